Context: an optimization exercise on an open-source flow, tuned for small area, a short achievable clock period and few clock cycles. The choices shown serve that exercise and are no tape-out recipe.
Where RTL was checked, it was by simulation tests only, not by an equivalence proof against the original.
The runs stand in the order in which they began. Some may have run side by side, so a run need not build on the results above it, and the first need not be the original design.
Not every run is shown, and edits may drop behaviour that the tests do not exercise.
Only the layout flow was run in runs 3 to 8, 10, 13, 14 and 19; the RTL was not checked for function there.

==> design/flow/design.v <==
module ups_deframer (
    input  wire       clk,
    input  wire       rst,
    input  wire       in_valid,
    input  wire [7:0] in_byte,
    output wire       in_ready,
    output wire       out_valid,
    input  wire       out_ready,
    output wire [7:0] out_data,
    output wire       out_len,
    output wire [1:0] dfr_state,
    output wire [7:0] emits,
    output wire [7:0] pos_push,
    output wire [7:0] pos_look,
    output wire [7:0] pos_start
);
    localparam [7:0] MAGIC = 8'h55;
    localparam [7:0] NMAX  = 8'd64;
    localparam [1:0] ST_SEARCH = 2'd0;
    localparam [1:0] ST_HDR    = 2'd1;
    localparam [1:0] ST_BODY   = 2'd2;
    localparam [2:0] PH_IDLE = 3'd0;   
    localparam [2:0] PH_STEP = 3'd1;   
    localparam [2:0] PH_SUM  = 3'd2;   
    localparam [2:0] PH_LEN  = 3'd3;   
    localparam [2:0] PH_DATA = 3'd4;   
    reg [7:0] ring [0:63];
    reg [6:0] push;
    reg [6:0] look;
    reg [6:0] start;
    reg [1:0] state;
    reg [7:0] emit_cnt;
    reg [2:0] phase;
    reg [6:0] k;        
    reg [7:0] cs;       
    function [7:0] chk_step;
        input [7:0] c;
        input [7:0] b;
        begin
            chk_step = (c ^ b) + 8'd1;
        end
    endfunction
    wire [5:0] a0 = start[5:0];
    wire [5:0] a1 = start[5:0] + 6'd1;
    wire [5:0] a2 = start[5:0] + 6'd2;
    wire [5:0] ak = start[5:0] + k[5:0];
    wire [7:0] r0 = ring[a0];
    wire [7:0] r1 = ring[a1];
    wire [7:0] r2 = ring[a2];
    wire [7:0] rk = ring[ak];
    wire [7:0] rl = ring[look[5:0]];
    wire [6:0] avail   = push - start;    
    wire [7:0] hcs     = chk_step(chk_step(8'd0, r0), r1);
    wire       hdr_ok  = (hcs == r2) && (r1 >= 8'd3) && (r1 <= NMAX);
    wire [6:0] last_k  = r1[6:0] - 7'd1;   
    wire [6:0] end_k   = r1[6:0] - 7'd2;   
    assign in_ready  = (phase == PH_IDLE);
    assign out_valid = (phase == PH_LEN) || (phase == PH_DATA);
    assign out_len   = (phase == PH_LEN);
    assign out_data  = (phase == PH_LEN) ? (r1 - 8'd4) : rk;
    assign dfr_state = state;
    assign emits     = emit_cnt;
    assign pos_push  = {1'b0, push};
    assign pos_look  = {1'b0, look};
    assign pos_start = (state == ST_SEARCH) ? 8'hFF : {1'b0, start};
    always @(posedge clk) begin
        if (phase == PH_IDLE && in_valid && !rst)
            ring[push[5:0]] <= in_byte;
    end
    always @(posedge clk) begin
        if (rst) begin
            push     <= 7'd0;
            look     <= 7'd0;
            start    <= 7'd0;
            state    <= ST_SEARCH;
            emit_cnt <= 8'd0;
            phase    <= PH_IDLE;
            k        <= 7'd0;
            cs       <= 8'd0;
        end else begin
            case (phase)
                PH_IDLE: begin
                    if (in_valid) begin
                        push     <= push + 7'd1;
                        emit_cnt <= 8'd0;
                        phase    <= PH_STEP;
                    end
                end
                PH_STEP: begin
                    case (state)
                        ST_SEARCH: begin
                            if (look == push) begin
                                phase <= PH_IDLE;
                            end else if (rl == MAGIC) begin
                                start <= look;
                                look  <= look + 7'd1;
                                state <= ST_HDR;
                            end else begin
                                look <= look + 7'd1;
                            end
                        end
                        ST_HDR: begin
                            if (avail < 7'd3)
                                phase <= PH_IDLE;
                            else if (hdr_ok)
                                state <= ST_BODY;
                            else
                                state <= ST_SEARCH;   
                        end
                        default: begin   
                            if ({1'b0, avail} < r1) begin
                                phase <= PH_IDLE;
                            end else if (r1 == 8'd3) begin
                                state <= ST_SEARCH;   
                            end else begin
                                k     <= 7'd0;
                                cs    <= r2;
                                phase <= PH_SUM;
                            end
                        end
                    endcase
                end
                PH_SUM: begin
                    if (k == last_k) begin
                        if (cs == rk) begin
                            phase <= PH_LEN;
                        end else begin
                            state <= ST_SEARCH;
                            phase <= PH_STEP;
                        end
                    end else begin
                        cs <= chk_step(cs, rk);
                        k  <= k + 7'd1;
                    end
                end
                PH_LEN: begin
                    if (out_ready) begin
                        k <= 7'd3;
                        if (r1 == 8'd4) begin
                            emit_cnt <= emit_cnt + 8'd1;
                            state    <= ST_SEARCH;
                            phase    <= PH_STEP;
                        end else begin
                            phase <= PH_DATA;
                        end
                    end
                end
                PH_DATA: begin
                    if (out_ready) begin
                        if (k == end_k) begin
                            emit_cnt <= emit_cnt + 8'd1;
                            state    <= ST_SEARCH;
                            phase    <= PH_STEP;
                        end else begin
                            k <= k + 7'd1;
                        end
                    end
                end
                default: phase <= PH_IDLE;
            endcase
        end
    end
endmodule
==> design/flow/run.sh <==
#!/bin/bash
# synth_recipe.tcl (not shown) runs the flow's synth.tcl, then flattens the netlist and writes it again
# the make line also repeats each setting of config.mk as NAME=value (left out here)
make -C /OpenROAD-flow-scripts/flow DESIGN_CONFIG=/design/flow/config.mk WORK_HOME=/design/flow/orfs CLKGATE_MAP_FILE= SYNTH_SCRIPT=/design/flow/synth_recipe.tcl finish
==> design/flow/config.mk <==
export PLATFORM = sky130hd
export DESIGN_NAME = ups_deframer
export DESIGN_NICKNAME = ups_deframer
export VERILOG_FILES = /design/flow/design.v
export SDC_FILE = /design/flow/constraint.sdc
export NUM_CORES = 4
export LEC_CHECK = 0
export CAP_MARGIN = 20
export CORE_MARGIN = 2
export CORE_UTILIZATION = 40
export PLACE_DENSITY = 0.6
export SLEW_MARGIN = 20
==> design/flow/constraint.sdc <==
create_clock -name core_clock -period 10.0 [get_ports {clk}]
set_input_delay 2.0000 -clock core_clock [delete_from_list [all_inputs] [get_ports {clk}]]
set_output_delay 2.0000 -clock core_clock [all_outputs]
set_load 0.01 [all_outputs]
==> run notes, run 1 <==
status=finished clean; CTS buffer count=70; synth warn=1; Final ANT Viol Nets=0; largest net degree at the start of global routing=71; Worst R2R Start=start[0]$_SDFFE_PP0P_; initial drt markers=5236; final setup TNS=0 ns; Initial Utilization=between 40% and 50%; CP Capture Type=primary output; initial antenna violation count=6; Worst-Skew Late Latency=roughly 0.65 ns; DR pass1 iterations=6; nets=2705; DRC=0; met1 Usage GRT=42.1%; CTS root buf=clkbuf_16; largest family of logic cells by synthesized area=multiplexers; MaxCap Viol Count=0; Simple-Gate Fraction of Synth Area=around 8.8%; DR vias=roughly 30000; critical path launch point type=flip-flop; Hold Fails Final Rpt=0; RSZ-0062 raised after global routing=no; share of layout cells above drive strength 1=30.8%; Most used DFF post-synth=edfxtp_1; Rel. slew slack=16.7%; Die Footprint=0.102 mm²; vias in the first global route=approximately 29000; Worst Tran Pin Value=1.25 ns; Yosys reg bits=~570; post-synthesis mux area share=36.9%; H-tree depth=3; Hold WC Path Type=flip-flop to flip-flop; Clock Path Buffers=3; Post-Route Utilization=around 45%; dpl hpwl=110 mm; critical path required time=roughly 8 ns; number of synthesized flops with an enable pin=around 510; Site Rows=about 120; register area share after synthesis=41.5%; Mapped Area=0.0400 mm²; post-cts gate resize count=0; IO buf count=54; Mapped Cells=2671; WL per Instance=39.3 µm; Most Used Layer, Global Route=met2; Core Footprint=0.0987 mm²; Final Max Tran Viols=0; Synth async-reset ratio=0%; Clock Skew=0.0236 ns; total gr overflow=0; routability cong.=1.00; crit path DAT=approximately 6.7 ns; CP Class=flip-flop to primary output; synth unique cells=99; fmax=115 MHz; clock sink count=573; WHS=0.487 ns; Min Clock Period, post-route=8.69 ns; hold bufs inserted after CTS=0; Syn Area/Cell=between 10 and 15 µm²; die width=about 320 µm; final setup fails=0; Die Y=320 µm; Clock transition at path regs=around 0.060 ns; CP max FO=40; Setup crit start=start[0]$_SDFFE_PP0P_; Final Cycle Share=86.9%; I/O pins=57; first-pass GRT wire length=222 mm; GR Layer Usage met3=9.50%; grt met2 use=44.5%; final wirelength=157 mm; Syn-to-layout area delta=10.1%; hold path startpoint=emit_cnt[7]$_SDFFE_PP0P_; post-synthesis adder-cell area fraction=1.13%; Post-CTS Setup Bufs=0; XOR/XNOR Fraction of Synth Area=2.05%; Compound-Gate Fraction of Synth Area=between 6 and 7%; CTS tree=built; GRT Util Overall=30.5%; Fillers=between 8000 and 9000; Via density=7.49
## routing by layer
metal,wire [µm],part of all wire [%]
met1,58400,37
met2,68400,43
met3,22500,14
met4,7900,5.0
met5,60,0.038
## worst paths after layout
kind	endpoint	slack (ns)	depth (start not counted)
worst min-delay path	emit_cnt[7]$_SDFFE_PP0P_	0.49	2
worst min register to register	emit_cnt[7]$_SDFFE_PP0P_	0.49	2
worst max-delay path	out_data[6]	1.31	16
worst max register to register	k[5]$_SDFFE_PP0P_	2.94	16
## state kept, by name, indices dropped and copies added, names as in the netlist, 3 cells and up, named ones only
name,count
start,7
phase,3
push,7
k,7
emit_cnt,8
look,7
cs,8
ring,512
## cells in the mapped netlist (22+ instances only)
library cell / number / area, µm²
a21oi_1: 67 / 335
a22oi_1: 29 / 218
and2_1: 24 / 150
buf_1: 28 / 105
buf_2: 45 / 225
buf_4: 25 / 188
clkbuf_1: 90 / 338
dfxtp_1: 61 / 1220
edfxtp_1: 512 / 15400
ha_1: 33 / 413
inv_1: 59 / 221
mux2i_1: 128 / 1280
mux4_2: 594 / 13400
nand2_1: 126 / 473
nand3_1: 53 / 265
nand4_1: 25 / 156
nor2_1: 156 / 586
nor2b_1: 22 / 138
nor3_1: 37 / 185
nor3b_1: 29 / 218
nor4bb_1: 32 / 320
o21ai_0: 46 / 230
xnor2_1: 50 / 438
xor2_1: 33 / 289
## critical path, stage by stage, from the launching register on
cell             delay [ns]
dfxtp_4                0.84
buf_4                  0.65
and2_0                 0.48
o211ai_1               0.50
buf_4                  0.34
a221oi_1               0.42
a2111oi_0              0.13
buf_4                  0.21
mux2i_1                0.15
buf_4                  0.23
ha_1                   0.38
nand2_1                0.08
or3_1                  0.34
nand2_1                0.17
xor2_1                 0.09
o21ai_0                0.33
clkdlybuf4s50_1        0.62
## cell usage in the layout (no fill, tap or decap), drive strengths merged, types with 8 or more instances in the layout
cell,n
mux4,595
edfxtp,512
nor2,156
mux2i,130
nand2,126
clkbuf,86
buf,82
a21oi,67
inv,67
dfxtp,61
nand3,53
xnor2,52
o21ai,48
clkdlybuf4s50,45
nor3,38
xor2,34
ha,33
nor4bb,32
a22oi,29
nor3b,29
and2,27
nand4,25
a31oi,22
nor2b,22
a211oi,22
nor4b,21
nand4b,21
clkinv,21
and3,16
a221oi,16
nand3b,15
or3,14
a21o,12
o211ai,11
nand2b,10
a311oi,10
a41oi,9
nor4,9
bufinv,8
## per-stage QoR
step                std cells  worst slack [ns]  area [µm²]
floorplan                2672              4.15       40000
global placement         3873              2.24       41600
detailed placement       3873              2.14       41600
CTS                      3995              1.45       44000
global route             3996              1.07       44000
finish                   3997              1.31       44000
## kinds of logic (layout without fill, tap and decap cells)
logic type      count (synthesis)  after routing
compound gates                334            334
xor+xnor                       88             88
fa+ha+maj                      35             35
buf+inv                       275            311
flops                         573            573
mux                           729            729
other cells                     1              4
simple gates                  636            636
## final cells by class
cell class / instances / area [µm²] / area share, %
diodes: 2 / 5.00 / 0.0114
well taps: 1287 / 1610 / 3.66
clock buffers: 86 / 1910 / 4.33
multi-input cells: 1824 / 22100 / 50.3
inverters: 62 / 233 / 0.529
flip-flops and latches: 573 / 16600 / 37.8
repair buffers: 127 / 1090 / 2.49
clock inverters: 36 / 405 / 0.921
Testbench counts, summed over its fixed seeds: cycles 123,211.
Power of run 1 is not shown: the default activity estimate is doubtful for this run.
==> inputs of run 2 (changes only) <==
==> design/flow/design.v (replaced) <==
module ups_deframer (
    input  wire       clk,
    input  wire       rst,
    input  wire       in_valid,
    input  wire [7:0] in_byte,
    output wire       in_ready,
    output wire       out_valid,
    input  wire       out_ready,
    output wire [7:0] out_data,
    output wire       out_len,
    output wire [1:0] dfr_state,
    output wire [7:0] emits,
    output wire [7:0] pos_push,
    output wire [7:0] pos_look,
    output wire [7:0] pos_start
);
    localparam [7:0] MAGIC = 8'h55;
    localparam [1:0] ST_SEARCH = 2'd0;
    localparam [1:0] ST_HDR    = 2'd1;
    localparam [1:0] ST_BODY   = 2'd2;
    localparam [1:0] W_SCAN = 2'd0;   
    localparam [1:0] W_SIZE = 2'd1;   
    localparam [1:0] W_SUM  = 2'd2;   
    reg [7:0] ring [0:63];
    reg [63:0] cand;
    reg [6:0] push;
    reg [6:0] look;
    reg [6:0] start;
    reg [1:0] state;
    reg [7:0] emit_cnt;
    reg [7:0] prev;      
    reg [6:0] size;      
    reg [7:0] cs;        
    reg       eng;       
    reg [1:0] wst;
    reg [5:0] k;         
    reg       em;        
    reg       o_len;
    reg [7:0] o_data;
    reg [5:0] e_addr;
    reg [5:0] e_left;
    function [7:0] chk_step;
        input [7:0] c;
        input [7:0] b;
        begin
            chk_step = (c ^ b) + 8'd1;
        end
    endfunction
    function [7:0] hcs_of;
        input [7:0] s;
        begin
            hcs_of = chk_step(8'h56, s);
        end
    endfunction
    function [7:0] cs3_of;
        input [7:0] s;
        reg [7:0] h;
        begin
            h = hcs_of(s);
            cs3_of = chk_step(chk_step(chk_step(h, MAGIC), s), h);
        end
    endfunction
    wire take = in_valid && !eng && !em;
    wire in_magic   = (in_byte == MAGIC);
    wire prev_magic = (prev == MAGIC);
    wire prev_szok  = (prev >= 8'd3) && (prev <= 8'd64);
    wire hv_now     = (in_byte == hcs_of(prev)) && prev_szok;
    wire [6:0] push1 = push + 7'd1;
    wire [6:0] avail  = push - start;    
    wire [5:0] l6 = look[5:0];
    wire [5:0] p6 = push[5:0];
    wire [63:0] ge_l = {64{1'b1}} << l6;    
    wire [63:0] ge_p = {64{1'b1}} << p6;    
    wire        wrap = (l6 > p6) || ((l6 == p6) && (look != push));
    wire [63:0] in_rng = wrap ? (ge_l | ~ge_p) : (ge_l & ~ge_p);
    wire [63:0] m    = cand & in_rng;
    wire [63:0] m_hi = m & ge_l;
    wire [63:0] m_s  = (|m_hi) ? m_hi : m;
    reg  [5:0]  f6;
    integer i;
    always @(*) begin
        f6 = 6'd0;
        for (i = 63; i >= 0; i = i - 1)
            if (m_s[i]) f6 = i[5:0];
    end
    wire        found = |m;
    wire [6:0]  fpos  = look + {1'b0, f6 - l6};
    wire [6:0]  fdist = push - fpos;
    wire [5:0] rd_addr = em ? e_addr : (start[5:0] + k);
    wire [7:0] rd = ring[rd_addr];
    assign in_ready  = !eng && !em;
    assign out_valid = em;
    assign out_len   = o_len;
    assign out_data  = o_data;
    assign dfr_state = state;
    assign emits     = emit_cnt;
    assign pos_push  = {1'b0, push};
    assign pos_look  = {1'b0, look};
    assign pos_start = (state == ST_SEARCH) ? 8'hFF : {1'b0, start};
    always @(posedge clk) begin
        if (take && !rst)
            ring[p6] <= in_byte;
    end
    always @(posedge clk) begin
        if (take) begin
            cand[p6]         <= in_magic;
            cand[p6 - 6'd2]  <= cand[p6 - 6'd2] & hv_now;
            prev             <= in_byte;
        end
    end
    always @(posedge clk) begin
        if (rst) begin
            push     <= 7'd0;
            look     <= 7'd0;
            start    <= 7'd0;
            state    <= ST_SEARCH;
            emit_cnt <= 8'd0;
            eng      <= 1'b0;
            wst      <= W_SCAN;
            em       <= 1'b0;
        end else begin
            if (em && out_ready) begin
                if (e_left == 6'd0) begin
                    em <= 1'b0;
                end else begin
                    o_len  <= 1'b0;
                    o_data <= rd;
                    e_addr <= e_addr + 6'd1;
                    e_left <= e_left - 6'd1;
                end
            end
            if (take) begin
                push     <= push1;
                emit_cnt <= 8'd0;
                case (state)
                    ST_SEARCH: begin
                        look <= push1;
                        if (in_magic) begin
                            start <= push;
                            state <= ST_HDR;
                        end
                    end
                    ST_HDR: begin
                        if (avail == 7'd2) begin
                            if (hv_now && prev == 8'd3) begin
                                look  <= push1;
                                state <= ST_SEARCH;
                            end else if (hv_now) begin
                                state <= ST_BODY;
                                size  <= prev[6:0];
                                cs    <= cs3_of(prev);
                            end else if (prev_magic) begin
                                start <= push - 7'd1;
                                look  <= push;
                            end else if (in_magic) begin
                                start <= push;
                                look  <= push1;
                            end else begin
                                look  <= push1;
                                state <= ST_SEARCH;
                            end
                        end
                    end
                    default: begin   
                        if (avail == size - 7'd1) begin
                            if (cs == in_byte) begin
                                em       <= 1'b1;
                                o_len    <= 1'b1;
                                o_data   <= {1'b0, size} - 8'd4;
                                e_addr   <= start[5:0] + 6'd3;
                                e_left   <= size[5:0] - 6'd4;
                                emit_cnt <= 8'd1;
                            end
                            look  <= start + 7'd1;
                            state <= ST_SEARCH;
                            eng   <= 1'b1;
                            wst   <= W_SCAN;
                        end else begin
                            cs <= chk_step(cs, in_byte);
                        end
                    end
                endcase
            end else if (eng) begin
                case (wst)
                    W_SCAN: begin
                        if (!found) begin
                            look <= push;
                            eng  <= 1'b0;
                        end else begin
                            start <= fpos;
                            look  <= fpos + 7'd1;
                            if (fdist < 7'd3) begin
                                state <= ST_HDR;
                                eng   <= 1'b0;
                            end else begin
                                state <= ST_BODY;
                                wst   <= W_SIZE;
                                k     <= 6'd1;
                            end
                        end
                    end
                    W_SIZE: begin
                        if (!em) begin
                            size <= rd[6:0];
                            cs   <= cs3_of(rd);
                            k    <= 6'd3;
                            if (rd == 8'd3) begin
                                state <= ST_SEARCH;
                                wst   <= W_SCAN;
                            end else begin
                                wst   <= W_SUM;
                            end
                        end
                    end
                    default: begin   
                        if (!em) begin
                            if ({1'b0, k} == avail) begin
                                eng <= 1'b0;
                                wst <= W_SCAN;
                            end else if ({1'b0, k} == size - 7'd1) begin
                                if (cs == rd) begin
                                    em       <= 1'b1;
                                    o_len    <= 1'b1;
                                    o_data   <= {1'b0, size} - 8'd4;
                                    e_addr   <= start[5:0] + 6'd3;
                                    e_left   <= size[5:0] - 6'd4;
                                    emit_cnt <= emit_cnt + 8'd1;
                                end
                                state <= ST_SEARCH;
                                wst   <= W_SCAN;
                            end else begin
                                cs <= chk_step(cs, rd);
                                k  <= k + 6'd1;
                            end
                        end
                    end
                endcase
            end
        end
    end
endmodule
==> run notes, run 2 <==
status=finished clean; die width=314 µm (-1.8%); Final ANT Viol Nets=0 (unchanged); crit path DAT=9.54 ns (+2.85 ns); Worst Tran Pin Value=1.16 ns (-0.0907 ns); register area share after synthesis=50.6% (+9.1 points); final setup TNS=0 ns (unchanged); final cell count without fillers=4921 (+23%); Initial Utilization=40.5% (about the same); total gr overflow=0 (unchanged); critical path required time=10.34 ns (+2.34 ns); Mapped Area=0.0385 mm² (-3.6%); most frequent cells in the layout=626 x edfxtp_1, 418 x nand2_1, 317 x nor2_1; Die Footprint=0.0988 mm² (-3.6%); Levels on crit path=39 (+23); synth top area cells=edfxtp_1 49%, mux4_2 6.0%, nand2_1 4.1%, mux2i_1 3.9%, nor2_1 3.1%; worst r2r path cells=39 (+23); Top Family by Delay on Critical Path=simple AND/OR/NAND/NOR gates; DR vias=30400 (+1.4%); CP max-delay cell=or4_1; final wirelength=140 mm (-11%); largest net degree at the start of global routing=91 (+28%); RSZ-0062 raised after global routing=no; hold depth=2 (unchanged); Critical Path Most Common Cell=inv_1; routability cong.=1.02 (+2.4%); Post-Route Utilization=45.5% (+0.90 points); placed insts=4781 (+23%); Final Max Tran Viols=0 (unchanged); commonest non-fill, non-tap cell in the layout=edfxtp_1; Core Footprint=0.0952 mm² (-3.6%); Die Y=314 µm (-1.8%); Clock Path Buffers=3 (unchanged); CP Class=flip-flop to flip-flop; first-pass GRT wire length=203 mm (-8.7%); final setup fails=0 (unchanged); IO buf count=54 (unchanged); Syn Area/Cell=11.0 µm² (-27%); cell with the most instances after synthesis=edfxtp_1; Post-CTS Setup Bufs=0 (unchanged); Syn-to-layout area delta=12.3%; GRT Util Overall=28.0% (-2.5 points); synth warn=1 (unchanged); DR pass1 iterations=5 (-1); clock sink count=661 (+15%); Mapped Cells=3510 (+31%); CP max FO=16 (-60%); Most used DFF post-synth=edfxtp_1; Clock transition at path regs=0.06 ns (about the same); max reg flops=512 (unchanged); critical path launch point type=flip-flop; Synth top area share=48.8% (+10 points); synth unique cells=97 (-2.0%); DRC=0 (unchanged); Rel. slew slack=22.7% (+6.1 points); Worst-Skew Late Latency=0.64 ns (about the same); Placed Area=0.0409 mm² (-1.7%); CP Capture Type=flip-flop; fin area=0.0433 mm² (-1.7%); dpl hpwl=101 mm (-8.3%); Worst Path Buf+Inv=8 (+3); Hold WC Path Type=flip-flop to flip-flop; I/O pins=57 (unchanged); vias in the first global route=29200 (+2.3%); Min Clock Period, post-route=9.20 ns (+0.506 ns); CTS tree=built; Hold Fails Final Rpt=0 (unchanged); Yosys reg bits=661 (+15%); initial antenna violation count=2 (-4); Site Rows=113 (-1.7%); number of synthesized flops with an enable pin=626 (+22%); Commonest cells post-synth=626 x edfxtp_1, 420 x nand2_1, 321 x nor2_1; WL per Instance=28.5 µm (-27%); CTS buffer count=76 (+8.6%); nets=3682 (+36%); Final Cycle Share=92.0% (+5.1 points); H-tree depth=3 (unchanged); share of layout cells above drive strength 1=11.9% (-19 points); Clock Skew=0.0304 ns (+0.00682 ns); Via density=6.17 (-18%); fmax=109 MHz (-5.5%); MaxCap Viol Count=0 (unchanged); CTS root buf=clkbuf_16; max incr delay on CP=0.53 ns (-0.31 ns); largest area contributor in the netlist=edfxtp_1; Synth async-reset ratio=0% (unchanged); initial drt markers=3253 (-38%)
## run 2: cell types whose count changed in the layout (fill, tap and decap cells not counted), sizes merged, moves of 37 or more
| cell | previous run | this run |
|---|---|---|
| a21o | 12 | 81 |
| a21oi | 67 | 223 |
| a22oi | 29 | 69 |
| buf | 82 | 172 |
| edfxtp | 512 | 626 |
| ha | 33 | 70 |
| mux4 | 595 | 105 |
| nand2 | 126 | 420 |
| nand3 | 53 | 122 |
| nor2 | 156 | 322 |
| o211ai | 11 | 49 |
| o21ai | 48 | 179 |
| xnor2 | 52 | 108 |
## run 2: worst reg2reg max path: cells and delay by family, from the launching register on
kind                     cells  cell delay [ns]
flip-flops                   1             0.41
buffers and inverters        8             1.20
XOR/XNOR                     2             0.28
adder cells (fa/ha/maj)      6             2.11
AO/OA/AOI/OAI               10             2.10
AND/OR/NAND/NOR             13             2.82
## run 2: path summary, 6_finish.rpt
check / slack, ns / start / endpoint
setup / recovery: 0.80 / push[0]$_SDFFE_PP0P_ / k[2]$_DFFE_PP_
hold / removal: 0.53 / emit_cnt[6]$_SDFFE_PP0P_ / emit_cnt[6]$_SDFFE_PP0P_
setup reg to reg: 0.80 / push[0]$_SDFFE_PP0P_ / k[2]$_DFFE_PP_
hold reg to reg: 0.53 / emit_cnt[6]$_SDFFE_PP0P_ / emit_cnt[6]$_SDFFE_PP0P_
## run 2: layer usage
layer / track usage (%) / share of wire, % / up-vias
met5: 0 / 0 / -
met3: 4.17 / 6.9 / 366
met2: 45.0 / 46 / 1504
met4: 14.8 / 5.9 / 0
li1: - / - / 13500
met1: 36.8 / 41 / 15000
## run 2: cell families after synthesis
logic type / count (synthesis) / synth area share, %
adders and majority gates: 96 / 3.08
DFF: 661 / 50.6
muxes: 269 / 10.5
other: 1 / 0.00973
xor gates and xnor gates: 160 / 3.64
AOI/OAI and AO/OA: 867 / 14.8
buffers and inverters: 290 / 3.50
and+or+nand+nor: 1166 / 13.9
## run 2: metrics by stage
step / setup WS (ns) / hold WS, ns
floorplan: 1.01 / 0.514
global placement: 0.888 / 0.504
detailed placement: 0.854 / 0.527
CTS: 0.820 / 0.537
global route: 0.0218 / 0.561
finish: 0.802 / 0.533
## run 2: timing repair
action | CTS | global route
hold endpoints to repair | 0 | 0
resized for setup | 0 | 1
hold buffers | 0 | 0
endpoints found under the setup margin | 0 | 8
## run 2: layout make-up
| class | instances | area [µm²] |
|---|---|---|
| tap | 1265 | 1580 |
| fill | 8778 | 51900 |
| timing repair buffer | 218 | 1840 |
| sequential | 661 | 19500 |
| multi-input combinational | 2560 | 17700 |
| clock inverter | 39 | 293 |
| antenna | 1 | 2.50 |
| clock buffer | 99 | 2020 |
| inverter | 78 | 295 |
Testbench counts for the RTL of run 2, summed over its fixed seeds: cycles 46,311.
Power of run 2 is not shown: the default activity estimate is doubtful for this run.
==> inputs of run 3 (changes only) <==
--- a/design/flow/design.v
+++ b/design/flow/design.v
@@ -69,23 +69,35 @@
     wire [6:0] avail  = push - start;    
     wire [5:0] l6 = look[5:0];
     wire [5:0] p6 = push[5:0];
-    wire [63:0] ge_l = {64{1'b1}} << l6;    
-    wire [63:0] ge_p = {64{1'b1}} << p6;    
-    wire        wrap = (l6 > p6) || ((l6 == p6) && (look != push));
-    wire [63:0] in_rng = wrap ? (ge_l | ~ge_p) : (ge_l & ~ge_p);
-    wire [63:0] m    = cand & in_rng;
-    wire [63:0] m_hi = m & ge_l;
-    wire [63:0] m_s  = (|m_hi) ? m_hi : m;
-    reg  [5:0]  f6;
-    integer i;
+    wire [2:0] lg = l6[5:3];
+    wire [7:0] lo_ge = 8'hFF << l6[2:0];
+    reg  [7:0] gany;
+    integer g;
+    always @(*)
+        for (g = 0; g < 8; g = g + 1)
+            gany[g] = |cand[8*g +: 8];
+    wire [7:0] lgrp = cand[8*lg +: 8];
+    wire       lhi  = |(lgrp & lo_ge);
+    reg  [2:0] gsel;
+    integer j;
     always @(*) begin
-        f6 = 6'd0;
-        for (i = 63; i >= 0; i = i - 1)
-            if (m_s[i]) f6 = i[5:0];
-    end
-    wire        found = |m;
-    wire [6:0]  fpos  = look + {1'b0, f6 - l6};
-    wire [6:0]  fdist = push - fpos;
+        gsel = lg;
+        for (j = 7; j >= 1; j = j - 1)
+            if (gany[(lg + j) & 7]) gsel = (lg + j) & 7;
+        if (lhi) gsel = lg;
+    end
+    wire [7:0] grp = cand[8*gsel +: 8] & (lhi ? lo_ge : 8'hFF);
+    reg  [2:0] gbit;
+    integer t;
+    always @(*) begin
+        gbit = 3'd0;
+        for (t = 7; t >= 0; t = t - 1)
+            if (grp[t]) gbit = t[2:0];
+    end
+    wire [5:0] f6    = {gsel, gbit};
+    wire       found = (|gany) && ((f6 - l6) < (p6 - l6));
+    wire [6:0] fpos  = {look[6] ^ (f6 < l6), f6};
+    wire       fnear = (f6 == p6 - 6'd1) || (f6 == p6 - 6'd2);   
     wire [5:0] rd_addr = em ? e_addr : (start[5:0] + k);
     wire [7:0] rd = ring[rd_addr];
     assign in_ready  = !eng && !em;
@@ -97,16 +109,19 @@
     assign pos_push  = {1'b0, push};
     assign pos_look  = {1'b0, look};
     assign pos_start = (state == ST_SEARCH) ? 8'hFF : {1'b0, start};
+    wire [63:0] wdec = 64'd1 << p6;
+    wire [63:0] we   = wdec & {64{take}};
+    integer w;
     always @(posedge clk) begin
-        if (take && !rst)
-            ring[p6] <= in_byte;
-    end
-    always @(posedge clk) begin
-        if (take) begin
-            cand[p6]         <= in_magic;
-            cand[p6 - 6'd2]  <= cand[p6 - 6'd2] & hv_now;
-            prev             <= in_byte;
-        end
+        for (w = 0; w < 64; w = w + 1) begin
+            if (we[w]) ring[w] <= in_byte;
+            if (we[w])
+                cand[w] <= in_magic;
+            else if (we[(w + 2) & 63] && !hv_now)
+                cand[w] <= 1'b0;
+        end
+        if (take)
+            prev <= in_byte;
     end
     always @(posedge clk) begin
         if (rst) begin
@@ -189,7 +204,7 @@
                         end else begin
                             start <= fpos;
                             look  <= fpos + 7'd1;
-                            if (fdist < 7'd3) begin
+                            if (fnear) begin
                                 state <= ST_HDR;
                                 eng   <= 1'b0;
                             end else begin
--- a/design/flow/config.mk
+++ b/design/flow/config.mk
@@ -5,8 +5,10 @@
 export SDC_FILE = /design/flow/constraint.sdc
 export NUM_CORES = 4
 export LEC_CHECK = 0
+export ABC_AREA = 1
 export CAP_MARGIN = 20
 export CORE_MARGIN = 2
 export CORE_UTILIZATION = 40
 export PLACE_DENSITY = 0.6
+export SETUP_SLACK_MARGIN = 5
 export SLEW_MARGIN = 20
==> run notes, run 3 <==
status=finished clean; Site Rows=107 (-5.3%); Initial Utilization=40.4% (-0.090 points); first-pass GRT wire length=175 mm (-14%); final wirelength=120 mm (-15%); register area share after synthesis=56.7% (+6.1 points); vias in the first global route=27600 (-5.4%); CTS buffer count=74 (-2.6%); I/O pins=57 (unchanged); CTS root buf=clkbuf_16; crit path DAT=6.57 ns (-2.97 ns); share of layout cells above drive strength 1=21.5% (+9.6 points); CP max-delay cell=fa_2; Mapped Cells=3818 (+8.8%); dpl hpwl=79.2 mm (-21%); DR pass1 iterations=6 (+1); CP Class=flip-flop to flip-flop; CTS tree=built; Synth async-reset ratio=0% (unchanged); Clock transition at path regs=0.06 ns (about the same); Rel. slew slack=21.9% (-0.86 points); final setup fails=0 (unchanged); Commonest cells post-synth=1107 x nand2_1, 626 x edfxtp_1, 528 x nor2_1; fmax=167 MHz (+53%); Mapped Area=0.0344 mm² (-11%); Core Footprint=0.0851 mm² (-11%); Yosys reg bits=661 (unchanged); Syn-to-layout area delta=27.1%; Worst R2R Start=cand[60]$_SDFFCE_PN0P_; Clock Skew=0.0463 ns (+0.0160 ns); number of synthesized flops with an enable pin=626 (unchanged); max reg flops=512 (unchanged); Via density=5.46 (-12%); Final Max Tran Viols=0 (unchanged); Synth top area share=54.7% (+5.9 points); WL per Instance=22.2 µm (-22%); nets=4269 (+16%); Most used DFF post-synth=edfxtp_1; critical path required time=10.58 ns (+0.24 ns); Syn Area/Cell=9.01 µm² (-18%); max incr delay on CP=0.54 ns (about the same); CP Capture Type=flip-flop; most frequent cells in the layout=999 x nand2_1, 626 x edfxtp_1, 408 x nor2_1; Hold WC Path Type=flip-flop to flip-flop; Clock Path Buffers=3 (unchanged); GRT Util Overall=26.2% (-1.8 points); H-tree depth=3 (unchanged); synth unique cells=66 (-32%); IO buf count=54 (unchanged); Critical Path Most Common Cell=nand2_1; Hold Fails Final Rpt=0 (unchanged); Final Cycle Share=60.0% (-32 points); cell with the most instances after synthesis=nand2_1; CP max FO=7 (-9); largest area contributor in the netlist=edfxtp_1; synth warn=2 (+1); hold bufs inserted after CTS=0 (unchanged); final setup TNS=0 ns (unchanged); Setup crit start=cand[60]$_SDFFCE_PN0P_; largest net degree at the start of global routing=75 (-18%); critical path launch point type=flip-flop; Min Clock Period, post-route=6.00 ns (-3.20 ns); synth top area cells=edfxtp_1 55%, nand2_1 12%, nor2_1 5.8%, inv_1 4.0%, o21ai_0 2.9%; die width=297 µm (-5.4%); hold path startpoint=wst[0]$_SDFFE_PP0P_; Final ANT Viol Nets=0 (unchanged); Worst-Skew Late Latency=0.66 ns (+0.02 ns); total gr overflow=0 (unchanged); Die Footprint=0.0884 mm² (-11%); initial antenna violation count=0 (-2); routability cong.=0.944 (-7.9%); Worst Tran Pin Value=1.17 ns (+0.0124 ns); Die Y=297 µm (-5.4%); MaxCap Viol Count=0 (unchanged); DR vias=29400 (-3.0%); DRC=0 (unchanged); clock sink count=661 (unchanged); antenna diode count=0 (-1); RSZ-0062 raised after global routing=yes; initial drt markers=3118 (-4.2%); commonest non-fill, non-tap cell in the layout=nand2_1
run 3: changes by cell type after synthesis, sizes merged, moves of 81 or more:
cell | before | now
nand2 | 420 | 1117
inv | 76 | 386
nor2 | 322 | 562
mux2i | 151 | 0
a21oi | 223 | 112
mux4 | 105 | 0
nand3 | 122 | 209
a21o | 81 | 0
run 3: cells by family after synthesis:
logic type | count (synthesis) | synth area share (%)
and+or+nand+nor | 2059 | 25.1
DFF | 661 | 56.7
buffers and inverters | 487 | 5.57
AOI/OAI and AO/OA | 444 | 7.60
xor gates and xnor gates | 103 | 2.62
adders and majority gates | 63 | 2.38
other | 1 | 0.0109
run 3: layer usage:
metal	global-route usage [%]	vias to the layer above	part of all wire (%)	routed length (µm)
li1	-	13700	-	-
met1	35.7	14100	41	49700
met2	42.1	1421	46	54700
met3	3.92	293	8.3	10000
met4	10.5	0	4.5	5440
met5	0	-	0	0
run 3: worst paths after layout:
path | to | slack, ns | cells after the start
setup reg to reg | state[0]$_SDFFE_PP0P_ | 4.00 | 41
hold / removal | wst[0]$_SDFFE_PP0P_ | 0.48 | 2
hold reg to reg | wst[0]$_SDFFE_PP0P_ | 0.48 | 2
setup / recovery | state[0]$_SDFFE_PP0P_ | 4.00 | 41
run 3: critical path: cells and delay by family (launching register included):
family	cells	cell delay, ns
simple gates	26	2.81
flops	1	0.42
buf+inv	3	0.33
compound gates	10	1.60
fa+ha+maj	2	0.73
run 3: timing repair:
item,in CTS,in global routing
pin swaps,144,147
setup buffers,163,81
resized for setup,388,214
setup endpoints to repair,79,74
cloned,18,3
run 3: per-stage QoR:
step	setup slack [ns]	cells	cell area, µm²	hold WS, ns	utilization (%)
2_1_floorplan	4.52	3819	34500	0.450	-
3_3_place_gp	2.45	4992	36500	0.478	42.9
3_5_place_dp	2.39	4997	36600	0.466	43.0
4_1_cts	4.23	5311	42100	0.476	49.5
5_1_grt	3.74	5395	43700	0.509	51.3
6_report	4.00	5395	43700	0.478	51.3
run 3: cell type report:
type / instances / area (µm²)
Multi-Input combinational cell: 2685 / 15300
Timing Repair Buffer: 379 / 3390
Inverter: 391 / 1590
Sequential cell: 661 / 19500
Fill cell: 7770 / 41400
Timing Repair inverter: 2 / 22.5
Clock inverter: 53 / 534
Tap cell: 1144 / 1430
Clock buffer: 80 / 1880
Power of run 3 is not shown: the default activity estimate is doubtful for this run.
==> inputs of run 4 (changes only) <==
--- a/design/flow/config.mk
+++ b/design/flow/config.mk
@@ -5,7 +5,7 @@
 export SDC_FILE = /design/flow/constraint.sdc
 export NUM_CORES = 4
 export LEC_CHECK = 0
-export ABC_AREA = 1
+export ABC_CLOCK_PERIOD_IN_PS = 4000
 export CAP_MARGIN = 20
 export CORE_MARGIN = 2
 export CORE_UTILIZATION = 40
==> run notes, run 4 <==
RSZ-0062 raised after global routing=yes; Synth top area share=54.7% (+0.082 points); CTS tree=built; hold bufs inserted after CTS=0 (unchanged); largest net degree at the start of global routing=73 (-2.7%); CTS root buf=clkbuf_16; fin area=0.0405 mm² (-7.3%); post-synthesis adder-cell area fraction=2.38% (+0.0036 points); commonest non-fill, non-tap cell in the layout=edfxtp_1; Post-Route Utilization=47.6% (-3.7 points); first-pass GRT wire length=194 mm (+11%); critical path required time=10.50 ns (-0.08 ns); total gr overflow=0 (unchanged); XOR/XNOR Fraction of Synth Area=3.89% (+1.3 points); Final Max Tran Viols=0 (unchanged); post-synthesis mux area share=3.08% (+3.1 points); Site Rows=107 (unchanged); Via density=6.58 (+21%); I/O pins=57 (unchanged); cell with the most instances after synthesis=edfxtp_1; DR vias=28300 (-3.8%); max reg flops=512 (unchanged); number of synthesized flops with an enable pin=626 (unchanged); share of layout cells above drive strength 1=17.0% (-4.5 points); Commonest cells post-synth=626 x edfxtp_1, 231 x nand2_1, 219 x nor2_1; synth warn=2 (unchanged); crit path DAT=7.78 ns (+1.21 ns); Final Cycle Share=72.8% (+13 points); Clock transition at path regs=0.06 ns (about the same); Worst-Skew Late Latency=0.63 ns (-0.03 ns); most frequent cells in the layout=626 x edfxtp_1, 216 x nand2_1, 215 x nor2_1; DRC=0 (unchanged); Initial Utilization=40.3% (-0.060 points); Final ANT Viol Nets=0 (unchanged); WL per Instance=31.7 µm (+42%); vias in the first global route=26800 (-3.0%); max incr delay on CP=0.56 ns (+0.02 ns); Synth async-reset ratio=0% (unchanged); MaxCap Viol Count=0 (unchanged); IO buf count=54 (unchanged); synth top area cells=edfxtp_1 55%, nand2_1 2.5%, xnor2_1 2.5%, nor2_1 2.4%, o21ai_0 2.2%; synth unique cells=121 (+83%); Most used DFF post-synth=edfxtp_1; CP Class=flip-flop to flip-flop; initial drt markers=3833 (+23%); CTS buffer count=71 (-4.1%); final wirelength=136 mm (+14%); Critical Path Most Common Cell=nand2_1; Hold Fails Final Rpt=0 (unchanged); Syn Area/Cell=11.5 µm² (+27%); Hold WC Path Type=flip-flop to flip-flop; CP Capture Type=flip-flop; H-tree depth=3 (unchanged); routability cong.=0.971 (+2.8%); DR pass1 iterations=6 (unchanged); Compound-Gate Fraction of Synth Area=17.4% (+9.8 points); initial antenna violation count=0 (unchanged); fmax=137 MHz (-18%); GRT Util Overall=29.9% (+3.7 points); Clock Path Buffers=3 (unchanged); dpl hpwl=91.3 mm (+15%); final setup TNS=0 ns (unchanged); Simple-Gate Fraction of Synth Area=12.7% (-12 points); final cell count without fillers=4305 (-20%); Die Footprint=0.0882 mm² (-0.15%); Yosys reg bits=661 (unchanged); reg2reg setup slack=2.72 ns (-1.29 ns); placed insts=4076 (-18%); Placed Area=0.0366 mm² (about the same); status=finished clean; clock sink count=661 (unchanged); Min Clock Period, post-route=7.28 ns (+1.29 ns); Rel. slew slack=24.8% (+2.9 points); Mapped Cells=2993 (-22%); CP max FO=4 (-3); CP max-delay cell=or4_4; Clock Skew=0.0349 ns (-0.0114 ns); register area share after synthesis=56.8% (+0.085 points); Mapped Area=0.0343 mm² (-0.15%); critical path launch point type=flip-flop; largest family of logic cells by synthesized area=compound AO/OA/AOI/OAI gates; Core Footprint=0.0851 mm² (unchanged); Worst Tran Pin Value=1.12 ns (-0.0508 ns); die width=297 µm (about the same); Syn-to-layout area delta=18.0%; final setup fails=0 (unchanged); Die Y=297 µm (about the same); largest area contributor in the netlist=edfxtp_1; nets=3185 (-25%)
run 4: changes by cell type after synthesis, sizes merged, moves of 56 or more:
cell and change:
nand2 -885, clkbuf +56, inv -264, xnor2 +65, a22oi +67, mux2i +59, nor2 -340, nand3 -72
run 4: final timing paths:
check                      startpoint                        to  cells past startpoint
max reg2reg    cand[60]$_SDFFCE_PN0P_     state[0]$_SDFFE_PP0P_                     32
min reg2reg  emit_cnt[7]$_SDFFE_PP0P_  emit_cnt[7]$_SDFFE_PP0P_                      2
min          emit_cnt[7]$_SDFFE_PP0P_  emit_cnt[7]$_SDFFE_PP0P_                      2
max            cand[60]$_SDFFCE_PN0P_     state[0]$_SDFFE_PP0P_                     32
run 4: cells by family after synthesis:
group,count (synthesis)
AO/OA/AOI/OAI,821
other,1
buffers and inverters,318
XOR/XNOR,151
multiplexers,89
adder cells (fa/ha/maj),63
AND/OR/NAND/NOR,889
flip-flops,661
run 4: repair_timing:
action / CTS / global route
setup endpoints to repair: 85 / 83
gates cloned: 1 / 1
gates resized for setup: 135 / 31
setup buffers: 80 / 22
pin swaps: 49 / 14
run 4: metrics by stage:
stage / worst slack, ns / hold WS (ns)
CTS: 2.75 / 0.510
finish: 2.72 / 0.508
global route: 2.32 / 0.533
detailed placement: 1.49 / 0.503
floorplan: 3.05 / 0.502
global placement: 1.46 / 0.475
run 4: final cells by class:
type                    instances  area, µm²
well taps                    1144       1430
diodes                          1       2.50
flip-flops and latches        661      19500
repair buffers                235       2060
clock buffers                  89       1880
inverters                     124        519
clock inverters                34        405
fillers                      7720      44600
multi-input cells            2017      14700
run 4: routing by layer:
metal | GRT usage [%] | wire length [µm] | vias up
met5 | 0 | 0 | -
met4 | 13.4 | 7510 | 0
met3 | 6.18 | 15700 | 358
met2 | 46.1 | 60400 | 1972
met1 | 40.8 | 52800 | 14100
li1 | - | - | 11900
run 4: worst max-delay path: cells and delay by family (launching register included):
| family | cells | cell delay [ns] |
|---|---|---|
| compound gates | 12 | 2.14 |
| fa+ha+maj | 3 | 0.82 |
| buf+inv | 3 | 0.33 |
| flops | 1 | 0.51 |
| mux | 2 | 0.76 |
| simple gates | 12 | 2.56 |
Power of run 4 is not shown: the default activity estimate is doubtful for this run.
==> inputs of run 5 (changes only) <==
==> design/flow/design.v (replaced) <==
module ups_deframer (
    input  wire       clk,
    input  wire       rst,
    input  wire       in_valid,
    input  wire [7:0] in_byte,
    output wire       in_ready,
    output wire       out_valid,
    input  wire       out_ready,
    output wire [7:0] out_data,
    output wire       out_len,
    output wire [1:0] dfr_state,
    output wire [7:0] emits,
    output wire [7:0] pos_push,
    output wire [7:0] pos_look,
    output wire [7:0] pos_start
);
    localparam [7:0] MAGIC = 8'h55;
    localparam [1:0] ST_SEARCH = 2'd0;
    localparam [1:0] ST_HDR    = 2'd1;
    localparam [1:0] ST_BODY   = 2'd2;
    localparam [2:0] W_SCAN0 = 3'd0;   
    localparam [2:0] W_SCAN1 = 3'd1;   
    localparam [2:0] W_ADDR  = 3'd2;   
    localparam [2:0] W_SIZE  = 3'd3;   
    localparam [2:0] W_SUM   = 3'd4;   
    reg [7:0]  ring [0:63];
    reg [63:0] cand;
    reg [6:0] push;
    reg [6:0] look;
    reg [6:0] start;
    reg [1:0] state;
    reg [7:0] emit_cnt;
    reg [7:0] prev;      
    reg [6:0] size;      
    reg [7:0] cs;        
    reg       eng;       
    reg [2:0] wst;
    reg [5:0] k;         
    reg       first;     
    reg       em;        
    reg       o_len;
    reg [7:0] o_data;
    reg [5:0] e_left;    
    reg [5:0] raddr;     
    reg       sc_found;  
    reg       sc_near;
    reg [6:0] sc_pos;
    function [7:0] chk_step;
        input [7:0] c;
        input [7:0] b;
        begin
            chk_step = (c ^ b) + 8'd1;
        end
    endfunction
    function [7:0] hcs_of;
        input [7:0] s;
        begin
            hcs_of = chk_step(8'h56, s);
        end
    endfunction
    function [7:0] cs3_of;
        input [7:0] s;
        reg [7:0] h;
        begin
            h = hcs_of(s);
            cs3_of = chk_step(chk_step(chk_step(h, MAGIC), s), h);
        end
    endfunction
    wire busy = eng || em;
    wire take = in_valid && !busy;
    wire in_magic   = (in_byte == MAGIC);
    wire prev_magic = (prev == MAGIC);
    wire prev_szok  = (prev >= 8'd3) && (prev <= 8'd64);
    wire hv_now     = (in_byte == hcs_of(prev)) && prev_szok;
    wire [6:0] push1 = push + 7'd1;
    wire [6:0] avail = push - start;    
    wire [5:0] s6    = start[5:0];
    wire [5:0]  l6 = look[5:0];
    wire [5:0]  p6 = push[5:0];
    wire [5:0]  n6 = p6 - 6'd2;
    wire [6:0]  avail_l = push - look;    
    wire [63:0] ge_l = {64{1'b1}} << l6;    
    wire [63:0] ge_p = {64{1'b1}} << p6;    
    wire [63:0] ge_n = {64{1'b1}} << n6;    
    wire        wrap = (l6 > p6) || ((l6 == p6) && (look != push));
    wire [63:0] in_rng = wrap ? (ge_l | ~ge_p) : (ge_l & ~ge_p);
    wire        wrapn = (l6 > n6) || ((l6 == n6) && (look != push - 7'd2));
    wire [63:0] far_rng = (avail_l < 7'd3) ? 64'd0 :
                          (wrapn ? (ge_l | ~ge_n) : (ge_l & ~ge_n));
    wire [63:0] m    = cand & in_rng;
    wire [63:0] m_hi = m & ge_l;
    wire        any_hi = |m_hi;
    reg  [5:0]  f_hi, f_all;
    integer i;
    always @(*) begin
        f_hi  = 6'd0;
        f_all = 6'd0;
        for (i = 63; i >= 0; i = i - 1) begin
            if (m_hi[i]) f_hi  = i[5:0];
            if (m[i])    f_all = i[5:0];
        end
    end
    wire       found = |m;
    wire       fnear = found && !(|(cand & far_rng));
    wire [6:0] fpos  = any_hi ? {look[6], f_hi} : {~look[6], f_all};
    wire [7:0] rd = ring[raddr];
    wire [7:0] cs_cur = first ? cs3_of({1'b0, size}) : cs;
    assign in_ready  = !busy;
    assign out_valid = em;
    assign out_len   = o_len;
    assign out_data  = o_data;
    assign dfr_state = state;
    assign emits     = emit_cnt;
    assign pos_push  = {1'b0, push};
    assign pos_look  = {1'b0, look};
    assign pos_start = (state == ST_SEARCH) ? 8'hFF : {1'b0, start};
    wire [63:0] wdec = 64'd1 << p6;
    wire [63:0] we   = wdec & {64{take}};
    integer w;
    always @(posedge clk) begin
        for (w = 0; w < 64; w = w + 1) begin
            if (we[w]) ring[w] <= in_byte;
            if (we[w])
                cand[w] <= in_magic;
            else if (we[(w + 2) & 63] && !hv_now)
                cand[w] <= 1'b0;
        end
        if (take)
            prev <= in_byte;
        sc_found <= found;
        sc_near  <= fnear;
        sc_pos   <= fpos;
    end
    always @(posedge clk) begin
        if (rst) begin
            push     <= 7'd0;
            look     <= 7'd0;
            start    <= 7'd0;
            state    <= ST_SEARCH;
            emit_cnt <= 8'd0;
            eng      <= 1'b0;
            wst      <= W_SCAN0;
            em       <= 1'b0;
        end else begin
            if (em && out_ready) begin
                if (e_left == 6'd0) begin
                    em <= 1'b0;
                end else begin
                    o_len  <= 1'b0;
                    o_data <= rd;
                    raddr  <= raddr + 6'd1;
                    e_left <= e_left - 6'd1;
                end
            end
            if (take) begin
                push     <= push1;
                emit_cnt <= 8'd0;
                case (state)
                    ST_SEARCH: begin
                        look <= push1;
                        if (in_magic) begin
                            start <= push;
                            state <= ST_HDR;
                        end
                    end
                    ST_HDR: begin
                        if (avail == 7'd2) begin
                            if (hv_now && prev == 8'd3) begin
                                look  <= push1;
                                state <= ST_SEARCH;
                            end else if (hv_now) begin
                                state <= ST_BODY;
                                size  <= prev[6:0];
                                cs    <= cs3_of(prev);
                            end else if (prev_magic) begin
                                start <= push - 7'd1;
                                look  <= push;
                            end else if (in_magic) begin
                                start <= push;
                                look  <= push1;
                            end else begin
                                look  <= push1;
                                state <= ST_SEARCH;
                            end
                        end
                    end
                    default: begin   
                        if (avail == size - 7'd1) begin
                            if (cs == in_byte) begin
                                em       <= 1'b1;
                                o_len    <= 1'b1;
                                o_data   <= {1'b0, size} - 8'd4;
                                e_left   <= size[5:0] - 6'd4;
                                raddr    <= s6 + 6'd3;
                                emit_cnt <= 8'd1;
                            end
                            look  <= start + 7'd1;
                            state <= ST_SEARCH;
                            eng   <= 1'b1;
                            wst   <= W_SCAN0;
                        end else begin
                            cs <= chk_step(cs, in_byte);
                        end
                    end
                endcase
            end else if (eng) begin
                case (wst)
                    W_SCAN0: wst <= W_SCAN1;
                    W_SCAN1: begin
                        if (!sc_found) begin
                            look <= push;
                            eng  <= 1'b0;
                        end else begin
                            start <= sc_pos;
                            look  <= sc_pos + 7'd1;
                            if (sc_near) begin
                                state <= ST_HDR;
                                eng   <= 1'b0;
                            end else begin
                                state <= ST_BODY;
                                wst   <= W_ADDR;
                            end
                        end
                    end
                    W_ADDR: begin
                        if (!em) begin
                            raddr <= s6 + 6'd1;
                            wst   <= W_SIZE;
                        end
                    end
                    W_SIZE: begin
                        size  <= rd[6:0];
                        first <= 1'b1;
                        k     <= 6'd3;
                        raddr <= s6 + 6'd3;
                        if (rd == 8'd3) begin
                            state <= ST_SEARCH;
                            wst   <= W_SCAN1;
                        end else begin
                            wst   <= W_SUM;
                        end
                    end
                    default: begin   
                        first <= 1'b0;
                        if ({1'b0, k} == avail) begin
                            cs  <= cs_cur;
                            eng <= 1'b0;
                            wst <= W_SCAN0;
                        end else if ({1'b0, k} == size - 7'd1) begin
                            if (cs_cur == rd) begin
                                em       <= 1'b1;
                                o_len    <= 1'b1;
                                o_data   <= {1'b0, size} - 8'd4;
                                e_left   <= size[5:0] - 6'd4;
                                raddr    <= s6 + 6'd3;
                                emit_cnt <= emit_cnt + 8'd1;
                            end
                            state <= ST_SEARCH;
                            wst   <= W_SCAN1;
                        end else begin
                            cs    <= chk_step(cs_cur, rd);
                            k     <= k + 6'd1;
                            raddr <= raddr + 6'd1;
                        end
                    end
                endcase
            end
        end
    end
endmodule
--- a/design/flow/config.mk
+++ b/design/flow/config.mk
@@ -5,7 +5,7 @@
 export SDC_FILE = /design/flow/constraint.sdc
 export NUM_CORES = 4
 export LEC_CHECK = 0
-export ABC_CLOCK_PERIOD_IN_PS = 4000
+export ABC_AREA = 1
 export CAP_MARGIN = 20
 export CORE_MARGIN = 2
 export CORE_UTILIZATION = 40
==> run notes, run 5 <==
fin area=0.0432 mm² (+6.6%); Synth async-reset ratio=0% (unchanged); hold depth=2 (unchanged); max reg flops=512 (unchanged); RSZ-0062 raised after global routing=yes; initial antenna violation count=1 (+1); synth unique cells=73 (-40%); die width=307 µm (+3.4%); Compound-Gate Fraction of Synth Area=14.1% (-3.3 points); first-pass GRT wire length=198 mm (+2.0%); IO buf count=54 (unchanged); synth warn=2 (unchanged); Die Y=307 µm (+3.4%); status=finished clean; MaxCap Viol Count=0 (unchanged); vias in the first global route=29700 (+11%); final wirelength=137 mm (+0.67%); Clock Path Buffers=3 (unchanged); cell with the most instances after synthesis=nand2_1; area of the multi-input gates=0.0157 mm² (+6.6%); post-synthesis mux area share=0.0273% (-3.1 points); Placed Area=0.0389 mm² (+6.4%); Final Max Tran Viols=0 (unchanged); Reg area=0.0197 mm² (+1.2%); Hold Path End=emit_cnt[1]$_SDFFE_PP0P_; Final Cycle Share=52.6% (-20 points); post-synthesis adder-cell area fraction=2.44% (+0.056 points); reg2reg setup slack=4.74 ns (+2.02 ns); clock sink count=672 (+1.7%); Final ANT Viol Nets=0 (unchanged); synth top area cells=edfxtp_1 51%, nand2_1 9.5%, nor2_1 5.9%, inv_1 4.5%, o21ai_0 4.4%; Clock Skew=0.0442 ns (+0.00927 ns); XOR/XNOR Fraction of Synth Area=2.57% (-1.3 points); max incr delay on CP=0.34 ns (-0.22 ns); I/O pins=57 (unchanged); worst r2r path cells=72 (+130%); dpl hpwl=99.1 mm (+8.6%); Synth top area share=51.3% (-3.5 points); Syn Area/Cell=8.90 µm² (-22%); DR pass1 iterations=8 (+2); Hold WC Path Type=flip-flop to flip-flop; crit path DAT=5.83 ns (-1.95 ns); largest family of logic cells by synthesized area=simple AND/OR/NAND/NOR gates; WL per Instance=24.7 µm (-22%); Clock transition at path regs=0.06 ns (about the same); largest area contributor in the netlist=edfxtp_1; final setup fails=0 (unchanged); Yosys reg bits=672 (+1.7%); total gr overflow=0 (unchanged); fmax=190 MHz (+38%); commonest non-fill, non-tap cell in the layout=nand2_1; Simple-Gate Fraction of Synth Area=21.1% (+8.3 points); Die Footprint=0.0943 mm² (+6.9%); GRT Util Overall=28.4% (-1.5 points); CTS root buf=clkbuf_16; H-tree depth=3 (unchanged); hold path startpoint=emit_cnt[1]$_SDFFE_PP0P_; Min Clock Period, post-route=5.26 ns (-2.02 ns); CTS buffer count=76 (+7.0%); Worst R2R Start=push[2]$_SDFFE_PP0P_; register area share after synthesis=53.7% (-3.1 points); CTS tree=built; final setup TNS=0 ns (unchanged); largest net degree at the start of global routing=81 (+11%); Site Rows=111 (+3.7%); DRC=0 (unchanged); nets=4396 (+38%); CP Class=flip-flop to flip-flop; critical path launch point type=flip-flop; Hold Fails Final Rpt=0 (unchanged); Via density=5.82 (-11%); Most used DFF post-synth=edfxtp_1; Fillers=8624 (+12%); initial drt markers=4226 (+10%); Worst-Skew Late Latency=0.67 ns (+0.04 ns); Initial Utilization=40.2% (-0.14 points); CP Capture Type=flip-flop; Mapped Cells=4129 (+38%); Critical Path Most Common Cell=nand2_1; critical path required time=10.57 ns (+0.07 ns); Syn-to-layout area delta=17.6%; number of synthesized flops with an enable pin=627 (+0.16%); routability cong.=1.06 (+9.7%); CP max-delay cell=dfxtp_2; most frequent cells in the layout=912 x nand2_1, 627 x edfxtp_1, 521 x nor2_1; Worst Tran Pin Value=1.24 ns (+0.125 ns); share of layout cells above drive strength 1=11.6% (-5.5 points); Core Footprint=0.0914 mm² (+7.3%); Rel. slew slack=16.9% (-8.0 points); Mapped Area=0.0367 mm² (+7.0%); DR vias=32400 (+14%); CP max FO=6 (+2); Commonest cells post-synth=932 x nand2_1, 627 x edfxtp_1, 579 x nor2_1; Reg-to-Reg End=sc_pos[0]$_DFF_P_
==> run 5: changes by cell type after synthesis, sizes merged, moves of 26 or more <==
cell    change
xnor2      -66
a221oi     -28
and3       -30
nand4      +44
mux2i      -58
buf        -51
a22o       +43
inv       +331
nand2     +705
nor2      +365
clkbuf     -31
a32oi      -28
a211oi     -26
o21ai     +172
==> run 5: timing repair <==
| action | in CTS | in global routing |
|---|---|---|
| gates resized for setup | 131 | 128 |
| setup buffers | 40 | 32 |
| pin swaps | 20 | 37 |
| cloned | 5 | 1 |
| setup endpoints to repair | 41 | 42 |
| hold buffers | 0 | 0 |
==> run 5: cell families after synthesis <==
family / count (synthesis)
compound gates: 830
simple gates: 1872
other cells: 1
fa+ha+maj: 71
xor+xnor: 107
buf+inv: 575
mux: 1
flops: 672
==> run 5: layout make-up <==
type,count,share of cell area [%]
Clock buffer,87,4.55
Multi-Input combinational cell,2886,36.3
Clock inverter,51,1.32
Inverter,463,4.13
Timing Repair Buffer,217,4.54
Antenna cell,1,0.00579
Sequential cell,672,45.7
Tap cell,1186,3.43
==> run 5: per-layer routing <==
layer | vias up | share of wire (%) | GRT usage (%) | wire length [µm]
li1 | 14700 | - | - | -
met1 | 15500 | 41 | 39.0 | 56500
met2 | 1814 | 44 | 44.0 | 60800
met3 | 319 | 9.6 | 5.05 | 13200
met4 | 0 | 5.0 | 12.5 | 6850
met5 | - | 0 | 0 | 0
==> run 5: metrics by stage <==
stage / setup slack (ns) / hold WS [ns] / std cells / util, %
after global placement: 3.68 / 0.481 / 5344 / 42.6
final: 4.74 / 0.509 / 5563 / 47.3
after floorplan: 5.15 / 0.466 / 4130 / -
after detailed placement: 3.56 / 0.490 / 5345 / 42.6
after global routing: 4.19 / 0.534 / 5562 / 47.3
after CTS: 4.90 / 0.499 / 5528 / 46.4
==> run 5: worst max-delay path by stage <==
stage | from | endpoint | slack [ns] | cells after the start
after floorplan | push[5]$_SDFFE_PP0P_ | sc_pos[0]$_DFF_P_ | 5.15 | 74
after global placement | raddr[0]$_DFFE_PN_ | e_left[0]$_DFFE_PN_ | 3.68 | 26
after detailed placement | raddr[0]$_DFFE_PN_ | e_left[0]$_DFFE_PN_ | 3.56 | 26
after CTS | push[3]$_SDFFE_PP0P_ | sc_pos[0]$_DFF_P_ | 4.90 | 73
after global routing | push[5]$_SDFFE_PP0P_ | sc_pos[0]$_DFF_P_ | 4.19 | 70
final | push[2]$_SDFFE_PP0P_ | sc_pos[0]$_DFF_P_ | 4.74 | 72
==> run 5: worst max-delay path: cells and delay by family, from the launching register on <==
kind	cells	cell delay [ns]
adder cells (fa/ha/maj)	1	0.33
AO/OA/AOI/OAI	1	0.09
flip-flops	1	0.34
buffers and inverters	2	0.24
AND/OR/NAND/NOR	68	4.12
Power of run 5 is not shown: the default activity estimate is doubtful for this run.
==> inputs of run 6 (changes only) <==
--- a/design/flow/design.v
+++ b/design/flow/design.v
@@ -18,7 +18,6 @@
     localparam [1:0] ST_SEARCH = 2'd0;
     localparam [1:0] ST_HDR    = 2'd1;
     localparam [1:0] ST_BODY   = 2'd2;
-    localparam [2:0] W_SCAN0 = 3'd0;   
     localparam [2:0] W_SCAN1 = 3'd1;   
     localparam [2:0] W_ADDR  = 3'd2;   
     localparam [2:0] W_SIZE  = 3'd3;   
@@ -42,9 +41,6 @@
     reg [7:0] o_data;
     reg [5:0] e_left;    
     reg [5:0] raddr;     
-    reg       sc_found;  
-    reg       sc_near;
-    reg [6:0] sc_pos;
     function [7:0] chk_step;
         input [7:0] c;
         input [7:0] b;
@@ -75,34 +71,28 @@
     wire [6:0] push1 = push + 7'd1;
     wire [6:0] avail = push - start;    
     wire [5:0] s6    = start[5:0];
-    wire [5:0]  l6 = look[5:0];
-    wire [5:0]  p6 = push[5:0];
-    wire [5:0]  n6 = p6 - 6'd2;
-    wire [6:0]  avail_l = push - look;    
-    wire [63:0] ge_l = {64{1'b1}} << l6;    
-    wire [63:0] ge_p = {64{1'b1}} << p6;    
-    wire [63:0] ge_n = {64{1'b1}} << n6;    
-    wire        wrap = (l6 > p6) || ((l6 == p6) && (look != push));
-    wire [63:0] in_rng = wrap ? (ge_l | ~ge_p) : (ge_l & ~ge_p);
-    wire        wrapn = (l6 > n6) || ((l6 == n6) && (look != push - 7'd2));
-    wire [63:0] far_rng = (avail_l < 7'd3) ? 64'd0 :
-                          (wrapn ? (ge_l | ~ge_n) : (ge_l & ~ge_n));
-    wire [63:0] m    = cand & in_rng;
-    wire [63:0] m_hi = m & ge_l;
-    wire        any_hi = |m_hi;
-    reg  [5:0]  f_hi, f_all;
+    wire [5:0] p6    = push[5:0];
+    wire [6:0]  avail_l = push - look;           
+    wire [2:0]  lo      = look[2:0];
+    wire [7:0]  grp     = cand[{look[5:3], 3'd0} +: 8];
+    wire [3:0]  room    = 4'd8 - {1'b0, lo};     
+    reg  [7:0]  vmask;
     integer i;
+    always @(*)
+        for (i = 0; i < 8; i = i + 1)
+            vmask[i] = (i >= lo) && ({4'd0, i[2:0]} - {4'd0, lo} < avail_l);
+    wire [7:0]  v = grp & vmask;
+    reg  [2:0]  vb;
     always @(*) begin
-        f_hi  = 6'd0;
-        f_all = 6'd0;
-        for (i = 63; i >= 0; i = i - 1) begin
-            if (m_hi[i]) f_hi  = i[5:0];
-            if (m[i])    f_all = i[5:0];
-        end
+        vb = 3'd0;
+        for (i = 7; i >= 0; i = i - 1)
+            if (v[i]) vb = i[2:0];
     end
-    wire       found = |m;
-    wire       fnear = found && !(|(cand & far_rng));
-    wire [6:0] fpos  = any_hi ? {look[6], f_hi} : {~look[6], f_all};
+    wire       found = |v;
+    wire [6:0] fpos  = {look[6:3], vb};
+    wire [6:0] fdist = push - fpos;
+    wire       fnear = (fdist < 7'd3);
+    wire       s_end = (avail_l <= {3'd0, room});   
     wire [7:0] rd = ring[raddr];
     wire [7:0] cs_cur = first ? cs3_of({1'b0, size}) : cs;
     assign in_ready  = !busy;
@@ -127,9 +117,6 @@
         end
         if (take)
             prev <= in_byte;
-        sc_found <= found;
-        sc_near  <= fnear;
-        sc_pos   <= fpos;
     end
     always @(posedge clk) begin
         if (rst) begin
@@ -139,7 +126,7 @@
             state    <= ST_SEARCH;
             emit_cnt <= 8'd0;
             eng      <= 1'b0;
-            wst      <= W_SCAN0;
+            wst      <= W_SCAN1;
             em       <= 1'b0;
         end else begin
             if (em && out_ready) begin
@@ -171,7 +158,7 @@
                             end else if (hv_now) begin
                                 state <= ST_BODY;
                                 size  <= prev[6:0];
-                                cs    <= cs3_of(prev);
+                                first <= 1'b1;
                             end else if (prev_magic) begin
                                 start <= push - 7'd1;
                                 look  <= push;
@@ -186,7 +173,7 @@
                     end
                     default: begin   
                         if (avail == size - 7'd1) begin
-                            if (cs == in_byte) begin
+                            if (cs_cur == in_byte) begin
                                 em       <= 1'b1;
                                 o_len    <= 1'b1;
                                 o_data   <= {1'b0, size} - 8'd4;
@@ -197,23 +184,27 @@
                             look  <= start + 7'd1;
                             state <= ST_SEARCH;
                             eng   <= 1'b1;
-                            wst   <= W_SCAN0;
-                        end else begin
-                            cs <= chk_step(cs, in_byte);
+                            wst   <= W_SCAN1;
+                        end else begin
+                            cs    <= chk_step(cs_cur, in_byte);
+                            first <= 1'b0;
                         end
                     end
                 endcase
             end else if (eng) begin
                 case (wst)
-                    W_SCAN0: wst <= W_SCAN1;
                     W_SCAN1: begin
-                        if (!sc_found) begin
-                            look <= push;
-                            eng  <= 1'b0;
-                        end else begin
-                            start <= sc_pos;
-                            look  <= sc_pos + 7'd1;
-                            if (sc_near) begin
+                        if (!found) begin
+                            if (s_end) begin
+                                look <= push;
+                                eng  <= 1'b0;
+                            end else begin
+                                look <= {look[6:3] + 4'd1, 3'd0};
+                            end
+                        end else begin
+                            start <= fpos;
+                            look  <= fpos + 7'd1;
+                            if (fnear) begin
                                 state <= ST_HDR;
                                 eng   <= 1'b0;
                             end else begin
@@ -241,11 +232,9 @@
                         end
                     end
                     default: begin   
-                        first <= 1'b0;
                         if ({1'b0, k} == avail) begin
-                            cs  <= cs_cur;
                             eng <= 1'b0;
-                            wst <= W_SCAN0;
+                            wst <= W_SCAN1;
                         end else if ({1'b0, k} == size - 7'd1) begin
                             if (cs_cur == rd) begin
                                 em       <= 1'b1;
@@ -259,6 +248,7 @@
                             wst   <= W_SCAN1;
                         end else begin
                             cs    <= chk_step(cs_cur, rd);
+                            first <= 1'b0;
                             k     <= k + 6'd1;
                             raddr <= raddr + 6'd1;
                         end
==> run notes, run 6 <==
Mapped Cells=3563 (-14%); dpl hpwl=80.9 mm (-18%); Mapped Area=0.0338 mm² (-7.8%); final setup TNS=0 ns (unchanged); die width=295 µm (-3.9%); CP Capture Type=flip-flop; Rel. slew slack=14.3% (-2.6 points); Most used DFF post-synth=edfxtp_1; Final ANT Viol Nets=0 (unchanged); max reg flops=512 (unchanged); fmax=203 MHz (+6.6%); Worst-Skew Late Latency=0.65 ns (-0.02 ns); Site Rows=106 (-4.5%); Final Cycle Share=49.3% (-3.3 points); Simple-Gate Fraction of Synth Area=21.1% (about the same); DR pass1 iterations=6 (-2); DR vias=27100 (-16%); synth unique cells=59 (-19%); Worst R2R Start=push[0]$_SDFFE_PP0P_; critical path required time=10.33 ns (-0.24 ns); first-pass GRT wire length=167 mm (-16%); DRC=0 (unchanged); Commonest cells post-synth=818 x nand2_1, 627 x edfxtp_1, 447 x nor2_1; IO buf count=54 (unchanged); H-tree depth=3 (unchanged); Min Clock Period, post-route=4.93 ns (-0.327 ns); hold bufs inserted after CTS=0 (unchanged); final wirelength=117 mm (-15%); CTS tree=built; most frequent cells in the layout=803 x nand2_1, 627 x edfxtp_1, 405 x inv_1; Clock transition at path regs=0.06 ns (about the same); Reg-to-Reg End=wst[0]$_SDFFE_PP1P_; WL per Instance=23.7 µm (-3.8%); Syn-to-layout area delta=16.2%; Syn Area/Cell=9.50 µm² (+6.8%); largest net degree at the start of global routing=77 (-4.9%); Hold Fails Final Rpt=0 (unchanged); MaxCap Viol Count=0 (unchanged); number of synthesized flops with an enable pin=627 (unchanged); register area share after synthesis=57.8% (+4.0 points); Worst Tran Pin Value=1.28 ns (+0.0419 ns); GRT Util Overall=26.3% (-2.0 points); status=finished clean; final setup fails=0 (unchanged); Synth async-reset ratio=0% (unchanged); worst r2r path cells=34 (-53%); CP Class=input pin to flip-flop; Compound-Gate Fraction of Synth Area=8.61% (-5.5 points); Core Footprint=0.0837 mm² (-8.4%); Via density=5.52 (-5.3%); total gr overflow=0 (unchanged); clock sink count=663 (-1.3%); CP max FO=69 (+63); commonest non-fill, non-tap cell in the layout=nand2_1; largest area contributor in the netlist=edfxtp_1; critical path launch point type=input pin; antenna diode count=0 (-1); Clock Skew=0.0287 ns (-0.0155 ns); Clock Path Buffers=3 (unchanged); synth warn=2 (unchanged); post-synthesis adder-cell area fraction=4.02% (+1.6 points); vias in the first global route=24700 (-17%); largest family of logic cells by synthesized area=simple AND/OR/NAND/NOR gates; post-synthesis mux area share=0.0296% (+0.0023 points); nets=3841 (-13%); hold depth=1 (-1); Synth top area share=55.6% (+4.4 points); cell with the most instances after synthesis=nand2_1; CTS root buf=clkbuf_16; Fillers=7847 (-9.0%); Die Y=295 µm (-3.9%); initial drt markers=3395 (-20%); Die Footprint=0.0870 mm² (-7.7%); Hold Path End=emit_cnt[7]$_SDFFE_PP0P_; routability cong.=0.920 (-14%); crit path DAT=5.26 ns (-0.57 ns); I/O pins=57 (unchanged); Final Max Tran Viols=0 (unchanged); reg2reg setup slack=5.12 ns (+0.38 ns); Yosys reg bits=663 (-1.3%); share of layout cells above drive strength 1=11.3% (-0.21 points); synth top area cells=edfxtp_1 56%, nand2_1 9.1%, nor2_1 5.0%, inv_1 4.6%, ha_1 3.8%; Hold WC Path Type=flip-flop to flip-flop; hold path startpoint=emit_cnt[7]$_SDFFE_PP0P_; XOR/XNOR Fraction of Synth Area=2.38% (-0.19 points); RSZ-0062 raised after global routing=yes; initial antenna violation count=5 (+4); CTS buffer count=73 (-3.9%); Initial Utilization=40.4% (+0.25 points)
## run 6: cell types whose count changed after synthesis, sizes merged, moves of 16 or more
| cell | delta |
|---|---|
| nor2 | -122 |
| nand2 | -108 |
| o21ai | -99 |
| a22o | -53 |
| a21oi | -46 |
| a22oi | -44 |
| ha | +38 |
| clkbuf | -27 |
| inv | -27 |
| nor3 | +23 |
| a31oi | -20 |
| a221oi | -16 |
| xnor2 | -16 |
## run 6: cell type report
type	instances	area [µm²]	share of cell area, %
inverter	435	1690	4.29
timing repair buffer	178	1490	3.78
timing repair inverter	1	5.00	0.0127
sequential	663	19600	49.8
multi-input combinational	2370	12800	32.4
tap	1134	1420	3.61
clock buffer	86	1910	4.85
clock inverter	47	483	1.23
## run 6: worst max-delay path, cell delays in order
cell and delay [ns]:
clkdlybuf4s50_1 0.47, nand2_2 0.05, buf_4 0.34, nor2_1 0.19, inv_1 0.47, nor2_2 1.18, inv_1 0.24, o21ai_0 0.27
## run 6: worst max path at each step
stage,to,start
2_1_floorplan,wst[1]$_SDFFE_PP0P_,look[3]$_SDFFE_PP0P_
3_3_place_gp,wst[0]$_SDFFE_PP1P_,look[4]$_SDFFE_PP0P_
3_5_place_dp,wst[0]$_SDFFE_PP1P_,look[4]$_SDFFE_PP0P_
4_1_cts,wst[0]$_SDFFE_PP1P_,push[0]$_SDFFE_PP0P_
5_1_grt,wst[0]$_SDFFE_PP1P_,push[0]$_SDFFE_PP0P_
6_report,cand[6]$_SDFFCE_PN0P_,in_valid
## run 6: cells by family after synthesis
family / after synthesis
AO/OA/AOI/OAI: 493
XOR/XNOR: 92
adder cells (fa/ha/maj): 107
buffers and inverters: 532
flip-flops: 663
multiplexers: 1
other: 1
AND/OR/NAND/NOR: 1674
## run 6: through the flow
step,std cells,area [µm²],worst slack (ns),hold WS (ns),util [%]
3_3_place_gp,4732,36000,4.09,0.435,43.0
6_report,4914,39300,5.07,0.458,47.0
5_1_grt,4914,39300,4.85,0.486,47.0
4_1_cts,4885,38700,5.00,0.467,46.3
3_5_place_dp,4732,36000,3.95,0.458,43.0
2_1_floorplan,3564,33900,5.06,0.443,-
## run 6: what timing repair did
action,CTS,global route
pin swaps,11,31
endpoints found under the setup margin,16,44
resized for setup,64,85
setup buffers,19,27
gates cloned,1,1
## run 6: per-layer routing
metal  GRT usage, %  up-vias  routed length (µm)
li1               -    12500                   -
met1           37.2    13000               48400
met2           40.1     1421               51100
met3           4.35      243               11700
met4           11.3        2                5410
met5              0        -                  13
Power of run 6 is not shown: the default activity estimate is doubtful for this run.
==> inputs of run 7 (changes only) <==
--- a/design/flow/design.v
+++ b/design/flow/design.v
@@ -105,14 +105,14 @@
     assign pos_look  = {1'b0, look};
     assign pos_start = (state == ST_SEARCH) ? 8'hFF : {1'b0, start};
     wire [63:0] wdec = 64'd1 << p6;
-    wire [63:0] we   = wdec & {64{take}};
+    wire [63:0] we   = wdec & {64{!busy}};
     integer w;
     always @(posedge clk) begin
         for (w = 0; w < 64; w = w + 1) begin
             if (we[w]) ring[w] <= in_byte;
             if (we[w])
                 cand[w] <= in_magic;
-            else if (we[(w + 2) & 63] && !hv_now)
+            else if (we[(w + 2) & 63] && in_valid && !hv_now)
                 cand[w] <= 1'b0;
         end
         if (take)
==> run notes, run 7 <==
status=finished clean; Clock Path Buffers=3 (unchanged); nets=3938 (+2.5%); CP max FO=16 (-77%); Worst Tran Pin Value=1.19 ns (-0.0966 ns); largest area contributor in the netlist=edfxtp_1; CTS root buf=clkbuf_16; commonest non-fill, non-tap cell in the layout=nand2_1; number of synthesized flops with an enable pin=627 (unchanged); Clock Skew=0.0386 ns (+0.00989 ns); CP Capture Type=flip-flop; share of layout cells above drive strength 1=10.7% (-0.67 points); worst r2r path cells=21 (-38%); DRC=0 (unchanged); Synth async-reset ratio=0% (unchanged); GRT Util Overall=24.6% (-1.7 points); Most used DFF post-synth=edfxtp_1; Fillers=7992 (+1.8%); DR pass1 iterations=6 (unchanged); WL per Instance=22.3 µm (-6.1%); hold path startpoint=wst[0]$_SDFFE_PP1P_; Hold WC Path Type=flip-flop to flip-flop; first-pass GRT wire length=163 mm (-2.2%); Yosys reg bits=663 (unchanged); Mapped Cells=3671 (+3.0%); CP Class=flip-flop to flip-flop; Min Clock Period, post-route=4.87 ns (-0.0600 ns); initial drt markers=3100 (-8.7%); critical path launch point type=flip-flop; Via density=5.44 (-1.5%); fmax=205 MHz (+1.2%); Rel. slew slack=20.2% (+5.9 points); largest net degree at the start of global routing=78 (+1.3%); Final Max Tran Viols=0 (unchanged); Site Rows=107 (+0.94%); Synth top area share=54.9% (-0.68 points); Syn-to-layout area delta=15.5%; Worst-Skew Late Latency=0.65 ns (about the same); H-tree depth=3 (unchanged); Core Footprint=0.0850 mm² (+1.6%); Die Footprint=0.0880 mm² (+1.2%); DR vias=27300 (+0.67%); Final ANT Viol Nets=0 (unchanged); Initial Utilization=40.3% (-0.14 points); Final Cycle Share=48.7% (-0.60 points); IO buf count=54 (unchanged); final setup fails=0 (unchanged); Commonest cells post-synth=925 x nand2_1, 627 x edfxtp_1, 462 x nor2_1; cell with the most instances after synthesis=nand2_1; critical path required time=10.36 ns (+0.03 ns); clock sink count=663 (unchanged); final setup TNS=0 ns (unchanged); total gr overflow=0 (unchanged); Worst R2R Start=raddr[0]$_DFFE_PN_; CTS tree=built; Setup crit start=raddr[0]$_DFFE_PN_; most frequent cells in the layout=909 x nand2_1, 627 x edfxtp_1, 430 x nor2_1; Die Y=297 µm (+0.61%); synth top area cells=edfxtp_1 55%, nand2_1 10%, nor2_1 5.1%, inv_1 4.2%, ha_1 3.8%; dpl hpwl=78.4 mm (-3.0%); Clock transition at path regs=0.06 ns (about the same); final wirelength=112 mm (-4.0%); hold bufs inserted after CTS=0 (unchanged); Hold Fails Final Rpt=0 (unchanged); CTS buffer count=75 (+2.7%); initial antenna violation count=0 (-5); antenna diode count=0 (unchanged); I/O pins=57 (unchanged); MaxCap Viol Count=0 (unchanged); die width=297 µm (+0.61%); register area share after synthesis=57.0% (-0.71 points); crit path DAT=5.23 ns (-0.03 ns); synth unique cells=62 (+5.1%); RSZ-0062 raised after global routing=yes; Mapped Area=0.0343 mm² (+1.2%); hold depth=2 (+1); Syn Area/Cell=9.34 µm² (-1.7%); vias in the first global route=25200 (+2.0%); synth warn=2 (unchanged); max reg flops=512 (unchanged); routability cong.=0.927 (+0.83%)
==> run 7: cell types whose count changed after synthesis, sizes merged, moves of 9 or more <==
cell    delta
nand2    +104
nand3     +32
nor2      +28
inv       -26
a21oi     +23
nor3      -19
o21ai     -11
o22ai     +11
o211ai     -9
==> run 7: repair_timing <==
action | in CTS | in global routing
endpoints found under the setup margin | 45 | 37
pin swaps | 14 | 32
gates cloned | 0 | 2
gates resized for setup | 70 | 64
setup buffers | 27 | 25
==> run 7: final timing paths <==
kind / to / slack [ns]
max: o_data[7]$_DFFE_PN_ / 5.13
max reg2reg: o_data[7]$_DFFE_PN_ / 5.13
min reg2reg: wst[0]$_SDFFE_PP1P_ / 0.50
min: wst[0]$_SDFFE_PP1P_ / 0.50
==> run 7: stage by stage <==
step	hold WS [ns]	instance area, µm²	utilization (%)	std cells	setup WS (ns)
after detailed placement	0.502	36300	42.7	4831	3.81
after global placement	0.513	36300	42.7	4831	3.83
after global routing	0.530	39600	46.6	5021	4.92
after floorplan	0.468	34300	-	3672	5.00
final	0.496	39600	46.6	5021	5.13
after CTS	0.510	39100	45.9	4993	4.99
==> run 7: critical path, stage by stage (launching register included) <==
cell,delay (ns)
edfxtp_1,0.43
ha_1,0.23
buf_4,0.21
inv_1,0.10
nor2_1,0.05
buf_4,0.23
nand2_1,0.17
inv_1,0.15
nand2_1,0.10
nand4_1,0.12
nor2_1,0.19
nand2_1,0.12
nor2_1,0.64
nand3_1,0.39
nand3_1,0.19
nand2_1,0.12
nor2_4,0.26
nand3_4,0.23
nor3_4,0.30
nor2_1,0.19
nand2_1,0.08
o21ai_0,0.09
==> run 7: cell families (layout without fill, tap and decap cells) <==
kind of cell    count (synthesis)  in the layout  share of synthesized area, %
compound gates                497            497                          8.38
xor+xnor                       88             88                          2.25
fa+ha+maj                     107            107                          3.97
buf+inv                       506            709                          5.83
flops                         663            663                          57.0
mux                             1              1                        0.0292
other cells                     1              2                        0.0109
simple gates                 1808           1810                          22.5
==> run 7: metal layers <==
metal | vias up | share of wire [%] | track usage (%)
met3 | 225 | 9.1 | 4.67
met4 | 2 | 4.0 | 9.19
met2 | 1245 | 46 | 39.3
met1 | 13100 | 41 | 33.3
met5 | - | 0.044 | 0
li1 | 12800 | - | -
==> run 7: layout make-up <==
| class | count | area [µm²] | share of cell area, % |
|---|---|---|---|
| clock buffers | 93 | 1950 | 4.94 |
| multi-input cells | 2505 | 13200 | 33.4 |
| repair buffers | 167 | 1410 | 3.56 |
| well taps | 1144 | 1430 | 3.62 |
| flip-flops and latches | 663 | 19600 | 49.5 |
| inverters | 407 | 1570 | 3.96 |
| clock inverters | 42 | 438 | 1.11 |
Power of run 7 is not shown: the default activity estimate is doubtful for this run.
==> inputs of run 8 (changes only) <==
==> design/flow/flow/run.sh (new file) <==
#!/bin/bash
set -euo pipefail
MARGIN=${MARGIN:-6.5}
bash standard.sh SETUP_SLACK_MARGIN=$MARGIN finish > standard_flow.log 2>&1
==> design/flow/standard.sh (new file) <==
#!/bin/bash
# synth_recipe.tcl (not shown) runs the flow's synth.tcl, then flattens the netlist and writes it again
# the make line also repeats each setting of config.mk as NAME=value (left out here)
make -C /OpenROAD-flow-scripts/flow DESIGN_CONFIG=/design/flow/config.mk WORK_HOME=/design/flow/orfs CLKGATE_MAP_FILE= SYNTH_SCRIPT=/design/flow/synth_recipe.tcl "${@:-finish}"
removed: design/flow/run.sh
==> run notes, run 8 <==
final setup fails=0 (unchanged); MaxCap Viol Count=0 (unchanged); Rel. slew slack=19.8% (-0.39 points); RSZ-0062 raised after global routing=yes; register area share after synthesis=57.0% (unchanged); Syn Area/Cell=9.34 µm² (unchanged); WL per Instance=23.1 µm (+3.7%); CTS buffer count=75 (unchanged); synth top area cells=edfxtp_1 55%, nand2_1 10%, nor2_1 5.1%, inv_1 4.2%, ha_1 3.8%; largest area contributor in the netlist=edfxtp_1; DR vias=28900 (+5.9%); I/O pins=57 (unchanged); cell with the most instances after synthesis=nand2_1; number of synthesized flops with an enable pin=627 (unchanged); Hold WC Path Type=flip-flop to flip-flop; total gr overflow=0 (unchanged); Mapped Area=0.0343 mm² (unchanged); GRT Util Overall=26.8% (+2.1 points); fin area=0.0432 mm² (+9.1%); Min Clock Period, post-route=4.88 ns (+0.00543 ns); Final Max Tran Viols=0 (unchanged); Worst R2R Start=push[0]$_SDFFE_PP0P_; critical path required time=10.58 ns (+0.22 ns); DR pass1 iterations=8 (+2); Worst Path Buf+Inv=7 (+3); DRC=0 (unchanged); Synth async-reset ratio=0% (unchanged); initial drt markers=3410 (+10%); Critical Path Most Common Cell=inv_2; Setup crit start=push[0]$_SDFFE_PP0P_; CP max-delay cell=fa_2; Syn-to-layout area delta=26.0%; initial antenna violation count=1 (+1); worst r2r path cells=32 (+52%); Fillers=7606 (-4.8%); Die Y=297 µm (unchanged); Via density=5.55 (+2.0%); CTS tree=built; Clock Path Buffers=3 (unchanged); final setup TNS=0 ns (unchanged); CP Capture Point=wst[2]$_SDFFE_PP0P_; CTS root buf=clkbuf_16; Final ANT Viol Nets=0 (unchanged); Placed Area=0.0366 mm² (+0.83%); Top Family by Delay on Critical Path=adder cells; fmax=205 MHz (-0.11%); die width=297 µm (unchanged); most frequent cells in the layout=856 x nand2_1, 627 x edfxtp_1, 382 x nor2_1; status=finished clean; share of layout cells above drive strength 1=21.3% (+11 points); Core Footprint=0.0850 mm² (unchanged); commonest non-fill, non-tap cell in the layout=nand2_1; antenna diode count=0 (unchanged); WHS=0.515 ns (+0.0188 ns); max reg flops=512 (unchanged); Most used DFF post-synth=edfxtp_1; Clock Skew=0.0613 ns (+0.0228 ns); Levels on crit path=32 (+52%); critical path launch point type=flip-flop; nets=4125 (+4.7%); Final Cycle Share=48.8% (+0.054 points); dpl hpwl=79.1 mm (+0.94%); Synth top area share=54.9% (unchanged); vias in the first global route=27100 (+7.3%); crit path DAT=5.46 ns (+0.23 ns); first-pass GRT wire length=177 mm (+8.3%); routability cong.=0.929 (+0.15%); Yosys reg bits=663 (unchanged); Hold Fails Final Rpt=0 (unchanged); largest net degree at the start of global routing=78 (unchanged); Die Footprint=0.0880 mm² (unchanged); Clock transition at path regs=0.06 ns (about the same); CP max FO=8 (-8); Worst-Skew Late Latency=0.65 ns (about the same); Worst Tran Pin Value=1.20 ns (+0.0106 ns); Initial Utilization=40.3% (unchanged); max incr delay on CP=0.40 ns (-0.24 ns); CP Class=flip-flop to flip-flop; reg2reg setup slack=5.12 ns (about the same); H-tree depth=3 (unchanged); clock sink count=663 (unchanged); Mapped Cells=3671 (unchanged); Reg-to-Reg End=wst[2]$_SDFFE_PP0P_; Commonest cells post-synth=925 x nand2_1, 627 x edfxtp_1, 462 x nor2_1; Site Rows=107 (unchanged); CP Capture Type=flip-flop; final wirelength=121 mm (+7.6%); synth warn=2 (unchanged); IO buf count=54 (unchanged); synth unique cells=62 (unchanged)
[run 8: changes by cell type in the layout (fill, tap and decap cells not counted), sizes merged, moves of 6 or more]
cell	change
bufbuf	+7
dlygate4sd2	+32
buf	+173
clkinv	+7
clkdlybuf4s50	-41
clkdlybuf4s15	+6
[run 8: cell type report]
class / instances / area (µm²) / share of cell area [%]
sequential: 663 / 19600 / 45.4
multi-input combinational: 2509 / 14700 / 33.9
timing repair buffer: 346 / 3360 / 7.77
clock buffer: 86 / 1920 / 4.44
inverter: 407 / 1650 / 3.81
clock inverter: 51 / 542 / 1.25
tap: 1144 / 1430 / 3.31
timing repair inverter: 4 / 25.0 / 0.0579
[run 8: tightest hold or removal path: stages (launching register included)]
cell     delay, ns
dfxtp_2       0.37
a21oi_2       0.04
nor2_1        0.07
[run 8: worst min-delay path by stage]
| stage | from | end | depth (start not counted) |
|---|---|---|---|
| 2_1_floorplan | wst[0]$_SDFFE_PP1P_ | wst[0]$_SDFFE_PP1P_ | 2 |
| 3_3_place_gp | emit_cnt[1]$_SDFFE_PP0P_ | emit_cnt[1]$_SDFFE_PP0P_ | 2 |
| 3_5_place_dp | wst[0]$_SDFFE_PP1P_ | wst[0]$_SDFFE_PP1P_ | 2 |
| 4_1_cts | wst[0]$_SDFFE_PP1P_ | wst[0]$_SDFFE_PP1P_ | 2 |
| 5_1_grt | emit_cnt[0]$_SDFFE_PP0P_ | emit_cnt[0]$_SDFFE_PP0P_ | 2 |
| 6_report | emit_cnt[2]$_SDFFE_PP0P_ | emit_cnt[2]$_SDFFE_PP0P_ | 2 |
[run 8: through the flow]
step / cells / setup WS [ns] / utilization [%]
final: 5210 / 5.12 / 50.8
after global routing: 5210 / 4.88 / 50.8
after CTS: 5167 / 5.28 / 49.9
after detailed placement: 4833 / 4.19 / 43.0
after global placement: 4833 / 4.31 / 43.0
after floorplan: 3672 / 5.47 / -
[run 8: cell families after synthesis]
family	after synthesis	share of synthesized area [%]
mux	1	0.0292
compound gates	497	8.38
xor+xnor	88	2.25
buf+inv	506	5.83
simple gates	1808	22.5
other cells	1	0.0109
flops	663	57.0
fa+ha+maj	107	3.97
[run 8: per-layer routing]
layer | part of all wire, % | GRT usage, % | vias to the layer above
met1 | 40 | 36.6 | 13900
li1 | - | - | 13200
met3 | 9.6 | 5.20 | 294
met2 | 46 | 42.1 | 1489
met4 | 4.2 | 10.3 | 0
met5 | 0 | 0 | -
[run 8: timing repair]
action | CTS | global route
cloned | 17 | 0
setup endpoints to repair | 217 | 94
gates resized for setup | 476 | 133
setup buffers | 180 | 40
hold buffers | 0 | 0
pin swaps | 111 | 62
Power of run 8 is not shown: the default activity estimate is doubtful for this run.
==> inputs of run 9 (changes only) <==
--- a/design/flow/design.v
+++ b/design/flow/design.v
@@ -75,12 +75,13 @@
     wire [6:0]  avail_l = push - look;           
     wire [2:0]  lo      = look[2:0];
     wire [7:0]  grp     = cand[{look[5:3], 3'd0} +: 8];
-    wire [3:0]  room    = 4'd8 - {1'b0, lo};     
+    wire        near16   = (avail_l[6:4] == 3'd0);
+    wire [4:0]  e5      = {2'b0, lo} + {1'b0, avail_l[3:0]};
     reg  [7:0]  vmask;
     integer i;
     always @(*)
         for (i = 0; i < 8; i = i + 1)
-            vmask[i] = (i >= lo) && ({4'd0, i[2:0]} - {4'd0, lo} < avail_l);
+            vmask[i] = (i >= lo) && (!near16 || (i < e5));
     wire [7:0]  v = grp & vmask;
     reg  [2:0]  vb;
     always @(*) begin
@@ -90,9 +91,9 @@
     end
     wire       found = |v;
     wire [6:0] fpos  = {look[6:3], vb};
-    wire [6:0] fdist = push - fpos;
-    wire       fnear = (fdist < 7'd3);
-    wire       s_end = (avail_l <= {3'd0, room});   
+    wire [4:0] fdist = e5 - {2'b0, vb};                
+    wire       fnear = near16 && (fdist == 5'd1 || fdist == 5'd2);
+    wire       s_end = near16 && (e5 <= 5'd8);          
     wire [7:0] rd = ring[raddr];
     wire [7:0] cs_cur = first ? cs3_of({1'b0, size}) : cs;
     assign in_ready  = !busy;
@@ -209,7 +210,12 @@
                                 eng   <= 1'b0;
                             end else begin
                                 state <= ST_BODY;
-                                wst   <= W_ADDR;
+                                if (em) begin
+                                    wst   <= W_ADDR;
+                                end else begin
+                                    raddr <= fpos[5:0] + 6'd1;
+                                    wst   <= W_SIZE;
+                                end
                             end
                         end
                     end
==> design/flow/run.sh (new file) <==
#!/bin/bash
# synth_recipe.tcl (not shown) runs the flow's synth.tcl, then flattens the netlist and writes it again
# the make line also repeats each setting of config.mk as NAME=value (left out here)
make -C /OpenROAD-flow-scripts/flow DESIGN_CONFIG=/design/flow/config.mk WORK_HOME=/design/flow/orfs CLKGATE_MAP_FILE= SYNTH_SCRIPT=/design/flow/synth_recipe.tcl finish
removed: design/flow/flow/run.sh
removed: design/flow/standard.sh
==> run notes, run 9 <==
CP max FO=6 (-2); cell with the most instances after synthesis=nand2_1; Synth top area share=57.0% (+2.1 points); crit path DAT=5.28 ns (-0.18 ns); most frequent cells in the layout=956 x nand2_1, 627 x edfxtp_1, 400 x nor2_1; Clock transition at path regs=0.06 ns (about the same); CP Class=flip-flop to flip-flop; Hold WC Path Type=flip-flop to flip-flop; final cell count without fillers=4753 (-8.8%); DR vias=26000 (-10%); share of layout cells above drive strength 1=10.0% (-11 points); fin area=0.0378 mm² (-12%); number of synthesized flops with an enable pin=627 (unchanged); worst r2r path cells=36 (+13%); Synth async-reset ratio=0% (unchanged); hold bufs inserted after CTS=0 (unchanged); final setup TNS=0 ns (unchanged); Worst-Skew Late Latency=0.63 ns (-0.02 ns); register area share after synthesis=59.2% (+2.2 points); Worst Tran Pin Value=1.23 ns (+0.0290 ns); Rel. slew slack=17.9% (-1.9 points); Hold Fails Final Rpt=0 (unchanged); hold depth=2 (unchanged); clock sink count=663 (unchanged); status=finished clean; Min Clock Period, post-route=4.89 ns (+0.0116 ns); Mapped Cells=3517 (-4.2%); fmax=205 MHz (-0.24%); max incr delay on CP=0.44 ns (+0.04 ns); die width=291 µm (-1.8%); synth warn=2 (unchanged); H-tree depth=3 (unchanged); Syn Area/Cell=9.39 µm² (+0.58%); critical path launch point type=flip-flop; initial antenna violation count=1 (unchanged); nets=3688 (-11%); placed insts=4599 (-4.8%); GRT Util Overall=24.5% (-2.3 points); CTS tree=built; commonest non-fill, non-tap cell in the layout=nand2_1; WL per Instance=22.2 µm (-4.1%); Initial Utilization=40.3% (about the same); first-pass GRT wire length=156 mm (-12%); CTS root buf=clkbuf_16; Clock Skew=0.0274 ns (-0.0339 ns); largest area contributor in the netlist=edfxtp_1; I/O pins=57 (unchanged); Placed Area=0.0349 mm² (-4.7%); Via density=5.46 (-1.5%); synth unique cells=60 (-3.2%); WHS=0.503 ns (-0.0116 ns); dpl hpwl=74.2 mm (-6.2%); CP Capture Type=flip-flop; MaxCap Viol Count=0 (unchanged); Die Footprint=0.0849 mm² (-3.6%); CTS buffer count=71 (-5.3%); initial drt markers=3237 (-5.1%); Die Y=291 µm (-1.8%); Syn-to-layout area delta=14.5%; DR pass1 iterations=6 (-2); routability cong.=0.930 (+0.15%); RSZ-0062 raised after global routing=yes; Mapped Area=0.0330 mm² (-3.6%); Fillers=7739 (+1.7%); DRC=0 (unchanged); IO buf count=54 (unchanged); Core Footprint=0.0818 mm² (-3.7%); vias in the first global route=24300 (-10%); Final Cycle Share=48.9% (+0.12 points); final setup fails=0 (unchanged); Site Rows=105 (-1.9%); Yosys reg bits=663 (unchanged); synth top area cells=edfxtp_1 57%, nand2_1 11%, nor2_1 4.9%, inv_1 3.9%, nand3_1 3.0%; final wirelength=105 mm (-13%); largest net degree at the start of global routing=79 (+1.3%); max reg flops=512 (unchanged); Final ANT Viol Nets=0 (unchanged); Commonest cells post-synth=966 x nand2_1, 627 x edfxtp_1, 428 x nor2_1; CP max-delay cell=fa_2; total gr overflow=0 (unchanged); Most used DFF post-synth=edfxtp_1; Clock Path Buffers=3 (unchanged); critical path required time=10.39 ns (-0.19 ns); Critical Path Most Common Cell=nand2_1; Final Max Tran Viols=0 (unchanged)
-- run 9: changes by cell type in the layout (fill, tap and decap cells not counted), moves of 40 or more --
cell,change
buf_6,-50
clkdlybuf4s50_1,+41
nand2_1,+100
ha_1,-40
buf_4,-143
nor2_4,-62
-- run 9: timing repair --
item	4_1_cts	5_1_grt
resized for setup	36	55
pin swaps	11	28
hold endpoints to repair	0	0
setup endpoints to repair	23	32
cloned	1	0
setup buffers	8	11
-- run 9: critical path: cells and delay by family, from the launching register on --
kind / cells / cell delay, ns
AND/OR/NAND/NOR: 20 / 1.79
adder cells (fa/ha/maj): 5 / 1.39
buffers and inverters: 6 / 0.38
flip-flops: 1 / 0.37
AO/OA/AOI/OAI: 3 / 0.36
XOR/XNOR: 2 / 0.33
-- run 9: logic make-up after synthesis --
| group | Yosys count | share of synthesized area [%] |
|---|---|---|
| buffers and inverters | 462 | 5.50 |
| AO/OA/AOI/OAI | 401 | 6.94 |
| flip-flops | 663 | 59.2 |
| other | 1 | 0.0114 |
| XOR/XNOR | 76 | 2.10 |
| AND/OR/NAND/NOR | 1862 | 24.2 |
| adder cells (fa/ha/maj) | 51 | 2.02 |
| multiplexers | 1 | 0.0303 |
-- run 9: layer usage --
| metal | GRT usage (%) | vias to the layer above | share of wire [%] |
|---|---|---|---|
| met5 | 0 | - | 0 |
| met4 | 8.30 | 0 | 3.1 |
| met3 | 3.68 | 175 | 7.7 |
| met2 | 39.6 | 1077 | 47 |
| met1 | 33.8 | 12500 | 42 |
| li1 | - | 12200 | - |
-- run 9: final timing paths --
check,from,endpoint,slack (ns)
hold / removal,emit_cnt[4]$_SDFFE_PP0P_,emit_cnt[4]$_SDFFE_PP0P_,0.50
setup / recovery,push[0]$_SDFFE_PP0P_,raddr[2]$_DFFE_PN_,5.11
hold reg to reg,emit_cnt[4]$_SDFFE_PP0P_,emit_cnt[4]$_SDFFE_PP0P_,0.50
setup reg to reg,push[0]$_SDFFE_PP0P_,raddr[2]$_DFFE_PN_,5.11
-- run 9: area by class of cell --
class	count	area, µm²	share of cell area [%]
Antenna cell	1	2.50	0.00662
Clock buffer	81	1840	4.86
Clock inverter	49	608	1.61
Inverter	369	1410	3.73
Multi-Input combinational cell	2394	12000	31.7
Sequential cell	663	19600	51.7
Tap cell	1070	1340	3.54
Timing Repair Buffer	126	1050	2.79
-- run 9: stage by stage --
step	setup WS (ns)	util, %
CTS	5.01	45.8
detailed placement	4.15	42.6
global placement	4.25	42.5
finish	5.11	46.2
global route	4.84	46.2
floorplan	5.07	-
Testbench counts for the RTL of run 9, summed over its fixed seeds: cycles 46,795.
Power of run 9 is not shown: the default activity estimate is doubtful for this run.
==> inputs of run 10 (changes only) <==
--- a/design/flow/design.v
+++ b/design/flow/design.v
@@ -40,7 +40,9 @@
     reg       o_len;
     reg [7:0] o_data;
     reg [5:0] e_left;    
-    reg [5:0] raddr;     
+    reg [7:0] rlo;
+    reg [7:0] rhi;
+    reg [6:0] e;         
     function [7:0] chk_step;
         input [7:0] c;
         input [7:0] b;
@@ -72,16 +74,16 @@
     wire [6:0] avail = push - start;    
     wire [5:0] s6    = start[5:0];
     wire [5:0] p6    = push[5:0];
-    wire [6:0]  avail_l = push - look;           
-    wire [2:0]  lo      = look[2:0];
-    wire [7:0]  grp     = cand[{look[5:3], 3'd0} +: 8];
-    wire        near16   = (avail_l[6:4] == 3'd0);
-    wire [4:0]  e5      = {2'b0, lo} + {1'b0, avail_l[3:0]};
-    reg  [7:0]  vmask;
+    wire [2:0]  lo   = look[2:0];
+    wire [7:0]  grp  = cand[{look[5:3], 3'd0} +: 8];
+    wire        e_ge8 = (e[6:3] != 4'd0);
+    reg  [7:0]  vmask, farmask;
     integer i;
     always @(*)
-        for (i = 0; i < 8; i = i + 1)
-            vmask[i] = (i >= lo) && (!near16 || (i < e5));
+        for (i = 0; i < 8; i = i + 1) begin
+            vmask[i]   = (i >= lo) && (e_ge8 || (i < e[2:0]));
+            farmask[i] = ({4'd0, i[2:0]} + 7'd2 < e);
+        end
     wire [7:0]  v = grp & vmask;
     reg  [2:0]  vb;
     always @(*) begin
@@ -91,10 +93,27 @@
     end
     wire       found = |v;
     wire [6:0] fpos  = {look[6:3], vb};
-    wire [4:0] fdist = e5 - {2'b0, vb};                
-    wire       fnear = near16 && (fdist == 5'd1 || fdist == 5'd2);
-    wire       s_end = near16 && (e5 <= 5'd8);          
-    wire [7:0] rd = ring[raddr];
+    wire       fnear = !(|(v & farmask));             
+    wire       s_end = (e <= 7'd8);                   
+    wire       vlast = (vb == 3'd7);
+    wire [3:0] gnext = look[6:3] + 4'd1;
+    function [7:0] dec8;
+        input [2:0] x;
+        begin
+            dec8 = 8'd1 << x;
+        end
+    endfunction
+    wire [7:0] rlo_inc = {rlo[6:0], rlo[7]};
+    wire [7:0] rhi_inc = rlo[7] ? {rhi[6:0], rhi[7]} : rhi;
+    reg  [7:0] rd;
+    integer r;
+    always @(*) begin
+        rd = 8'd0;
+        for (r = 0; r < 64; r = r + 1)
+            rd = rd | (ring[r] & {8{rlo[r & 7] & rhi[r >> 3]}});
+    end
+    wire [5:0] s6p1 = s6 + 6'd1;
+    wire [5:0] s6p3 = s6 + 6'd3;
     wire [7:0] cs_cur = first ? cs3_of({1'b0, size}) : cs;
     assign in_ready  = !busy;
     assign out_valid = em;
@@ -136,7 +155,8 @@
                 end else begin
                     o_len  <= 1'b0;
                     o_data <= rd;
-                    raddr  <= raddr + 6'd1;
+                    rlo    <= rlo_inc;
+                    rhi    <= rhi_inc;
                     e_left <= e_left - 6'd1;
                 end
             end
@@ -179,10 +199,12 @@
                                 o_len    <= 1'b1;
                                 o_data   <= {1'b0, size} - 8'd4;
                                 e_left   <= size[5:0] - 6'd4;
-                                raddr    <= s6 + 6'd3;
+                                rlo      <= dec8(s6p3[2:0]);
+                                rhi      <= dec8(s6p3[5:3]);
                                 emit_cnt <= 8'd1;
                             end
                             look  <= start + 7'd1;
+                            e     <= {4'd0, s6[2:0] + 3'd1} + size - 7'd1;
                             state <= ST_SEARCH;
                             eng   <= 1'b1;
                             wst   <= W_SCAN1;
@@ -200,11 +222,14 @@
                                 look <= push;
                                 eng  <= 1'b0;
                             end else begin
-                                look <= {look[6:3] + 4'd1, 3'd0};
+                                look <= {gnext, 3'd0};
+                                e    <= e - 7'd8;
                             end
                         end else begin
                             start <= fpos;
-                            look  <= fpos + 7'd1;
+                            look  <= vlast ? {gnext, 3'd0} : {look[6:3], vb + 3'd1};
+                            if (vlast)
+                                e <= e - 7'd8;
                             if (fnear) begin
                                 state <= ST_HDR;
                                 eng   <= 1'b0;
@@ -213,7 +238,8 @@
                                 if (em) begin
                                     wst   <= W_ADDR;
                                 end else begin
-                                    raddr <= fpos[5:0] + 6'd1;
+                                    rlo   <= dec8(vb + 3'd1);
+                                    rhi   <= dec8(vlast ? gnext[2:0] : look[5:3]);
                                     wst   <= W_SIZE;
                                 end
                             end
@@ -221,7 +247,8 @@
                     end
                     W_ADDR: begin
                         if (!em) begin
-                            raddr <= s6 + 6'd1;
+                            rlo   <= dec8(s6p1[2:0]);
+                            rhi   <= dec8(s6p1[5:3]);
                             wst   <= W_SIZE;
                         end
                     end
@@ -229,7 +256,8 @@
                         size  <= rd[6:0];
                         first <= 1'b1;
                         k     <= 6'd3;
-                        raddr <= s6 + 6'd3;
+                        rlo   <= dec8(s6p3[2:0]);
+                        rhi   <= dec8(s6p3[5:3]);
                         if (rd == 8'd3) begin
                             state <= ST_SEARCH;
                             wst   <= W_SCAN1;
@@ -247,7 +275,8 @@
                                 o_len    <= 1'b1;
                                 o_data   <= {1'b0, size} - 8'd4;
                                 e_left   <= size[5:0] - 6'd4;
-                                raddr    <= s6 + 6'd3;
+                                rlo      <= dec8(s6p3[2:0]);
+                                rhi      <= dec8(s6p3[5:3]);
                                 emit_cnt <= emit_cnt + 8'd1;
                             end
                             state <= ST_SEARCH;
@@ -256,7 +285,8 @@
                             cs    <= chk_step(cs_cur, rd);
                             first <= 1'b0;
                             k     <= k + 6'd1;
-                            raddr <= raddr + 6'd1;
+                            rlo   <= rlo_inc;
+                            rhi   <= rhi_inc;
                         end
                     end
                 endcase
==> design/flow/flow/run.sh (new file) <==
#!/bin/bash
set -euo pipefail
MARGIN=${MARGIN:-6.5}
bash standard.sh SETUP_SLACK_MARGIN=$MARGIN finish > standard_flow.log 2>&1
==> design/flow/standard.sh (new file) <==
#!/bin/bash
# synth_recipe.tcl (not shown) runs the flow's synth.tcl, then flattens the netlist and writes it again
# the make line also repeats each setting of config.mk as NAME=value (left out here)
make -C /OpenROAD-flow-scripts/flow DESIGN_CONFIG=/design/flow/config.mk WORK_HOME=/design/flow/orfs CLKGATE_MAP_FILE= SYNTH_SCRIPT=/design/flow/synth_recipe.tcl "${@:-finish}"
--- a/design/flow/config.mk
+++ b/design/flow/config.mk
@@ -5,7 +5,7 @@
 export SDC_FILE = /design/flow/constraint.sdc
 export NUM_CORES = 4
 export LEC_CHECK = 0
-export ABC_AREA = 1
+export ABC_AREA = 0
 export CAP_MARGIN = 20
 export CORE_MARGIN = 2
 export CORE_UTILIZATION = 40
removed: design/flow/run.sh
==> run notes, run 10 <==
Synth top area share=56.6% (-0.42 points); largest net degree at the start of global routing=66 (-16%); Commonest cells post-synth=644 x edfxtp_1, 253 x nor2_1, 240 x nand2_1; Most Used Layer, Global Route=met2; Mapped Area=0.0342 mm² (+3.5%); Placed Area=0.0363 mm² (+4.1%); Synth async-reset ratio=0% (unchanged); critical path launch point type=flip-flop; met1 Usage GRT=39.5% (+5.7 points); Clock Path Buffers=3 (unchanged); Initial Utilization=40.3% (-0.091 points); grt met2 use=48.8% (+9.2 points); Syn Area/Cell=11.6 µm² (+24%); number of synthesized flops with an enable pin=644 (+2.7%); initial drt markers=4378 (+35%); final setup TNS=0 ns (unchanged); Final Cycle Share=46.5% (-2.4 points); fin area=0.0434 mm² (+15%); reg2reg setup slack=5.35 ns (+0.24 ns); synth unique cells=104 (+73%); GR Layer Usage met3=7.77% (+4.1 points); die width=296 µm (+1.7%); largest family of logic cells by synthesized area=compound AO/OA/AOI/OAI gates; cell with the most instances after synthesis=edfxtp_1; Rel. slew slack=12.9% (-4.9 points); MaxCap Viol Count=0 (unchanged); CTS buffer count=75 (+5.6%); nets=3200 (-13%); routability cong.=0.912 (-1.9%); Hold WC Path Type=flip-flop to flip-flop; Mapped Cells=2941 (-16%); Via density=6.60 (+21%); area of the multi-input gates=0.0152 mm² (+27%); final wirelength=140 mm (+33%); register area share after synthesis=58.7% (-0.49 points); Die Y=296 µm (+1.7%); Most used DFF post-synth=edfxtp_1; Clock Skew=0.0370 ns (+0.00956 ns); CP max FO=4 (-2); share of layout cells above drive strength 1=25.3% (+15 points); Core Footprint=0.0849 mm² (+3.7%); crit path DAT=5.04 ns (-0.24 ns); CTS tree=built; WHS=0.490 ns (-0.0131 ns); WL per Instance=32.3 µm (+46%); I/O pins=57 (unchanged); Fillers=7284 (-5.9%); antenna diode count=0 (-1); CP Capture Type=flip-flop; max reg flops=512 (unchanged); Worst Tran Pin Value=1.30 ns (+0.0769 ns); status=finished clean; vias in the first global route=27100 (+12%); CTS root buf=clkbuf_16; Hold Fails Final Rpt=0 (unchanged); commonest non-fill, non-tap cell in the layout=edfxtp_1; fmax=215 MHz (+5.2%); Yosys reg bits=680 (+2.6%); synth top area cells=edfxtp_1 57%, a22oi_1 3.5%, nor2_1 2.8%, nand2_1 2.6%, ha_1 2.2%; IO buf count=54 (unchanged); Syn-to-layout area delta=27.1%; initial antenna violation count=3 (+2); Clock transition at path regs=0.07 ns (about the same); GRT Util Overall=31.1% (+6.6 points); XOR/XNOR Fraction of Synth Area=3.43% (+1.3 points); Die Footprint=0.0878 mm² (+3.4%); post-synthesis mux area share=3.04% (+3.0 points); DR pass1 iterations=10 (+4); hold bufs inserted after CTS=0 (unchanged); Worst-Skew Late Latency=0.66 ns (+0.03 ns); Simple-Gate Fraction of Synth Area=12.8% (-11 points); largest area contributor in the netlist=edfxtp_1; final cell count without fillers=4328 (-8.9%); clock sink count=680 (+2.6%); CP Class=flip-flop to flip-flop; Reg area=0.0201 mm² (+2.9%); critical path required time=10.40 ns (about the same); RSZ-0062 raised after global routing=yes; H-tree depth=3 (unchanged); DR vias=28600 (+10%); Final Max Tran Viols=0 (unchanged); total gr overflow=0 (unchanged); Compound-Gate Fraction of Synth Area=16.1% (+9.2 points); post-synthesis adder-cell area fraction=2.28% (+0.25 points); Final ANT Viol Nets=0 (unchanged); first-pass GRT wire length=196 mm (+25%); synth warn=2 (unchanged); Site Rows=107 (+1.9%); final setup fails=0 (unchanged); most frequent cells in the layout=644 x edfxtp_1, 216 x nand2_1, 212 x nor2_1; DRC=0 (unchanged); placed insts=4003 (-13%); Min Clock Period, post-route=4.65 ns (-0.240 ns); dpl hpwl=82.9 mm (+12%)
==> run 10: logic make-up after synthesis <==
| group | after synthesis |
|---|---|
| multiplexers | 81 |
| buffers and inverters | 314 |
| other | 1 |
| flip-flops | 680 |
| XOR/XNOR | 123 |
| AND/OR/NAND/NOR | 907 |
| AO/OA/AOI/OAI | 774 |
| adder cells (fa/ha/maj) | 61 |
==> run 10: what timing repair did <==
action	4_1_cts	5_1_grt
endpoints found under the setup margin	299	176
gates resized for setup	440	221
setup buffers	113	48
cloned	27	3
pin swaps	77	95
==> run 10: per-stage QoR <==
stage	util, %	setup WS [ns]
after CTS	49.4	5.49
final	51.2	5.35
after global routing	51.2	5.33
after detailed placement	42.8	4.05
after floorplan	-	5.36
after global placement	42.8	4.01
==> run 10: cell type report <==
cell class | count | area share [%]
clock buffers | 92 | 4.52
repair buffers | 318 | 8.97
flip-flops and latches | 680 | 46.3
multi-input cells | 1950 | 35.0
well taps | 1144 | 3.30
clock inverters | 42 | 0.795
inverters | 102 | 1.04
==> run 10: metal layers <==
metal / part of all wire, % / vias up
met5: 0.0093 / -
met4: 6.9 / 2
met3: 13 / 526
met2: 45 / 2183
met1: 35 / 14200
li1: - / 11700
==> run 10: path summary, 6_finish.rpt <==
path / start / to / cells past startpoint
max: rlo[4]$_DFFE_PN_ / rhi[4]$_DFFE_PN_ / 13
min: emit_cnt[5]$_SDFFE_PP0P_ / emit_cnt[5]$_SDFFE_PP0P_ / 2
min reg2reg: emit_cnt[5]$_SDFFE_PP0P_ / emit_cnt[5]$_SDFFE_PP0P_ / 2
max reg2reg: rlo[4]$_DFFE_PN_ / rhi[4]$_DFFE_PN_ / 13
==> run 10: worst max-delay path: stages, from the launching register on <==
cell and delay [ns]:
edfxtp_1 0.44, buf_12 0.17, buf_16 0.12, a22o_1 0.23, a222oi_1 0.79, nand4_1 0.40, o21a_1 0.28, or4b_4 0.52
nor4b_4 0.34, o2111ai_4 0.26, buf_6 0.20, o31ai_4 0.25, o32ai_2 0.11, a221o_1 0.29
Power of run 10 is not shown: the default activity estimate is doubtful for this run.
==> inputs of run 11 (changes only) <==
==> design/flow/design.v: back to that of run 9 <==
==> design/flow/run.sh (new file) <==
#!/bin/bash
# synth_recipe.tcl (not shown) runs the flow's synth.tcl, then flattens the netlist and writes it again
# the make line also repeats each setting of config.mk as NAME=value (left out here)
make -C /OpenROAD-flow-scripts/flow DESIGN_CONFIG=/design/flow/config.mk WORK_HOME=/design/flow/orfs CLKGATE_MAP_FILE= SYNTH_SCRIPT=/design/flow/synth_recipe.tcl finish
==> design/flow/config.mk (replaced) <==
export PLATFORM = sky130hd
export DESIGN_NAME = ups_deframer
export DESIGN_NICKNAME = ups_deframer
export VERILOG_FILES = /design/flow/design.v
export SDC_FILE = /design/flow/constraint.sdc
export NUM_CORES = 4
export LEC_CHECK = 0
export ABC_AREA = 1
export CAP_MARGIN = 20
export CORE_MARGIN = 2
export CORE_UTILIZATION = 60
export PLACE_DENSITY = 0.75
export SETUP_SLACK_MARGIN = 5
export SLEW_MARGIN = 20
removed: design/flow/flow/run.sh
removed: design/flow/standard.sh
==> run notes, run 11 <==
status=finished clean; DR pass1 iterations=7 (-3); fmax=204 MHz (-5.4%); commonest non-fill, non-tap cell in the layout=nand2_1; met3 wire len=12.1 mm (-33%); synth warn=2 (unchanged); MaxCap Viol Count=0 (unchanged); worst r2r path cells=36 (+23); synth top area cells=edfxtp_1 57%, nand2_1 11%, nor2_1 4.9%, inv_1 3.9%, nand3_1 3.0%; Reg area=0.0196 mm² (-2.8%); Hold Fails Final Rpt=0 (unchanged); Mapped Cells=3517 (+20%); nets=3679 (+15%); largest area contributor in the netlist=edfxtp_1; register area share after synthesis=59.2% (+0.49 points); final setup TNS=0 ns (unchanged); Hold Path End=wst[0]$_SDFFE_PP1P_; Site Rows=85 (-21%); Die Footprint=0.0569 mm² (-35%); antenna diode count=0 (unchanged); Clock Path Buffers=3 (unchanged); Critical Path Most Common Cell=nand2_1; die width=239 µm (-19%); GRT Util Overall=36.9% (+5.8 points); Synth top area share=57.0% (+0.42 points); CTS buffer count=70 (-6.7%); area of the multi-input gates=0.0119 mm² (-22%); Worst R2R Start=push[0]$_SDFFE_PP0P_; Fillers=4145 (-43%); Syn Area/Cell=9.39 µm² (-19%); critical path required time=10.37 ns (-0.03 ns); H-tree depth=3 (unchanged); Commonest cells post-synth=966 x nand2_1, 627 x edfxtp_1, 428 x nor2_1; Hold WC Path Type=flip-flop to flip-flop; CTS tree=built; Post-Route Utilization=68.3% (+17 points); initial drt markers=3749 (-14%); max reg flops=512 (unchanged); Synth async-reset ratio=0% (unchanged); Core Footprint=0.0541 mm² (-36%); most frequent cells in the layout=956 x nand2_1, 627 x edfxtp_1, 403 x nor2_1; I/O pins=57 (unchanged); critical path launch point type=flip-flop; final setup fails=0 (unchanged); routability cong.=1.01 (+11%); CTS root buf=clkbuf_16; largest net degree at the start of global routing=79 (+20%); cell with the most instances after synthesis=nand2_1; first-pass GRT wire length=156 mm (-20%); Syn-to-layout area delta=11.9%; Most used DFF post-synth=edfxtp_1; Yosys reg bits=663 (-2.5%); dpl hpwl=74.2 mm (-10%); total gr overflow=0 (unchanged); Reg-to-Reg End=raddr[2]$_DFFE_PN_; Worst Tran Pin Value=1.34 ns (+0.0404 ns); final wirelength=106 mm (-25%); CP max FO=5 (+1); number of synthesized flops with an enable pin=627 (-2.6%); DRC=0 (unchanged); share of layout cells above drive strength 1=9.20% (-16 points); Initial Utilization=61.0% (+21 points); wire length on met1=39.5 mm (-20%); Mapped Area=0.0330 mm² (-3.4%); synth unique cells=60 (-42%); Clock transition at path regs=0.06 ns (about the same); initial antenna violation count=1 (-2); reg2reg setup slack=5.09 ns (-0.26 ns); WL per Instance=24.2 µm (-25%); clock sink count=663 (-2.5%); Rel. slew slack=10.0% (-2.9 points); CP max-delay cell=fa_2; Final Cycle Share=49.1% (+2.6 points); Worst-Skew Late Latency=0.63 ns (-0.03 ns); Via density=6.21 (-5.9%); Min Clock Period, post-route=4.91 ns (+0.264 ns); Clock Skew=0.0184 ns (-0.0185 ns); Top Metal Used=met4; IO buf count=54 (unchanged); CP Class=flip-flop to flip-flop; vias in the first global route=25800 (-4.8%); WHS=0.499 ns (+0.00825 ns); CP Capture Type=flip-flop; DR vias=27100 (-5.2%); Final ANT Viol Nets=0 (unchanged); Final Max Tran Viols=0 (unchanged); hold depth=2 (unchanged); crit path DAT=5.29 ns (+0.25 ns); max incr delay on CP=0.44 ns (-0.35 ns); hold path startpoint=wst[0]$_SDFFE_PP1P_; met2 WL=47.6 mm (-24%); RSZ-0062 raised after global routing=yes; Die Y=239 µm (-19%)
[run 11: what timing repair did]
action,4_1_cts,5_1_grt
endpoints found under the setup margin,24,34
pin swaps,10,27
hold buffers,0,0
gates cloned,1,0
gates resized for setup,40,56
setup buffers,9,14
[run 11: layout make-up]
cell class,count,area share [%]
inverter,369,3.83
sequential,663,53.0
clock inverter,36,0.904
clock buffer,84,4.94
multi-input combinational,2394,32.3
timing repair buffer,118,2.68
tap,696,2.36
[run 11: worst max-delay path by stage]
stage	from	endpoint	slack, ns	cells past startpoint
2_1_floorplan	push[0]$_SDFFE_PP0P_	raddr[2]$_DFFE_PN_	5.07	35
6_report	push[0]$_SDFFE_PP0P_	raddr[2]$_DFFE_PN_	5.09	36
5_1_grt	push[0]$_SDFFE_PP0P_	raddr[2]$_DFFE_PN_	4.78	36
3_3_place_gp	look[4]$_SDFFE_PP0P_	raddr[2]$_DFFE_PN_	3.74	33
3_5_place_dp	look[4]$_SDFFE_PP0P_	raddr[2]$_DFFE_PN_	3.67	33
4_1_cts	push[0]$_SDFFE_PP0P_	raddr[2]$_DFFE_PN_	4.93	36
[run 11: critical path, delay by kind of cell, from the launching register on]
| kind | cells | cell delay [ns] |
|---|---|---|
| xor gates and xnor gates | 2 | 0.31 |
| and+or+nand+nor | 20 | 1.82 |
| buffers and inverters | 6 | 0.40 |
| AOI/OAI and AO/OA | 3 | 0.35 |
| DFF | 1 | 0.35 |
| adders and majority gates | 5 | 1.39 |
[run 11: cell families (layout without fill, tap and decap cells)]
kind of cell               after synthesis  after routing  synth area share, %
AOI/OAI and AO/OA                      401            401                 6.94
adders and majority gates               51             51                 2.02
DFF                                    663            663                 59.2
buffers and inverters                  462            607                 5.50
muxes                                    1              1               0.0303
xor gates and xnor gates                76             76                 2.10
and+or+nand+nor                       1862           1863                 24.2
other                                    1              2               0.0114
[run 11: per-stage QoR]
| step | setup WS [ns] | instances | area (µm²) |
|---|---|---|---|
| after global routing | 4.78 | 4360 | 36900 |
| after floorplan | 5.07 | 3518 | 33000 |
| after global placement | 3.74 | 4210 | 34200 |
| final | 5.09 | 4360 | 36900 |
| after detailed placement | 3.67 | 4212 | 34300 |
| after CTS | 4.93 | 4342 | 36600 |
[run 11: per-layer routing]
metal	vias up	GRT usage, %
met1	12800	48.7
li1	12200	-
met3	340	7.40
met5	-	0
met4	0	21.1
met2	1806	57.3
Testbench counts for the RTL of run 11, summed over its fixed seeds: cycles 46,795.
Power of run 11 is not shown: the default activity estimate is doubtful for this run.
==> inputs of run 12 (changes only) <==
--- a/design/flow/design.v
+++ b/design/flow/design.v
@@ -41,6 +41,7 @@
     reg [7:0] o_data;
     reg [5:0] e_left;    
     reg [5:0] raddr;     
+    reg [6:0] e;         
     function [7:0] chk_step;
         input [7:0] c;
         input [7:0] b;
@@ -72,16 +73,16 @@
     wire [6:0] avail = push - start;    
     wire [5:0] s6    = start[5:0];
     wire [5:0] p6    = push[5:0];
-    wire [6:0]  avail_l = push - look;           
-    wire [2:0]  lo      = look[2:0];
-    wire [7:0]  grp     = cand[{look[5:3], 3'd0} +: 8];
-    wire        near16   = (avail_l[6:4] == 3'd0);
-    wire [4:0]  e5      = {2'b0, lo} + {1'b0, avail_l[3:0]};
-    reg  [7:0]  vmask;
+    wire [2:0]  lo   = look[2:0];
+    wire [7:0]  grp  = cand[{look[5:3], 3'd0} +: 8];
+    wire        e_ge8 = (e[6:3] != 4'd0);
+    reg  [7:0]  vmask, farmask;
     integer i;
     always @(*)
-        for (i = 0; i < 8; i = i + 1)
-            vmask[i] = (i >= lo) && (!near16 || (i < e5));
+        for (i = 0; i < 8; i = i + 1) begin
+            vmask[i]   = (i >= lo) && (e_ge8 || (i < e[2:0]));
+            farmask[i] = ({4'd0, i[2:0]} + 7'd2 < e);
+        end
     wire [7:0]  v = grp & vmask;
     reg  [2:0]  vb;
     always @(*) begin
@@ -91,9 +92,10 @@
     end
     wire       found = |v;
     wire [6:0] fpos  = {look[6:3], vb};
-    wire [4:0] fdist = e5 - {2'b0, vb};                
-    wire       fnear = near16 && (fdist == 5'd1 || fdist == 5'd2);
-    wire       s_end = near16 && (e5 <= 5'd8);          
+    wire       fnear = !(|(v & farmask));             
+    wire       s_end = (e <= 7'd8);                   
+    wire       vlast = (vb == 3'd7);
+    wire [3:0] gnext = look[6:3] + 4'd1;
     wire [7:0] rd = ring[raddr];
     wire [7:0] cs_cur = first ? cs3_of({1'b0, size}) : cs;
     assign in_ready  = !busy;
@@ -130,6 +132,8 @@
             wst      <= W_SCAN1;
             em       <= 1'b0;
         end else begin
+            if (em && out_ready && o_len)
+                emit_cnt <= emit_cnt + 8'd1;    
             if (em && out_ready) begin
                 if (e_left == 6'd0) begin
                     em <= 1'b0;
@@ -174,15 +178,13 @@
                     end
                     default: begin   
                         if (avail == size - 7'd1) begin
-                            if (cs_cur == in_byte) begin
-                                em       <= 1'b1;
-                                o_len    <= 1'b1;
-                                o_data   <= {1'b0, size} - 8'd4;
-                                e_left   <= size[5:0] - 6'd4;
-                                raddr    <= s6 + 6'd3;
-                                emit_cnt <= 8'd1;
-                            end
+                            o_len    <= 1'b1;
+                            o_data   <= {1'b0, size} - 8'd4;
+                            e_left   <= size[5:0] - 6'd4;
+                            raddr    <= s6 + 6'd3;
+                            em <= (cs_cur == in_byte);
                             look  <= start + 7'd1;
+                            e     <= {4'd0, s6[2:0] + 3'd1} + size - 7'd1;
                             state <= ST_SEARCH;
                             eng   <= 1'b1;
                             wst   <= W_SCAN1;
@@ -200,11 +202,14 @@
                                 look <= push;
                                 eng  <= 1'b0;
                             end else begin
-                                look <= {look[6:3] + 4'd1, 3'd0};
+                                look <= {gnext, 3'd0};
+                                e    <= e - 7'd8;
                             end
                         end else begin
                             start <= fpos;
-                            look  <= fpos + 7'd1;
+                            look  <= vlast ? {gnext, 3'd0} : {look[6:3], vb + 3'd1};
+                            if (vlast)
+                                e <= e - 7'd8;
                             if (fnear) begin
                                 state <= ST_HDR;
                                 eng   <= 1'b0;
@@ -213,7 +218,7 @@
                                 if (em) begin
                                     wst   <= W_ADDR;
                                 end else begin
-                                    raddr <= fpos[5:0] + 6'd1;
+                                    raddr <= vlast ? {gnext[2:0], 3'd0} : {look[5:3], vb + 3'd1};
                                     wst   <= W_SIZE;
                                 end
                             end
@@ -242,14 +247,11 @@
                             eng <= 1'b0;
                             wst <= W_SCAN1;
                         end else if ({1'b0, k} == size - 7'd1) begin
-                            if (cs_cur == rd) begin
-                                em       <= 1'b1;
-                                o_len    <= 1'b1;
-                                o_data   <= {1'b0, size} - 8'd4;
-                                e_left   <= size[5:0] - 6'd4;
-                                raddr    <= s6 + 6'd3;
-                                emit_cnt <= emit_cnt + 8'd1;
-                            end
+                            o_len    <= 1'b1;
+                            o_data   <= {1'b0, size} - 8'd4;
+                            e_left   <= size[5:0] - 6'd4;
+                            raddr    <= s6 + 6'd3;
+                            em <= (cs_cur == rd);
                             state <= ST_SEARCH;
                             wst   <= W_SCAN1;
                         end else begin
--- a/design/flow/config.mk
+++ b/design/flow/config.mk
@@ -8,7 +8,7 @@
 export ABC_AREA = 1
 export CAP_MARGIN = 20
 export CORE_MARGIN = 2
-export CORE_UTILIZATION = 60
-export PLACE_DENSITY = 0.75
+export CORE_UTILIZATION = 40
+export PLACE_DENSITY = 0.6
 export SETUP_SLACK_MARGIN = 5
 export SLEW_MARGIN = 20
==> run notes, run 12 <==
DRC=0 (unchanged); MaxCap Viol Count=0 (unchanged); Rel. slew slack=23.8% (+14 points); status=finished clean; Hold Fails Final Rpt=0 (unchanged); Syn Area/Cell=9.31 µm² (-0.81%); WL per Instance=21.4 µm (-12%); Die Y=293 µm (+23%); Via density=5.40 (-13%); total gr overflow=0 (unchanged); CTS root buf=clkbuf_16; number of synthesized flops with an enable pin=634 (+1.1%); CP Class=input pin to flip-flop; Syn-to-layout area delta=11.8%; CP Capture Type=flip-flop; Final Max Tran Viols=0 (unchanged); share of layout cells above drive strength 1=6.56% (-2.6 points); initial antenna violation count=3 (+2); die width=293 µm (+23%); largest area contributor in the netlist=edfxtp_1; DR vias=25900 (-4.4%); Clock transition at path regs=0.06 ns (about the same); Clock Skew=0.0286 ns (+0.0102 ns); Worst-Skew Late Latency=0.63 ns (about the same); GRT Util Overall=23.7% (-13 points); dpl hpwl=73.0 mm (-1.6%); Commonest cells post-synth=952 x nand2_1, 634 x edfxtp_1, 506 x nor2_1; Final ANT Viol Nets=0 (unchanged); Synth async-reset ratio=0% (unchanged); first-pass GRT wire length=153 mm (-1.8%); DR pass1 iterations=6 (-1); Core Footprint=0.0833 mm² (+54%); H-tree depth=3 (unchanged); Initial Utilization=40.2% (-21 points); CTS buffer count=73 (+4.3%); synth unique cells=62 (+3.3%); Synth top area share=56.9% (-0.15 points); routability cong.=0.977 (-3.6%); max reg flops=512 (unchanged); I/O pins=57 (unchanged); vias in the first global route=24200 (-6.0%); Hold WC Path Type=flip-flop to flip-flop; antenna diode count=0 (unchanged); hold bufs inserted after CTS=0 (unchanged); clock sink count=670 (+1.1%); most frequent cells in the layout=949 x nand2_1, 634 x edfxtp_1, 498 x nor2_1; fmax=212 MHz (+4.1%); RSZ-0062 raised after global routing=no; Min Clock Period, post-route=4.72 ns (-0.193 ns); crit path DAT=4.97 ns (-0.32 ns); final wirelength=103 mm (-2.8%); CTS tree=built; cell with the most instances after synthesis=nand2_1; synth top area cells=edfxtp_1 57%, nand2_1 11%, nor2_1 5.7%, inv_1 4.6%, o21ai_0 3.1%; Mapped Area=0.0335 mm² (+1.4%); Clock Path Buffers=3 (unchanged); final setup TNS=0 ns (unchanged); nets=3733 (+1.5%); IO buf count=54 (unchanged); Worst Tran Pin Value=1.14 ns (-0.205 ns); largest net degree at the start of global routing=77 (-2.5%); Final Cycle Share=47.2% (-1.9 points); critical path required time=10.25 ns (-0.12 ns); CP max FO=53 (+48); Die Footprint=0.0860 mm² (+51%); final setup fails=0 (unchanged); register area share after synthesis=59.0% (-0.18 points); initial drt markers=3131 (-16%); critical path launch point type=input pin; Mapped Cells=3595 (+2.2%); synth warn=2 (unchanged); Most used DFF post-synth=edfxtp_1; commonest non-fill, non-tap cell in the layout=nand2_1; placed insts=4670 (+11%); Yosys reg bits=670 (+1.1%); Site Rows=106 (+25%); final cell count without fillers=4797 (+10%)
run 12: cell types whose count changed after synthesis, moves of 9 or more:
cell and delta:
o221ai_1 +9, nor3_1 -17, o21ai_0 +25, xor2_1 -10, inv_1 +68, nand4_1 -49
a21oi_1 +11, nand2_1 -14, nor2_1 +78, nand3_1 -32, o211ai_1 +17
run 12: worst paths after layout:
| check | depth (start not counted) | startpoint | slack [ns] | end |
|---|---|---|---|---|
| worst min register to register | 1 | emit_cnt[7]$_SDFFE_PP0P_ | 0.50 | emit_cnt[7]$_SDFFE_PP0P_ |
| worst min-delay path | 1 | emit_cnt[7]$_SDFFE_PP0P_ | 0.50 | emit_cnt[7]$_SDFFE_PP0P_ |
| worst max register to register | 21 | raddr[3]$_DFFE_PN_ | 5.30 | cs[6]$_DFFE_PP_ |
| worst max-delay path | 9 | in_valid | 5.28 | e[6]$_DFFE_PP_ |
run 12: final cells by class:
| type | count | area (µm²) |
|---|---|---|
| fill | 7998 | 45900 |
| sequential | 670 | 19800 |
| multi-input combinational | 2406 | 11700 |
| clock buffer | 89 | 1920 |
| inverter | 430 | 1620 |
| tap | 1080 | 1350 |
| timing repair buffer | 84 | 726 |
| clock inverter | 38 | 340 |
run 12: kinds of logic after synthesis:
family	synth area share (%)
other	0.0112
XOR/XNOR	1.81
flip-flops	59.0
adder cells (fa/ha/maj)	2.14
AND/OR/NAND/NOR	23.1
buffers and inverters	6.15
AO/OA/AOI/OAI	7.77
run 12: what timing repair did:
item | CTS | global route
setup buffers | 0 | 0
endpoints found under the setup margin | 0 | 9
gates resized for setup | 0 | 3
run 12: critical path, stage by stage:
cell and delay (ns):
clkdlybuf4s50_1 0.47, nand2_2 0.05, buf_4 0.34, clkinv_1 0.17, buf_4 0.49, nor2_1 0.21, inv_1 0.20, o21ai_0 0.15
nor3b_1 0.86
run 12: routing by layer:
| metal | global-route usage, % | part of all wire [%] | vias up |
|---|---|---|---|
| li1 | - | - | 12200 |
| met5 | 0 | 0 | - |
| met2 | 35.8 | 43 | 1178 |
| met4 | 10.3 | 4.7 | 0 |
| met3 | 4.11 | 8.9 | 217 |
| met1 | 33.6 | 43 | 12300 |
run 12: stage by stage:
stage | instance area (µm²) | utilization, % | setup slack, ns | hold WS (ns)
6_report | 37400 | 44.9 | 5.28 | 0.501
2_1_floorplan | 33500 | - | 5.94 | 0.508
4_1_cts | 37400 | 44.9 | 5.25 | 0.508
3_5_place_dp | 35100 | 42.2 | 4.59 | 0.494
5_1_grt | 37400 | 44.9 | 5.09 | 0.525
3_3_place_gp | 35100 | 42.2 | 4.27 | 0.491
Testbench counts for the RTL of run 12, summed over its fixed seeds: cycles 46,795.
Power of run 12 is not shown: the default activity estimate is doubtful for this run.
==> inputs of run 13 (changes only) <==
--- a/design/flow/design.v
+++ b/design/flow/design.v
@@ -40,7 +40,8 @@
     reg       o_len;
     reg [7:0] o_data;
     reg [5:0] e_left;    
-    reg [5:0] raddr;     
+    reg [7:0] rlo;
+    reg [7:0] rhi;
     reg [6:0] e;         
     function [7:0] chk_step;
         input [7:0] c;
@@ -96,7 +97,23 @@
     wire       s_end = (e <= 7'd8);                   
     wire       vlast = (vb == 3'd7);
     wire [3:0] gnext = look[6:3] + 4'd1;
-    wire [7:0] rd = ring[raddr];
+    function [7:0] dec8;
+        input [2:0] x;
+        begin
+            dec8 = 8'd1 << x;
+        end
+    endfunction
+    wire [7:0] rlo_inc = {rlo[6:0], rlo[7]};
+    wire [7:0] rhi_inc = rlo[7] ? {rhi[6:0], rhi[7]} : rhi;
+    reg  [7:0] rd;
+    integer r;
+    always @(*) begin
+        rd = 8'd0;
+        for (r = 0; r < 64; r = r + 1)
+            rd = rd | (ring[r] & {8{rlo[r & 7] & rhi[r >> 3]}});
+    end
+    wire [5:0] s6p1 = s6 + 6'd1;
+    wire [5:0] s6p3 = s6 + 6'd3;
     wire [7:0] cs_cur = first ? cs3_of({1'b0, size}) : cs;
     assign in_ready  = !busy;
     assign out_valid = em;
@@ -140,7 +157,8 @@
                 end else begin
                     o_len  <= 1'b0;
                     o_data <= rd;
-                    raddr  <= raddr + 6'd1;
+                    rlo    <= rlo_inc;
+                    rhi    <= rhi_inc;
                     e_left <= e_left - 6'd1;
                 end
             end
@@ -181,7 +199,8 @@
                             o_len    <= 1'b1;
                             o_data   <= {1'b0, size} - 8'd4;
                             e_left   <= size[5:0] - 6'd4;
-                            raddr    <= s6 + 6'd3;
+                            rlo      <= dec8(s6p3[2:0]);
+                            rhi      <= dec8(s6p3[5:3]);
                             em <= (cs_cur == in_byte);
                             look  <= start + 7'd1;
                             e     <= {4'd0, s6[2:0] + 3'd1} + size - 7'd1;
@@ -218,7 +237,8 @@
                                 if (em) begin
                                     wst   <= W_ADDR;
                                 end else begin
-                                    raddr <= vlast ? {gnext[2:0], 3'd0} : {look[5:3], vb + 3'd1};
+                                    rlo   <= dec8(vb + 3'd1);
+                                    rhi   <= dec8(vlast ? gnext[2:0] : look[5:3]);
                                     wst   <= W_SIZE;
                                 end
                             end
@@ -226,7 +246,8 @@
                     end
                     W_ADDR: begin
                         if (!em) begin
-                            raddr <= s6 + 6'd1;
+                            rlo   <= dec8(s6p1[2:0]);
+                            rhi   <= dec8(s6p1[5:3]);
                             wst   <= W_SIZE;
                         end
                     end
@@ -234,7 +255,8 @@
                         size  <= rd[6:0];
                         first <= 1'b1;
                         k     <= 6'd3;
-                        raddr <= s6 + 6'd3;
+                        rlo   <= dec8(s6p3[2:0]);
+                        rhi   <= dec8(s6p3[5:3]);
                         if (rd == 8'd3) begin
                             state <= ST_SEARCH;
                             wst   <= W_SCAN1;
@@ -250,7 +272,8 @@
                             o_len    <= 1'b1;
                             o_data   <= {1'b0, size} - 8'd4;
                             e_left   <= size[5:0] - 6'd4;
-                            raddr    <= s6 + 6'd3;
+                            rlo      <= dec8(s6p3[2:0]);
+                            rhi      <= dec8(s6p3[5:3]);
                             em <= (cs_cur == rd);
                             state <= ST_SEARCH;
                             wst   <= W_SCAN1;
@@ -258,7 +281,8 @@
                             cs    <= chk_step(cs_cur, rd);
                             first <= 1'b0;
                             k     <= k + 6'd1;
-                            raddr <= raddr + 6'd1;
+                            rlo   <= rlo_inc;
+                            rhi   <= rhi_inc;
                         end
                     end
                 endcase
--- a/design/flow/config.mk
+++ b/design/flow/config.mk
@@ -5,7 +5,7 @@
 export SDC_FILE = /design/flow/constraint.sdc
 export NUM_CORES = 4
 export LEC_CHECK = 0
-export ABC_AREA = 1
+export ABC_AREA = 0
 export CAP_MARGIN = 20
 export CORE_MARGIN = 2
 export CORE_UTILIZATION = 40
==> run notes, run 13 <==
IO buf count=54 (unchanged); Site Rows=106 (unchanged); cell with the most instances after synthesis=edfxtp_1; final setup fails=0 (unchanged); Hold Fails Final Rpt=0 (unchanged); commonest non-fill, non-tap cell in the layout=edfxtp_1; die width=293 µm (about the same); H-tree depth=3 (unchanged); clock sink count=680 (+1.5%); MaxCap Viol Count=0 (unchanged); Worst Tran Pin Value=1.26 ns (+0.117 ns); Core Footprint=0.0833 mm² (unchanged); CP max-delay cell=nor3_1; Die Footprint=0.0861 mm² (about the same); final wirelength=118 mm (+15%); crit-path cells=buf_4 -> buf_4 -> a22o_1 -> a222oi_1 -> o2111ai_1 -> nor3_1 -> nand2_1 -> nor4_1 -> a21oi_1 -> o21ai_1 -> nand3b_1 -> mux2_2; DR vias=25700 (-0.70%); fin area=0.0377 mm² (+0.75%); Reg area=0.0201 mm² (+1.5%); Final Cycle Share=48.4% (+1.2 points); DRC=0 (unchanged); synth warn=2 (unchanged); Yosys reg bits=680 (+1.5%); critical path launch point type=flip-flop; total gr overflow=0 (unchanged); synth unique cells=96 (+55%); Mapped Area=0.0335 mm² (about the same); Rel. slew slack=15.9% (-7.9 points); RSZ-0062 raised after global routing=no; share of layout cells above drive strength 1=10.7% (+4.2 points); largest net degree at the start of global routing=84 (+9.1%); Worst Path Buf+Inv=2 (-3); initial drt markers=3821 (+22%); Worst-Skew Late Latency=0.65 ns (+0.02 ns); Fillers=7537 (-5.8%); Clock Path Buffers=3 (unchanged); Syn-to-layout area delta=12.5%; Initial Utilization=40.2% (about the same); CTS tree=built; dpl hpwl=75.6 mm (+3.5%); Final Max Tran Viols=0 (unchanged); Syn Area/Cell=11.8 µm² (+27%); status=finished clean; CP Capture Type=flip-flop; CTS buffer count=75 (+2.7%); largest area contributor in the netlist=edfxtp_1; CP max FO=35 (-34%); final setup TNS=0 ns (unchanged); crit path DAT=5.38 ns (+0.41 ns); Hold WC Path Type=flip-flop to flip-flop; CP Class=flip-flop to flip-flop; WL per Instance=29.7 µm (+39%); vias in the first global route=24600 (+1.4%); Mapped Cells=2832 (-21%); Via density=6.45 (+20%); Top Family by Delay on Critical Path=simple AND/OR/NAND/NOR gates; Synth async-reset ratio=0% (unchanged); Critical Path Most Common Cell=buf_4; max reg flops=512 (unchanged); Most used DFF post-synth=edfxtp_1; initial antenna violation count=4 (+1); Clock transition at path regs=0.06 ns (about the same); I/O pins=57 (unchanged); nets=2918 (-22%); Min Clock Period, post-route=4.84 ns (+0.120 ns); critical path required time=10.54 ns (+0.29 ns); Clock Skew=0.0311 ns (+0.00245 ns); CTS root buf=clkbuf_16; area of the multi-input gates=0.0124 mm² (+6.0%); Placed Area=0.0352 mm² (+0.20%); number of synthesized flops with an enable pin=644 (+1.6%); DR pass1 iterations=6 (unchanged); routability cong.=0.928 (-5.0%); most frequent cells in the layout=644 x edfxtp_1, 234 x nor2_1, 179 x a22oi_1; synth top area cells=edfxtp_1 58%, a22oi_1 4.0%, nor2_1 2.9%, a21oi_1 2.3%, ha_1 2.2%; first-pass GRT wire length=171 mm (+12%); Die Y=293 µm (about the same); Synth top area share=57.7% (+0.84 points); register area share after synthesis=59.9% (+0.84 points); max incr delay on CP=0.69 ns (-0.17 ns); fmax=207 MHz (-2.5%); Commonest cells post-synth=644 x edfxtp_1, 256 x nor2_1, 179 x a22oi_1; GRT Util Overall=27.0% (+3.3 points); Final ANT Viol Nets=0 (unchanged)
run 13: cell count changes in the layout (fill, tap and decap cells not counted), moves of 32 or more:
| cell | previous run | this run |
|---|---|---|
| a22oi_1 | 27 | 179 |
| mux2i_1 | 0 | 62 |
| o21ai_0 | 208 | 76 |
| nor3_1 | 37 | 97 |
| nand3_1 | 167 | 96 |
| xnor2_1 | 14 | 68 |
| a221oi_1 | 2 | 34 |
| nor2_1 | 498 | 234 |
| buf_4 | 30 | 91 |
| a21oi_1 | 102 | 153 |
| inv_1 | 408 | 72 |
| nand4_1 | 70 | 28 |
| o22ai_1 | 19 | 97 |
| nand2_1 | 949 | 151 |
run 13: layer usage:
metal / vias to the layer above / track usage (%) / routed length [µm]
met5: - / 0 / 24
li1: 11000 / - / -
met1: 12800 / 35.6 / 45000
met2: 1669 / 43.0 / 54300
met4: 4 / 12.5 / 5860
met3: 297 / 5.30 / 12900
run 13: cell type report:
type	count	share of cell area, %
Sequential cell	680	53.2
Multi-Input combinational cell	1863	32.9
Clock buffer	94	5.28
Tap cell	1080	3.58
Timing Repair Buffer	147	3.20
Clock inverter	39	1.02
Inverter	79	0.797
Antenna cell	2	0.0133
run 13: metrics by stage:
stage,setup slack [ns],util [%],std cells,hold WS [ns]
5_1_grt,5.04,45.3,3982,0.536
3_5_place_dp,4.17,42.3,3843,0.497
6_report,5.16,45.3,3984,0.507
4_1_cts,5.16,45.2,3976,0.514
3_3_place_gp,4.31,42.2,3842,0.497
2_1_floorplan,5.22,-,2833,0.515
run 13: repair_timing:
item	4_1_cts	5_1_grt
resized for setup	4	7
cloned	0	0
setup endpoints to repair	24	10
setup buffers	0	4
hold buffers	0	0
run 13: logic make-up after synthesis:
logic type / Yosys count / share of synthesized area, %
simple gates: 825 / 12.1
buf+inv: 290 / 3.53
compound gates: 766 / 15.9
fa+ha+maj: 60 / 2.28
xor+xnor: 115 / 3.13
mux: 95 / 3.20
flops: 680 / 59.9
other cells: 1 / 0.0112
run 13: tightest hold or removal path: cells and delay by family, from the launching register on:
kind	cells	cell delay (ns)
flops	1	0.34
xor+xnor	1	0.07
simple gates	1	0.07
run 13: worst paths after layout:
| check | startpoint | end | slack, ns | cells after the start |
|---|---|---|---|---|
| setup reg to reg | rlo[7]$_DFFE_PN_ | state[1]$_SDFFE_PP0P_ | 5.16 | 12 |
| hold / removal | emit_cnt[7]$_SDFFE_PP0P_ | emit_cnt[7]$_SDFFE_PP0P_ | 0.51 | 2 |
| hold reg to reg | emit_cnt[7]$_SDFFE_PP0P_ | emit_cnt[7]$_SDFFE_PP0P_ | 0.51 | 2 |
| setup / recovery | rlo[7]$_DFFE_PN_ | state[1]$_SDFFE_PP0P_ | 5.16 | 12 |
Power of run 13 is not shown: the default activity estimate is doubtful for this run.
==> inputs of run 14 (changes only) <==
--- a/design/flow/design.v
+++ b/design/flow/design.v
@@ -40,8 +40,7 @@
     reg       o_len;
     reg [7:0] o_data;
     reg [5:0] e_left;    
-    reg [7:0] rlo;
-    reg [7:0] rhi;
+    reg [5:0] raddr;     
     reg [6:0] e;         
     function [7:0] chk_step;
         input [7:0] c;
@@ -97,23 +96,7 @@
     wire       s_end = (e <= 7'd8);                   
     wire       vlast = (vb == 3'd7);
     wire [3:0] gnext = look[6:3] + 4'd1;
-    function [7:0] dec8;
-        input [2:0] x;
-        begin
-            dec8 = 8'd1 << x;
-        end
-    endfunction
-    wire [7:0] rlo_inc = {rlo[6:0], rlo[7]};
-    wire [7:0] rhi_inc = rlo[7] ? {rhi[6:0], rhi[7]} : rhi;
-    reg  [7:0] rd;
-    integer r;
-    always @(*) begin
-        rd = 8'd0;
-        for (r = 0; r < 64; r = r + 1)
-            rd = rd | (ring[r] & {8{rlo[r & 7] & rhi[r >> 3]}});
-    end
-    wire [5:0] s6p1 = s6 + 6'd1;
-    wire [5:0] s6p3 = s6 + 6'd3;
+    wire [7:0] rd = ring[raddr];
     wire [7:0] cs_cur = first ? cs3_of({1'b0, size}) : cs;
     assign in_ready  = !busy;
     assign out_valid = em;
@@ -157,9 +140,20 @@
                 end else begin
                     o_len  <= 1'b0;
                     o_data <= rd;
-                    rlo    <= rlo_inc;
-                    rhi    <= rhi_inc;
+                    raddr  <= raddr + 6'd1;
                     e_left <= e_left - 6'd1;
+                end
+            end
+            if (!busy) begin
+                o_len  <= 1'b1;
+                o_data <= {1'b0, size} - 8'd4;
+                e_left <= size[5:0] - 6'd4;
+                raddr  <= s6 + 6'd3;
+                e      <= {4'd0, s6[2:0] + 3'd1} + size - 7'd1;
+                wst    <= W_SCAN1;
+                if (state == ST_HDR) begin
+                    size  <= prev[6:0];
+                    first <= 1'b1;
                 end
             end
             if (take) begin
@@ -180,8 +174,6 @@
                                 state <= ST_SEARCH;
                             end else if (hv_now) begin
                                 state <= ST_BODY;
-                                size  <= prev[6:0];
-                                first <= 1'b1;
                             end else if (prev_magic) begin
                                 start <= push - 7'd1;
                                 look  <= push;
@@ -196,17 +188,10 @@
                     end
                     default: begin   
                         if (avail == size - 7'd1) begin
-                            o_len    <= 1'b1;
-                            o_data   <= {1'b0, size} - 8'd4;
-                            e_left   <= size[5:0] - 6'd4;
-                            rlo      <= dec8(s6p3[2:0]);
-                            rhi      <= dec8(s6p3[5:3]);
-                            em <= (cs_cur == in_byte);
+                            em    <= (cs_cur == in_byte);
                             look  <= start + 7'd1;
-                            e     <= {4'd0, s6[2:0] + 3'd1} + size - 7'd1;
                             state <= ST_SEARCH;
                             eng   <= 1'b1;
-                            wst   <= W_SCAN1;
                         end else begin
                             cs    <= chk_step(cs_cur, in_byte);
                             first <= 1'b0;
@@ -237,8 +222,7 @@
                                 if (em) begin
                                     wst   <= W_ADDR;
                                 end else begin
-                                    rlo   <= dec8(vb + 3'd1);
-                                    rhi   <= dec8(vlast ? gnext[2:0] : look[5:3]);
+                                    raddr <= vlast ? {gnext[2:0], 3'd0} : {look[5:3], vb + 3'd1};
                                     wst   <= W_SIZE;
                                 end
                             end
@@ -246,8 +230,7 @@
                     end
                     W_ADDR: begin
                         if (!em) begin
-                            rlo   <= dec8(s6p1[2:0]);
-                            rhi   <= dec8(s6p1[5:3]);
+                            raddr <= s6 + 6'd1;
                             wst   <= W_SIZE;
                         end
                     end
@@ -255,8 +238,7 @@
                         size  <= rd[6:0];
                         first <= 1'b1;
                         k     <= 6'd3;
-                        rlo   <= dec8(s6p3[2:0]);
-                        rhi   <= dec8(s6p3[5:3]);
+                        raddr <= s6 + 6'd3;
                         if (rd == 8'd3) begin
                             state <= ST_SEARCH;
                             wst   <= W_SCAN1;
@@ -272,8 +254,7 @@
                             o_len    <= 1'b1;
                             o_data   <= {1'b0, size} - 8'd4;
                             e_left   <= size[5:0] - 6'd4;
-                            rlo      <= dec8(s6p3[2:0]);
-                            rhi      <= dec8(s6p3[5:3]);
+                            raddr    <= s6 + 6'd3;
                             em <= (cs_cur == rd);
                             state <= ST_SEARCH;
                             wst   <= W_SCAN1;
@@ -281,8 +262,7 @@
                             cs    <= chk_step(cs_cur, rd);
                             first <= 1'b0;
                             k     <= k + 6'd1;
-                            rlo   <= rlo_inc;
-                            rhi   <= rhi_inc;
+                            raddr <= raddr + 6'd1;
                         end
                     end
                 endcase
--- a/design/flow/config.mk
+++ b/design/flow/config.mk
@@ -5,7 +5,7 @@
 export SDC_FILE = /design/flow/constraint.sdc
 export NUM_CORES = 4
 export LEC_CHECK = 0
-export ABC_AREA = 0
+export ABC_AREA = 1
 export CAP_MARGIN = 20
 export CORE_MARGIN = 2
 export CORE_UTILIZATION = 40
==> run notes, run 14 <==
DRC=0 (unchanged); Syn Area/Cell=9.45 µm² (-20%); Clock Skew=0.0553 ns (+0.0243 ns); post-cts gate resize count=0 (-4); nets=3743 (+28%); vias in the first global route=25200 (+2.6%); routability cong.=0.961 (+3.5%); Synth top area share=56.0% (-1.7 points); synth unique cells=66 (-31%); final wirelength=127 mm (+7.9%); post-synthesis adder-cell area fraction=2.14% (-0.14 points); DR vias=27600 (+7.4%); H-tree depth=3 (unchanged); critical path required time=10.36 ns (-0.18 ns); IO buf count=54 (unchanged); largest net degree at the start of global routing=67 (-20%); XOR/XNOR Fraction of Synth Area=2.00% (-1.1 points); Simple-Gate Fraction of Synth Area=22.3% (+10 points); Critical Path Most Common Cell=nand2_1; Post-Route Utilization=45.7% (+0.47 points); CTS buffer count=74 (-1.3%); Worst Tran Pin Value=1.23 ns (-0.0265 ns); Min Clock Period, post-route=4.72 ns (-0.120 ns); reg2reg setup slack=5.28 ns (+0.12 ns); status=finished clean; Hold WC Path Type=flip-flop to flip-flop; Mapped Area=0.0340 mm² (+1.4%); largest family of logic cells by synthesized area=simple AND/OR/NAND/NOR gates; final cell count without fillers=4868 (+22%); Clock transition at path regs=0.06 ns (about the same); hold depth=2 (unchanged); GRT Util Overall=29.1% (+2.1 points); Commonest cells post-synth=831 x nand2_1, 634 x edfxtp_1, 488 x nor2_1; MaxCap Viol Count=0 (unchanged); Final Max Tran Viols=0 (unchanged); Initial Utilization=40.5% (+0.25 points); Worst-Skew Late Latency=0.66 ns (about the same); DR pass1 iterations=8 (+2); dpl hpwl=87.1 mm (+15%); Core Footprint=0.0840 mm² (+0.80%); cell with the most instances after synthesis=nand2_1; Yosys reg bits=670 (-1.5%); register area share after synthesis=58.1% (-1.7 points); worst r2r path cells=24 (+12); CP Capture Type=flip-flop; placed insts=4729 (+23%); initial drt markers=4484 (+17%); post-synthesis mux area share=0.0295% (-3.2 points); CP max FO=45 (+29%); I/O pins=57 (unchanged); Reg-to-Reg End=cs[7]$_DFFE_PP_; CTS root buf=clkbuf_16; Most used DFF post-synth=edfxtp_1; Synth async-reset ratio=0% (unchanged); crit-path cells=nor2_4 -> buf_4 -> inv_2 -> nor2_2 -> nand2_1 -> nand2_1 -> nor2_1 -> nand4_1 -> nor2_1 -> nand2_1 -> nor2_1 -> nand2_1 -> inv_2 -> nand2_1 -> nand2_1 -> nand2_1 -> nand2_1 -> inv_2 -> nor2_4 -> nand3_2 -> nor2_2 -> nand2_1 -> nand2_1 -> nand2_1; critical path launch point type=flip-flop; Rel. slew slack=17.9% (+2.0 points); first-pass GRT wire length=181 mm (+5.8%); share of layout cells above drive strength 1=9.08% (-1.6 points); Die Y=295 µm (+0.69%); CP Capture Point=cs[7]$_DFFE_PP_; CP max-delay cell=edfxtp_1; Mapped Cells=3595 (+27%); Site Rows=106 (unchanged); Worst R2R Start=raddr[5]$_DFFE_PN_; die width=295 µm (+0.69%); synth top area cells=edfxtp_1 56%, nand2_1 9.2%, nor2_1 5.4%, inv_1 4.8%, nand3_1 3.0%; most frequent cells in the layout=830 x nand2_1, 634 x edfxtp_1, 439 x nor2_1; total gr overflow=0 (unchanged); WL per Instance=26.2 µm (-12%); max reg flops=512 (unchanged); Via density=5.67 (-12%); Clock Path Buffers=3 (unchanged); CP Class=flip-flop to flip-flop; final setup fails=0 (unchanged); Final Cycle Share=47.2% (-1.2 points); RSZ-0062 raised after global routing=no; largest area contributor in the netlist=edfxtp_1; initial antenna violation count=3 (-1); Final ANT Viol Nets=0 (unchanged); final setup TNS=0 ns (unchanged); Syn-to-layout area delta=13.0%; Placed Area=0.0359 mm² (+2.1%); commonest non-fill, non-tap cell in the layout=nand2_1; clock sink count=670 (-1.5%); Die Footprint=0.0873 mm² (+1.4%); max incr delay on CP=0.82 ns (+0.13 ns); fmax=212 MHz (+2.5%); number of synthesized flops with an enable pin=634 (-1.6%); crit path DAT=5.08 ns (-0.30 ns); fin area=0.0384 mm² (+1.8%); CTS tree=built; Fillers=7994 (+6.1%); Setup crit start=raddr[5]$_DFFE_PN_; Compound-Gate Fraction of Synth Area=8.54% (-7.3 points); Hold Fails Final Rpt=0 (unchanged); synth warn=2 (unchanged)
[run 14: cell types whose count changed after synthesis, sizes merged, moves of 54 or more]
cell,before,now
inv,73,450
nor2,257,540
nand3,98,211
a21oi,157,69
clkbuf,127,68
o22ai,97,34
o21ai,78,168
nand2,154,841
xnor2,68,14
mux2i,62,1
o31ai,5,65
a22oi,179,11
[run 14: layout make-up]
type	count	area, µm²	share of cell area [%]
Multi-Input combinational cell	2348	12000	31.4
Timing Repair Buffer	125	1030	2.69
Inverter	455	1720	4.47
Clock buffer	93	1970	5.13
Tap cell	1134	1420	3.70
Antenna cell	1	2.50	0.00652
Sequential cell	670	19800	51.5
Clock inverter	42	453	1.18
[run 14: through the flow]
step	setup slack, ns	hold WS [ns]
CTS	5.35	0.504
floorplan	5.75	0.508
global route	5.07	0.525
global placement	4.87	0.479
detailed placement	4.82	0.496
finish	5.28	0.505
[run 14: kinds of logic after synthesis]
kind of cell             after synthesis
XOR/XNOR                              72
buffers and inverters                578
flip-flops                           670
AND/OR/NAND/NOR                     1752
adder cells (fa/ha/maj)               57
other                                  1
AO/OA/AOI/OAI                        464
multiplexers                           1
[run 14: worst min path at each step]
stage | from | to | slack [ns]
after CTS | emit_cnt[1]$_SDFFE_PN0P_ | emit_cnt[1]$_SDFFE_PN0P_ | 0.50
after detailed placement | emit_cnt[1]$_SDFFE_PN0P_ | emit_cnt[1]$_SDFFE_PN0P_ | 0.50
after global routing | emit_cnt[1]$_SDFFE_PN0P_ | emit_cnt[1]$_SDFFE_PN0P_ | 0.52
final | emit_cnt[1]$_SDFFE_PN0P_ | emit_cnt[1]$_SDFFE_PN0P_ | 0.51
after floorplan | emit_cnt[3]$_SDFFE_PN0P_ | emit_cnt[3]$_SDFFE_PN0P_ | 0.51
after global placement | emit_cnt[7]$_SDFFE_PN0P_ | emit_cnt[7]$_SDFFE_PN0P_ | 0.48
[run 14: timing repair]
action / in CTS / in global routing
setup endpoints to repair: 0 / 4
setup buffers: 0 / 3
hold buffers: 0 / 0
[run 14: per-layer routing]
metal / GRT usage (%) / part of all wire (%) / vias to the layer above
met5: 0 / 0 / -
met4: 10.9 / 4.1 / 0
met3: 6.16 / 13 / 247
met2: 43.3 / 43 / 1735
met1: 41.5 / 40 / 13300
li1: - / - / 12300
[run 14: worst max-delay path, delay by kind of cell, from the launching register on]
family                 cells  cell delay [ns]
buffers and inverters      4             1.00
DFF                        1             0.82
and+or+nand+nor           20             2.58
Power of run 14 is not shown: the default activity estimate is doubtful for this run.
==> inputs of run 15 (changes only) <==
--- a/design/flow/design.v
+++ b/design/flow/design.v
@@ -144,18 +144,6 @@
                     e_left <= e_left - 6'd1;
                 end
             end
-            if (!busy) begin
-                o_len  <= 1'b1;
-                o_data <= {1'b0, size} - 8'd4;
-                e_left <= size[5:0] - 6'd4;
-                raddr  <= s6 + 6'd3;
-                e      <= {4'd0, s6[2:0] + 3'd1} + size - 7'd1;
-                wst    <= W_SCAN1;
-                if (state == ST_HDR) begin
-                    size  <= prev[6:0];
-                    first <= 1'b1;
-                end
-            end
             if (take) begin
                 push     <= push1;
                 emit_cnt <= 8'd0;
@@ -174,6 +162,8 @@
                                 state <= ST_SEARCH;
                             end else if (hv_now) begin
                                 state <= ST_BODY;
+                                size  <= prev[6:0];
+                                first <= 1'b1;
                             end else if (prev_magic) begin
                                 start <= push - 7'd1;
                                 look  <= push;
@@ -188,10 +178,16 @@
                     end
                     default: begin   
                         if (avail == size - 7'd1) begin
-                            em    <= (cs_cur == in_byte);
+                            o_len    <= 1'b1;
+                            o_data   <= {1'b0, size} - 8'd4;
+                            e_left   <= size[5:0] - 6'd4;
+                            raddr    <= s6 + 6'd3;
+                            em <= (cs_cur == in_byte);
                             look  <= start + 7'd1;
+                            e     <= {4'd0, s6[2:0] + 3'd1} + size - 7'd1;
                             state <= ST_SEARCH;
                             eng   <= 1'b1;
+                            wst   <= W_SCAN1;
                         end else begin
                             cs    <= chk_step(cs_cur, in_byte);
                             first <= 1'b0;
==> design/flow/flow/run.sh (new file) <==
#!/bin/bash
set -euo pipefail
MARGIN=${MARGIN:-6}
bash standard.sh SETUP_SLACK_MARGIN=$MARGIN finish > standard_flow.log 2>&1
==> design/flow/standard.sh (new file) <==
#!/bin/bash
# synth_recipe.tcl (not shown) runs the flow's synth.tcl, then flattens the netlist and writes it again
# the make line also repeats each setting of config.mk as NAME=value (left out here)
make -C /OpenROAD-flow-scripts/flow DESIGN_CONFIG=/design/flow/config.mk WORK_HOME=/design/flow/orfs CLKGATE_MAP_FILE= SYNTH_SCRIPT=/design/flow/synth_recipe.tcl "${@:-finish}"
removed: design/flow/run.sh
==> run notes, run 15 <==
Mapped Area=0.0335 mm² (-1.5%); Clock Path Buffers=3 (unchanged); RSZ-0062 raised after global routing=yes; crit-path cells=buf_4 -> clkdlybuf4s50_1; final setup TNS=0 ns (unchanged); cell with the most instances after synthesis=nand2_1; largest net degree at the start of global routing=77 (+15%); critical path launch point type=flip-flop; DR pass1 iterations=6 (-2); Fillers=8002 (+0.10%); CTS root buf=clkbuf_16; nets=3769 (+0.69%); Die Y=293 µm (-0.74%); total gr overflow=0 (unchanged); WL per Instance=21.6 µm (-18%); Synth top area share=56.9% (+0.85 points); synth top area cells=edfxtp_1 57%, nand2_1 11%, nor2_1 5.7%, inv_1 4.6%, o21ai_0 3.1%; Worst Tran Pin Value=1.22 ns (-0.0146 ns); Die Footprint=0.0860 mm² (-1.5%); DRC=0 (unchanged); Final Cycle Share=40.3% (-6.9 points); Syn Area/Cell=9.31 µm² (-1.5%); Core Footprint=0.0833 mm² (-0.79%); CP max FO=24 (-47%); Placed Area=0.0352 mm² (-2.2%); Worst-Skew Late Latency=0.63 ns (-0.03 ns); Syn-to-layout area delta=14.3%; MaxCap Viol Count=0 (unchanged); share of layout cells above drive strength 1=9.40% (+0.32 points); Hold Fails Final Rpt=0 (unchanged); antenna diode count=0 (-1); Final Max Tran Viols=0 (unchanged); DR vias=26200 (-4.9%); register area share after synthesis=59.0% (+0.88 points); Hold WC Path Type=flip-flop to flip-flop; Synth async-reset ratio=0% (unchanged); CTS tree=built; vias in the first global route=24600 (-2.3%); H-tree depth=3 (unchanged); max reg flops=512 (unchanged); routability cong.=0.947 (-1.4%); synth warn=2 (unchanged); Min Clock Period, post-route=4.03 ns (-0.687 ns); clock sink count=670 (unchanged); final setup fails=0 (unchanged); die width=293 µm (-0.74%); CTS buffer count=74 (unchanged); Most used DFF post-synth=edfxtp_1; final wirelength=104 mm (-18%); synth unique cells=62 (-6.1%); Site Rows=106 (unchanged); commonest non-fill, non-tap cell in the layout=nand2_1; critical path required time=8.00 ns (-2.36 ns); CP max-delay cell=clkdlybuf4s50_1; Final ANT Viol Nets=0 (unchanged); CP Capture Type=primary output; Initial Utilization=40.2% (-0.28 points); status=finished clean; Clock Skew=0.0236 ns (-0.0317 ns); CP Class=flip-flop to primary output; IO buf count=54 (unchanged); Commonest cells post-synth=952 x nand2_1, 634 x edfxtp_1, 506 x nor2_1; number of synthesized flops with an enable pin=634 (unchanged); first-pass GRT wire length=155 mm (-14%); GRT Util Overall=23.9% (-5.1 points); largest area contributor in the netlist=edfxtp_1; crit path DAT=2.03 ns (-3.05 ns); Clock transition at path regs=0.06 ns (about the same); initial antenna violation count=3 (unchanged); I/O pins=57 (unchanged); initial drt markers=3373 (-25%); Mapped Cells=3595 (unchanged); Rel. slew slack=18.7% (+0.76 points); fin area=0.0383 mm² (-0.33%); dpl hpwl=72.4 mm (-17%); fmax=248 MHz (+17%); most frequent cells in the layout=941 x nand2_1, 634 x edfxtp_1, 468 x nor2_1; Yosys reg bits=670 (unchanged); max incr delay on CP=0.67 ns (-0.15 ns); Via density=5.43 (-4.2%)
run 15: changes by cell type in the layout (fill, tap and decap cells not counted), sizes merged, moves of 28 or more:
cell	delta
a21oi	+33
inv	-28
nand2	+133
nand3	-39
o21ai	+44
o31ai	-60
run 15: final cells by class:
cell class              instances  area [µm²]  area share, %
clock buffers                  97        2000           5.23
clock inverters                33         308          0.804
inverters                     430        1660           4.34
multi-input cells            2408       12100           31.5
flip-flops and latches        670       19800           51.7
well taps                    1080        1350           3.53
repair buffers                116        1120           2.93
repair inverters                1        5.00         0.0131
run 15: per-layer routing:
layer  wire, µm  up-vias  share of wire (%)  global-route usage, %
li1           -    12300                  -                      -
met1      44000    12500                 42                   33.7
met3       9700      183                9.3                   4.11
met2      46500     1307                 45                   37.1
met5          0        -                  0                      0
met4       4020        0                3.9                   8.97
run 15: final timing paths:
| path | startpoint | to | slack (ns) | depth (start not counted) |
|---|---|---|---|---|
| max | look[4]$_SDFFE_PP0P_ | pos_look[4] | 5.97 | 2 |
| min | emit_cnt[7]$_SDFFE_PP0P_ | emit_cnt[7]$_SDFFE_PP0P_ | 0.50 | 1 |
| max reg2reg | raddr[0]$_DFFE_PN_ | state[1]$_SDFFE_PP0P_ | 6.03 | 22 |
| min reg2reg | emit_cnt[7]$_SDFFE_PP0P_ | emit_cnt[7]$_SDFFE_PP0P_ | 0.50 | 1 |
run 15: timing repair:
item,in CTS,in global routing
resized for setup,55,82
hold buffers,0,0
hold endpoints to repair,0,0
setup buffers,11,19
endpoints found under the setup margin,86,79
gates cloned,1,2
pin swaps,2,10
run 15: cell families (layout without fill, tap and decap cells):
family	Yosys count	after routing	share of synthesized area, %
and+or+nand+nor	1831	1833	23.1
DFF	670	670	59.0
buffers and inverters	520	677	6.15
AOI/OAI and AO/OA	451	451	7.77
xor gates and xnor gates	66	66	1.81
adders and majority gates	56	56	2.14
other	1	2	0.0112
run 15: metrics by stage:
stage,utilization [%],std cells,hold slack [ns],setup slack (ns)
6_report,45.9,4835,0.502,5.97
5_1_grt,45.9,4835,0.521,5.85
4_1_cts,45.4,4813,0.502,5.87
3_5_place_dp,42.2,4671,0.490,4.72
3_3_place_gp,42.2,4670,0.491,4.52
2_1_floorplan,-,3596,0.508,6.15
run 15: worst max-delay path, delay by kind of cell, from the launching register on:
kind / cells / cell delay [ns]
DFF: 1 / 0.37
buffers and inverters: 2 / 1.04
Testbench counts for the RTL of run 15, summed over its fixed seeds: cycles 46,795.
Power of run 15 is not shown: the default activity estimate is doubtful for this run.
==> inputs of run 16 (changes only) <==
--- a/design/flow/config.mk
+++ b/design/flow/config.mk
@@ -8,7 +8,7 @@
 export ABC_AREA = 1
 export CAP_MARGIN = 20
 export CORE_MARGIN = 2
-export CORE_UTILIZATION = 40
-export PLACE_DENSITY = 0.6
+export CORE_UTILIZATION = 55
+export PLACE_DENSITY = 0.7
 export SETUP_SLACK_MARGIN = 5
 export SLEW_MARGIN = 20
==> run notes, run 16 <==
synth warn=2 (unchanged); final cell count without fillers=4527 (-6.4%); die width=251 µm (-15%); Most used DFF post-synth=edfxtp_1; post-synthesis adder-cell area fraction=2.14% (unchanged); CP max-delay cell=clkdlybuf4s50_1; DR vias=26200 (-0.080%); WL per Instance=21.3 µm (-0.95%); Die Y=251 µm (-15%); I/O pins=57 (unchanged); Commonest cells post-synth=952 x nand2_1, 634 x edfxtp_1, 506 x nor2_1; Setup WS post-layout=6.00 ns (+0.0361 ns); antenna diode count=0 (unchanged); most frequent cells in the layout=940 x nand2_1, 634 x edfxtp_1, 470 x nor2_1; largest family of logic cells by synthesized area=simple AND/OR/NAND/NOR gates; CTS root buf=clkbuf_16; number of synthesized flops with an enable pin=634 (unchanged); Via density=5.79 (+6.7%); Synth async-reset ratio=0% (unchanged); H-tree depth=3 (unchanged); Top Family by Delay on Critical Path=buffers and inverters; first-pass GRT wire length=145 mm (-6.4%); largest net degree at the start of global routing=77 (unchanged); fmax=250 MHz (+0.90%); Hold Fails Final Rpt=0 (unchanged); hold path startpoint=emit_cnt[1]$_SDFFE_PP0P_; WHS=0.502 ns (+0.000367 ns); Worst Path Buf+Inv=2 (unchanged); Final Max Tran Viols=0 (unchanged); CTS tree=built; initial drt markers=3295 (-2.3%); IO buf count=54 (unchanged); Final Cycle Share=40.0% (-0.36 points); final wirelength=96.6 mm (-7.3%); Rel. slew slack=23.5% (+4.8 points); share of layout cells above drive strength 1=9.13% (-0.27 points); Worst-Skew Late Latency=0.64 ns (about the same); Final ANT Viol Nets=0 (unchanged); Syn Area/Cell=9.31 µm² (unchanged); max reg flops=512 (unchanged); crit path DAT=2.00 ns (-0.03 ns); DR pass1 iterations=6 (unchanged); Worst R2R Start=raddr[0]$_DFFE_PN_; Min Clock Period, post-route=4.00 ns (-0.0361 ns); synth unique cells=62 (unchanged); post-synthesis mux area share=0% (unchanged); routability cong.=0.999 (+5.5%); register area share after synthesis=59.0% (unchanged); max incr delay on CP=0.53 ns (-0.14 ns); Hold Path End=emit_cnt[1]$_SDFFE_PP0P_; initial antenna violation count=1 (-2); Clock transition at path regs=0.06 ns (about the same); nets=3759 (-0.27%); CTS buffer count=72 (-2.7%); Reg area=0.0198 mm² (about the same); MaxCap Viol Count=0 (unchanged); Mapped Area=0.0335 mm² (unchanged); Worst Tran Pin Value=1.14 ns (-0.0717 ns); status=finished clean; reg2reg setup slack=6.04 ns (about the same); Syn-to-layout area delta=12.9%; area of the multi-input gates=0.0120 mm² (-0.16%); vias in the first global route=24400 (-0.73%); final setup fails=0 (unchanged); dpl hpwl=67.5 mm (-6.8%); Clock Path Buffers=3 (unchanged); hold depth=2 (+1); Fillers=4882 (-39%); Simple-Gate Fraction of Synth Area=23.1% (unchanged); final setup TNS=0 ns (unchanged); clock sink count=670 (unchanged); placed insts=4366 (-6.5%); CP Class=flip-flop to primary output; Mapped Cells=3595 (unchanged); CP Capture Type=primary output; worst r2r path cells=22 (unchanged); pre-CTS WS=4.94 ns (+0.214 ns); GRT Util Overall=30.5% (+6.6 points); largest area contributor in the netlist=edfxtp_1; total gr overflow=0 (unchanged); DRC=0 (unchanged); Core Footprint=0.0602 mm² (-28%); Clock Skew=0.0336 ns (+0.00996 ns); critical path launch point type=flip-flop; Initial Utilization=55.6% (+15 points); critical path required time=8.00 ns (about the same); CP max FO=9 (-63%); Synth top area share=56.9% (unchanged); synth top area cells=edfxtp_1 57%, nand2_1 11%, nor2_1 5.7%, inv_1 4.6%, o21ai_0 3.1%; XOR/XNOR Fraction of Synth Area=1.81% (unchanged); Compound-Gate Fraction of Synth Area=7.77% (unchanged); crit-path cells=clkinvlp_4 -> nand2_1 -> clkdlybuf4s50_1; Hold WC Path Type=flip-flop to flip-flop; Die Footprint=0.0629 mm² (-27%); commonest non-fill, non-tap cell in the layout=nand2_1; cell with the most instances after synthesis=nand2_1; RSZ-0062 raised after global routing=yes; Yosys reg bits=670 (unchanged); Site Rows=90 (-15%); Reg-to-Reg End=state[1]$_SDFFE_PP0P_; hold bufs inserted after CTS=0 (unchanged)
==> run 16: cell counts after synthesis <==
No cell type changed its count.
==> run 16: worst reg2reg max path, delay by kind of cell, from the launching register on <==
family                   cells  cell delay, ns
AND/OR/NAND/NOR             17            2.41
flip-flops                   1            0.47
buffers and inverters        4            0.77
adder cells (fa/ha/maj)      1            0.25
==> run 16: metrics by stage <==
| step | cell area, µm² | utilization (%) |
|---|---|---|
| after global routing | 37800 | 62.7 |
| final | 37800 | 62.7 |
| after floorplan | 33500 | - |
| after detailed placement | 34700 | 57.6 |
| after global placement | 34700 | 57.6 |
| after CTS | 37300 | 61.8 |
==> run 16: cell families (layout without fill, tap and decap cells) <==
| kind of cell | count (synthesis) | after routing |
|---|---|---|
| xor gates and xnor gates | 66 | 66 |
| AOI/OAI and AO/OA | 451 | 451 |
| and+or+nand+nor | 1831 | 1831 |
| buffers and inverters | 520 | 669 |
| DFF | 670 | 670 |
| adders and majority gates | 56 | 56 |
| other | 1 | 2 |
==> run 16: what timing repair did <==
| action | in CTS | in global routing |
|---|---|---|
| setup buffers | 8 | 24 |
| pin swaps | 0 | 9 |
| endpoints found under the hold margin | 0 | 0 |
| resized for setup | 55 | 84 |
| cloned | 1 | 0 |
| setup endpoints to repair | 144 | 144 |
==> run 16: per-layer routing <==
| metal | GRT usage (%) | share of wire [%] | wire, µm | vias to the layer above |
|---|---|---|---|---|
| li1 | - | - | - | 12300 |
| met1 | 43.1 | 42 | 40100 | 12300 |
| met2 | 46.9 | 44 | 42600 | 1450 |
| met3 | 5.13 | 9.8 | 9430 | 228 |
| met4 | 13.1 | 4.7 | 4510 | 0 |
| met5 | 0 | 0 | 0 | - |
==> run 16: area by class of cell <==
class                           count  area share [%]
Clock inverter                     39            1.10
Tap cell                          782            2.59
Inverter                          430            4.36
Clock buffer                       89            4.96
Sequential cell                   670            52.3
Timing Repair inverter              1          0.0132
Timing Repair Buffer              110            2.83
Multi-Input combinational cell   2406            31.8
==> run 16: how the worst max path moves through the flow <==
| stage | start | end | cells after the start |
|---|---|---|---|
| 2_1_floorplan | in_byte[6] | size[0]$_DFFE_PP_ | 8 |
| 3_3_place_gp | in_valid | cs[2]$_DFFE_PP_ | 9 |
| 3_5_place_dp | in_valid | cs[4]$_DFFE_PP_ | 9 |
| 4_1_cts | raddr[0]$_DFFE_PN_ | cs[6]$_DFFE_PP_ | 21 |
| 5_1_grt | raddr[0]$_DFFE_PN_ | cs[6]$_DFFE_PP_ | 25 |
| 6_report | start[0]$_SDFFE_PP0P_ | pos_start[0] | 3 |
Power of run 16 is not shown: the default activity estimate is doubtful for this run.
==> inputs of run 17 (changes only) <==
--- a/design/flow/config.mk
+++ b/design/flow/config.mk
@@ -8,7 +8,8 @@
 export ABC_AREA = 1
 export CAP_MARGIN = 20
 export CORE_MARGIN = 2
-export CORE_UTILIZATION = 55
-export PLACE_DENSITY = 0.7
+export CORE_UTILIZATION = 40
+export PLACE_DENSITY = 0.6
 export SETUP_SLACK_MARGIN = 5
 export SLEW_MARGIN = 20
+export TNS_END_PERCENT = 0
==> run notes, run 17 <==
RSZ-0062 raised after global routing=yes; CP Capture Point=in_ready; register area share after synthesis=59.0% (unchanged); Final ANT Viol Nets=0 (unchanged); final setup fails=0 (unchanged); hold bufs inserted after CTS=0 (unchanged); synth top area cells=edfxtp_1 57%, nand2_1 11%, nor2_1 5.7%, inv_1 4.6%, o21ai_0 3.1%; Synth top area share=56.9% (unchanged); Mapped Cells=3595 (unchanged); Setup crit start=eng$_SDFFE_PP0P_; Synth async-reset ratio=0% (unchanged); max reg flops=512 (unchanged); Worst Tran Pin Value=1.16 ns (+0.0204 ns); final setup TNS=0 ns (unchanged); first-pass GRT wire length=155 mm (+6.6%); Clock Skew=0.0238 ns (-0.00976 ns); Rel. slew slack=22.1% (-1.4 points); DRC=0 (unchanged); Worst-Skew Late Latency=0.63 ns (about the same); CP Capture Type=primary output; Yosys reg bits=670 (unchanged); Most used DFF post-synth=edfxtp_1; nets=3764 (+0.13%); Min Clock Period, post-route=4.04 ns (+0.0437 ns); crit path DAT=2.04 ns (+0.04 ns); Reg-to-Reg End=raddr[3]$_DFFE_PN_; share of layout cells above drive strength 1=9.09% (-0.039 points); Clock Path Buffers=3 (unchanged); CTS tree=built; Setup WS post-layout=5.96 ns (-0.0437 ns); Commonest cells post-synth=952 x nand2_1, 634 x edfxtp_1, 506 x nor2_1; total gr overflow=0 (unchanged); Via density=5.45 (-6.0%); die width=293 µm (+17%); pre-CTS WS=4.72 ns (-0.214 ns); WL per Instance=21.5 µm (+0.88%); Syn Area/Cell=9.31 µm² (unchanged); number of synthesized flops with an enable pin=634 (unchanged); final wirelength=104 mm (+7.6%); DR vias=26300 (+0.31%); worst r2r path cells=19 (-14%); most frequent cells in the layout=941 x nand2_1, 634 x edfxtp_1, 469 x nor2_1; CTS buffer count=74 (+2.8%); Syn-to-layout area delta=13.9%; Initial Utilization=40.2% (-15 points); final cell count without fillers=4830 (+6.7%); H-tree depth=3 (unchanged); CP max FO=11 (+2); CP Class=flip-flop to primary output; IO buf count=54 (unchanged); CTS root buf=clkbuf_16; GRT Util Overall=23.9% (-6.6 points); Worst R2R Start=look[4]$_SDFFE_PP0P_; Clock transition at path regs=0.06 ns (about the same); status=finished clean; synth warn=2 (unchanged); DR pass1 iterations=6 (unchanged); crit-path cells=nor2_2 -> clkdlybuf4s50_1; Final Cycle Share=40.4% (+0.44 points); MaxCap Viol Count=0 (unchanged); initial antenna violation count=3 (+2); placed insts=4671 (+7.0%); dpl hpwl=72.4 mm (+7.3%); cell with the most instances after synthesis=nand2_1; Final Max Tran Viols=0 (unchanged); hold depth=1 (-1); initial drt markers=3379 (+2.5%); Die Footprint=0.0860 mm² (+37%); antenna diode count=0 (unchanged); I/O pins=57 (unchanged); Die Y=293 µm (+17%); critical path launch point type=flip-flop; commonest non-fill, non-tap cell in the layout=nand2_1; Core Footprint=0.0833 mm² (+38%); Site Rows=106 (+18%); critical path required time=8.00 ns (about the same); Hold WC Path Type=flip-flop to flip-flop; Hold Fails Final Rpt=0 (unchanged); routability cong.=0.947 (-5.2%); vias in the first global route=24600 (+0.61%); reg2reg setup slack=6.00 ns (-0.04 ns); largest net degree at the start of global routing=77 (unchanged); synth unique cells=62 (unchanged); fmax=248 MHz (-1.1%); clock sink count=670 (unchanged); CP max-delay cell=clkdlybuf4s50_1; largest area contributor in the netlist=edfxtp_1; Mapped Area=0.0335 mm² (unchanged); WHS=0.502 ns (-0.000374 ns); max incr delay on CP=0.60 ns (+0.07 ns)
[run 17: worst min-delay path by stage]
stage                                        start                       end  slack [ns]
after global routing      emit_cnt[1]$_SDFFE_PP0P_  emit_cnt[1]$_SDFFE_PP0P_        0.52
after CTS                 emit_cnt[1]$_SDFFE_PP0P_  emit_cnt[1]$_SDFFE_PP0P_        0.50
after detailed placement  emit_cnt[1]$_SDFFE_PP0P_  emit_cnt[1]$_SDFFE_PP0P_        0.49
final                     emit_cnt[7]$_SDFFE_PP0P_  emit_cnt[7]$_SDFFE_PP0P_        0.50
after global placement    emit_cnt[1]$_SDFFE_PP0P_  emit_cnt[1]$_SDFFE_PP0P_        0.49
after floorplan           emit_cnt[3]$_SDFFE_PP0P_  emit_cnt[3]$_SDFFE_PP0P_        0.51
[run 17: worst max-delay path: cells and delay by family, from the launching register on]
family	cells	cell delay, ns
and+or+nand+nor	1	0.34
DFF	1	0.47
buffers and inverters	1	0.60
[run 17: kinds of logic (layout without fill, tap and decap cells)]
family	Yosys count	in the layout	share of synthesized area (%)
other	1	2	0.0112
adder cells (fa/ha/maj)	56	56	2.14
AND/OR/NAND/NOR	1831	1832	23.1
AO/OA/AOI/OAI	451	451	7.77
XOR/XNOR	66	66	1.81
flip-flops	670	670	59.0
buffers and inverters	520	673	6.15
[run 17: final cells by class]
class	count	area [µm²]
Fill cell	8016	45100
Sequential cell	670	19800
Multi-Input combinational cell	2407	12000
Clock buffer	97	2000
Inverter	430	1650
Tap cell	1080	1350
Timing Repair Buffer	112	1070
Clock inverter	33	308
Timing Repair inverter	1	5.00
[run 17: metal layers]
metal	wire (µm)	GRT usage [%]
met1	44000	33.7
met2	46600	37.1
met3	9510	4.05
met4	3920	9.02
met5	0	0
[run 17: per-stage QoR]
stage | utilization (%) | cell area (µm²)
CTS | 45.2 | 37600
floorplan | - | 33500
global route | 45.8 | 38100
finish | 45.8 | 38100
detailed placement | 42.2 | 35200
global placement | 42.2 | 35100
[run 17: timing repair]
item	in CTS	in global routing
pin swaps	0	8
gates cloned	1	1
hold endpoints to repair	0	0
setup endpoints to repair	86	91
gates resized for setup	24	93
setup buffers	7	19
Power of run 17 is not shown: the default activity estimate is doubtful for this run.
==> inputs of run 18 (changes only) <==
==> design/flow/flow/run.sh (replaced) <==
#!/bin/bash
set -euo pipefail
MARGIN=${MARGIN:-7}
bash standard.sh SETUP_SLACK_MARGIN=$MARGIN finish > standard_flow.log 2>&1
--- a/design/flow/config.mk
+++ b/design/flow/config.mk
@@ -12,4 +12,3 @@
 export PLACE_DENSITY = 0.6
 export SETUP_SLACK_MARGIN = 5
 export SLEW_MARGIN = 20
-export TNS_END_PERCENT = 0
==> run notes, run 18 <==
status=finished clean; initial antenna violation count=2 (-1); CP max FO=6 (-5); final wirelength=117 mm (+12%); Worst Tran Pin Value=1.20 ns (+0.0398 ns); final setup TNS=0 ns (unchanged); Core Footprint=0.0833 mm² (unchanged); GRT Util Overall=26.7% (+2.8 points); critical path required time=10.36 ns (+2.36 ns); WL per Instance=22.8 µm (+6.0%); critical path launch point type=flip-flop; max reg flops=512 (unchanged); CTS root buf=clkbuf_16; share of layout cells above drive strength 1=29.5% (+20 points); nets=4052 (+7.7%); Final Max Tran Viols=0 (unchanged); hold bufs inserted after CTS=0 (unchanged); RSZ-0062 raised after global routing=yes; synth top area cells=edfxtp_1 57%, nand2_1 11%, nor2_1 5.7%, inv_1 4.6%, o21ai_0 3.1%; Clock transition at path regs=0.06 ns (about the same); Mapped Area=0.0335 mm² (unchanged); Syn Area/Cell=9.31 µm² (unchanged); Final Cycle Share=35.6% (-4.8 points); CP Class=flip-flop to flip-flop; number of synthesized flops with an enable pin=634 (unchanged); antenna diode count=0 (unchanged); cell with the most instances after synthesis=nand2_1; vias in the first global route=26800 (+9.2%); Commonest cells post-synth=952 x nand2_1, 634 x edfxtp_1, 506 x nor2_1; Min Clock Period, post-route=3.56 ns (-0.478 ns); crit path DAT=3.92 ns (+1.88 ns); clock sink count=670 (unchanged); DRC=0 (unchanged); MaxCap Viol Count=0 (unchanged); synth unique cells=62 (unchanged); routability cong.=0.950 (+0.33%); first-pass GRT wire length=171 mm (+10%); largest net degree at the start of global routing=66 (-14%); Hold WC Path Type=flip-flop to flip-flop; Synth async-reset ratio=0% (unchanged); Via density=5.57 (+2.2%); Worst R2R Start=raddr[0]$_DFFE_PN_; hold path startpoint=emit_cnt[4]$_SDFFE_PP0P_; Rel. slew slack=19.4% (-2.7 points); DR pass1 iterations=9 (+3); I/O pins=57 (unchanged); Die Y=293 µm (unchanged); Final ANT Viol Nets=0 (unchanged); Die Footprint=0.0860 mm² (unchanged); Syn-to-layout area delta=33.6%; die width=293 µm (unchanged); largest area contributor in the netlist=edfxtp_1; Yosys reg bits=670 (unchanged); synth warn=2 (unchanged); Clock Skew=0.0439 ns (+0.0201 ns); IO buf count=54 (unchanged); Initial Utilization=40.2% (unchanged); fmax=281 MHz (+13%); total gr overflow=0 (unchanged); commonest non-fill, non-tap cell in the layout=nand2_1; Clock Path Buffers=3 (unchanged); dpl hpwl=73.0 mm (+0.80%); Synth top area share=56.9% (unchanged); DR vias=28500 (+8.4%); CTS buffer count=75 (+1.4%); Most used DFF post-synth=edfxtp_1; Setup crit start=raddr[0]$_DFFE_PN_; Hold Fails Final Rpt=0 (unchanged); CP Capture Type=flip-flop; Mapped Cells=3595 (unchanged); initial drt markers=3809 (+13%); Worst-Skew Late Latency=0.65 ns (+0.02 ns); register area share after synthesis=59.0% (unchanged); H-tree depth=3 (unchanged); final setup fails=0 (unchanged); CTS tree=built; Site Rows=106 (unchanged); most frequent cells in the layout=832 x nand2_1, 634 x edfxtp_1, 358 x nor2_1
run 18: logic make-up (layout without fill, tap and decap cells):
family	Yosys count	after routing	share of synthesized area, %
xor+xnor	66	66	1.81
simple gates	1831	1834	23.1
compound gates	451	451	7.77
buf+inv	520	966	6.15
fa+ha+maj	56	56	2.14
other cells	1	2	0.0112
flops	670	670	59.0
run 18: per-stage QoR:
step / setup slack [ns] / utilization [%] / hold slack (ns) / cell area [µm²] / instances
after global placement: 5.26 / 42.5 / 0.483 / 35400 / 4666
after global routing: 6.28 / 53.7 / 0.558 / 44700 / 5125
final: 6.44 / 53.7 / 0.532 / 44700 / 5125
after detailed placement: 5.22 / 42.5 / 0.482 / 35400 / 4666
after CTS: 6.50 / 51.2 / 0.491 / 42600 / 5035
after floorplan: 6.42 / - / 0.508 / 33900 / 3596
run 18: path summary, 6_finish.rpt:
check                           cells after the start                       end  slack, ns
worst max-delay path                               22           cs[4]$_DFFE_PP_       6.44
worst min-delay path                                2  emit_cnt[4]$_SDFFE_PP0P_       0.53
worst max register to register                     22           cs[4]$_DFFE_PP_       6.44
worst min register to register                      2  emit_cnt[4]$_SDFFE_PP0P_       0.53
run 18: worst max-delay path, cell delays in order, from the launching register on:
cell	delay (ns)
edfxtp_1	0.53
inv_2	0.17
ha_4	0.29
inv_4	0.08
nor2_1	0.42
nand2_1	0.13
nand3_1	0.13
nor2_2	0.06
nand2_2	0.10
nor2_4	0.08
nand2_4	0.12
nand3_2	0.12
nand2_2	0.11
nand2_2	0.07
nand2_1	0.08
nand2_1	0.07
nand2_2	0.10
inv_4	0.05
ha_4	0.17
nand3_4	0.06
nor2_4	0.04
buf_4	0.14
xor2_1	0.14
run 18: area by class of cell:
class / instances / area [µm²]
fill: 7112 / 38600
sequential: 670 / 19800
multi-input combinational: 2409 / 14700
timing repair buffer: 396 / 4470
clock buffer: 94 / 2000
inverter: 430 / 1850
tap: 1080 / 1350
clock inverter: 44 / 485
timing repair inverter: 2 / 21.3
run 18: metal layers:
| metal | wire length [µm] | share of wire, % | GRT usage, % | vias up |
|---|---|---|---|---|
| li1 | - | - | - | 12900 |
| met1 | 45700 | 39 | 35.4 | 13600 |
| met4 | 6820 | 5.8 | 13.2 | 2 |
| met2 | 52700 | 45 | 41.7 | 1607 |
| met5 | 13 | 0.011 | 0 | - |
| met3 | 11800 | 10 | 5.50 | 390 |
run 18: what timing repair did:
item | CTS | global route
resized for setup | 921 | 359
cloned | 28 | 0
setup buffers | 203 | 90
setup endpoints to repair | 445 | 394
pin swaps | 130 | 147
Power of run 18 is not shown: the default activity estimate is doubtful for this run.
==> inputs of run 19 (changes only) <==
--- a/design/flow/design.v
+++ b/design/flow/design.v
@@ -28,13 +28,12 @@
     reg [6:0] look;
     reg [6:0] start;
     reg [1:0] state;
-    reg [7:0] emit_cnt;
+    reg [5:0] emit_cnt;  
     reg [7:0] prev;      
     reg [6:0] size;      
     reg [7:0] cs;        
     reg       eng;       
     reg [2:0] wst;
-    reg [5:0] k;         
     reg       first;     
     reg       em;        
     reg       o_len;
@@ -72,6 +71,7 @@
     wire [6:0] push1 = push + 7'd1;
     wire [6:0] avail = push - start;    
     wire [5:0] s6    = start[5:0];
+    wire [5:0] tcs6  = s6 + size[5:0] - 6'd1;    
     wire [5:0] p6    = push[5:0];
     wire [2:0]  lo   = look[2:0];
     wire [7:0]  grp  = cand[{look[5:3], 3'd0} +: 8];
@@ -103,7 +103,7 @@
     assign out_len   = o_len;
     assign out_data  = o_data;
     assign dfr_state = state;
-    assign emits     = emit_cnt;
+    assign emits     = {2'b00, emit_cnt};
     assign pos_push  = {1'b0, push};
     assign pos_look  = {1'b0, look};
     assign pos_start = (state == ST_SEARCH) ? 8'hFF : {1'b0, start};
@@ -127,16 +127,20 @@
             look     <= 7'd0;
             start    <= 7'd0;
             state    <= ST_SEARCH;
-            emit_cnt <= 8'd0;
+            emit_cnt <= 6'd0;
             eng      <= 1'b0;
             wst      <= W_SCAN1;
             em       <= 1'b0;
         end else begin
             if (em && out_ready && o_len)
-                emit_cnt <= emit_cnt + 8'd1;    
+                emit_cnt <= emit_cnt + 6'd1;    
             if (em && out_ready) begin
                 if (e_left == 6'd0) begin
                     em <= 1'b0;
+                    if (eng && wst == W_ADDR) begin
+                        raddr <= s6 + 6'd1;
+                        wst   <= W_SIZE;
+                    end
                 end else begin
                     o_len  <= 1'b0;
                     o_data <= rd;
@@ -144,9 +148,21 @@
                     e_left <= e_left - 6'd1;
                 end
             end
+            if (!busy) begin
+                o_len  <= 1'b1;
+                o_data <= {1'b0, size} - 8'd4;
+                e_left <= size[5:0] - 6'd4;
+                raddr  <= s6 + 6'd3;
+                e      <= {4'd0, s6[2:0] + 3'd1} + size - 7'd1;
+                wst    <= W_SCAN1;
+                if (state == ST_HDR) begin
+                    size  <= prev[6:0];
+                    first <= 1'b1;
+                end
+            end
             if (take) begin
                 push     <= push1;
-                emit_cnt <= 8'd0;
+                emit_cnt <= 6'd0;
                 case (state)
                     ST_SEARCH: begin
                         look <= push1;
@@ -162,8 +178,6 @@
                                 state <= ST_SEARCH;
                             end else if (hv_now) begin
                                 state <= ST_BODY;
-                                size  <= prev[6:0];
-                                first <= 1'b1;
                             end else if (prev_magic) begin
                                 start <= push - 7'd1;
                                 look  <= push;
@@ -178,16 +192,10 @@
                     end
                     default: begin   
                         if (avail == size - 7'd1) begin
-                            o_len    <= 1'b1;
-                            o_data   <= {1'b0, size} - 8'd4;
-                            e_left   <= size[5:0] - 6'd4;
-                            raddr    <= s6 + 6'd3;
-                            em <= (cs_cur == in_byte);
+                            em    <= (cs_cur == in_byte);
                             look  <= start + 7'd1;
-                            e     <= {4'd0, s6[2:0] + 3'd1} + size - 7'd1;
                             state <= ST_SEARCH;
                             eng   <= 1'b1;
-                            wst   <= W_SCAN1;
                         end else begin
                             cs    <= chk_step(cs_cur, in_byte);
                             first <= 1'b0;
@@ -233,7 +241,6 @@
                     W_SIZE: begin
                         size  <= rd[6:0];
                         first <= 1'b1;
-                        k     <= 6'd3;
                         raddr <= s6 + 6'd3;
                         if (rd == 8'd3) begin
                             state <= ST_SEARCH;
@@ -243,10 +250,10 @@
                         end
                     end
                     default: begin   
-                        if ({1'b0, k} == avail) begin
+                        if (raddr == p6) begin
                             eng <= 1'b0;
                             wst <= W_SCAN1;
-                        end else if ({1'b0, k} == size - 7'd1) begin
+                        end else if (raddr == tcs6) begin
                             o_len    <= 1'b1;
                             o_data   <= {1'b0, size} - 8'd4;
                             e_left   <= size[5:0] - 6'd4;
@@ -257,7 +264,6 @@
                         end else begin
                             cs    <= chk_step(cs_cur, rd);
                             first <= 1'b0;
-                            k     <= k + 6'd1;
                             raddr <= raddr + 6'd1;
                         end
                     end
==> design/flow/flow/run.sh (replaced) <==
#!/bin/bash
set -euo pipefail
MARGIN=${MARGIN:-6.5}
bash standard.sh SETUP_SLACK_MARGIN=$MARGIN finish > standard_flow.log 2>&1
==> run notes, run 19 <==
status=finished clean; final setup fails=0 (unchanged); grt met2 use=39.2% (-2.5 points); crit path DAT=1.69 ns (-2.23 ns); Core Footprint=0.0821 mm² (-1.4%); DR vias=27400 (-3.9%); die width=292 µm (-0.50%); CTS tree=built; CP max-delay cell=dfxtp_2; max reg flops=512 (unchanged); final setup TNS=0 ns (unchanged); Clock Skew=0.0179 ns (-0.0260 ns); Rel. slew slack=24.6% (+5.2 points); RSZ-0062 raised after global routing=yes; Clock Path Buffers=3 (unchanged); synth unique cells=61 (-1.6%); IO buf count=52 (-3.7%); DR pass1 iterations=6 (-3); Synth top area share=56.9% (about the same); Clock transition at path regs=0.06 ns (about the same); CP Class=flip-flop to primary output; largest area contributor in the netlist=edfxtp_1; Site Rows=105 (-0.94%); final wirelength=114 mm (-2.7%); CTS buffer count=71 (-5.3%); initial antenna violation count=1 (-1); met1 Usage GRT=37.1% (+1.7 points); critical path launch point type=flip-flop; CP Capture Type=primary output; synth top area cells=edfxtp_1 57%, nand2_1 9.8%, nor2_1 5.6%, inv_1 4.5%, ha_1 2.3%; Syn-to-layout area delta=24.2%; fmax=271 MHz (-3.5%); total gr overflow=0 (unchanged); vias in the first global route=25000 (-7.0%); synth warn=2 (unchanged); commonest non-fill, non-tap cell in the layout=nand2_1; clock sink count=662 (-1.2%); DRC=0 (unchanged); Min Clock Period, post-route=3.69 ns (+0.129 ns); GRT Util Overall=26.0% (-0.68 points); max incr delay on CP=0.34 ns (-0.19 ns); initial drt markers=3513 (-7.8%); Initial Utilization=40.4% (+0.17 points); hold bufs inserted after CTS=0 (unchanged); antenna diode count=0 (unchanged); cell with the most instances after synthesis=nand2_1; I/O pins=57 (unchanged); Critical Path Most Common Cell=buf_6; most frequent cells in the layout=812 x nand2_1, 628 x edfxtp_1, 426 x nor2_1; Final Cycle Share=36.9% (+1.3 points); Hold WC Path Type=flip-flop to flip-flop; critical path required time=8.00 ns (-2.36 ns); Via density=5.53 (-0.62%); Final ANT Viol Nets=0 (unchanged); CP max FO=4 (-2); first-pass GRT wire length=165 mm (-3.4%); Commonest cells post-synth=866 x nand2_1, 628 x edfxtp_1, 497 x nor2_1; Most used DFF post-synth=edfxtp_1; Worst-Skew Late Latency=0.64 ns (about the same); number of synthesized flops with an enable pin=628 (-0.95%); Die Footprint=0.0852 mm² (-0.99%); GR Layer Usage met3=4.49% (-1.0 points); Yosys reg bits=662 (-1.2%); Synth async-reset ratio=0% (unchanged); routability cong.=0.945 (-0.57%); WL per Instance=23.0 µm (+0.69%); Syn Area/Cell=9.49 µm² (+1.9%); Hold Fails Final Rpt=0 (unchanged); H-tree depth=3 (unchanged); CTS root buf=clkbuf_16; Mapped Cells=3493 (-2.8%); Final Max Tran Viols=0 (unchanged); largest net degree at the start of global routing=79 (+20%); Most Used Layer, Global Route=met2; dpl hpwl=74.9 mm (+2.7%); Mapped Area=0.0331 mm² (-1.0%); nets=3902 (-3.7%); MaxCap Viol Count=0 (unchanged); Die Y=292 µm (-0.50%); share of layout cells above drive strength 1=20.0% (-9.5 points); Worst Tran Pin Value=1.13 ns (-0.0751 ns); register area share after synthesis=59.0% (-0.063 points); crit-path cells=nor2_4 -> buf_6 -> clkinvlp_4 -> buf_6 -> nand2_2 -> buf_6
==> run 19: worst paths after layout <==
check / from / end / slack (ns) / cells after the start
hold reg to reg: emit_cnt[1]$_SDFFE_PP0P_ / emit_cnt[1]$_SDFFE_PP0P_ / 0.51 / 2
setup / recovery: state[0]$_SDFFE_PP0P_ / pos_start[4] / 6.31 / 6
setup reg to reg: raddr[1]$_DFFE_PN_ / cs[7]$_DFFE_PP_ / 6.47 / 23
hold / removal: emit_cnt[1]$_SDFFE_PP0P_ / emit_cnt[1]$_SDFFE_PP0P_ / 0.51 / 2
==> run 19: layout make-up <==
type	instances	area, µm²
fill	7378	41000
sequential	662	19600
multi-input combinational	2319	12900
timing repair buffer	344	3210
clock buffer	90	1890
inverter	422	1740
tap	1070	1340
clock inverter	40	409
timing repair inverter	7	50.0
==> run 19: kinds of logic after synthesis <==
logic type	Yosys count	share of synthesized area, %
compound gates	440	8.26
xor+xnor	76	2.03
fa+ha+maj	63	2.45
buf+inv	518	6.17
flops	662	59.0
other cells	1	0.0113
simple gates	1733	22.1
==> run 19: critical path, delay by kind of cell (launching register included) <==
family        cells  cell delay [ns]
buf+inv           4             0.49
simple gates      2             0.22
flops             1             0.34
==> run 19: timing repair <==
item	CTS	global route
endpoints found under the setup margin	267	238
pin swaps	33	114
gates cloned	13	5
setup buffers	106	99
gates resized for setup	336	237
==> run 19: layer usage <==
metal  share of wire [%]  vias to the layer above  wire length, µm
met3                  10                      249            11800
met5              0.0070                        -                8
met4                 4.2                        2             4760
met1                  41                    13200            47100
li1                    -                    12600                -
met2                  44                     1414            50200
==> run 19: metrics by stage <==
step | instances | hold slack, ns | area [µm²] | setup WS [ns] | util [%]
after global routing | 4954 | 0.517 | 41200 | 6.29 | 50.1
after floorplan | 3496 | 0.492 | 33300 | 6.46 | -
after detailed placement | 4601 | 0.522 | 35200 | 4.71 | 42.9
final | 4954 | 0.513 | 41200 | 6.31 | 50.1
after global placement | 4600 | 0.517 | 35200 | 4.77 | 42.8
after CTS | 4850 | 0.506 | 39400 | 6.33 | 48.0
Power of run 19 is not shown: the default activity estimate is doubtful for this run.
==> inputs of run 20 (changes only) <==
==> design/flow/design.v: back to that of run 12 <==
==> run notes, run 20 <==
CTS root buf=clkbuf_16; total gr overflow=0 (unchanged); CP Class=flip-flop to flip-flop; GRT Util Overall=24.8% (-1.2 points); initial antenna violation count=2 (+1); DR pass1 iterations=7 (+1); largest family of logic cells by synthesized area=simple AND/OR/NAND/NOR gates; Hold WC Path Type=flip-flop to flip-flop; Synth async-reset ratio=0% (unchanged); synth unique cells=62 (+1.6%); CTS tree=built; vias in the first global route=25000 (-0.020%); Syn Area/Cell=9.31 µm² (-1.8%); Synth top area share=56.9% (about the same); I/O pins=57 (unchanged); Via density=5.52 (-0.14%); Reg-to-Reg End=cs[6]$_DFFE_PP_; antenna diode count=0 (unchanged); hold path startpoint=emit_cnt[7]$_SDFFE_PP0P_; dpl hpwl=74.0 mm (-1.3%); Rel. slew slack=19.6% (-5.0 points); initial drt markers=3318 (-5.6%); commonest non-fill, non-tap cell in the layout=nand2_1; cell with the most instances after synthesis=nand2_1; Clock transition at path regs=0.06 ns (about the same); Final Max Tran Viols=0 (unchanged); most frequent cells in the layout=879 x nand2_1, 634 x edfxtp_1, 412 x nor2_1; RSZ-0062 raised after global routing=yes; worst r2r path cells=21 (-8.7%); number of synthesized flops with an enable pin=634 (+0.96%); hold bufs inserted after CTS=0 (unchanged); MaxCap Viol Count=0 (unchanged); critical path required time=10.36 ns (+2.36 ns); Core Footprint=0.0833 mm² (+1.4%); H-tree depth=3 (unchanged); crit path DAT=3.89 ns (+2.20 ns); Hold Fails Final Rpt=0 (unchanged); IO buf count=54 (+3.8%); Commonest cells post-synth=952 x nand2_1, 634 x edfxtp_1, 506 x nor2_1; Die Footprint=0.0860 mm² (+1.0%); post-synthesis adder-cell area fraction=2.14% (-0.31 points); share of layout cells above drive strength 1=18.1% (-1.9 points); Mapped Area=0.0335 mm² (+1.0%); Final ANT Viol Nets=0 (unchanged); synth warn=2 (unchanged); hold depth=1 (-1); die width=293 µm (+0.50%); Hold Path End=emit_cnt[7]$_SDFFE_PP0P_; Worst-Skew Late Latency=0.63 ns (about the same); DRC=0 (unchanged); nets=3872 (-0.77%); max reg flops=512 (unchanged); first-pass GRT wire length=159 mm (-3.4%); status=finished clean; clock sink count=670 (+1.2%); WL per Instance=22.5 µm (-1.9%); Fillers=7630 (+3.4%); final setup fails=0 (unchanged); Setup WS post-layout=6.48 ns (+0.167 ns); CP Capture Type=flip-flop; Worst Tran Pin Value=1.20 ns (+0.0725 ns); CP max FO=7 (+3); Worst R2R Start=raddr[0]$_DFFE_PN_; largest net degree at the start of global routing=72 (-8.9%); Syn-to-layout area delta=21.6%; CTS buffer count=74 (+4.2%); synth top area cells=edfxtp_1 57%, nand2_1 11%, nor2_1 5.7%, inv_1 4.6%, o21ai_0 3.1%; Die Y=293 µm (+0.50%); Min Clock Period, post-route=3.52 ns (-0.167 ns); XOR/XNOR Fraction of Synth Area=1.81% (-0.23 points); Initial Utilization=40.2% (-0.17 points); fmax=284 MHz (+4.8%); Simple-Gate Fraction of Synth Area=23.1% (+0.98 points); final wirelength=111 mm (-2.2%); Clock Skew=0.0293 ns (+0.0115 ns); post-synthesis mux area share=0% (unchanged); largest area contributor in the netlist=edfxtp_1; final setup TNS=0 ns (unchanged); Most used DFF post-synth=edfxtp_1; Compound-Gate Fraction of Synth Area=7.77% (-0.49 points); routability cong.=0.978 (+3.6%); Site Rows=106 (+0.95%); Final Cycle Share=35.2% (-1.7 points); critical path launch point type=flip-flop; reg2reg setup slack=6.48 ns (about the same); DR vias=27300 (-0.40%); Mapped Cells=3595 (+2.9%); register area share after synthesis=59.0% (+0.063 points); Clock Path Buffers=3 (unchanged); pre-CTS WS=4.99 ns (+0.281 ns); Yosys reg bits=670 (+1.2%)
## run 20: changes by cell type after synthesis, sizes merged, moves of 10 or more
cell / previous run / this run
nand3: 130 / 172
nand2: 890 / 972
nand4: 97 / 70
o21ai: 148 / 212
o22ai: 31 / 19
a21oi: 84 / 102
xnor2: 25 / 15
o31ai: 67 / 5
## run 20: worst max path at each step
stage	start	to	depth (start not counted)
after floorplan	in_byte[6]	size[0]$_DFFE_PP_	8
after global placement	in_valid	wst[1]$_SDFFE_PP0P_	10
after detailed placement	in_valid	cs[6]$_DFFE_PP_	11
after CTS	raddr[0]$_DFFE_PN_	cs[6]$_DFFE_PP_	24
after global routing	push[0]$_SDFFE_PP0P_	e_left[2]$_DFFE_PN_	16
final	raddr[0]$_DFFE_PN_	cs[6]$_DFFE_PP_	21
## run 20: metal layers
metal / part of all wire (%) / vias up / track usage (%) / wire length, µm
li1: - / 12500 / - / -
met1: 41 / 13000 / 34.7 / 45700
met2: 44 / 1512 / 36.9 / 48600
met3: 10 / 272 / 5.20 / 11500
met4: 5.0 / 0 / 11.5 / 5620
met5: 0 / - / 0 / 0
## run 20: cell type report
| class | count | area, µm² | area share [%] |
|---|---|---|---|
| clock buffers | 89 | 1950 | 4.79 |
| repair inverters | 1 | 7.51 | 0.0184 |
| repair buffers | 218 | 2270 | 5.56 |
| well taps | 1080 | 1350 | 3.32 |
| inverters | 430 | 1730 | 4.25 |
| multi-input cells | 2409 | 13100 | 32.2 |
| clock inverters | 44 | 479 | 1.18 |
| flip-flops and latches | 670 | 19800 | 48.7 |
## run 20: per-stage QoR
stage / util [%] / instance area, µm² / std cells / hold WS [ns]
floorplan: - / 33600 / 3596 / 0.508
global placement: 42.2 / 35200 / 4668 / 0.485
detailed placement: 42.3 / 35200 / 4668 / 0.482
CTS: 46.9 / 39100 / 4869 / 0.493
global route: 48.9 / 40700 / 4941 / 0.520
finish: 48.9 / 40700 / 4941 / 0.487
## run 20: timing repair
action / 4_1_cts / 5_1_grt
setup endpoints to repair: 273 / 141
setup buffers: 62 / 60
gates resized for setup: 331 / 262
gates cloned: 6 / 11
pin swaps: 31 / 112
endpoints found under the hold margin: 0 / 0
## run 20: worst max-delay path, cell delays in order (launching register included)
cell and delay, ns:
edfxtp_1 0.49, buf_6 0.17, ha_4 0.19, buf_12 0.14, buf_4 0.16, nand3_2 0.08, nand4_1 0.09, nor2_2 0.18
nand2_2 0.14, nor2_4 0.25, nand2_4 0.15, inv_4 0.10, nand2_2 0.07, nand2_4 0.08, nand2_4 0.06, nand2_4 0.08
xor2_4 0.19, ha_4 0.17, nand3_2 0.09, nor2_2 0.16, nand3_2 0.11, xnor2_1 0.13
## run 20: cells by family after synthesis
group	Yosys count
and+or+nand+nor	1831
DFF	670
buffers and inverters	520
AOI/OAI and AO/OA	451
xor gates and xnor gates	66
adders and majority gates	56
other	1
Testbench counts for the RTL of run 20, summed over its fixed seeds: cycles 46,795.
Power of run 20 is not shown: the default activity estimate is doubtful for this run.
==> inputs of run 21 (changes only) <==
--- a/design/flow/design.v
+++ b/design/flow/design.v
@@ -28,13 +28,12 @@
     reg [6:0] look;
     reg [6:0] start;
     reg [1:0] state;
-    reg [7:0] emit_cnt;
+    reg [5:0] emit_cnt;  
     reg [7:0] prev;      
     reg [6:0] size;      
     reg [7:0] cs;        
     reg       eng;       
     reg [2:0] wst;
-    reg [5:0] k;         
     reg       first;     
     reg       em;        
     reg       o_len;
@@ -72,6 +71,7 @@
     wire [6:0] push1 = push + 7'd1;
     wire [6:0] avail = push - start;    
     wire [5:0] s6    = start[5:0];
+    wire [5:0] tcs6  = s6 + size[5:0] - 6'd1;    
     wire [5:0] p6    = push[5:0];
     wire [2:0]  lo   = look[2:0];
     wire [7:0]  grp  = cand[{look[5:3], 3'd0} +: 8];
@@ -103,7 +103,7 @@
     assign out_len   = o_len;
     assign out_data  = o_data;
     assign dfr_state = state;
-    assign emits     = emit_cnt;
+    assign emits     = {2'b00, emit_cnt};
     assign pos_push  = {1'b0, push};
     assign pos_look  = {1'b0, look};
     assign pos_start = (state == ST_SEARCH) ? 8'hFF : {1'b0, start};
@@ -127,16 +127,20 @@
             look     <= 7'd0;
             start    <= 7'd0;
             state    <= ST_SEARCH;
-            emit_cnt <= 8'd0;
+            emit_cnt <= 6'd0;
             eng      <= 1'b0;
             wst      <= W_SCAN1;
             em       <= 1'b0;
         end else begin
             if (em && out_ready && o_len)
-                emit_cnt <= emit_cnt + 8'd1;    
+                emit_cnt <= emit_cnt + 6'd1;    
             if (em && out_ready) begin
                 if (e_left == 6'd0) begin
                     em <= 1'b0;
+                    if (eng && wst == W_ADDR) begin
+                        raddr <= s6 + 6'd1;
+                        wst   <= W_SIZE;
+                    end
                 end else begin
                     o_len  <= 1'b0;
                     o_data <= rd;
@@ -146,7 +150,7 @@
             end
             if (take) begin
                 push     <= push1;
-                emit_cnt <= 8'd0;
+                emit_cnt <= 6'd0;
                 case (state)
                     ST_SEARCH: begin
                         look <= push1;
@@ -233,7 +237,6 @@
                     W_SIZE: begin
                         size  <= rd[6:0];
                         first <= 1'b1;
-                        k     <= 6'd3;
                         raddr <= s6 + 6'd3;
                         if (rd == 8'd3) begin
                             state <= ST_SEARCH;
@@ -243,10 +246,10 @@
                         end
                     end
                     default: begin   
-                        if ({1'b0, k} == avail) begin
+                        if (raddr == p6) begin
                             eng <= 1'b0;
                             wst <= W_SCAN1;
-                        end else if ({1'b0, k} == size - 7'd1) begin
+                        end else if (raddr == tcs6) begin
                             o_len    <= 1'b1;
                             o_data   <= {1'b0, size} - 8'd4;
                             e_left   <= size[5:0] - 6'd4;
@@ -257,7 +260,6 @@
                         end else begin
                             cs    <= chk_step(cs_cur, rd);
                             first <= 1'b0;
-                            k     <= k + 6'd1;
                             raddr <= raddr + 6'd1;
                         end
                     end
==> run notes, run 21 <==
status=finished clean; routability cong.=1.01 (+3.6%); DRC=0 (unchanged); critical path launch point type=flip-flop; Synth top area share=57.5% (+0.64 points); register area share after synthesis=59.6% (+0.56 points); Most used DFF post-synth=edfxtp_1; largest area contributor in the netlist=edfxtp_1; Final ANT Viol Nets=0 (unchanged); Hold WC Path Type=flip-flop to flip-flop; commonest non-fill, non-tap cell in the layout=nand2_1; CTS root buf=clkbuf_16; MaxCap Viol Count=0 (unchanged); vias in the first global route=25200 (+0.97%); share of layout cells above drive strength 1=18.0% (-0.040 points); Clock transition at path regs=0.05 ns (about the same); Commonest cells post-synth=966 x nand2_1, 628 x edfxtp_1, 480 x nor2_1; Min Clock Period, post-route=3.67 ns (+0.150 ns); CP Class=flip-flop to primary output; final setup fails=0 (unchanged); Setup crit start=state[0]$_SDFFE_PP0P_; first-pass GRT wire length=163 mm (+2.6%); Synth async-reset ratio=0% (unchanged); Core Footprint=0.0816 mm² (-2.0%); CP max FO=6 (-1); Clock Path Buffers=3 (unchanged); synth top area cells=edfxtp_1 58%, nand2_1 11%, nor2_1 5.5%, inv_1 4.0%, o21ai_0 3.2%; Worst Tran Pin Value=1.20 ns (+0.00337 ns); Die Y=290 µm (-1.0%); dpl hpwl=74.4 mm (+0.55%); final wirelength=114 mm (+2.3%); DR vias=27200 (-0.23%); clock sink count=662 (-1.2%); initial antenna violation count=3 (+1); Syn-to-layout area delta=24.0%; crit path DAT=1.67 ns (-2.22 ns); Clock Skew=0.0268 ns (-0.00257 ns); H-tree depth=3 (unchanged); I/O pins=57 (unchanged); Final Max Tran Viols=0 (unchanged); reg2reg setup slack=6.35 ns (-0.13 ns); total gr overflow=0 (unchanged); Rel. slew slack=19.4% (-0.23 points); placed insts=4572 (-2.1%); Reg-to-Reg End=cs[6]$_DFFE_PP_; final setup TNS=0 ns (unchanged); max reg flops=512 (unchanged); Syn Area/Cell=9.34 µm² (+0.32%); nets=3824 (-1.2%); initial drt markers=3477 (+4.8%); CP Capture Point=pos_start[0]; Hold Fails Final Rpt=0 (unchanged); Worst R2R Start=raddr[0]$_DFFE_PN_; CTS tree=built; final cell count without fillers=4874 (-1.4%); die width=290 µm (-1.0%); Die Footprint=0.0843 mm² (-2.0%); RSZ-0062 raised after global routing=yes; DR pass1 iterations=8 (+1); Mapped Area=0.0328 mm² (-2.1%); critical path required time=8.00 ns (-2.36 ns); Via density=5.59 (+1.1%); number of synthesized flops with an enable pin=628 (-0.95%); Mapped Cells=3510 (-2.4%); WL per Instance=23.4 µm (+3.8%); synth unique cells=56 (-9.7%); IO buf count=52 (-3.7%); hold bufs inserted after CTS=0 (unchanged); fmax=272 MHz (-4.1%); GRT Util Overall=25.9% (+1.2 points); largest net degree at the start of global routing=70 (-2.8%); Site Rows=105 (-0.94%); most frequent cells in the layout=894 x nand2_1, 628 x edfxtp_1, 385 x nor2_1; Worst-Skew Late Latency=0.64 ns (about the same); Final Cycle Share=36.7% (+1.5 points); Yosys reg bits=662 (-1.2%); synth warn=2 (unchanged); cell with the most instances after synthesis=nand2_1; Initial Utilization=40.2% (about the same); CP Capture Type=primary output; worst r2r path cells=27 (+29%); CTS buffer count=75 (+1.4%)
[run 21: logic make-up after synthesis]
group / count (synthesis) / synth area share (%)
AO/OA/AOI/OAI: 425 / 7.44
XOR/XNOR: 73 / 1.97
adder cells (fa/ha/maj): 66 / 2.59
buffers and inverters: 462 / 5.46
flip-flops: 662 / 59.6
multiplexers: 1 / 0.0305
other: 1 / 0.0114
AND/OR/NAND/NOR: 1820 / 22.9
[run 21: layer usage]
metal | global-route usage, % | up-vias | part of all wire [%]
met1 | 34.8 | 13100 | 40
met5 | 0 | - | 0.011
li1 | - | 12400 | -
met2 | 40.3 | 1449 | 45
met3 | 4.93 | 346 | 9.3
met4 | 13.2 | 2 | 5.8
[run 21: critical path: stages, from the launching register on]
cell,delay (ns)
dfxtp_4,0.38
nor2_4,0.19
clkinv_4,0.08
buf_12,0.14
buf_6,0.11
nand2_4,0.04
buf_6,0.09
[run 21: what timing repair did]
item / 4_1_cts / 5_1_grt
cloned: 9 / 13
setup buffers: 87 / 57
endpoints found under the setup margin: 327 / 92
pin swaps: 40 / 58
gates resized for setup: 445 / 197
[run 21: layout make-up]
| cell class | count | area (µm²) |
|---|---|---|
| multi-input cells | 2392 | 13100 |
| fillers | 7396 | 40900 |
| diodes | 1 | 2.50 |
| repair buffers | 242 | 2600 |
| clock inverters | 47 | 507 |
| inverters | 370 | 1520 |
| well taps | 1070 | 1340 |
| repair inverters | 3 | 17.5 |
| clock buffers | 87 | 1960 |
| flip-flops and latches | 662 | 19600 |
[run 21: how the worst min path moves through the flow]
stage                                   startpoint                  endpoint  slack (ns)  cells past startpoint
after global placement    emit_cnt[1]$_SDFFE_PP0P_  emit_cnt[1]$_SDFFE_PP0P_        0.50                      2
after global routing      emit_cnt[2]$_SDFFE_PP0P_  emit_cnt[2]$_SDFFE_PP0P_        0.53                      2
final                     emit_cnt[1]$_SDFFE_PP0P_  emit_cnt[1]$_SDFFE_PP0P_        0.51                      2
after CTS                 emit_cnt[1]$_SDFFE_PP0P_  emit_cnt[1]$_SDFFE_PP0P_        0.51                      2
after detailed placement  emit_cnt[1]$_SDFFE_PP0P_  emit_cnt[1]$_SDFFE_PP0P_        0.51                      2
after floorplan              start[6]$_SDFFE_PP0P_     start[6]$_SDFFE_PP0P_        0.50                      2
[run 21: metrics by stage]
step | hold slack (ns) | cell area, µm² | worst slack (ns) | util (%)
4_1_cts | 0.512 | 39200 | 6.27 | 48.1
3_5_place_dp | 0.507 | 34500 | 4.64 | 42.3
6_report | 0.508 | 40700 | 6.33 | 49.8
2_1_floorplan | 0.498 | 32900 | 6.48 | -
5_1_grt | 0.535 | 40700 | 6.20 | 49.8
3_3_place_gp | 0.499 | 34500 | 4.47 | 42.3
Testbench counts for the RTL of run 21, summed over its fixed seeds: cycles 46,648.
Power of run 21 is not shown: the default activity estimate is doubtful for this run.
==> inputs of run 22 (changes only) <==
==> design/flow/design.v: back to that of run 12 <==
==> design/flow/flow/run.sh (replaced) <==
#!/bin/bash
set -euo pipefail
MARGIN=${MARGIN:-6.75}
bash standard.sh SETUP_SLACK_MARGIN=$MARGIN finish > standard_flow.log 2>&1
==> run notes, run 22 <==
status=finished clean; Rel. slew slack=15.3% (-4.0 points); DR pass1 iterations=7 (-1); Syn-to-layout area delta=29.5%; DR vias=28000 (+3.0%); crit path DAT=1.52 ns (-0.15 ns); Mapped Area=0.0335 mm² (+2.1%); DRC=0 (unchanged); Worst Tran Pin Value=1.27 ns (+0.0604 ns); nets=4007 (+4.8%); CP Capture Type=primary output; WHS=0.471 ns (-0.0367 ns); Commonest cells post-synth=952 x nand2_1, 634 x edfxtp_1, 506 x nor2_1; crit-path cells=nor2_4 -> clkinv_4 -> nand2_2 -> buf_6; Final Max Tran Viols=0 (unchanged); Synth async-reset ratio=0% (unchanged); final setup TNS=0 ns (unchanged); share of layout cells above drive strength 1=26.1% (+8.1 points); Die Footprint=0.0860 mm² (+2.1%); I/O pins=57 (unchanged); Hold Fails Final Rpt=0 (unchanged); Yosys reg bits=670 (+1.2%); synth top area cells=edfxtp_1 57%, nand2_1 11%, nor2_1 5.7%, inv_1 4.6%, o21ai_0 3.1%; largest net degree at the start of global routing=77 (+10%); register area share after synthesis=59.0% (-0.56 points); most frequent cells in the layout=862 x nand2_1, 634 x edfxtp_1, 392 x nor2_1; IO buf count=54 (+3.8%); max incr delay on CP=0.36 ns (-0.02 ns); CTS tree=built; Most used DFF post-synth=edfxtp_1; fmax=284 MHz (+4.5%); Worst R2R Start=raddr[2]$_DFFE_PN_; first-pass GRT wire length=165 mm (+1.3%); Reg-to-Reg End=cs[5]$_DFFE_PP_; Top Family by Delay on Critical Path=flip-flops; Final Cycle Share=35.2% (-1.6 points); Clock Path Buffers=3 (unchanged); H-tree depth=3 (unchanged); total gr overflow=0 (unchanged); die width=293 µm (+1.0%); max reg flops=512 (unchanged); vias in the first global route=25800 (+2.4%); routability cong.=0.963 (-5.0%); Worst Path Buf+Inv=2 (-2); Die Y=293 µm (+1.0%); reg2reg setup slack=6.55 ns (+0.20 ns); Core Footprint=0.0833 mm² (+2.1%); Via density=5.53 (-1.1%); Fillers=7331 (-0.88%); hold depth=1 (-1); clock sink count=670 (+1.2%); MaxCap Viol Count=0 (unchanged); Final ANT Viol Nets=0 (unchanged); CTS root buf=clkbuf_16; CP Class=flip-flop to primary output; largest area contributor in the netlist=edfxtp_1; cell with the most instances after synthesis=nand2_1; synth unique cells=62 (+11%); WL per Instance=22.6 µm (-3.5%); worst r2r path cells=21 (-22%); Worst-Skew Late Latency=0.64 ns (about the same); hold bufs inserted after CTS=0 (unchanged); critical path launch point type=flip-flop; final wirelength=115 mm (+0.51%); Initial Utilization=40.2% (about the same); Site Rows=106 (+0.95%); Syn Area/Cell=9.31 µm² (-0.32%); Hold WC Path Type=flip-flop to flip-flop; dpl hpwl=72.3 mm (-2.8%); CP max FO=8 (+2); number of synthesized flops with an enable pin=634 (+0.96%); CP max-delay cell=dfxtp_4; initial antenna violation count=4 (+1); Synth top area share=56.9% (-0.64 points); synth warn=2 (unchanged); commonest non-fill, non-tap cell in the layout=nand2_1; RSZ-0062 raised after global routing=yes; Mapped Cells=3595 (+2.4%); Hold Path End=emit_cnt[3]$_SDFFE_PP0P_; hold path startpoint=emit_cnt[3]$_SDFFE_PP0P_; critical path required time=8.00 ns (about the same); final setup fails=0 (unchanged); Clock Skew=0.0364 ns (+0.00966 ns); CTS buffer count=74 (-1.3%); Clock transition at path regs=0.06 ns (about the same); GRT Util Overall=25.8% (-0.14 points); Min Clock Period, post-route=3.52 ns (-0.158 ns); initial drt markers=3668 (+5.5%)
run 22: per-stage QoR:
stage / area, µm² / utilization [%] / setup slack (ns) / instances
2_1_floorplan: 33700 / - / 6.42 / 3596
3_3_place_gp: 35200 / 42.3 / 5.14 / 4664
3_5_place_dp: 35200 / 42.3 / 5.08 / 4664
4_1_cts: 41200 / 49.5 / 6.49 / 4986
5_1_grt: 43400 / 52.1 / 6.43 / 5074
6_report: 43400 / 52.1 / 6.48 / 5075
run 22: cell families (layout without fill, tap and decap cells):
logic type	after synthesis	in the layout	share of synthesized area (%)
DFF	670	670	59.0
and+or+nand+nor	1831	1834	23.1
AOI/OAI and AO/OA	451	451	7.77
other	1	3	0.0112
adders and majority gates	56	56	2.14
buffers and inverters	520	915	6.15
xor gates and xnor gates	66	66	1.81
run 22: worst max-delay path by stage:
| stage | start | to | slack [ns] | cells past startpoint |
|---|---|---|---|---|
| CTS | in_byte[0] | first$_DFFE_PP_ | 6.49 | 11 |
| global placement | in_byte[2] | cand[57]$_SDFFCE_PN0P_ | 5.14 | 10 |
| detailed placement | in_byte[2] | cand[59]$_SDFFCE_PN0P_ | 5.08 | 10 |
| floorplan | in_byte[6] | size[0]$_DFFE_PP_ | 6.42 | 8 |
| global route | raddr[0]$_DFFE_PN_ | cs[6]$_DFFE_PP_ | 6.43 | 24 |
| finish | state[0]$_SDFFE_PP0P_ | pos_start[1] | 6.48 | 4 |
run 22: layout make-up:
type | count | area [µm²] | share of cell area (%)
Timing Repair inverter | 1 | 6.26 | 0.0144
Multi-Input combinational cell | 2409 | 14200 | 32.7
Timing Repair Buffer | 353 | 3860 | 8.90
Antenna cell | 1 | 2.50 | 0.00577
Sequential cell | 670 | 19800 | 45.8
Clock inverter | 30 | 272 | 0.626
Clock buffer | 101 | 2080 | 4.79
Tap cell | 1080 | 1350 | 3.12
Inverter | 430 | 1790 | 4.12
run 22: routing by layer:
layer / vias up / GRT usage [%] / share of wire, %
met5: - / 0 / 0
met1: 13300 / 35.9 / 41
met4: 0 / 11.3 / 5.3
met3: 361 / 4.65 / 10
li1: 12800 / - / -
met2: 1575 / 39.6 / 44
run 22: what timing repair did:
action                     4_1_cts  5_1_grt
setup endpoints to repair      385      283
resized for setup              679      413
setup buffers                  170       81
gates cloned                    21        6
pin swaps                       98      122
run 22: worst reg2reg max path, cell delays in order (launching register included):
cell and delay (ns):
edfxtp_1 0.43, buf_12 0.16, buf_4 0.15, nor2_4 0.22, nand2_2 0.21, nor2_4 0.32, nor2_1 0.08, nand2_1 0.08
nor2_1 0.04, nand2_1 0.12, nor2_4 0.07, nand2_4 0.14, buf_4 0.16, nor2_2 0.05, nor2_4 0.22, inv_2 0.09
nand2_2 0.10, o21ai_4 0.09, xnor2_4 0.19, inv_1 0.07, nor2_2 0.13, nor2_1 0.05
Testbench counts for the RTL of run 22, summed over its fixed seeds: cycles 46,795.
Power of run 22 is not shown: the default activity estimate is doubtful for this run.
==> inputs of run 23 (changes only) <==
==> design/flow/flow/run.sh (replaced) <==
#!/bin/bash
set -euo pipefail
MARGIN=${MARGIN:-6.5}
bash standard.sh SETUP_SLACK_MARGIN=$MARGIN finish > standard_flow.log 2>&1
--- a/design/flow/config.mk
+++ b/design/flow/config.mk
@@ -8,7 +8,7 @@
 export ABC_AREA = 1
 export CAP_MARGIN = 20
 export CORE_MARGIN = 2
-export CORE_UTILIZATION = 40
-export PLACE_DENSITY = 0.6
+export CORE_UTILIZATION = 50
+export PLACE_DENSITY = 0.65
 export SETUP_SLACK_MARGIN = 5
 export SLEW_MARGIN = 20
==> run notes, run 23 <==
final wirelength=107 mm (-6.2%); Hold Fails Final Rpt=0 (unchanged); GRT Util Overall=28.9% (+3.1 points); RSZ-0062 raised after global routing=yes; max incr delay on CP=0.43 ns (+0.07 ns); Initial Utilization=50.7% (+11 points); clock sink count=670 (unchanged); Syn-to-layout area delta=21.4%; Syn Area/Cell=9.31 µm² (unchanged); dpl hpwl=69.9 mm (-3.4%); Min Clock Period, post-route=3.57 ns (+0.0536 ns); Hold Path End=emit_cnt[7]$_SDFFE_PP0P_; CP Class=input pin to flip-flop; Hold WC Path Type=flip-flop to flip-flop; Via density=5.76 (+4.2%); crit path DAT=4.09 ns (+2.57 ns); Synth async-reset ratio=0% (unchanged); Clock transition at path regs=0.07 ns (about the same); DR pass1 iterations=6 (-1); hold path startpoint=emit_cnt[7]$_SDFFE_PP0P_; commonest non-fill, non-tap cell in the layout=nand2_1; crit-path cells=buf_12 -> buf_12 -> xnor2_1 -> nor3_1 -> nand4_1 -> nor4_4 -> buf_4 -> nand3_2 -> inv_2 -> nand2_1 -> nand2_2 -> nor2_1 -> o21ai_0 -> a21oi_1; Die Footprint=0.0690 mm² (-20%); Fillers=5388 (-27%); Final ANT Viol Nets=0 (unchanged); Worst Tran Pin Value=1.23 ns (-0.0398 ns); DR vias=27300 (-2.7%); Clock Path Buffers=3 (unchanged); number of synthesized flops with an enable pin=634 (unchanged); synth top area cells=edfxtp_1 57%, nand2_1 11%, nor2_1 5.7%, inv_1 4.6%, o21ai_0 3.1%; WHS=0.494 ns (+0.0234 ns); cell with the most instances after synthesis=nand2_1; Core Footprint=0.0660 mm² (-21%); MaxCap Viol Count=0 (unchanged); Final Max Tran Viols=0 (unchanged); WL per Instance=22.7 µm (+0.46%); Die Y=263 µm (-10%); synth unique cells=62 (unchanged); CP max-delay cell=nor4_4; most frequent cells in the layout=891 x nand2_1, 634 x edfxtp_1, 423 x nor2_1; nets=3883 (-3.1%); hold depth=1 (unchanged); Reg-to-Reg End=cs[6]$_DFFE_PP_; die width=263 µm (-10%); H-tree depth=3 (unchanged); reg2reg setup slack=6.48 ns (-0.07 ns); routability cong.=0.947 (-1.6%); fmax=280 MHz (-1.5%); Rel. slew slack=18.0% (+2.7 points); total gr overflow=0 (unchanged); largest net degree at the start of global routing=77 (unchanged); final setup TNS=0 ns (unchanged); first-pass GRT wire length=151 mm (-8.6%); Final Cycle Share=35.7% (+0.54 points); IO buf count=54 (unchanged); status=finished clean; worst r2r path cells=21 (unchanged); largest area contributor in the netlist=edfxtp_1; max reg flops=512 (unchanged); antenna diode count=0 (-1); Yosys reg bits=670 (unchanged); Commonest cells post-synth=952 x nand2_1, 634 x edfxtp_1, 506 x nor2_1; synth warn=2 (unchanged); hold bufs inserted after CTS=0 (unchanged); Synth top area share=56.9% (unchanged); CTS buffer count=72 (-2.7%); Worst-Skew Late Latency=0.65 ns (about the same); vias in the first global route=24500 (-4.9%); Top Family by Delay on Critical Path=simple AND/OR/NAND/NOR gates; critical path required time=10.52 ns (+2.52 ns); CP Capture Type=flip-flop; Worst R2R Start=raddr[0]$_DFFE_PN_; Most used DFF post-synth=edfxtp_1; CTS root buf=clkbuf_16; Mapped Area=0.0335 mm² (unchanged); share of layout cells above drive strength 1=17.6% (-8.5 points); critical path launch point type=input pin; Worst Path Buf+Inv=4 (+2); CTS tree=built; register area share after synthesis=59.0% (unchanged); initial drt markers=3772 (+2.8%); I/O pins=57 (unchanged); Critical Path Most Common Cell=buf_12; Mapped Cells=3595 (unchanged); DRC=0 (unchanged); final setup fails=0 (unchanged); initial antenna violation count=0 (-4); CP max FO=6 (-2); Site Rows=94 (-11%); Clock Skew=0.0291 ns (-0.00733 ns)
run 23: cell counts after synthesis:
Identical to the previous run, type by type.
run 23: routing by layer:
metal | track usage, % | routed length [µm] | vias up
met4 | 12.0 | 5090 | 0
met2 | 44.9 | 48100 | 1541
li1 | - | - | 12500
met3 | 4.88 | 11300 | 298
met1 | 40.4 | 43000 | 12900
met5 | 0 | 0 | -
run 23: logic make-up after synthesis:
kind of cell | count (synthesis) | synth area share (%)
XOR/XNOR | 66 | 1.81
other | 1 | 0.0112
flip-flops | 670 | 59.0
adder cells (fa/ha/maj) | 56 | 2.14
buffers and inverters | 520 | 6.15
AO/OA/AOI/OAI | 451 | 7.77
AND/OR/NAND/NOR | 1831 | 23.1
run 23: worst max path at each step:
stage | cells after the start | startpoint | to
after floorplan | 8 | in_byte[6] | size[0]$_DFFE_PP_
after global placement | 10 | in_byte[0] | cand[18]$_SDFFCE_PN0P_
after detailed placement | 10 | in_byte[0] | cand[26]$_SDFFCE_PN0P_
after CTS | 27 | raddr[0]$_DFFE_PN_ | cs[6]$_DFFE_PP_
after global routing | 24 | raddr[0]$_DFFE_PN_ | cs[6]$_DFFE_PP_
final | 14 | in_byte[0] | look[1]$_SDFFE_PP0P_
run 23: repair_timing:
action / in CTS / in global routing
setup endpoints to repair: 195 / 149
gates cloned: 5 / 16
gates resized for setup: 283 / 318
setup buffers: 53 / 82
pin swaps: 22 / 79
run 23: stage by stage:
step | utilization, % | cell area [µm²] | setup slack [ns] | instances
after detailed placement | 52.9 | 34900 | 5.28 | 4448
after global routing | 61.6 | 40600 | 6.32 | 4737
final | 61.6 | 40600 | 6.43 | 4737
after floorplan | - | 33600 | 6.42 | 3596
after CTS | 58.5 | 38600 | 6.34 | 4638
after global placement | 52.9 | 34900 | 5.32 | 4448
run 23: area by class of cell:
cell class                 count  area, µm²  share of cell area [%]
clock buffer                  78       1830                    4.51
tap                          864       1080                    2.66
sequential                   670      19800                    48.8
timing repair inverter         2       18.8                  0.0462
multi-input combinational   2407      13000                    31.9
clock inverter                54        617                    1.52
timing repair buffer         232       2550                    6.28
inverter                     430       1730                    4.27
run 23: worst reg2reg max path: cells and delay by family, from the launching register on:
| kind | cells | cell delay (ns) |
|---|---|---|
| and+or+nand+nor | 14 | 1.71 |
| buffers and inverters | 3 | 0.42 |
| adders and majority gates | 2 | 0.36 |
| DFF | 1 | 0.39 |
| xor gates and xnor gates | 2 | 0.37 |
Power of run 23 is not shown: the default activity estimate is doubtful for this run.
==> inputs of run 24 (changes only) <==
==> design/flow/flow/run.sh (replaced) <==
#!/bin/bash
set -euo pipefail
MARGIN=${MARGIN:-6.4}
bash standard.sh SETUP_SLACK_MARGIN=$MARGIN finish > standard_flow.log 2>&1
--- a/design/flow/config.mk
+++ b/design/flow/config.mk
@@ -8,7 +8,7 @@
 export ABC_AREA = 1
 export CAP_MARGIN = 20
 export CORE_MARGIN = 2
-export CORE_UTILIZATION = 50
-export PLACE_DENSITY = 0.65
+export CORE_UTILIZATION = 40
+export PLACE_DENSITY = 0.6
 export SETUP_SLACK_MARGIN = 5
 export SLEW_MARGIN = 20
==> run notes, run 24 <==
Syn-to-layout area delta=18.8%; CTS buffer count=73 (+1.4%); WL per Instance=21.8 µm (-3.9%); register area share after synthesis=59.0% (unchanged); I/O pins=57 (unchanged); final setup TNS=0 ns (unchanged); Commonest cells post-synth=952 x nand2_1, 634 x edfxtp_1, 506 x nor2_1; GRT Util Overall=23.8% (-5.1 points); Mapped Area=0.0335 mm² (unchanged); Reg-to-Reg End=cs[6]$_DFFE_PP_; Yosys reg bits=670 (unchanged); Worst R2R Start=raddr[0]$_DFFE_PN_; Min Clock Period, post-route=3.60 ns (+0.0287 ns); Site Rows=106 (+13%); crit path DAT=1.60 ns (-2.49 ns); Syn Area/Cell=9.31 µm² (unchanged); cell with the most instances after synthesis=nand2_1; RSZ-0062 raised after global routing=yes; initial drt markers=3475 (-7.9%); Clock Path Buffers=3 (unchanged); fmax=278 MHz (-0.80%); CTS root buf=clkbuf_16; commonest non-fill, non-tap cell in the layout=nand2_1; Setup crit start=look[4]$_SDFFE_PP0P_; Final Cycle Share=36.0% (+0.29 points); total gr overflow=0 (unchanged); vias in the first global route=24500 (-0.21%); dpl hpwl=71.8 mm (+2.8%); hold path startpoint=emit_cnt[7]$_SDFFE_PP0P_; Via density=5.44 (-5.5%); Most used DFF post-synth=edfxtp_1; Final ANT Viol Nets=0 (unchanged); die width=293 µm (+12%); critical path launch point type=flip-flop; max reg flops=512 (unchanged); IO buf count=54 (unchanged); largest net degree at the start of global routing=77 (unchanged); Reg area=0.0198 mm² (about the same); Core Footprint=0.0833 mm² (+26%); CP Class=flip-flop to primary output; hold depth=1 (unchanged); Worst Tran Pin Value=1.17 ns (-0.0533 ns); routability cong.=0.977 (+3.1%); Clock Skew=0.0233 ns (-0.00576 ns); share of layout cells above drive strength 1=14.7% (-2.9 points); Synth top area share=56.9% (unchanged); DRC=0 (unchanged); number of synthesized flops with an enable pin=634 (unchanged); Fillers=7716 (+43%); DR vias=26600 (-2.5%); Hold Fails Final Rpt=0 (unchanged); Hold Path End=emit_cnt[7]$_SDFFE_PP0P_; most frequent cells in the layout=908 x nand2_1, 634 x edfxtp_1, 439 x nor2_1; CP Capture Type=primary output; final wirelength=107 mm (-0.77%); Worst-Skew Late Latency=0.63 ns (-0.02 ns); CP max FO=24 (+18); synth unique cells=62 (unchanged); DR pass1 iterations=7 (+1); Hold WC Path Type=flip-flop to flip-flop; H-tree depth=3 (unchanged); initial antenna violation count=1 (+1); CTS tree=built; critical path required time=8.00 ns (-2.52 ns); Die Footprint=0.0860 mm² (+25%); clock sink count=670 (unchanged); largest area contributor in the netlist=edfxtp_1; Mapped Cells=3595 (unchanged); first-pass GRT wire length=154 mm (+1.8%); synth top area cells=edfxtp_1 57%, nand2_1 11%, nor2_1 5.7%, inv_1 4.6%, o21ai_0 3.1%; synth warn=2 (unchanged); area of the multi-input gates=0.0127 mm² (-2.4%); Die Y=293 µm (+12%); Initial Utilization=40.2% (-11 points); Final Max Tran Viols=0 (unchanged); Clock transition at path regs=0.06 ns (about the same); worst r2r path cells=20 (-4.8%); final setup fails=0 (unchanged); status=finished clean; Synth async-reset ratio=0% (unchanged); MaxCap Viol Count=0 (unchanged); Rel. slew slack=21.6% (+3.6 points); nets=3824 (-1.5%); reg2reg setup slack=6.44 ns (-0.04 ns)
[run 24: cell count changes in the layout (fill, tap and decap cells not counted), sizes merged, moves of 3 or more]
cell | previous run | this run
clkdlybuf4s15 | 2 | 5
buf | 178 | 116
clkdlybuf4s50 | 3 | 11
bufinv | 10 | 6
dlymetal6s2s | 0 | 4
clkbuf | 91 | 99
bufbuf | 4 | 1
inv | 426 | 422
dlygate4sd2 | 32 | 23
clkinv | 39 | 33
[run 24: cells by family after synthesis]
family	count (synthesis)	synth area share, %
AOI/OAI and AO/OA	451	7.77
xor gates and xnor gates	66	1.81
adders and majority gates	56	2.14
buffers and inverters	520	6.15
DFF	670	59.0
other	1	0.0112
and+or+nand+nor	1831	23.1
[run 24: layer usage]
layer  global-route usage, %  share of wire, %
met2                    36.6                44
met5                       0                 0
met4                    9.57               4.4
met1                    33.7                42
met3                    3.78               9.0
[run 24: how the worst max path moves through the flow]
stage	cells past startpoint	slack (ns)	end
floorplan	8	6.41	size[0]$_DFFE_PP_
global placement	12	4.66	cs[6]$_DFFE_PP_
detailed placement	12	4.65	cs[6]$_DFFE_PP_
CTS	12	6.25	cs[6]$_DFFE_PP_
global route	23	6.31	cs[6]$_DFFE_PP_
finish	2	6.40	pos_look[4]
[run 24: metrics by stage]
stage	utilization (%)	setup WS, ns	cell area, µm²	std cells	hold slack (ns)
floorplan	-	6.41	33500	3596	0.508
global route	47.8	6.31	39800	4890	0.523
global placement	42.2	4.66	35100	4664	0.485
finish	47.8	6.40	39800	4891	0.496
detailed placement	42.2	4.65	35100	4665	0.488
CTS	46.3	6.25	38600	4834	0.507
[run 24: what timing repair did]
item,CTS,global route
setup buffers,38,46
pin swaps,16,45
resized for setup,233,190
hold buffers,0,0
gates cloned,2,9
endpoints found under the setup margin,261,154
[run 24: critical path, cell delays in order (launching register included)]
cell	delay [ns]
dfxtp_1	0.42
buf_12	0.22
dlygate4sd2_1	0.34
[run 24: area by class of cell]
type                    instances  share of cell area [%]
flip-flops and latches        670                    49.8
clock inverters                42                    1.07
clock buffers                  87                    4.91
multi-input cells            2408                    31.8
well taps                    1080                    3.40
diodes                          1                 0.00629
inverters                     430                    4.30
repair inverters                1                  0.0126
repair buffers                172                    4.69
Power of run 24 is not shown: the default activity estimate is doubtful for this run.
==> inputs of run 25 (changes only) <==
==> design/flow/flow/run.sh (replaced) <==
#!/bin/bash
set -euo pipefail
MARGIN=${MARGIN:-6.3}
bash standard.sh SETUP_SLACK_MARGIN=$MARGIN finish > standard_flow.log 2>&1
==> run notes, run 25 <==
status=finished clean; largest net degree at the start of global routing=77 (unchanged); share of layout cells above drive strength 1=13.2% (-1.5 points); Syn Area/Cell=9.31 µm² (unchanged); reg2reg setup slack=6.31 ns (-0.13 ns); CTS buffer count=73 (unchanged); initial drt markers=3469 (-0.17%); Rel. slew slack=22.0% (+0.48 points); commonest non-fill, non-tap cell in the layout=nand2_1; DR pass1 iterations=5 (-2); I/O pins=57 (unchanged); most frequent cells in the layout=914 x nand2_1, 634 x edfxtp_1, 441 x nor2_1; Fillers=7778 (+0.80%); synth warn=2 (unchanged); Synth async-reset ratio=0% (unchanged); Reg-to-Reg End=cs[6]$_DFFE_PP_; nets=3815 (-0.24%); Clock Skew=0.0250 ns (+0.00165 ns); Clock transition at path regs=0.06 ns (about the same); CP Capture Type=flip-flop; Mapped Cells=3595 (unchanged); final setup fails=0 (unchanged); GRT Util Overall=23.9% (+0.072 points); Commonest cells post-synth=952 x nand2_1, 634 x edfxtp_1, 506 x nor2_1; CTS root buf=clkbuf_16; Most Used Layer, Global Route=met2; routability cong.=0.928 (-5.0%); Mapped Area=0.0335 mm² (unchanged); Clock Path Buffers=3 (unchanged); critical path launch point type=flip-flop; Core Footprint=0.0833 mm² (unchanged); Final Max Tran Viols=0 (unchanged); Setup WS post-layout=6.31 ns (-0.0871 ns); GR Layer Usage met3=3.57% (-0.21 points); total gr overflow=0 (unchanged); Die Footprint=0.0860 mm² (unchanged); pre-CTS WS=4.51 ns (-0.136 ns); Worst R2R Start=raddr[0]$_DFFE_PN_; synth unique cells=62 (unchanged); Site Rows=106 (unchanged); Final Cycle Share=36.9% (+0.87 points); worst r2r path cells=19 (-5.0%); CP max-delay cell=edfxtp_1; Hold WC Path Type=flip-flop to flip-flop; hold bufs inserted after CTS=0 (unchanged); H-tree depth=3 (unchanged); hold depth=2 (+1); max incr delay on CP=0.42 ns (about the same); Final ANT Viol Nets=0 (unchanged); Worst-Skew Late Latency=0.63 ns (about the same); hold path startpoint=emit_cnt[1]$_SDFFE_PP0P_; Placed Area=0.0351 mm² (about the same); largest area contributor in the netlist=edfxtp_1; initial antenna violation count=3 (+2); Initial Utilization=40.2% (unchanged); MaxCap Viol Count=0 (unchanged); RSZ-0062 raised after global routing=yes; crit-path cells=inv_2 -> ha_1 -> buf_8 -> nand2_2 -> nor2_4 -> buf_12 -> a22oi_1 -> nand2_1 -> nor2_1 -> nand2_2 -> nor2_4 -> nand2_2 -> nor2_4 -> inv_2 -> nand2_1 -> o21ai_1 -> xnor2_2 -> nand3_1 -> xnor2_1; Worst Path Buf+Inv=4 (+2); number of synthesized flops with an enable pin=634 (unchanged); critical path required time=10.36 ns (+2.36 ns); DR vias=26500 (-0.45%); IO buf count=54 (unchanged); die width=293 µm (unchanged); CP max FO=16 (-33%); met1 Usage GRT=34.4% (+0.69 points); register area share after synthesis=59.0% (unchanged); DRC=0 (unchanged); Top Family by Delay on Critical Path=simple AND/OR/NAND/NOR gates; CTS tree=built; Die Y=293 µm (unchanged); CP Class=flip-flop to flip-flop; cell with the most instances after synthesis=nand2_1; Worst Tran Pin Value=1.17 ns (-0.00713 ns); Levels on crit path=19 (+17); fin area=0.0392 mm² (-1.4%); WL per Instance=21.4 µm (-1.8%); Most used DFF post-synth=edfxtp_1; Hold Fails Final Rpt=0 (unchanged); synth top area cells=edfxtp_1 57%, nand2_1 11%, nor2_1 5.7%, inv_1 4.6%, o21ai_0 3.1%; Hold Path End=emit_cnt[1]$_SDFFE_PP0P_; final setup TNS=0 ns (unchanged); max reg flops=512 (unchanged); Min Clock Period, post-route=3.69 ns (+0.0871 ns); final wirelength=105 mm (-1.9%); WHS=0.505 ns (+0.00882 ns); dpl hpwl=72.1 mm (+0.37%); fmax=271 MHz (-2.4%); grt met2 use=37.0% (+0.39 points); Synth top area share=56.9% (unchanged); Via density=5.43 (-0.29%); crit path DAT=4.05 ns (+2.45 ns); clock sink count=670 (unchanged); first-pass GRT wire length=155 mm (+0.57%); Yosys reg bits=670 (unchanged); Syn-to-layout area delta=17.2%; vias in the first global route=24600 (+0.31%)
run 25: logic make-up after synthesis:
| kind of cell | synth area share (%) |
|---|---|
| flip-flops | 59.0 |
| buffers and inverters | 6.15 |
| other | 0.0112 |
| AO/OA/AOI/OAI | 7.77 |
| adder cells (fa/ha/maj) | 2.14 |
| AND/OR/NAND/NOR | 23.1 |
| XOR/XNOR | 1.81 |
run 25: per-stage QoR:
step                instances  util (%)
floorplan                3596         -
global placement         4666      42.2
detailed placement       4666      42.2
CTS                      4841      46.1
global route             4882      47.1
finish                   4883      47.1
run 25: final cells by class:
type	instances	area (µm²)	area share (%)
Multi-Input combinational cell	2406	12400	31.6
Inverter	430	1690	4.31
Timing Repair Buffer	165	1800	4.58
Clock inverter	37	267	0.679
Antenna cell	1	2.50	0.00638
Timing Repair inverter	1	7.51	0.0191
Clock buffer	93	1920	4.90
Tap cell	1080	1350	3.44
Sequential cell	670	19800	50.5
run 25: how the worst max path moves through the flow:
stage,from,end,slack (ns)
after floorplan,in_valid,cs[6]$_DFFE_PP_,6.32
after global placement,in_valid,wst[1]$_SDFFE_PP0P_,4.58
after detailed placement,in_valid,wst[1]$_SDFFE_PP0P_,4.51
after CTS,in_byte[4],state[0]$_SDFFE_PP0P_,6.19
after global routing,raddr[0]$_DFFE_PN_,cs[6]$_DFFE_PP_,6.19
final,raddr[0]$_DFFE_PN_,cs[6]$_DFFE_PP_,6.31
run 25: metal layers:
metal / vias up / part of all wire, %
li1: 12400 / -
met1: 12700 / 43
met2: 1254 / 44
met3: 208 / 8.8
met4: 0 / 3.9
met5: - / 0
run 25: tightest hold or removal path: cells and delay by family (launching register included):
kind | cells | cell delay (ns)
flip-flops | 1 | 0.34
AND/OR/NAND/NOR | 1 | 0.07
AO/OA/AOI/OAI | 1 | 0.05
run 25: repair_timing:
item                                    CTS  global route
setup buffers                            42            36
pin swaps                                19            31
gates cloned                              3             4
endpoints found under the setup margin  191           140
resized for setup                       193           136
Power of run 25 is not shown: the default activity estimate is doubtful for this run.

==> static timing again, ports no longer ideal <==
The flow's constraints put no driver on any port. The routed layouts listed below were extracted and timed again, unchanged, in two steps. Step 1 (the two cells are an assumption about what drives the block):
set clk [get_ports {clk}]
set_driving_cell -lib_cell sky130_fd_sc_hd__clkbuf_16 $clk
set_driving_cell -lib_cell sky130_fd_sc_hd__buf_2 [delete_from_list [all_inputs] $clk]
Step 2 adds t to the input delays and takes it off the output delays; t is the mean of the earliest and latest rising clock arrival at the registers after step 1. Input paths then give back, and output paths get back, about the clock's delay inside the block. Three values: ideal, step 1, step 2; two values: the first two.
run	t (ns)	setup WS [ns]	worst setup path after step 2	worst data-port slew with drivers (ns)	pins driven straight from the clock port
run 1	0.710	1.309 / 1.235 / 1.946	register to output	0.04	1
run 2	0.701	0.802 / 0.802 / 0.802	register to register	0.08	1
run 3	0.696	4.005 / 4.005 / 4.005	register to register	0.04	1
run 4	0.696	2.720 / 2.720 / 2.720	register to register	0.05	1
run 5	0.713	4.742 / 4.742 / 4.575	input to register	0.03	1
run 6	0.704	5.069 / 5.109 / 4.405	input to register	0.15	1
run 7	0.704	5.129 / 5.129 / 4.763	input to register	0.03	1
run 8	0.686	5.123 / 5.123 / 5.123	register to register	0.09	1
run 9	0.680	5.112 / 5.112 / 4.630	input to register	0.09	1
run 10	0.708	5.352 / 5.352 / 4.850	input to register	0.06	1
run 11	0.677	5.087 / 5.087 / 4.619	input to register	0.05	1
run 12	0.680	5.280 / 5.302 / 4.646	input to register	0.12	1
run 13	0.700	5.160 / 5.160 / 4.619	input to register	0.04	1
run 14	0.699	5.280 / 5.280 / 4.751	input to register	0.03	1
run 15	0.676	5.967 / 5.905 / 5.404	input to register	0.03	1
run 16	0.692	6.003 / 5.941 / 5.460	input to register	0.09	1
run 17	0.680	5.960 / 5.898 / 5.406	input to register	0.03	1
run 18	0.705	6.438 / 6.381 / 5.896	input to register	0.13	1
run 19	0.689	6.309 / 6.246 / 5.883	input to register	0.06	1
run 20	0.678	6.476 / 6.459 / 5.821	input to register	0.06	1
run 21	0.693	6.326 / 6.257 / 5.850	input to register	0.16	1
run 22	0.686	6.484 / 6.421 / 5.809	input to register	0.11	1
run 23	0.700	6.431 / 6.425 / 5.752	input to register	0.06	1
run 24	0.684	6.402 / 6.335 / 5.776	input to register	0.04	1
run 25	0.680	6.315 / 6.295 / 5.685	input to register	0.11	1
After both steps every run listed still meets setup and hold. The setup slack of run 23, which loses most, moves by -0.006 ns with the drivers and by -0.679 ns with both steps.
